From an optimization exercise on the open Yosys and OpenROAD flow, aimed at a short achievable clock period; shortcuts taken in it are not production practice. RTL that was checked went through simulation tests only; none was proved equivalent to the original. The runs stand in the order in which they began. Some may have run side by side, so a run need not build on the results above it, and the first need not be the original design. Some runs may be left out. An edit can pass the tests and still lose a function that they never use. No functional check of the RTL was part of runs 4, 5 and 30. Power and IR drop assume default switching activity.

**design.v**
```verilog
module alarm_dueby #(
    parameter W = 16
) (
    input  wire [W-1:0] c,        
    input  wire [W-1:0] sched,    
    input  wire [W-1:0] extra,    
    output wire         due
);
    wire [W-1:0] target = sched + extra;
    wire [W-1:0] diff   = c - target;
    assign due = ~diff[W-1];
endmodule
module alarm_timer #(
    parameter TW = 32,
    parameter W  = 24,
    parameter S  = 8
) (
    input  wire          clk,
    input  wire          rst,
    input  wire [TW-1:0] now,
    input  wire [2:0]    t_op,
    input  wire [W-1:0]  t_arg,
    output wire          t_due
);
    localparam [2:0] OP_NOP    = 3'd0;
    localparam [2:0] OP_SET    = 3'd1;
    localparam [2:0] OP_RESET  = 3'd2;
    localparam [2:0] OP_DUEBY  = 3'd3;
    localparam [2:0] OP_WAIT   = 3'd4;
    localparam [2:0] OP_REPEAT = 3'd5;
    reg  [W-1:0] sched;
    wire [W-1:0] c = now[S +: W];
    wire due;
    alarm_dueby #(.W(W)) u_cmp (
        .c     (c),
        .sched (sched),
        .extra (t_arg),
        .due   (due)
    );
    reg due_op;
    always @(*) begin
        case (t_op)
            OP_DUEBY, OP_WAIT, OP_REPEAT: due_op = due;
            default:                      due_op = 1'b0;
        endcase
    end
    assign t_due = due_op & ~rst;
    always @(posedge clk) begin
        if (rst) begin
            sched <= {W{1'b0}};
        end else begin
            case (t_op)
                OP_SET:    sched <= c + t_arg;
                OP_RESET:  sched <= c;
                OP_WAIT:   if (due) sched <= c;
                OP_REPEAT: if (due) sched <= sched + t_arg;
                default:   sched <= sched;
            endcase
        end
    end
endmodule
module dmx_frame_decoder #(
    parameter TW           = 32,
    parameter ALARM_W      = 16,
    parameter ALARM_S      = 0,
    parameter [7:0] CHAR_BASE    = 8'h00,
    parameter [7:0] START_DELIM  = 8'h7E,
    parameter [7:0] SEND_COMMAND = 8'h06,
    parameter [7:0] FINISH_DELIM = 8'hE7,
    parameter [ALARM_W-1:0] IDLE_TIMEOUT = 200,
    parameter MAX_CEILING  = 512
) (
    input  wire          clk,
    input  wire          rst,
    input  wire          init,
    input  wire          in_valid,
    output wire          in_ready,
    input  wire [7:0]    in_data,
    input  wire [TW-1:0] now,
    output reg           sink_cfg_valid,
    output reg  [9:0]    sink_cfg_count,
    output reg           sink_wr_valid,
    output reg  [8:0]    sink_wr_index,
    output reg  [7:0]    sink_wr_data,
    output reg           ok_pulse,
    output reg           err_pulse,
    output reg  [7:0]    err_tag,
    output reg           ok_indicator
);
    localparam [2:0] ST_START  = 3'd0;
    localparam [2:0] ST_CMD    = 3'd1;
    localparam [2:0] ST_LOW    = 3'd2;
    localparam [2:0] ST_HIGH   = 3'd3;
    localparam [2:0] ST_DATA   = 3'd4;
    localparam [2:0] ST_FINISH = 3'd5;
    localparam [7:0] TAG_M    = 8'h4D;
    localparam [7:0] TAG_R    = 8'h52;
    localparam [7:0] TAG_ZERO = 8'h30;
    localparam [7:0] TAG_C    = 8'h43;
    reg [2:0]         state;
    reg [7:0]         pending_byte;
    reg [15:0]        declared_count;
    reg [9:0]         active_count;
    reg [9:0]         write_index;
    reg [ALARM_W-1:0] sched;
    assign in_ready = ~(rst | init);
    wire accept = in_valid & ~rst & ~init;
    wire       ignored = (in_data < CHAR_BASE);
    wire [7:0] ch      = in_data - CHAR_BASE;
    wire [ALARM_W-1:0] c = now[ALARM_S +: ALARM_W];
    wire idle_due;
    alarm_dueby #(.W(ALARM_W)) u_idle (
        .c     (c),
        .sched (sched),
        .extra (IDLE_TIMEOUT),
        .due   (idle_due)
    );
    wire in_start = (state == ST_START) || (state > ST_FINISH);
    wire resync   = ~in_start && (ch == START_DELIM) && idle_due;
    wire [15:0] d_new = declared_count + {ch, 8'h00};
    reg [2:0]  n_state;
    reg [15:0] n_declared;
    reg [9:0]  n_active;
    reg [9:0]  n_windex;
    reg        n_ok_ind;
    reg        ev_cfg;
    reg [9:0]  ev_cfg_count;
    reg        ev_wr;
    reg [8:0]  ev_wr_index;
    reg        ev_ok;
    reg        ev_err;
    reg [7:0]  ev_tag;
    reg        full_reset;
    reg [2:0]  st;
    reg        do_finish;
    always @(*) begin
        n_state      = state;
        n_declared   = declared_count;
        n_active     = active_count;
        n_windex     = write_index;
        n_ok_ind     = ok_indicator;
        ev_cfg       = 1'b0;
        ev_cfg_count = 10'd0;
        ev_wr        = 1'b0;
        ev_wr_index  = 9'd0;
        ev_ok        = 1'b0;
        ev_err       = 1'b0;
        ev_tag       = 8'h00;
        full_reset   = 1'b0;
        do_finish    = 1'b0;
        st = in_start ? ST_START : state;
        if (resync) begin
            ev_err       = 1'b1;
            ev_tag       = TAG_R;
            n_active     = 10'd0;
            n_windex     = 10'd0;
            n_ok_ind     = 1'b0;
            ev_cfg       = 1'b1;
            ev_cfg_count = 10'd0;
            st           = ST_START;
        end
        case (st)
            ST_START: begin
                if (ch == START_DELIM) begin
                    n_state = ST_CMD;
                end else begin
                    ev_err     = 1'b1;
                    ev_tag     = TAG_M;
                    full_reset = 1'b1;
                    n_state    = ST_START;
                end
            end
            ST_CMD: begin
                if (ch == SEND_COMMAND) begin
                    n_state = ST_LOW;
                end else begin
                    ev_err     = 1'b1;
                    ev_tag     = TAG_M;
                    full_reset = 1'b1;
                    n_state    = ST_START;
                end
            end
            ST_LOW: begin
                n_declared = {8'h00, ch};
                n_state    = ST_HIGH;
            end
            ST_HIGH: begin
                n_declared = d_new;
                if (d_new == 16'd0) begin
                    ev_err     = 1'b1;
                    ev_tag     = TAG_ZERO;
                    full_reset = 1'b1;
                end else if (d_new > MAX_CEILING) begin
                    ev_err     = 1'b1;
                    ev_tag     = TAG_C;
                    full_reset = 1'b1;
                end else begin
                    if (d_new != {6'd0, active_count}) begin
                        n_active     = d_new[9:0];
                        ev_cfg       = 1'b1;
                        ev_cfg_count = d_new[9:0];
                    end
                    n_windex = 10'd0;
                    n_state  = ST_DATA;
                end
            end
            ST_DATA: begin
                if (write_index < active_count) begin
                    ev_wr       = 1'b1;
                    ev_wr_index = write_index[8:0];
                    n_windex    = write_index + 10'd1;
                    n_state     = ST_DATA;
                end else begin
                    do_finish = 1'b1;
                end
            end
            default: begin
                do_finish = 1'b1;
            end
        endcase
        if (do_finish) begin
            if (ch == FINISH_DELIM) begin
                ev_ok    = 1'b1;
                n_ok_ind = 1'b1;
                n_state  = ST_START;
            end else begin
                ev_err     = 1'b1;
                ev_tag     = TAG_M;
                full_reset = 1'b1;
                n_state    = ST_START;
            end
        end
        if (full_reset) begin
            n_state      = ST_START;
            n_active     = 10'd0;
            n_windex     = 10'd0;
            n_ok_ind     = 1'b0;
            ev_cfg       = 1'b1;
            ev_cfg_count = 10'd0;
        end
    end
    always @(posedge clk) begin
        if (rst || init) begin
            state          <= ST_START;
            active_count   <= 10'd0;
            write_index    <= 10'd0;
            ok_indicator   <= 1'b0;
            sched          <= c;
            if (rst) begin
                pending_byte   <= 8'd0;
                declared_count <= 16'd0;
            end
            sink_cfg_valid <= 1'b1;
            sink_cfg_count <= 10'd0;
            sink_wr_valid  <= 1'b0;
            sink_wr_index  <= 9'd0;
            sink_wr_data   <= 8'd0;
            ok_pulse       <= 1'b0;
            err_pulse      <= 1'b0;
            err_tag        <= 8'h00;
        end else if (accept && !ignored) begin
            state          <= n_state;
            pending_byte   <= ch;
            declared_count <= n_declared;
            active_count   <= n_active;
            write_index    <= n_windex;
            ok_indicator   <= n_ok_ind;
            sched          <= c;           
            sink_cfg_valid <= ev_cfg;
            sink_cfg_count <= ev_cfg_count;
            sink_wr_valid  <= ev_wr;
            sink_wr_index  <= ev_wr_index;
            sink_wr_data   <= ch;
            ok_pulse       <= ev_ok;
            err_pulse      <= ev_err;
            err_tag        <= ev_tag;
        end else begin
            sink_cfg_valid <= 1'b0;
            sink_wr_valid  <= 1'b0;
            ok_pulse       <= 1'b0;
            err_pulse      <= 1'b0;
        end
    end
endmodule
module dmx_core (
    input  wire        clk,
    input  wire        rst,
    input  wire [31:0] now,
    input  wire        init,
    input  wire        in_valid,
    output wire        in_ready,
    input  wire [7:0]  in_data,
    output wire        sink_cfg_valid,
    output wire [9:0]  sink_cfg_count,
    output wire        sink_wr_valid,
    output wire [8:0]  sink_wr_index,
    output wire [7:0]  sink_wr_data,
    output wire        ok_pulse,
    output wire        err_pulse,
    output wire [7:0]  err_tag,
    output wire        ok_indicator,
    input  wire [2:0]  t_op,
    input  wire [23:0] t_arg,
    output wire        t_due
);
    dmx_frame_decoder #(
        .TW      (32),
        .ALARM_W (16),
        .ALARM_S (0)
    ) u_dec (
        .clk            (clk),
        .rst            (rst),
        .init           (init),
        .in_valid       (in_valid),
        .in_ready       (in_ready),
        .in_data        (in_data),
        .now            (now),
        .sink_cfg_valid (sink_cfg_valid),
        .sink_cfg_count (sink_cfg_count),
        .sink_wr_valid  (sink_wr_valid),
        .sink_wr_index  (sink_wr_index),
        .sink_wr_data   (sink_wr_data),
        .ok_pulse       (ok_pulse),
        .err_pulse      (err_pulse),
        .err_tag        (err_tag),
        .ok_indicator   (ok_indicator)
    );
    alarm_timer #(
        .TW (32),
        .W  (24),
        .S  (8)
    ) u_timer (
        .clk   (clk),
        .rst   (rst),
        .now   (now),
        .t_op  (t_op),
        .t_arg (t_arg),
        .t_due (t_due)
    );
endmodule
```
**run.sh**
```bash
#!/bin/bash
# synth_recipe.tcl (not shown) runs the flow's synth.tcl, then flattens the netlist and writes it again
# the make line also repeats each setting of config.mk as NAME=value (left out here)
make -C /OpenROAD-flow-scripts/flow DESIGN_CONFIG=/design/flow/config.mk WORK_HOME=/design/flow/orfs CLKGATE_MAP_FILE= SYNTH_SCRIPT=/design/flow/synth_recipe.tcl finish
```
**config.mk**
```make
export PLATFORM = sky130hd
export DESIGN_NAME = dmx_core
export DESIGN_NICKNAME = dmx_core
export VERILOG_FILES = /design/flow/design.v
export SDC_FILE = /design/flow/constraint.sdc
export NUM_CORES = 4
export LEC_CHECK = 0
export CAP_MARGIN = 20
export CORE_MARGIN = 2
export CORE_UTILIZATION = 40
export SLEW_MARGIN = 20
```
**constraint.sdc**
```tcl
create_clock -name core_clock -period 7.0 [get_ports {clk}]
set_input_delay 1.4000 -clock core_clock [delete_from_list [all_inputs] [get_ports {clk}]]
set_output_delay 1.4000 -clock core_clock [all_outputs]
set_load 0.01 [all_outputs]
```
==> key figures, run 1 <==
Status
  • Run status: finished clean

Clock network
  • Clock transition at the registers of the reported paths: approximately 0.06 ns
  • Insertion delay to the later sink of the worst-skew pair: between 0.4 and 0.5 ns
  • Total number of H-tree levels: 4
  • Maximum number of buffers from clock root to sink: 2
  • CTS buffer count: 17
  • Sinks on the clock net: between 100 and 150
  • Clk root buf: clkbuf_16
  • Clock tree from TritonCTS: done

Min path
  • Path category of the worst min-delay check: flop to flop
  • Beginning of the worst hold path: u_dec.err_tag[5]
  • Number of stages on the worst hold path: 2

GRT
  • Pin count of the biggest net entering global routing: 35
  • Leftover overflow at the end of global routing: 0
  • Initial antenna violation count: 0
  • Number of global-route vias before repair: 8701
  • All-layer global routing usage: between 20 and 25%
  • Wire length of the first global-routing pass: 46700 um

Power
  • Power, Total: 2.75 mW
  • Pwr/cell area: between 200 and 250 nW/um2
  • Max IR drop VDD: between 0.1 and 0.15 mV
  • Leakage: roughly 5.3 nW

Floorplanning
  • Number of placed I/O pins: 113
  • Number of rows created at floorplan: 55
  • Die area: roughly 25000 um2
  • Die outline height: 157 um
  • Area of the placeable core: 22800 um2
  • Width of the die: roughly 160 um
  • Initial core utilization: a little over 40%

Worst setup path
  • RR Startpoint: u_timer.sched[0]
  • Critical path class: primary input to primary output
  • Largest fanout on the critical path: 3
  • Type of element capturing the critical path: primary output
  • CP arrival: ~5.5 ns
  • Startpoint of the most critical setup path: t_arg[4]
  • Crit path launch type: primary input
  • Required time of the worst setup path: 5.60 ns
  • Depth of the worst register-to-register path: 23

STA
  • Worst slew slack as a fraction of its limit: about 29%
  • Hold violation total from the final report: 0
  • Slew @ Worst Pin: 1.06 ns
  • Post-Route Hold Slack: 0.448 ns
  • Min setup slack post-route: 0.0917 ns
  • Fin Clk Skew: roughly 0.012 ns
  • Ratio of final minimum period to clock period: between 90% and 100%
  • Final-report setup violation count: 0
  • Achievable Freq: approximately 140 MHz
  • Shortest clock period the worst path allows after layout: between 6 and 7 ns
  • Final number of max-transition violations: 0
  • Setup TNS: 0 ns

Detailed routing
  • Drc violations: 0
  • Detail-routed via count per cell: between 5 and 6
  • Via Count: 9182
  • Number of routed nets with antenna violations: 0
  • Number of DRC markers in iteration 0: 570
  • Wire length after detailed routing: around 29000 um
  • Average detailed-routed wire length per instance: around 18 um
  • First-pass DRT Iterations: 5

Layout
  • Number of antenna cells inserted: 0
  • Final core utilization: a little over half
  • Fin nets: roughly 1500
  • Commonest non-fill, non-tap cells in the layout: 107 x clkdlybuf4s50_1, 106 x ha_1, 98 x buf_4
  • Layout filler cell count: 2173
  • Area taken by flip-flops and latches: between 2000 and 3000 um2
  • Signed area change from the synthesized netlist to the final layout: 30.8%
  • Most common cell after layout, fill and taps aside: clkdlybuf4s50_1
  • Final cell count without fillers: 1615
  • Area occupied by multi-input gates: approximately 6500 um2
  • Ratio of cells with drive above 1 in the final layout: roughly 14%
  • Final design area excluding fillers: between 10000 and 15000 um2

Logic synthesis
  • XOR/XNOR share of the synthesized area: under 10%
  • Synthesized netlist net count: about 1300
  • Count of yosys warnings during synthesis: 2
  • Share of the synthesized area in compound gates (AO/OA/AOI/OAI): a little over a quarter
  • Most area-hungry cell type in the Yosys netlist: dfxtp_1
  • Combinational family with the most area after synthesis: compound AO/OA/AOI/OAI gates
  • Adder-cell share of the synthesized area: between 10% and 20%
  • Post-synthesis area per instance: 8.49 um2
  • EDFF count, synth: 32
  • Post-synthesis simple-gate area fraction: approximately 17%
  • Multiplexer fraction of the synthesized cell area: 2.18%
  • Combined area of all synthesized cells: between 9000 and 10000 um2
  • Cell types with the largest area share after synthesis: dfxtp_1 18%, ha_1 15%, edfxtp_1 10%
  • Post-synth ARST share: 0%
  • Sequential fraction of the synthesis area: between 20 and 30%
  • Share of the synthesized area in the top cell type: ~18%
  • Mapped Cells: between 1000 and 1500
  • #FFs+latches synth: around 120
  • Most used flip-flop cell after synthesis: dfxtp_1
  • Unique masters post-synth: between 70 and 80

Job
  • Number of violations of the max-capacitance limit: 0

Place
  • Total of buffers placed on input and output ports: ~110
  • Number of cells after detailed placement: 1572
  • Placed instance area: approximately 11000 um2
  • Post-Place Worst Slack: -1.09 ns
  • Final HPWL from detailed placement: between 20000 and 25000 um
  • Gp weighted congestion: around 0.91
-- critical path, cell delays in order --
cell and delay (ns):
clkdlybuf4s50_1 0.53, ha_4 0.23, a211o_1 0.26, a31o_2 0.25, buf_4 0.15, a31oi_4 0.14
o21ai_2 0.09, a31oi_2 0.23, xor2_1 0.24, ha_1 0.29, buf_4 0.14, nand4_1 0.15
buf_4 0.14, nor2_1 0.05, a2111oi_4 0.32, and3b_2 0.27, nor2_2 0.06, xor2_1 0.16
nor3_2 0.22, buf_2 0.17
-- final cells by class --
cell class	count	area share (%)
Tap cell	313	3.20
Multi-Input combinational cell	867	52.8
Timing Repair Buffer	209	15.1
Clock inverter	11	0.716
Sequential cell	117	21.8
Clock buffer	21	4.03
Inverter	77	2.36
-- sequential cells by signal, indices dropped and copies added, names as in the netlist, 8 cells and up --
name	flops
u_timer.sched	24
u_dec.sink_cfg_count	10
u_dec.write_index	10
u_dec.declared_count	16
u_dec.sched	16
u_dec.active_count	10
u_dec.sink_wr_data	8
u_dec.sink_wr_index	9
-- power by group --
group / internal [mW] / switching [mW] / total, mW
clock: 0.509 / 0.356 / 0.865
combinational: 0.544 / 0.574 / 1.12
sequential: 0.739 / 0.0294 / 0.768
total: 1.79 / 0.960 / 2.75
-- synth_stat cells (all sizes together) (12+ instances only) --
cell type    n
a211oi      20
a21o        36
a21oi       82
a221oi      13
a22o        23
clkbuf      37
dfxtp       85
edfxtp      32
ha         112
inv         76
mux2i       17
nand2       84
nand3       30
nor2        77
nor3        37
o211ai      15
o21a        13
o21ai       53
o2bb2ai     12
xnor2       33
xor2        24
-- timing repair --
action	4_1_cts	5_1_grt
hold buffers	0	0
setup buffers	6	5
endpoints found under the setup margin	1	1
pin swaps	17	22
gates resized for setup	22	23
-- final timing paths --
path	to	slack (ns)
worst max-delay path	t_due	0.09
worst min-delay path	u_dec.err_tag[5]	0.45
worst max register to register	u_timer.sched[10]	1.67
worst min register to register	u_dec.err_tag[5]	0.45
-- kinds of logic after synthesis --
kind of cell / after synthesis
xor gates and xnor gates: 57
buffers and inverters: 117
adders and majority gates: 115
and+or+nand+nor: 313
DFF: 117
muxes: 20
other: 1
AOI/OAI and AO/OA: 361
-- per-layer routing --
| metal | global-route usage (%) | part of all wire (%) | vias to the layer above |
|---|---|---|---|
| met5 | 0 | 0 | - |
| met4 | 7.03 | 1.8 | 0 |
| met3 | 4.90 | 6.6 | 44 |
| met2 | 36.4 | 43 | 293 |
| met1 | 35.2 | 49 | 4330 |
| li1 | - | - | 4515 |
==> run 2, diff against run 1 <==
==> design.v (replaced) <==
module alarm_dueby #(
    parameter W = 16
) (
    input  wire [W-1:0] c,        
    input  wire [W-1:0] nsched,   
    input  wire [W-1:0] nextra,   
    output wire         due
);
    wire [W-1:0] s = c ^ nextra ^ nsched;
    wire [W-1:0] k = (c & nextra) | (c & nsched) | (nextra & nsched);
    wire [W-1:0] sum = s + {k[W-2:0], 1'b0};
    assign due = ~sum[W-1];
endmodule
module alarm_timer #(
    parameter TW = 32,
    parameter W  = 24,
    parameter S  = 8
) (
    input  wire          clk,
    input  wire          rst,
    input  wire [TW-1:0] now,
    input  wire [2:0]    t_op,
    input  wire [W-1:0]  t_arg,
    output wire          t_due
);
    reg  [W-1:0] nsched;
    wire [W-1:0] c  = now[S +: W];
    wire [W-1:0] na = ~t_arg;
    wire [W-1:0] nc = ~c;
    wire due;
    alarm_dueby #(.W(W)) u_cmp (
        .c      (c),
        .nsched (nsched),
        .nextra (na),
        .due    (due)
    );
    wire op_due = (t_op == 3'd3) | (t_op == 3'd4) | (t_op == 3'd5);
    assign t_due = due & op_due & ~rst;
    wire [W-1:0] n_set    = nc + na + 3;       
    wire [W-1:0] n_now    = nc + 2;            
    wire [W-1:0] n_repeat = nsched + na + 1;   
    always @(posedge clk) begin
        if (rst) begin
            nsched <= {{(W-1){1'b0}}, 1'b1};
        end else begin
            case (t_op)
                3'd1:    nsched <= n_set;
                3'd2:    nsched <= n_now;
                3'd4:    if (due) nsched <= n_now;
                3'd5:    if (due) nsched <= n_repeat;
                default: nsched <= nsched;
            endcase
        end
    end
endmodule
module dmx_frame_decoder (
    input  wire        clk,
    input  wire        rst,
    input  wire        init,
    input  wire        in_valid,
    output wire        in_ready,
    input  wire [7:0]  in_data,
    input  wire [31:0] now,
    output reg         sink_cfg_valid,
    output reg  [9:0]  sink_cfg_count,
    output reg         sink_wr_valid,
    output reg  [8:0]  sink_wr_index,
    output reg  [7:0]  sink_wr_data,
    output reg         ok_pulse,
    output reg         err_pulse,
    output reg  [7:0]  err_tag,
    output reg         ok_indicator
);
    localparam [7:0] TAG_M    = 8'h4D;
    localparam [7:0] TAG_R    = 8'h52;
    localparam [7:0] TAG_ZERO = 8'h30;
    localparam [7:0] TAG_C    = 8'h43;
    reg        st_start, st_cmd, st_low, st_high, st_data;
    reg [7:0]  low;         
    reg [9:0]  active;      
    reg [9:0]  windex;      
    reg        more;        
    reg [15:0] nidle;       
    assign in_ready = ~(rst | init);
    wire       clr    = rst | init;
    wire       accept = in_valid & ~clr;
    wire [7:0] ch     = in_data;
    wire [15:0] c     = now[15:0];
    wire [15:0] idle_sum = c + nidle;
    wire idle_due = ~idle_sum[15];
    wire is_7e = (ch == 8'h7E);
    wire is_06 = (ch == 8'h06);
    wire is_e7 = (ch == 8'hE7);
    wire resync = ~st_start & is_7e & idle_due;
    wire low_zero = (low == 8'd0);
    wire d_zero   = low_zero & (ch == 8'd0);
    wire d_over   = (ch[7:2] != 6'd0) | (ch[1] & (ch[0] | ~low_zero));
    wire d_neq    = (ch[7:2] != 6'd0) | (ch[1:0] != active[9:8]) |
                    (low != active[7:0]);
    wire d_ok     = ~d_zero & ~d_over;
    wire err_disp = (st_start & ~is_7e) | (st_cmd & ~is_06) |
                    (st_high & ~d_ok) | (st_data & ~more & ~is_e7);
    wire err      = resync | err_disp;
    wire write    = st_data & more & ~resync;
    wire fin_ok   = st_data & ~more & is_e7;
    wire [9:0] windex_inc = windex + 10'd1;
    always @(posedge clk) begin
        sink_cfg_valid <= clr | (accept & (err | (st_high & d_neq)));
        sink_wr_valid  <= accept & write;
        ok_pulse       <= accept & fin_ok;
        err_pulse      <= accept & err;
        sink_cfg_count <= (~clr & st_high & ~d_over) ? {ch[1:0], low} : 10'd0;
        sink_wr_index  <= windex[8:0];
        sink_wr_data   <= ch;
        err_tag        <= resync ? TAG_R :
                          st_high ? (d_zero ? TAG_ZERO : TAG_C) : TAG_M;
        if (clr) begin
            st_start     <= 1'b1;
            st_cmd       <= 1'b0;
            st_low       <= 1'b0;
            st_high      <= 1'b0;
            st_data      <= 1'b0;
            active       <= 10'd0;
            windex       <= 10'd0;
            ok_indicator <= 1'b0;
            nidle        <= ~c + 16'hFF39;
        end else if (accept) begin
            nidle    <= ~c + 16'hFF39;
            st_start <= ~resync & ((st_start & ~is_7e) | (st_cmd & ~is_06) |
                        (st_high & ~d_ok) | (st_data & ~more));
            st_cmd   <= resync | (st_start & is_7e);
            st_low   <= ~resync & st_cmd & is_06;
            st_high  <= ~resync & st_low;
            st_data  <= ~resync & ((st_high & d_ok) | (st_data & more));
            if (st_low)
                low <= ch;
            if (err)
                active <= 10'd0;
            else if (st_high)
                active <= {ch[1:0], low};
            windex <= write ? windex_inc : 10'd0;
            more   <= st_high | (windex_inc != active);
            if (err)
                ok_indicator <= 1'b0;
            else if (fin_ok)
                ok_indicator <= 1'b1;
        end
    end
endmodule
module dmx_core (
    input  wire        clk,
    input  wire        rst,
    input  wire [31:0] now,
    input  wire        init,
    input  wire        in_valid,
    output wire        in_ready,
    input  wire [7:0]  in_data,
    output wire        sink_cfg_valid,
    output wire [9:0]  sink_cfg_count,
    output wire        sink_wr_valid,
    output wire [8:0]  sink_wr_index,
    output wire [7:0]  sink_wr_data,
    output wire        ok_pulse,
    output wire        err_pulse,
    output wire [7:0]  err_tag,
    output wire        ok_indicator,
    input  wire [2:0]  t_op,
    input  wire [23:0] t_arg,
    output wire        t_due
);
    dmx_frame_decoder u_dec (
        .clk            (clk),
        .rst            (rst),
        .init           (init),
        .in_valid       (in_valid),
        .in_ready       (in_ready),
        .in_data        (in_data),
        .now            (now),
        .sink_cfg_valid (sink_cfg_valid),
        .sink_cfg_count (sink_cfg_count),
        .sink_wr_valid  (sink_wr_valid),
        .sink_wr_index  (sink_wr_index),
        .sink_wr_data   (sink_wr_data),
        .ok_pulse       (ok_pulse),
        .err_pulse      (err_pulse),
        .err_tag        (err_tag),
        .ok_indicator   (ok_indicator)
    );
    alarm_timer #(
        .TW (32),
        .W  (24),
        .S  (8)
    ) u_timer (
        .clk   (clk),
        .rst   (rst),
        .now   (now),
        .t_op  (t_op),
        .t_arg (t_arg),
        .t_due (t_due)
    );
endmodule
--- a/config.mk
+++ b/config.mk
@@ -6,6 +6,8 @@
 export NUM_CORES = 4
 export LEC_CHECK = 0
+export ABC_CLOCK_PERIOD_IN_PS = 3000
 export CAP_MARGIN = 20
 export CORE_MARGIN = 2
 export CORE_UTILIZATION = 40
+export SETUP_SLACK_MARGIN = 3.0
 export SLEW_MARGIN = 20
==> run 2 against run 1 <==
  * Flip-flop and latch count shrank 5
  * Fmax grew 38%
  * Die area shrank 2.7%
  * Sequential power shrank 2.9%
==> key figures, run 2 <==
Detailed routing
  • Number of DRC markers in iteration 0: about 500
  • Average detailed-routed wire length per instance: between 15 and 20 um
  • Wire length after detailed routing: 27500 um
  • Drc violations: 0
  • Via Count: 8543
  • First-pass DRT Iterations: 5
  • Number of routed nets with antenna violations: 0
  • Detail-routed via count per cell: about 5.6

Min path
  • Path category of the worst min-delay check: flop to flop
  • Beginning of the worst hold path: u_dec.windex[8]
  • Worst Hold Path EP: u_dec.sink_wr_index[8]
  • Number of stages on the worst hold path: 0

Clock network
  • CTS buffer count: 9
  • Insertion delay to the later sink of the worst-skew pair: between 0.3 and 0.4 ns
  • Clock transition at the registers of the reported paths: 0.08 ns
  • Sinks on the clock net: 112
  • Total number of H-tree levels: 3
  • Clk root buf: clkbuf_16
  • Clock tree from TritonCTS: done
  • # hold bufs at CTS: 0
  • Maximum number of buffers from clock root to sink: 2

Worst setup path
  • Depth of the worst register-to-register path: 15
  • Most common cell on crit path: buf_2
  • Type of element capturing the critical path: primary output
  • Crit path largest cell delay: between 0.5 and 0.6 ns
  • Slowest cell on crit path: fa_1
  • RR Startpoint: u_timer.nsched[22]
  • Number of buffer and inverter stages on the critical path: 3
  • CP arrival: between 3 and 4 ns
  • Critical Path, Cell by Cell: buf_2 > fa_1 > inv_2 > ha_4 > a21oi_1 > o21ai_2 > a221oi_2 > nand3_2 > xnor2_1 > and3_1 > buf_2
  • Internal reg-to-reg setup slack: between 3 and 4 ns
  • Largest fanout on the critical path: 3
  • Critical path class: primary input to primary output
  • Crit path launch type: primary input
  • Critical path's top delay family: adder cells
  • Required time of the worst setup path: 5.60 ns
  • Capturing point of the worst reg2reg path: u_timer.nsched[22]

Logic synthesis
  • Most area-hungry cell type in the Yosys netlist: dfxtp_1
  • Count of yosys warnings during synthesis: 2
  • Combined area of all synthesized cells: between 9000 and 10000 um2
  • Synth cell count leaders: 110 x ha_1, 105 x inv_1, 87 x dfxtp_1, 83 x nor2_1, 70 x xnor2_1
  • Cell types with the largest area share after synthesis: dfxtp_1 19%, ha_1 15%, edfxtp_1 8.3%
  • Share of the synthesized area in the top cell type: a little under a fifth
  • Synthesized netlist net count: around 1300
  • EDFF count, synth: 25
  • Sequential fraction of the synthesis area: approximately 27%
  • Leading cell type by number of instances after synthesis: ha_1
  • Post-synth ARST share: 0%
  • Most used flip-flop cell after synthesis: dfxtp_1
  • Mapped Cells: 1062
  • Post-synthesis area per instance: ~8.6 um2
  • Unique masters post-synth: 64
  • #FFs+latches synth: approximately 110

Layout
  • Commonest non-fill, non-tap cells in the layout: 92 x ha_1, 87 x dfxtp_1, 76 x nor2_1
  • Signed area change from the synthesized netlist to the final layout: 32.0%
  • Most flops, register: u_timer.nsched
  • Number of antenna cells inserted: 0
  • Area occupied by multi-input gates: approximately 6800 um2
  • Ratio of cells with drive above 1 in the final layout: a little over a fifth
  • Registers with the most flip-flops: u_timer.nsched x24, u_dec.nidle x16
  • Fin nets: 1435
  • Most common cell after layout, fill and taps aside: ha_1
  • Layout filler cell count: between 2000 and 2500
  • Area taken by flip-flops and latches: between 2000 and 2500 um2
  • Flip-flop count of the largest register, all copies and words added: 24

Floorplanning
  • Number of rows created at floorplan: 55
  • Die area: ~24000 um2
  • Area of the placeable core: 22400 um2
  • Width of the die: roughly 150 um
  • Die outline height: between 150 and 200 um
  • Initial core utilization: about two fifths
  • Number of placed I/O pins: 113

STA
  • Worst slew slack as a fraction of its limit: between 40% and 50%
  • Final number of max-transition violations: 0
  • Fin Clk Skew: 0.0116 ns
  • Achievable Freq: ~200 MHz
  • Shortest clock period the worst path allows after layout: approximately 5 ns
  • Post-Route Hold Slack: 0.409 ns
  • Hold violation total from the final report: 0
  • Final-report setup violation count: 0
  • Unrepaired setup endpoints after global routing: yes
  • Ratio of final minimum period to clock period: a little under three quarters
  • Slew @ Worst Pin: roughly 0.86 ns
  • Setup TNS: 0 ns

Place
  • Gp weighted congestion: about 0.87
  • Final HPWL from detailed placement: 19200 um
  • Total of buffers placed on input and output ports: between 100 and 150

Power
  • Max IR drop VDD: approximately 0.12 mV
  • Pwr/cell area: just over 200 nW/um2
  • Leakage: just over 5 nW

GRT
  • Initial antenna violation count: 0
  • Leftover overflow at the end of global routing: 0
  • All-layer global routing usage: a little under a quarter
  • Pin count of the biggest net entering global routing: 25
  • Wire length of the first global-routing pass: 42800 um
  • Number of global-route vias before repair: 8303

Status
  • Run status: finished clean

Job
  • Number of violations of the max-capacitance limit: 0
[run 2: area by class of cell]
type                       count  share of cell area (%)
clock buffer                  10                    2.09
clock inverter                 6                   0.605
inverter                     105                    3.43
multi-input combinational    824                    56.8
sequential                   112                    20.8
tap                          285                    2.97
timing repair buffer         178                    13.3
[run 2: layer usage]
layer  share of wire, %  up-vias  GRT usage [%]  wire length, um
met5                  0        -              0                0
met3                5.0       69           2.89             1370
met4                3.4        0           9.92              945
li1                   -     4165              -                -
met1                 46     4075           30.2            12800
met2                 45      234           36.3            12400
[run 2: worst max path at each step]
stage,startpoint,to,slack (ns),cells past startpoint
after floorplan,now[13],t_due,2.32,10
after global routing,t_arg[15],t_due,1.87,12
final,t_arg[13],t_due,1.98,11
after detailed placement,now[11],t_due,0.78,13
after global placement,now[11],t_due,0.73,13
after CTS,now[13],t_due,2.05,13
[run 2: where the power goes]
group	internal, mW	leakage, nW	switching [mW]
clock	0.280	0.159	0.280
sequential	0.706	0.953	0.0395
combinational	0.522	3.98	0.627
total	1.51	5.09	0.947
[run 2: cells by family (layout without fill, tap and decap cells)]
logic type,count (synthesis),count (layout),synth area share [%]
simple gates,319,325,17.5
xor+xnor,94,94,9.06
buf+inv,132,299,5.55
other cells,1,1,0.0413
fa+ha+maj,134,134,20.4
compound gates,262,262,19.1
mux,8,8,0.881
flops,112,112,27.4
[run 2: metrics by stage]
stage / utilization [%] / cell area, um2 / power (mW) / setup slack [ns] / cells
5_1_grt: 53.5 / 12000 / 2.60 / 1.87 / 1520
3_3_place_gp: 47.1 / 10600 / 1.63 / 0.734 / 1439
3_5_place_dp: 47.1 / 10600 / 1.63 / 0.780 / 1439
4_1_cts: 52.0 / 11700 / 2.36 / 2.05 / 1503
6_report: 53.5 / 12000 / 2.45 / 1.98 / 1520
2_1_floorplan: - / 9180 / 1.40 / 2.32 / 1062
[run 2: what timing repair did]
item,in CTS,in global routing
setup buffers,46,12
setup endpoints to repair,39,40
pin swaps,76,35
gates cloned,2,5
resized for setup,305,60
==> run 3, diff against run 2 <==
==> flow/run.sh (new file) <==
#!/bin/bash
# The standard layout, with the full-adder / half-adder cell extraction of
# synthesis turned off so that ABC maps the arithmetic to plain gates.
set -euo pipefail
bash standard.sh ADDER_MAP_FILE= finish > standard.log 2>&1
==> standard.sh (new file) <==
#!/bin/bash
# synth_recipe.tcl (not shown) runs the flow's synth.tcl, then flattens the netlist and writes it again
# the make line also repeats each setting of config.mk as NAME=value (left out here)
make -C /OpenROAD-flow-scripts/flow DESIGN_CONFIG=/design/flow/config.mk WORK_HOME=/design/flow/orfs CLKGATE_MAP_FILE= SYNTH_SCRIPT=/design/flow/synth_recipe.tcl "${@:-finish}"
removed: run.sh
==> run 3 against run 2 <==
  * First-iteration DRC count grew 50%
  * Flip-flop and latch count unchanged
  * Critical path type unchanged
  * Combinational power down 3%
  * Via count increased by 13%
==> key figures, run 3 <==
Layout
  • Final core utilization: ~52%
  • Commonest non-fill, non-tap cells in the layout: 117 x nor2_1, 98 x xnor2_1, 95 x nand2_1
  • Layout filler cell count: around 2300
  • Most common cell after layout, fill and taps aside: nor2_1
  • Most flops, register: u_timer.nsched
  • Registers with the most flip-flops: u_timer.nsched x24, u_dec.nidle x16
  • Number of antenna cells inserted: 0
  • Signed area change from the synthesized netlist to the final layout: 27.5%
  • Fin nets: between 1000 and 1500
  • Final cell count without fillers: about 1700
  • Flip-flop count of the largest register, all copies and words added: 24
  • Ratio of cells with drive above 1 in the final layout: between 20 and 25%

Place
  • Final HPWL from detailed placement: ~21000 um
  • Total of buffers placed on input and output ports: 111
  • Gp weighted congestion: around 0.85
  • Number of cells after detailed placement: ~1700

GRT
  • Initial antenna violation count: 0
  • Leftover overflow at the end of global routing: 0
  • All-layer global routing usage: 22.3%
  • Pin count of the biggest net entering global routing: 32
  • Number of global-route vias before repair: just under 9000
  • Wire length of the first global-routing pass: between 40000 and 50000 um

Logic synthesis
  • Post-synth ARST share: 0%
  • Post-synthesis simple-gate area fraction: a little under a quarter
  • Most area-hungry cell type in the Yosys netlist: dfxtp_1
  • Synth cell count leaders: 123 x nor2_1, 109 x xnor2_1, 98 x nand2_1, 93 x o21ai_0, 87 x dfxtp_1
  • Leading cell type by number of instances after synthesis: nor2_1
  • Most used flip-flop cell after synthesis: dfxtp_1
  • Combinational family with the most area after synthesis: compound AO/OA/AOI/OAI gates
  • Share of the synthesized area in the top cell type: approximately 18%
  • Combined area of all synthesized cells: about 9800 um2
  • #FFs+latches synth: about 110
  • Unique masters post-synth: 87
  • Sequential fraction of the synthesis area: between 20% and 30%
  • Multiplexer fraction of the synthesized cell area: 1.47%
  • Adder-cell share of the synthesized area: between 4 and 5%
  • Count of yosys warnings during synthesis: 2
  • Post-synthesis area per instance: around 7.6 um2
  • EDFF count, synth: 25
  • Synthesized netlist net count: between 1000 and 1500
  • Share of the synthesized area in compound gates (AO/OA/AOI/OAI): about a quarter
  • XOR/XNOR share of the synthesized area: around 15%
  • Cell types with the largest area share after synthesis: dfxtp_1 18%, xnor2_1 9.8%, edfxtp_1 7.7%
  • Mapped Cells: 1286

STA
  • Unrepaired setup endpoints after global routing: yes
  • Worst slew slack as a fraction of its limit: 39.3%
  • Final number of max-transition violations: 0
  • Hold violation total from the final report: 0
  • Shortest clock period the worst path allows after layout: just over 5 ns
  • Setup TNS: 0 ns
  • Slew @ Worst Pin: between 0.9 and 1 ns
  • Final-report setup violation count: 0
  • Achievable Freq: around 200 MHz
  • Ratio of final minimum period to clock period: approximately 73%
  • Fin Clk Skew: roughly 0.013 ns

Power
  • Pwr/cell area: 194 nW/um2
  • Leakage: around 4.6 nW
  • Power, Total: about 2.4 mW
  • Max IR drop VDD: 0.125 mV

Worst setup path
  • Depth of the worst register-to-register path: 16
  • Crit path launch type: primary input
  • CP arrival: about 3.7 ns
  • Capturing point of the worst reg2reg path: u_timer.nsched[19]
  • RR Startpoint: u_timer.nsched[14]
  • Type of element capturing the critical path: primary output
  • Required time of the worst setup path: between 5 and 6 ns
  • Critical path class: primary input to primary output
  • Internal reg-to-reg setup slack: 3.42 ns
  • Largest fanout on the critical path: 3

Floorplanning
  • Number of placed I/O pins: about 110
  • Number of rows created at floorplan: 57
  • Initial core utilization: roughly two fifths
  • Die area: about 26000 um2
  • Area of the placeable core: between 20000 and 25000 um2
  • Width of the die: ~160 um
  • Die outline height: around 160 um

Min path
  • Path category of the worst min-delay check: flop to flop
  • Number of stages on the worst hold path: 0
  • Beginning of the worst hold path: u_dec.windex[8]
  • Worst Hold Path EP: u_dec.sink_wr_index[8]

Clock network
  • Maximum number of buffers from clock root to sink: 2
  • Clk root buf: clkbuf_16
  • Sinks on the clock net: 112
  • Insertion delay to the later sink of the worst-skew pair: about 0.37 ns
  • CTS buffer count: 9
  • Clock tree from TritonCTS: done
  • Total number of H-tree levels: 3
  • Clock transition at the registers of the reported paths: ~0.08 ns

Detailed routing
  • Number of DRC markers in iteration 0: 760
  • Via Count: a little under 10000
  • Number of routed nets with antenna violations: 0
  • Detail-routed via count per cell: ~5.6
  • Drc violations: 0
  • Wire length after detailed routing: approximately 29000 um
  • First-pass DRT Iterations: 5
  • Average detailed-routed wire length per instance: between 15 and 20 um

Job
  • Number of violations of the max-capacitance limit: 0

Status
  • Run status: finished clean
==> run 3: changes by cell type after synthesis, sizes merged, moves of 29 or more <==
cell	previous run	this run
xor2	24	55
nor3	25	54
clkbuf	24	55
maj3	0	40
nand2	66	98
xnor2	70	111
nor2	83	124
ha	110	0
o21ai	50	95
inv	105	57
==> run 3: how the worst max path moves through the flow <==
| stage | from | end | slack, ns |
|---|---|---|---|
| final | now[8] | t_due | 1.87 |
| after global routing | t_arg[12] | t_due | 1.81 |
| after CTS | now[8] | t_due | 1.92 |
| after detailed placement | now[22] | t_due | 0.54 |
| after global placement | now[22] | t_due | 0.59 |
| after floorplan | t_arg[5] | t_due | 2.16 |
==> run 3: per-layer routing <==
| metal | share of wire (%) | vias to the layer above | global-route usage (%) |
|---|---|---|---|
| met5 | 0 | - | 0 |
| met1 | 47 | 4536 | 30.6 |
| li1 | - | 4834 | - |
| met4 | 1.3 | 0 | 4.34 |
| met2 | 47 | 247 | 37.4 |
| met3 | 4.7 | 26 | 3.23 |
==> run 3: worst max-delay path, cell delays in order <==
cell and delay (ns):
buf_6 0.09, buf_6 0.11, maj3_2 0.32, a311o_1 0.37, o221ai_2 0.08, o211ai_1 0.13
a31o_2 0.29, a31oi_4 0.18, o22ai_4 0.10, xor2_2 0.16, a211oi_2 0.31, buf_2 0.19
==> run 3: metrics by stage <==
stage / setup slack, ns / instance area [um2] / hold WS, ns
6_report: 1.87 / 12500 / 0.418
5_1_grt: 1.81 / 12500 / 0.433
4_1_cts: 1.92 / 12300 / 0.411
3_5_place_dp: 0.536 / 11200 / 0.394
3_3_place_gp: 0.591 / 11200 / 0.398
2_1_floorplan: 2.16 / 9910 / 0.329
==> run 3: what timing repair did <==
item / in CTS / in global routing
endpoints found under the setup margin: 50 / 43
setup buffers: 45 / 8
gates cloned: 2 / 3
gates resized for setup: 326 / 70
pin swaps: 63 / 40
hold buffers: 0 / 0
==> run 3: layout make-up <==
class / instances / area [um2] / share of cell area, %
clock inverter: 7 / 88.8 / 0.712
inverter: 57 / 221 / 1.78
timing repair buffer: 184 / 1670 / 13.4
tap: 324 / 405 / 3.25
sequential: 112 / 2490 / 20.0
timing repair inverter: 1 / 6.26 / 0.0502
multi-input combinational: 1039 / 7360 / 59.0
clock buffer: 9 / 225 / 1.81
==> run 3: logic make-up (layout without fill, tap and decap cells) <==
| family | count (synthesis) | after routing |
|---|---|---|
| mux | 14 | 14 |
| fa+ha+maj | 40 | 40 |
| xor+xnor | 168 | 168 |
| compound gates | 356 | 356 |
| flops | 112 | 112 |
| other cells | 1 | 1 |
| buf+inv | 137 | 258 |
| simple gates | 458 | 460 |
==> run 3: where the power goes <==
part / internal [mW] / leakage (nW) / switching [mW]
clock network: 0.261 / 0.153 / 0.285
registers: 0.706 / 0.953 / 0.0630
logic: 0.516 / 3.53 / 0.589
total: 1.48 / 4.64 / 0.937
==> run 4, diff against run 3 <==
--- a/design.v
+++ b/design.v
@@ -9,6 +9,30 @@
     wire [W-1:0] s = c ^ nextra ^ nsched;
     wire [W-1:0] k = (c & nextra) | (c & nsched) | (nextra & nsched);
-    wire [W-1:0] sum = s + {k[W-2:0], 1'b0};
-    assign due = ~sum[W-1];
+    localparam N = W - 1;
+    wire [N-1:0] kk = {k[N-2:0], 1'b0};
+    wire [N-1:0] g0 = s[N-1:0] & kk;
+    wire [N-1:0] p0 = s[N-1:0] | kk;
+    localparam L = $clog2(N);
+    wire [N-1:0] g [0:L];
+    wire [N-1:0] p [0:L];
+    assign g[0] = g0;
+    assign p[0] = p0;
+    genvar l, i;
+    generate
+        for (l = 0; l < L; l = l + 1) begin : lvl
+            for (i = 0; i < N; i = i + 1) begin : bt
+                if (i >= (1 << l)) begin : comb
+                    assign g[l+1][i] = g[l][i] | (p[l][i] & g[l][i - (1 << l)]);
+                    assign p[l+1][i] = p[l][i] & p[l][i - (1 << l)];
+                end else begin : thru
+                    assign g[l+1][i] = g[l][i];
+                    assign p[l+1][i] = p[l][i];
+                end
+            end
+        end
+    endgenerate
+    wire carry = g[L][N-1];       
+    wire top   = s[W-1] ^ k[W-2];
+    assign due = ~(top ^ carry);
 endmodule
 module alarm_timer #(
==> run.sh (new file) <==
#!/bin/bash
# synth_recipe.tcl (not shown) runs the flow's synth.tcl, then flattens the netlist and writes it again
# the make line also repeats each setting of config.mk as NAME=value (left out here)
make -C /OpenROAD-flow-scripts/flow DESIGN_CONFIG=/design/flow/config.mk WORK_HOME=/design/flow/orfs CLKGATE_MAP_FILE= SYNTH_SCRIPT=/design/flow/synth_recipe.tcl finish
removed: flow/run.sh
removed: standard.sh
==> run 4 against run 3 <==
  * Via count decreased by 14%
  * Worst setup slack better by 0.37 ns
  * Sequential power decreased by 2%
  * Highest routed layer unchanged
  * Non-clock buffer count is 9 lower
  * Largest cell class unchanged
  * Die area fell by 8.8%
  * Clock skew grew 0.0036 ns
  * First-iteration DRC count down 33%
  * Register-to-register slack improved by 0.41 ns
  * Combinational power is 7% higher
  * Cell count fell by 16%
  * Critical path type unchanged
  * Clock-buffer cell count is 2 higher
==> key figures, run 4 <==
Status
  • Run status: finished clean

Logic synthesis
  • Cell types with the largest area share after synthesis: dfxtp_1 20%, ha_1 13%, edfxtp_1 8.4%
  • Sequential fraction of the synthesis area: between 20% and 30%
  • Post-synthesis simple-gate area fraction: 16.9%
  • EDFF count, synth: 25
  • Post-synthesis area per instance: 8.73 um2
  • Share of the synthesized area in the top cell type: 19.6%
  • XOR/XNOR share of the synthesized area: around a tenth
  • Post-synth ARST share: 0%
  • Multiplexer fraction of the synthesized cell area: less than 1%
  • Unique masters post-synth: between 80 and 90
  • Mapped Cells: about 1000
  • Count of yosys warnings during synthesis: 3
  • Adder-cell share of the synthesized area: between 15 and 20%
  • Share of the synthesized area in compound gates (AO/OA/AOI/OAI): between 20% and 30%
  • Most used flip-flop cell after synthesis: dfxtp_1
  • Most area-hungry cell type in the Yosys netlist: dfxtp_1
  • Synthesized netlist net count: 1203
  • Synth cell count leaders: 89 x ha_1, 87 x dfxtp_1, 84 x nor2_1, 75 x inv_1
  • #FFs+latches synth: 112
  • Combined area of all synthesized cells: between 8000 and 9000 um2
  • Leading cell type by number of instances after synthesis: ha_1
  • Combinational family with the most area after synthesis: compound AO/OA/AOI/OAI gates

STA
  • Unrepaired setup endpoints after global routing: yes
  • Shortest clock period the worst path allows after layout: ~4.8 ns
  • Fin Clk Skew: approximately 0.017 ns
  • Hold violation total from the final report: 0
  • Worst slew slack as a fraction of its limit: about a fifth
  • Final-report setup violation count: 0
  • Ratio of final minimum period to clock period: about two thirds
  • Final number of max-transition violations: 0
  • Achievable Freq: about 210 MHz
  • Slew @ Worst Pin: 1.19 ns
  • Setup TNS: 0 ns

Worst setup path
  • Depth of the worst register-to-register path: 11
  • Capturing point of the worst reg2reg path: u_timer.nsched[2]
  • CP arrival: between 3 and 4 ns
  • RR Startpoint: u_timer.nsched[16]
  • Critical Path, Cell by Cell: buf_4 > fa_2 > a22oi_2 > o32ai_4 > a211oi_2 > o22ai_2 > a21oi_2 > xnor2_1 > nor3_2 > buf_2
  • Largest fanout on the critical path: 4
  • Required time of the worst setup path: approximately 5.6 ns
  • Crit path largest cell delay: around 0.61 ns
  • Number of buffer and inverter stages on the critical path: 2
  • Slowest cell on crit path: fa_2
  • Internal reg-to-reg setup slack: around 3.8 ns
  • Crit path launch type: primary input
  • Critical path class: primary input to primary output
  • Critical path's top delay family: compound AO/OA/AOI/OAI gates
  • Type of element capturing the critical path: primary output

Min path
  • Beginning of the worst hold path: u_dec.windex[8]
  • Path category of the worst min-delay check: flop to flop
  • Number of stages on the worst hold path: 0
  • Worst Hold Path EP: u_dec.sink_wr_index[8]

Detailed routing
  • Via Count: 8255
  • Drc violations: 0
  • Number of DRC markers in iteration 0: between 500 and 600
  • First-pass DRT Iterations: 5
  • Wire length after detailed routing: 27400 um
  • Detail-routed via count per cell: between 5 and 6
  • Average detailed-routed wire length per instance: ~19 um
  • Number of routed nets with antenna violations: 0

Floorplanning
  • Initial core utilization: 40.8%
  • Width of the die: 153 um
  • Number of rows created at floorplan: 54
  • Die outline height: roughly 150 um
  • Number of placed I/O pins: ~110
  • Die area: approximately 23000 um2
  • Area of the placeable core: about 22000 um2

Job
  • Number of violations of the max-capacitance limit: 0

Clock network
  • # hold bufs at CTS: 0
  • Insertion delay to the later sink of the worst-skew pair: ~0.37 ns
  • Clock transition at the registers of the reported paths: 0.08 ns
  • CTS buffer count: 9
  • Sinks on the clock net: roughly 110
  • Maximum number of buffers from clock root to sink: 2
  • Clock tree from TritonCTS: done
  • Clk root buf: clkbuf_16
  • Total number of H-tree levels: 3

Place
  • Number of cells after detailed placement: approximately 1400
  • Total of buffers placed on input and output ports: 111
  • Gp weighted congestion: 0.937
  • Final HPWL from detailed placement: 19500 um

GRT
  • GRT met1 Usage: between 20 and 30%
  • Grt met2 use: between 30% and 40%
  • Number of global-route vias before repair: just over 8000
  • All-layer global routing usage: 22.7%
  • Layer carrying the most global-route usage: met2
  • Met3 Track Usage GR: ~3.1%
  • Wire length of the first global-routing pass: 42900 um
  • Initial antenna violation count: 0
  • Leftover overflow at the end of global routing: 0
  • Pin count of the biggest net entering global routing: between 40 and 50

Layout
  • Most flops, register: u_timer.nsched
  • Ratio of cells with drive above 1 in the final layout: a little under a quarter
  • Registers with the most flip-flops: u_timer.nsched x24, u_dec.nidle x16
  • Layout filler cell count: 2020
  • Commonest non-fill, non-tap cells in the layout: 87 x dfxtp_1, 81 x ha_1, 77 x nor2_1
  • Flip-flop count of the largest register, all copies and words added: 24
  • Fin nets: approximately 1400
  • Most common cell after layout, fill and taps aside: dfxtp_1
  • Number of antenna cells inserted: 0
  • Signed area change from the synthesized netlist to the final layout: 31.1%
  • Final core utilization: 53.4%
  • Final cell count without fillers: approximately 1500

Power
  • Net Sw Frac: ~39%
  • Leakage: ~4.8 nW
  • Pwr/cell area: ~210 nW/um2
  • Net switching power: 0.980 mW
  • Max IR drop VDD: around 0.12 mV
  • Clock Power Share: ~22%
  • Int Pwr: around 1.5 mW
  • Power, Total: roughly 2.5 mW
  • Portion of total power attributed to combinational logic: 47.8%
  • Sequential group share of total power: between 30% and 40%
## run 4: cell count changes after synthesis, moves of 11 or more
cell,before,now
a21o_1,10,28
a21oi_1,75,64
clkbuf_1,55,23
fa_1,0,24
ha_1,0,89
inv_1,55,75
maj3_1,38,0
nand2_1,98,56
nand2b_1,28,12
nor2_1,123,84
nor3_1,54,25
o21ai_0,93,37
xnor2_1,109,64
xor2_1,55,31
## run 4: metal layers
layer	wire [um]	vias up	share of wire, %
li1	-	4048	-
met1	12100	3903	44
met2	13300	244	49
met3	1210	60	4.4
met4	830	0	3.0
met5	0	-	0
## run 4: power by group through the flow
stage	clock, mW	combinational [mW]	sequential [mW]
floorplan	0	0.663	0.749
global placement	0	0.909	0.759
detailed placement	0	0.915	0.759
CTS	0.566	1.09	0.749
global route	0.588	1.29	0.756
finish	0.554	1.19	0.750
## run 4: how the worst max path moves through the flow
stage | start | end | slack, ns | cells past startpoint
5_1_grt | now[16] | t_due | 2.15 | 10
6_report | now[24] | t_due | 2.24 | 10
3_3_place_gp | now[14] | t_due | 0.97 | 10
3_5_place_dp | now[14] | t_due | 0.95 | 10
2_1_floorplan | t_arg[16] | t_due | 2.61 | 9
4_1_cts | now[11] | t_due | 2.20 | 10
## run 4: layout make-up
| cell class | count | area, um2 | area share [%] |
|---|---|---|---|
| Clock buffer | 11 | 264 | 2.26 |
| Sequential cell | 112 | 2490 | 21.4 |
| Timing Repair Buffer | 175 | 1540 | 13.2 |
| Multi-Input combinational cell | 802 | 6680 | 57.2 |
| Inverter | 76 | 290 | 2.49 |
| Tap cell | 280 | 350 | 3.00 |
| Clock inverter | 5 | 51.3 | 0.440 |
## run 4: per-stage QoR
stage | setup slack [ns] | hold WS (ns) | instance area, um2
after floorplan | 2.61 | 0.329 | 8930
after global placement | 0.972 | 0.400 | 10300
after detailed placement | 0.953 | 0.390 | 10300
after CTS | 2.20 | 0.401 | 11300
after global routing | 2.15 | 0.410 | 11700
final | 2.24 | 0.403 | 11700
## run 4: cells by family after synthesis
group	count (synthesis)
muxes	4
DFF	112
other	1
and+or+nand+nor	300
buffers and inverters	106
AOI/OAI and AO/OA	288
adders and majority gates	113
xor gates and xnor gates	95
## run 4: what timing repair did
action,CTS,global route
endpoints found under the setup margin,48,38
cloned,0,1
pin swaps,76,48
resized for setup,290,60
setup buffers,45,15
==> run 5, diff against run 4 <==
==> flow/run.sh (new file) <==
#!/bin/bash
# The standard layout (standard.sh), with the standard flow's synthesis run through
# synth_delay.tcl: the same synthesis, but ABC maps the logic with the
# delay-driven abc_delay.script, and the full-/half-adder cell extraction is
# off so that ABC sees the arithmetic as plain logic. Everything after
# synthesis is the standard flow. Output goes to standard.log; each tool's
# own log is under orfs/logs/.
set -euo pipefail
here=$(cd "$(dirname "${BASH_SOURCE[0]}")" && pwd)
export FLOW_SYNTH_TCL="$PWD/synth_recipe.tcl"
bash standard.sh SYNTH_SCRIPT="$here/synth_delay.tcl" ADDER_MAP_FILE= finish > standard.log 2>&1
==> flow/abc_delay.script (new file) <==
strash
dch -f
map -D 500
topo
buffer -c
upsize -c -D 500
dnsize -c -D 500
==> flow/synth_delay.tcl (new file) <==
# The standard flow's synthesis (synth_recipe.tcl, beside the work folder) with one change:
# the ABC run that maps the logic uses the delay-driven script in this folder
# (classic "map" with a tight delay target) instead of ORFS's abc_speed.script.
# Registers, their names and cell types are left exactly as the standard flow's synthesis
# makes them.
set ::delay_abc_script [file join [file dirname [info script]] abc_delay.script]
proc abc {args} {
    set i [lsearch -exact $args -script]
    if { $i >= 0 } {
        set args [lreplace $args [expr {$i + 1}] [expr {$i + 1}] $::delay_abc_script]
    }
    yosys abc {*}$args
}
source $::env(FLOW_SYNTH_TCL)
==> standard.sh (new file) <==
#!/bin/bash
# synth_recipe.tcl (not shown) runs the flow's synth.tcl, then flattens the netlist and writes it again
# the make line also repeats each setting of config.mk as NAME=value (left out here)
make -C /OpenROAD-flow-scripts/flow DESIGN_CONFIG=/design/flow/config.mk WORK_HOME=/design/flow/orfs CLKGATE_MAP_FILE= SYNTH_SCRIPT=/design/flow/synth_recipe.tcl "${@:-finish}"
--- a/config.mk
+++ b/config.mk
@@ -6,5 +6,4 @@
 export NUM_CORES = 4
 export LEC_CHECK = 0
-export ABC_CLOCK_PERIOD_IN_PS = 3000
 export CAP_MARGIN = 20
 export CORE_MARGIN = 2
removed: run.sh
==> run 5 against run 4 <==
  * Still clean on timing, DRC and antenna
  * Clock skew up 0.0031 ns
  * Flip-flop and latch count unchanged
  * Clock power is 6.3% higher
  * Synthesized cell count grew 67%
  * Via count up 59%
  * Critical path type unchanged
==> key figures, run 5 <==
Status
  • Run status: finished clean

STA
  • Setup TNS: 0 ns
  • Shortest clock period the worst path allows after layout: 4.54 ns
  • Final-report setup violation count: 0
  • Final number of max-transition violations: 0
  • Unrepaired setup endpoints after global routing: yes
  • Slew @ Worst Pin: approximately 0.93 ns
  • Hold violation total from the final report: 0
  • Min setup slack post-route: between 2 and 2.5 ns
  • Fin Clk Skew: between 0.015 and 0.02 ns
  • Worst slew slack as a fraction of its limit: 38.0%
  • Ratio of final minimum period to clock period: between 60% and 70%
  • Achievable Freq: ~220 MHz

Detailed routing
  • Number of routed nets with antenna violations: 0
  • Number of DRC markers in iteration 0: ~1800
  • Detail-routed via count per cell: about 6
  • Met2 wire length: 19400 um
  • Via Count: 13200
  • Metal3 WL: approximately 4300 um
  • Uppermost layer routed: met4
  • Drc violations: 0
  • Wire length after detailed routing: roughly 45000 um
  • First-pass DRT Iterations: 6
  • Routed metal-1 wire length: 20300 um
  • Average detailed-routed wire length per instance: ~21 um

Logic synthesis
  • Count of yosys warnings during synthesis: 3
  • Synthesized netlist net count: approximately 1800
  • Most used flip-flop cell after synthesis: dfxtp_1
  • Cell types with the largest area share after synthesis: dfxtp_1 16%, nand2_1 15%, nand3_1 9.4%
  • Sequential fraction of the synthesis area: between 20% and 30%
  • Leading cell type by number of instances after synthesis: nand2_1
  • EDFF count, synth: 25
  • Most area-hungry cell type in the Yosys netlist: dfxtp_1
  • Share of the synthesized area in the top cell type: between 15 and 20%
  • Synth cell count leaders: 414 x nand2_1, 198 x nand3_1, 167 x nor2_1, 135 x inv_1, 108 x a21oi_1
  • Mapped Cells: around 1700
  • Post-synth ARST share: 0%
  • Post-synthesis area per instance: 6.21 um2
  • Combined area of all synthesized cells: approximately 11000 um2
  • Unique masters post-synth: 70
  • #FFs+latches synth: approximately 110

Clock network
  • Sinks on the clock net: 112
  • Clock tree from TritonCTS: done
  • # hold bufs at CTS: 0
  • Total number of H-tree levels: 3
  • Maximum number of buffers from clock root to sink: 2
  • CTS buffer count: 9
  • Clk root buf: clkbuf_16
  • Clock transition at the registers of the reported paths: about 0.10 ns
  • Insertion delay to the later sink of the worst-skew pair: 0.38 ns

Floorplanning
  • Number of rows created at floorplan: 59
  • Number of placed I/O pins: between 100 and 150
  • Initial core utilization: 40.7%
  • Die outline height: between 150 and 200 um
  • Area of the placeable core: 26000 um2
  • Die area: about 28000 um2
  • Width of the die: between 150 and 200 um

Worst setup path
  • CP arrival: ~3.1 ns
  • Slowest cell on crit path: o211ai_1
  • Required time of the worst setup path: about 5.6 ns
  • Number of buffer and inverter stages on the critical path: 2
  • RR Startpoint: u_timer.nsched[2]
  • Startpoint of the most critical setup path: t_arg[2]
  • Most common cell on crit path: nand3_2
  • Crit path launch type: primary input
  • Critical Path, Cell by Cell: buf_12 > nor2_1 > nand3b_1 > nand3_1 > a41oi_2 > o211ai_1 > nand3_2 > nand3_2 > nand2_2 > a211oi_2 > buf_2
  • Critical path class: primary input to primary output
  • Type of element capturing the critical path: primary output
  • Crit path largest cell delay: approximately 0.43 ns
  • Largest fanout on the critical path: 7
  • Critical path's top delay family: compound AO/OA/AOI/OAI gates
  • Internal reg-to-reg setup slack: approximately 3.7 ns

GRT
  • Wire length of the first global-routing pass: just under 70000 um
  • Number of global-route vias before repair: 11900
  • Initial antenna violation count: 1
  • All-layer global routing usage: between 30% and 40%
  • Leftover overflow at the end of global routing: 0
  • Pin count of the biggest net entering global routing: 25

Min path
  • Path category of the worst min-delay check: flop to flop
  • Beginning of the worst hold path: u_dec.windex[2]

Place
  • Final HPWL from detailed placement: about 35000 um
  • Post-Place Worst Slack: between 1 and 1.5 ns
  • Total of buffers placed on input and output ports: about 110
  • Gp weighted congestion: around 1

Power
  • Leakage: about 5.6 nW
  • Power, Total: ~2.3 mW
  • Max IR drop VDD: roughly 0.12 mV
  • Pwr/cell area: 172 nW/um2

Layout
  • Signed area change from the synthesized netlist to the final layout: 25.7%
  • Most common cell after layout, fill and taps aside: nand2_1
  • Final core utilization: between 50% and 60%
  • Most flops, register: u_timer.nsched
  • Ratio of cells with drive above 1 in the final layout: 19.3%
  • Registers with the most flip-flops: u_timer.nsched x24, u_dec.nidle x16
  • Flip-flop count of the largest register, all copies and words added: 24
  • Commonest non-fill, non-tap cells in the layout: 362 x nand2_1, 172 x nand3_1, 158 x nor2_1
  • Fin nets: 1911

Job
  • Number of violations of the max-capacitance limit: 0
[run 5: cell types whose count changed in the layout (fill, tap and decap cells not counted), sizes merged, moves of 24 or more]
cell	delta
nand2	+364
nand3	+191
nor2	+90
ha	-89
nand4	+84
inv	+79
o21ai	+64
xnor2	-56
a21oi	+55
fa	-24
[run 5: per-stage QoR]
| step | hold slack (ns) | instance area, um2 | std cells |
|---|---|---|---|
| 2_1_floorplan | 0.351 | 10800 | 1704 |
| 3_3_place_gp | 0.359 | 12100 | 2117 |
| 3_5_place_dp | 0.359 | 12100 | 2117 |
| 4_1_cts | 0.368 | 13200 | 2174 |
| 5_1_grt | 0.366 | 13300 | 2180 |
| 6_report | 0.372 | 13300 | 2181 |
[run 5: power breakdown]
| group | internal, mW | leakage, nW | switching (mW) | total (mW) |
|---|---|---|---|---|
| clock | 0.266 | 0.157 | 0.323 | 0.589 |
| combinational | 0.322 | 4.47 | 0.654 | 0.977 |
| sequential | 0.694 | 0.954 | 0.0331 | 0.727 |
[run 5: path summary, 6_finish.rpt]
path	endpoint	cells after the start
worst min register to register	u_dec.sink_wr_index[2]	0
worst max-delay path	t_due	11
worst max register to register	u_timer.nsched[17]	14
worst min-delay path	u_dec.sink_wr_index[2]	0
[run 5: cell families after synthesis]
group	count (synthesis)	share of synthesized area, %
flops	112	23.5
other cells	1	0.0354
xor+xnor	34	2.88
buf+inv	198	7.81
compound gates	374	22.4
simple gates	985	43.3
[run 5: what timing repair did]
item	CTS	global route
gates resized for setup	384	32
pin swaps	40	12
setup buffers	41	5
setup endpoints to repair	45	22
[run 5: per-layer routing]
metal / vias to the layer above / global-route usage (%)
met3: 81 / 6.46
met1: 6153 / 44.4
met2: 641 / 47.9
met4: 0 / 8.47
met5: - / 0
li1: 6284 / -
[run 5: worst register-to-register path, cell delays in order, from the launching register on]
cell and delay, ns:
dfxtp_1 0.50, inv_1 0.10, nand2_2 0.11, nand3_2 0.09, nand3_1 0.11, a41oi_2 0.14, o211ai_1 0.43, nand3_2 0.18
nand3_2 0.14, nand2_2 0.07, buf_4 0.13, nand3_1 0.44, buf_4 0.37, nand4_1 0.20, a21oi_1 0.20
[run 5: cell type report]
class / count / area, um2
fillers: 2686 / 12700
multi-input cells: 1394 / 7960
flip-flops and latches: 112 / 2490
repair buffers: 164 / 1450
inverters: 159 / 644
well taps: 335 / 419
clock buffers: 9 / 225
clock inverters: 7 / 101
diodes: 1 / 2.50
==> run 6, diff against run 5 <==
--- a/design.v
+++ b/design.v
@@ -13,5 +13,5 @@
     wire [N-1:0] g0 = s[N-1:0] & kk;
     wire [N-1:0] p0 = s[N-1:0] | kk;
-    localparam L = $clog2(N);
+    localparam L = (N > 32) ? 6 : (N > 16) ? 5 : (N > 8) ? 4 : (N > 4) ? 3 : (N > 2) ? 2 : 1;
     wire [N-1:0] g [0:L];
     wire [N-1:0] p [0:L];
==> run.sh (new file) <==
#!/bin/bash
# synth_recipe.tcl (not shown) runs the flow's synth.tcl, then flattens the netlist and writes it again
# the make line also repeats each setting of config.mk as NAME=value (left out here)
make -C /OpenROAD-flow-scripts/flow DESIGN_CONFIG=/design/flow/config.mk WORK_HOME=/design/flow/orfs CLKGATE_MAP_FILE= SYNTH_SCRIPT=/design/flow/synth_recipe.tcl finish
--- a/config.mk
+++ b/config.mk
@@ -6,4 +6,5 @@
 export NUM_CORES = 4
 export LEC_CHECK = 0
+export ABC_CLOCK_PERIOD_IN_PS = 3000
 export CAP_MARGIN = 20
 export CORE_MARGIN = 2
removed: flow/run.sh
removed: flow/abc_delay.script
removed: flow/synth_delay.tcl
removed: standard.sh
==> run 6 against run 5 <==
  * Worst setup slack got worse by 0.22 ns
  * Clock skew down 0.0031 ns
  * Cell count decreased by 33%
  * Utilization grew 2.3 points
  * Die area decreased by 16%
  * Sequential share of layout area increased by 2.6 points
  * Synthesized cell count down 40%
  * Global-route usage shrank 8.5 points
  * Synthesized area decreased by 16%
  * Critical endpoint unchanged
  * Largest power group unchanged
==> key figures, run 6 <==
Layout
  • Registers with the most flip-flops: u_timer.nsched x24, u_dec.nidle x16
  • Flip-flop count of the largest register, all copies and words added: 24
  • Ratio of cells with drive above 1 in the final layout: a little under a quarter
  • Final cell count without fillers: ~1500
  • Signed area change from the synthesized netlist to the final layout: 31.1%
  • Commonest non-fill, non-tap cells in the layout: 87 x dfxtp_1, 81 x ha_1, 77 x nor2_1
  • Layout filler cell count: about 2000
  • Number of antenna cells inserted: 0
  • Most common cell after layout, fill and taps aside: dfxtp_1
  • Most flops, register: u_timer.nsched
  • Fin nets: 1360

Clock network
  • Total number of H-tree levels: 3
  • CTS buffer count: 9
  • Insertion delay to the later sink of the worst-skew pair: 0.37 ns
  • Clock transition at the registers of the reported paths: 0.08 ns
  • Clk root buf: clkbuf_16
  • Clock tree from TritonCTS: done
  • Maximum number of buffers from clock root to sink: 2
  • Sinks on the clock net: ~110

Place
  • Final HPWL from detailed placement: a little under 20000 um
  • Gp weighted congestion: 0.937
  • Total of buffers placed on input and output ports: approximately 110
  • Number of cells after detailed placement: 1384

Status
  • Run status: finished clean

Floorplanning
  • Number of placed I/O pins: about 110
  • Die outline height: around 150 um
  • Width of the die: 153 um
  • Die area: 23400 um2
  • Number of rows created at floorplan: 54
  • Initial core utilization: between 40% and 50%
  • Area of the placeable core: approximately 22000 um2

Logic synthesis
  • Post-synth ARST share: 0%
  • #FFs+latches synth: roughly 110
  • Synthesized netlist net count: 1203
  • Combined area of all synthesized cells: roughly 9000 um2
  • Synth cell count leaders: 89 x ha_1, 87 x dfxtp_1, 84 x nor2_1, 75 x inv_1
  • Leading cell type by number of instances after synthesis: ha_1
  • Most area-hungry cell type in the Yosys netlist: dfxtp_1
  • Share of the synthesized area in the top cell type: 19.6%
  • Most used flip-flop cell after synthesis: dfxtp_1
  • Sequential fraction of the synthesis area: 28.0%
  • Post-synthesis area per instance: slightly below 9 um2
  • Cell types with the largest area share after synthesis: dfxtp_1 20%, ha_1 13%, edfxtp_1 8.4%
  • Count of yosys warnings during synthesis: 3
  • Unique masters post-synth: approximately 80
  • EDFF count, synth: 25
  • Mapped Cells: between 1000 and 1500

Worst setup path
  • Largest fanout on the critical path: 4
  • Required time of the worst setup path: ~5.6 ns
  • Critical path class: primary input to primary output
  • CP arrival: 3.36 ns
  • Crit path launch type: primary input
  • Type of element capturing the critical path: primary output

STA
  • Final-report setup violation count: 0
  • Slew @ Worst Pin: 1.19 ns
  • Final number of max-transition violations: 0
  • Fin Clk Skew: 0.0167 ns
  • Achievable Freq: 210 MHz
  • Post-Route Hold Slack: between 0.4 and 0.5 ns
  • Setup TNS: 0 ns
  • Worst slew slack as a fraction of its limit: a little over 20%
  • Hold violation total from the final report: 0
  • Unrepaired setup endpoints after global routing: yes
  • Shortest clock period the worst path allows after layout: about 4.8 ns
  • Ratio of final minimum period to clock period: approximately two thirds

Detailed routing
  • Average detailed-routed wire length per instance: around 19 um
  • First-pass DRT Iterations: 5
  • Wire length after detailed routing: around 27000 um
  • Via Count: ~8300
  • Number of DRC markers in iteration 0: ~500
  • Number of routed nets with antenna violations: 0
  • Drc violations: 0
  • Detail-routed via count per cell: between 5 and 6

Power
  • Max IR drop VDD: approximately 0.12 mV
  • Leakage: 4.83 nW
  • Pwr/cell area: ~210 nW/um2

GRT
  • Pin count of the biggest net entering global routing: 47
  • Leftover overflow at the end of global routing: 0
  • Initial antenna violation count: 0
  • All-layer global routing usage: 22.7%
  • Number of global-route vias before repair: 8132
  • Wire length of the first global-routing pass: 42900 um

Min path
  • Path category of the worst min-delay check: flop to flop

Job
  • Number of violations of the max-capacitance limit: 0
## run 6: changes by cell type in the layout (fill, tap and decap cells not counted), moves of 48 or more
cell,before,now
nand2_2,53,5
ha_1,0,81
nor2_1,158,77
a21oi_1,101,52
xnor2_1,7,63
nand3_1,172,24
nand2_1,362,50
inv_1,114,51
nand4_1,95,13
## run 6: what timing repair did
item,CTS,global route
gates resized for setup,290,60
cloned,0,1
hold buffers,0,0
setup endpoints to repair,48,38
pin swaps,76,48
setup buffers,45,15
## run 6: cell families (layout without fill, tap and decap cells)
kind of cell / after synthesis / after routing / share of synthesized area, %
buffers and inverters: 106 / 267 / 4.66
AND/OR/NAND/NOR: 300 / 301 / 16.9
multiplexers: 4 / 4 / 0.520
other: 1 / 1 / 0.0422
flip-flops: 112 / 112 / 28.0
AO/OA/AOI/OAI: 288 / 288 / 22.6
XOR/XNOR: 95 / 95 / 9.36
adder cells (fa/ha/maj): 113 / 113 / 17.9
## run 6: worst paths after layout
check | start | endpoint | slack (ns) | cells past startpoint
min reg2reg | u_dec.windex[8] | u_dec.sink_wr_index[8] | 0.40 | 0
max reg2reg | u_timer.nsched[16] | u_timer.nsched[2] | 3.83 | 11
max | now[24] | t_due | 2.24 | 10
min | u_dec.windex[8] | u_dec.sink_wr_index[8] | 0.40 | 0
## run 6: area by class of cell
class,instances,area (um2),share of cell area (%)
sequential,112,2490,21.4
timing repair buffer,175,1540,13.2
multi-input combinational,802,6680,57.2
clock buffer,11,264,2.26
clock inverter,5,51.3,0.440
tap,280,350,3.00
inverter,76,290,2.49
## run 6: power breakdown
part,internal [mW],switching [mW],total [mW]
sequential,0.707,0.0434,0.750
combinational,0.530,0.665,1.19
clock,0.283,0.272,0.554
## run 6: layer usage
| metal | global-route usage, % | share of wire [%] | vias to the layer above |
|---|---|---|---|
| met2 | 38.4 | 49 | 244 |
| met1 | 29.7 | 44 | 3903 |
| met4 | 7.89 | 3.0 | 0 |
| met5 | 0 | 0 | - |
| met3 | 3.06 | 4.4 | 60 |
| li1 | - | - | 4048 |
## run 6: critical path, stage by stage
cell	delay [ns]
buf_4	0.14
fa_2	0.61
a22oi_2	0.10
o32ai_4	0.36
a211oi_2	0.13
o22ai_2	0.13
a21oi_2	0.07
xnor2_1	0.14
nor3_2	0.13
buf_2	0.16
## run 6: through the flow
step	power, mW	instance area (um2)	util, %	setup slack (ns)
2_1_floorplan	1.41	8930	-	2.61
3_3_place_gp	1.67	10300	47.1	0.972
3_5_place_dp	1.67	10300	47.1	0.953
4_1_cts	2.40	11300	52.0	2.20
5_1_grt	2.64	11700	53.4	2.15
6_report	2.50	11700	53.4	2.24
==> run 7, diff against run 6 <==
==> flow/run.sh (new file) <==
#!/bin/bash
# The standard layout (standard.sh), with the standard flow's synthesis run through
# synth_delay.tcl: the same synthesis, but ABC maps the logic with the
# delay-driven abc_delay.script, and the full-/half-adder cell extraction is
# off so that ABC sees the arithmetic as plain logic. Everything after
# synthesis is the standard flow. Output goes to standard.log; each tool's
# own log is under orfs/logs/.
set -euo pipefail
here=$(cd "$(dirname "${BASH_SOURCE[0]}")" && pwd)
export FLOW_SYNTH_TCL="$PWD/synth_recipe.tcl"
bash standard.sh SYNTH_SCRIPT="$here/synth_delay.tcl" ADDER_MAP_FILE= finish > standard.log 2>&1
==> flow/abc_delay.script (new file) <==
strash
dch -f
map -D 500
topo
buffer -c
upsize -c -D 500
dnsize -c -D 500
==> flow/synth_delay.tcl (new file) <==
# The standard flow's synthesis (synth_recipe.tcl, beside the work folder) with one change:
# the ABC run that maps the logic uses the delay-driven script in this folder
# (classic "map" with a tight delay target) instead of ORFS's abc_speed.script.
# Registers, their names and cell types are left exactly as the standard flow's synthesis
# makes them.
set ::delay_abc_script [file join [file dirname [info script]] abc_delay.script]
proc abc {args} {
    set i [lsearch -exact $args -script]
    if { $i >= 0 } {
        set args [lreplace $args [expr {$i + 1}] [expr {$i + 1}] $::delay_abc_script]
    }
    yosys abc {*}$args
}
source $::env(FLOW_SYNTH_TCL)
==> standard.sh (new file) <==
#!/bin/bash
# synth_recipe.tcl (not shown) runs the flow's synth.tcl, then flattens the netlist and writes it again
# the make line also repeats each setting of config.mk as NAME=value (left out here)
make -C /OpenROAD-flow-scripts/flow DESIGN_CONFIG=/design/flow/config.mk WORK_HOME=/design/flow/orfs CLKGATE_MAP_FILE= SYNTH_SCRIPT=/design/flow/synth_recipe.tcl "${@:-finish}"
--- a/config.mk
+++ b/config.mk
@@ -6,5 +6,4 @@
 export NUM_CORES = 4
 export LEC_CHECK = 0
-export ABC_CLOCK_PERIOD_IN_PS = 3000
 export CAP_MARGIN = 20
 export CORE_MARGIN = 2
removed: run.sh
==> run 7 against run 6 <==
  * Clock power increased by 6.3%
  * Power is 8.3% lower
  * Synthesized cell count grew 67%
  * Routed wire length grew 65%
  * Clock-buffer cell count fell by 2
  * Cell count rose by 49%
==> key figures, run 7 <==
Status
  • Run status: finished clean

Detailed routing
  • Number of routed nets with antenna violations: 0
  • Drc violations: 0
  • Number of DRC markers in iteration 0: 1753
  • Detail-routed via count per cell: roughly 6.0
  • Average detailed-routed wire length per instance: slightly above 20 um
  • Wire length after detailed routing: about 45000 um
  • First-pass DRT Iterations: 6
  • Via Count: about 13000

Clock network
  • CTS buffer count: 9
  • Total number of H-tree levels: 3
  • Clock tree from TritonCTS: done
  • Clk root buf: clkbuf_16
  • Sinks on the clock net: ~110
  • Insertion delay to the later sink of the worst-skew pair: approximately 0.38 ns
  • Clock transition at the registers of the reported paths: 0.10 ns
  • Maximum number of buffers from clock root to sink: 2

Floorplanning
  • Die area: about 28000 um2
  • Die outline height: ~170 um
  • Number of rows created at floorplan: 59
  • Initial core utilization: between 40 and 50%
  • Number of placed I/O pins: around 110
  • Width of the die: approximately 170 um
  • Area of the placeable core: ~26000 um2

STA
  • Post-Route Hold Slack: 0.372 ns
  • Hold violation total from the final report: 0
  • Slew @ Worst Pin: 0.930 ns
  • Shortest clock period the worst path allows after layout: about 4.5 ns
  • Worst slew slack as a fraction of its limit: a little under two fifths
  • Achievable Freq: around 220 MHz
  • Fin Clk Skew: 0.0198 ns
  • Setup TNS: 0 ns
  • Final-report setup violation count: 0
  • Final number of max-transition violations: 0
  • Unrepaired setup endpoints after global routing: yes
  • Ratio of final minimum period to clock period: 64.8%

Layout
  • Signed area change from the synthesized netlist to the final layout: 25.7%
  • Registers with the most flip-flops: u_timer.nsched x24, u_dec.nidle x16
  • Most common cell after layout, fill and taps aside: nand2_1
  • Ratio of cells with drive above 1 in the final layout: 19.3%
  • Flip-flop count of the largest register, all copies and words added: 24
  • Most flops, register: u_timer.nsched
  • Commonest non-fill, non-tap cells in the layout: 362 x nand2_1, 172 x nand3_1, 158 x nor2_1
  • Fin nets: ~1900
  • Final design area excluding fillers: 13300 um2

Place
  • Total of buffers placed on input and output ports: approximately 110
  • Placed instance area: around 12000 um2
  • Final HPWL from detailed placement: roughly 35000 um
  • Gp weighted congestion: approximately 1

Logic synthesis
  • Synthesized netlist net count: 1775
  • Most used flip-flop cell after synthesis: dfxtp_1
  • Unique masters post-synth: 70
  • Combined area of all synthesized cells: around 11000 um2
  • Most area-hungry cell type in the Yosys netlist: dfxtp_1
  • Synth cell count leaders: 414 x nand2_1, 198 x nand3_1, 167 x nor2_1, 135 x inv_1, 108 x a21oi_1
  • Share of the synthesized area in the top cell type: 16.5%
  • Leading cell type by number of instances after synthesis: nand2_1
  • Mapped Cells: about 1700
  • EDFF count, synth: 25
  • Count of yosys warnings during synthesis: 3
  • Sequential fraction of the synthesis area: between 20% and 30%
  • #FFs+latches synth: between 100 and 150
  • Cell types with the largest area share after synthesis: dfxtp_1 16%, nand2_1 15%, nand3_1 9.4%
  • Post-synth ARST share: 0%
  • Post-synthesis area per instance: about 6.2 um2

Power
  • Clock Power Share: 25.7%
  • Portion of total power attributed to combinational logic: between 40% and 50%
  • Leakage: approximately 5.6 nW
  • Int Pwr: 1.28 mW
  • Pwr/cell area: 172 nW/um2
  • Net Sw Frac: approximately 44%
  • Net switching power: approximately 1.0 mW
  • Max IR drop VDD: about 0.12 mV
  • Sequential group share of total power: between 30% and 40%

GRT
  • Pin count of the biggest net entering global routing: 25
  • Leftover overflow at the end of global routing: 0
  • All-layer global routing usage: between 30% and 40%
  • Initial antenna violation count: 1
  • Wire length of the first global-routing pass: 68200 um
  • Number of global-route vias before repair: approximately 12000

Worst setup path
  • Crit path launch type: primary input
  • Type of element capturing the critical path: primary output
  • Required time of the worst setup path: between 5 and 6 ns
  • CP arrival: 3.14 ns
  • Largest fanout on the critical path: 7
  • Critical path class: primary input to primary output

Job
  • Number of violations of the max-capacitance limit: 0

Min path
  • Path category of the worst min-delay check: flop to flop
run 7: cell types whose count changed after synthesis, moves of 21 or more:
cell	change
nand2_1	+358
nand3_1	+173
ha_1	-89
nor2_1	+83
nand4_1	+82
inv_1	+60
xnor2_1	-57
o21ai_0	+49
a21oi_1	+44
fa_1	-24
a21o_1	-21
inv_2	+21
run 7: metrics by stage:
step	power (mW)	setup WS, ns	cells	utilization (%)
floorplan	1.29	2.95	1704	-
global placement	1.58	1.27	2117	46.6
detailed placement	1.58	1.28	2117	46.6
CTS	2.25	2.52	2174	50.6
global route	2.39	2.39	2180	51.2
finish	2.29	2.46	2181	51.2
run 7: metal layers:
layer  routed length, um  GRT usage [%]  vias to the layer above
met5                   0              0                        -
met4                1140           8.47                        0
met3                4270           6.46                       81
met2               19400           47.9                      641
met1               20300           44.4                     6153
li1                    -              -                     6284
run 7: path summary, 6_finish.rpt:
check	end	from	slack (ns)	cells past startpoint
worst max-delay path	t_due	t_arg[2]	2.46	11
worst min-delay path	u_dec.sink_wr_index[2]	u_dec.windex[2]	0.37	0
worst max register to register	u_timer.nsched[17]	u_timer.nsched[2]	3.73	14
worst min register to register	u_dec.sink_wr_index[2]	u_dec.windex[2]	0.37	0
run 7: timing repair:
action                     CTS  global route
pin swaps                   40            12
resized for setup          384            32
setup buffers               41             5
setup endpoints to repair   45            22
hold buffers                 0             0
run 7: critical path, cell delays in order:
cell	delay (ns)
buf_12	0.09
nor2_1	0.03
nand3b_1	0.20
nand3_1	0.12
a41oi_2	0.14
o211ai_1	0.43
nand3_2	0.18
nand3_2	0.14
nand2_2	0.07
a211oi_2	0.17
buf_2	0.17
run 7: final cells by class:
type / instances / area, um2
fillers: 2686 / 12700
multi-input cells: 1394 / 7960
flip-flops and latches: 112 / 2490
repair buffers: 164 / 1450
inverters: 159 / 644
well taps: 335 / 419
clock buffers: 9 / 225
clock inverters: 7 / 101
diodes: 1 / 2.50
run 7: cell families after synthesis:
family / Yosys count / synth area share, %
and+or+nand+nor: 985 / 43.3
AOI/OAI and AO/OA: 374 / 22.4
other: 1 / 0.0354
buffers and inverters: 198 / 7.81
xor gates and xnor gates: 34 / 2.88
DFF: 112 / 23.5
run 7: power by group through the flow:
stage,combinational [mW],clock (mW),sequential (mW)
after detailed placement,0.838,0,0.738
after floorplan,0.563,0,0.732
final,0.977,0.589,0.727
after global placement,0.840,0,0.738
after global routing,1.05,0.616,0.732
after CTS,0.927,0.597,0.726
==> run 8, diff against run 7 <==
--- a/config.mk
+++ b/config.mk
@@ -8,5 +8,5 @@
 export CAP_MARGIN = 20
 export CORE_MARGIN = 2
-export CORE_UTILIZATION = 40
-export SETUP_SLACK_MARGIN = 3.0
+export CORE_UTILIZATION = 60
+export SETUP_SLACK_MARGIN = 4.0
 export SLEW_MARGIN = 20
==> run 8 against run 7 <==
  * The flow now stops in 5_1_grt
  * Synthesized area stayed put
  * Synthesized cell count unchanged
==> key figures, run 8 <==
Status
  • Run status: did not finish
  • Stage at which the flow ended: 5_1_grt
  • Error that ended the run: [ERROR GRT-0232] Routing congestion too high. Check the congestion heatmap in the GUI.

Logic synthesis
  • Count of yosys warnings during synthesis: 3
  • Combined area of all synthesized cells: between 10000 and 15000 um2
  • EDFF count, synth: 25
  • Leading cell type by number of instances after synthesis: nand2_1
  • Adder-cell share of the synthesized area: 0%
  • Sequential fraction of the synthesis area: a little under a quarter
  • Unique masters post-synth: 70
  • Most area-hungry cell type in the Yosys netlist: dfxtp_1
  • Cell types with the largest area share after synthesis: dfxtp_1 16%, nand2_1 15%, nand3_1 9.4%
  • Post-synthesis simple-gate area fraction: between 40% and 50%
  • Mapped Cells: 1704
  • XOR/XNOR share of the synthesized area: between 2 and 3%
  • Post-synthesis area per instance: a little over 6 um2
  • #FFs+latches synth: between 100 and 150
  • Synthesized netlist net count: 1775
  • Post-synth ARST share: 0%
  • Share of the synthesized area in the top cell type: between 10% and 20%
  • Most used flip-flop cell after synthesis: dfxtp_1
  • Combinational family with the most area after synthesis: simple AND/OR/NAND/NOR gates
  • Multiplexer fraction of the synthesized cell area: 0%
  • Synth cell count leaders: 414 x nand2_1, 198 x nand3_1, 167 x nor2_1, 135 x inv_1, 108 x a21oi_1
  • Share of the synthesized area in compound gates (AO/OA/AOI/OAI): 22.4%

Floorplanning
  • Die outline height: ~140 um
  • Initial core utilization: about three fifths
  • Number of rows created at floorplan: 48
  • Width of the die: 137 um
  • Number of placed I/O pins: roughly 110

Clock network
  • # hold bufs at CTS: 0
  • Sinks on the clock net: about 110
  • Maximum number of buffers from clock root to sink: 2
  • Total number of H-tree levels: 3
  • Clk root buf: clkbuf_16
  • CTS buffer count: 9

Place
  • Total of buffers placed on input and output ports: between 100 and 150
  • Gp weighted congestion: 1.12
  • Final HPWL from detailed placement: about 32000 um

GRT
  • Pin count of the biggest net entering global routing: 26
  • Leftover overflow at the end of global routing: a little under 70
  • All-layer global routing usage: ~74%

STA
  • Worst setup endpoint GRT: t_due
  • Worst endpoint type: top-level output
[run 8: per-stage QoR]
step                cells  setup slack (ns)  power (mW)  util [%]  cell area (um2)
global placement     2004              1.18        1.54      69.5            12000
detailed placement   2004              1.20        1.55      69.5            12000
floorplan            1704              2.95        1.30         -            10900
CTS                  2116              2.45        2.31      81.0            14000
[run 8: cell families after synthesis]
logic type,after synthesis
AND/OR/NAND/NOR,985
AO/OA/AOI/OAI,374
buffers and inverters,198
flip-flops,112
XOR/XNOR,34
other,1
[run 8: worst max path at each step]
stage          slack [ns]  startpoint  endpoint
4_1_cts              2.45    t_arg[2]     t_due
3_5_place_dp         1.20      now[9]     t_due
3_3_place_gp         1.18      now[9]     t_due
2_1_floorplan        2.95   t_arg[10]     t_due
[run 8: power groups by stage]
stage	registers, mW	clock network (mW)	logic [mW]
global placement	0.735	0	0.800
CTS	0.724	0.580	1.01
detailed placement	0.737	0	0.813
floorplan	0.732	0	0.567
[run 8: repair_timing]
action / in CTS
setup buffers: 87
gates resized for setup: 477
pin swaps: 82
setup endpoints to repair: 92
gates cloned: 9
[run 8: metal layers]
layer,GRT overflow,track usage (%)
met1,0,75.3
met2,29,91.3
met3,0,57.4
met4,40,75.6
met5,0,11.1
==> run 9, diff against run 8 <==
--- a/design.v
+++ b/design.v
@@ -61,4 +61,6 @@
     wire op_due = (t_op == 3'd3) | (t_op == 3'd4) | (t_op == 3'd5);
     assign t_due = due & op_due & ~rst;
+    wire [W-1:0] usum = c + na + nsched;
+    wire due_u = ~usum[W-1];
     wire [W-1:0] n_set    = nc + na + 3;       
     wire [W-1:0] n_now    = nc + 2;            
@@ -71,6 +73,6 @@
                 3'd1:    nsched <= n_set;
                 3'd2:    nsched <= n_now;
-                3'd4:    if (due) nsched <= n_now;
-                3'd5:    if (due) nsched <= n_repeat;
+                3'd4:    if (due_u) nsched <= n_now;
+                3'd5:    if (due_u) nsched <= n_repeat;
                 default: nsched <= nsched;
             endcase
==> flow/abc_delay.script (replaced) <==
strash
dch -f
map -r -D 500
topo
buffer -c
upsize -c -D 500
dnsize -c -D 500
--- a/config.mk
+++ b/config.mk
@@ -8,5 +8,5 @@
 export CAP_MARGIN = 20
 export CORE_MARGIN = 2
-export CORE_UTILIZATION = 60
-export SETUP_SLACK_MARGIN = 4.0
+export CORE_UTILIZATION = 40
+export SETUP_SLACK_MARGIN = 3.0
 export SLEW_MARGIN = 20
==> run 9 against run 8 <==
  * Now clean on timing, DRC and antenna
  * Synthesized cell count grew 40%
  * Synthesized area increased by 45%
==> key figures, run 9 <==
Status
  • Run status: finished clean

Job
  • Number of violations of the max-capacitance limit: 0

Clock network
  • Clk root buf: clkbuf_16
  • Insertion delay to the later sink of the worst-skew pair: between 0.3 and 0.4 ns
  • Total number of H-tree levels: 3
  • Clock tree from TritonCTS: done
  • CTS buffer count: 9
  • Clock transition at the registers of the reported paths: approximately 0.1 ns
  • Sinks on the clock net: 112
  • # hold bufs at CTS: 0
  • Maximum number of buffers from clock root to sink: 2

STA
  • Worst slew slack as a fraction of its limit: between 30% and 40%
  • Final number of max-transition violations: 0
  • Unrepaired setup endpoints after global routing: yes
  • Achievable Freq: 224 MHz
  • Shortest clock period the worst path allows after layout: about 4.5 ns
  • Setup TNS: 0 ns
  • Ratio of final minimum period to clock period: 63.9%
  • Fin Clk Skew: ~0.019 ns
  • Final-report setup violation count: 0
  • Slew @ Worst Pin: around 1.0 ns
  • Hold violation total from the final report: 0

Worst setup path
  • Required time of the worst setup path: ~5.6 ns
  • Critical path class: primary input to primary output
  • Most common cell on crit path: nand3_4
  • Type of element capturing the critical path: primary output
  • Largest fanout on the critical path: 16
  • CP arrival: about 3.1 ns
  • Critical Path, Cell by Cell: buf_2 > nor2b_1 > a2bb2oi_1 > o21ai_2 > nand3_2 > nand3_4 > nand3_4 > nand4_4 > nand2_2 > nor2_4 > buf_6
  • Crit path launch type: primary input
  • Slowest cell on crit path: nor2b_1
  • Crit path largest cell delay: 0.34 ns

Logic synthesis
  • Post-synth ARST share: 0%
  • Most area-hungry cell type in the Yosys netlist: dfxtp_1
  • Post-synthesis area per instance: 6.41 um2
  • EDFF count, synth: 25
  • Sequential fraction of the synthesis area: about 16%
  • Count of yosys warnings during synthesis: 3
  • Synth cell count leaders: 414 x nand2_1, 274 x nand3_1, 177 x nand4_1, 167 x nor2_1, 147 x a21oi_1
  • Most used flip-flop cell after synthesis: dfxtp_1
  • Cell types with the largest area share after synthesis: dfxtp_1 11%, nand2_1 10%, nand3_1 9.0%
  • Leading cell type by number of instances after synthesis: nand2_1
  • Combined area of all synthesized cells: 15300 um2
  • Unique masters post-synth: 74
  • Share of the synthesized area in the top cell type: 11.4%
  • Mapped Cells: around 2400
  • #FFs+latches synth: approximately 110
  • Synthesized netlist net count: ~2500

Layout
  • Final core utilization: 47.3%
  • Commonest non-fill, non-tap cells in the layout: 407 x nand2_1, 261 x nand3_1, 177 x nand4_1
  • Most common cell after layout, fill and taps aside: nand2_1
  • Final cell count without fillers: 2960
  • Fin nets: ~2500
  • Most flops, register: u_timer.nsched
  • Signed area change from the synthesized netlist to the final layout: 16.3%
  • Registers with the most flip-flops: u_timer.nsched x24, u_dec.nidle x16
  • Flip-flop count of the largest register, all copies and words added: 24
  • Ratio of cells with drive above 1 in the final layout: 12.8%
  • Number of antenna cells inserted: 0

GRT
  • Pin count of the biggest net entering global routing: 32
  • Number of global-route vias before repair: around 18000
  • Initial antenna violation count: 1
  • All-layer global routing usage: a little over a third
  • Wire length of the first global-routing pass: between 100000 and 150000 um
  • Leftover overflow at the end of global routing: 0

Place
  • Final HPWL from detailed placement: about 56000 um
  • Gp weighted congestion: 1.01
  • Number of cells after detailed placement: about 2900
  • Total of buffers placed on input and output ports: between 100 and 150

Detailed routing
  • Detail-routed via count per cell: between 6 and 7
  • First-pass DRT Iterations: 7
  • Drc violations: 0
  • Via Count: 19100
  • Number of DRC markers in iteration 0: ~2000
  • Wire length after detailed routing: around 72000 um
  • Number of routed nets with antenna violations: 0
  • Average detailed-routed wire length per instance: approximately 24 um

Floorplanning
  • Width of the die: 200 um
  • Number of placed I/O pins: between 100 and 150
  • Number of rows created at floorplan: just over 70
  • Die outline height: 200 um
  • Die area: around 40000 um2
  • Area of the placeable core: 37700 um2
  • Initial core utilization: between 40% and 50%

Power
  • Max IR drop VDD: 0.104 mV
  • Leakage: between 6 and 7 nW
  • Pwr/cell area: ~150 nW/um2

Min path
  • Path category of the worst min-delay check: flop to flop
[run 9: metal layers]
layer	up-vias	part of all wire, %	GRT usage (%)
met4	2	5.9	19.6
met1	9098	40	44.3
met3	169	8.4	7.51
li1	8952	-	-
met2	902	45	58.0
met5	-	0.025	0
[run 9: cell families after synthesis]
group / synth area share (%)
other: 0.0245
buffers and inverters: 7.93
flip-flops: 16.3
AO/OA/AOI/OAI: 25.5
XOR/XNOR: 1.68
AND/OR/NAND/NOR: 48.6
[run 9: area by class of cell]
| type | count | area [um2] |
|---|---|---|
| fill | 4009 | 19900 |
| multi-input combinational | 2026 | 12200 |
| sequential | 112 | 2490 |
| timing repair buffer | 179 | 1690 |
| tap | 511 | 639 |
| inverter | 116 | 448 |
| clock buffer | 9 | 225 |
| clock inverter | 7 | 95.1 |
[run 9: timing repair]
item | CTS | global route
gates resized for setup | 387 | 58
setup buffers | 40 | 10
gates cloned | 2 | 0
endpoints found under the setup margin | 49 | 30
pin swaps | 31 | 28
[run 9: power breakdown]
part	switching, mW	leakage [nW]	internal (mW)
Sequential	0.0637	0.955	0.691
Combinational	0.839	5.69	0.422
Clock	0.338	0.158	0.267
[run 9: metrics by stage]
step	hold slack (ns)	cell area, um2	power, mW	setup slack [ns]
5_1_grt	0.463	17800	2.74	2.47
2_1_floorplan	0.329	15300	1.52	3.00
3_3_place_gp	0.424	16500	1.89	1.04
4_1_cts	0.444	17500	2.56	2.54
3_5_place_dp	0.428	16500	1.89	1.06
6_report	0.445	17800	2.62	2.53
[run 9: final timing paths]
check / start / endpoint / slack [ns] / cells past startpoint
setup / recovery: t_arg[1] / t_due / 2.53 / 11
hold / removal: u_dec.windex[8] / u_dec.sink_wr_index[8] / 0.44 / 0
setup reg to reg: u_timer.nsched[16] / u_timer.nsched[23] / 3.64 / 12
hold reg to reg: u_dec.windex[8] / u_dec.sink_wr_index[8] / 0.44 / 0
[run 9: worst max-delay path, delay by kind of cell]
kind                   cells  cell delay [ns]
buffers and inverters      2             0.38
and+or+nand+nor            7             0.93
AOI/OAI and AO/OA          2             0.35
==> run 10, diff against run 9 <==
--- a/design.v
+++ b/design.v
@@ -61,6 +61,4 @@
     wire op_due = (t_op == 3'd3) | (t_op == 3'd4) | (t_op == 3'd5);
     assign t_due = due & op_due & ~rst;
-    wire [W-1:0] usum = c + na + nsched;
-    wire due_u = ~usum[W-1];
     wire [W-1:0] n_set    = nc + na + 3;       
     wire [W-1:0] n_now    = nc + 2;            
@@ -73,6 +71,6 @@
                 3'd1:    nsched <= n_set;
                 3'd2:    nsched <= n_now;
-                3'd4:    if (due_u) nsched <= n_now;
-                3'd5:    if (due_u) nsched <= n_repeat;
+                3'd4:    if (due) nsched <= n_now;
+                3'd5:    if (due) nsched <= n_repeat;
                 default: nsched <= nsched;
             endcase
==> flow/abc_delay.script (replaced) <==
strash
dch -f
map -D 500
topo
buffer -c
upsize -c -D 500
dnsize -c -D 500
--- a/config.mk
+++ b/config.mk
@@ -8,5 +8,6 @@
 export CAP_MARGIN = 20
 export CORE_MARGIN = 2
-export CORE_UTILIZATION = 40
+export CORE_UTILIZATION = 50
+export PLACE_DENSITY = 0.7
 export SETUP_SLACK_MARGIN = 3.0
 export SLEW_MARGIN = 20
==> run 10 against run 9 <==
  * Still clean on timing, DRC and antenna
  * Power is 16% lower
  * First-iteration DRC count is 29% lower
  * Combinational power is 26% lower
  * Utilization is 15 points higher
  * Clock-buffer cell count is 1 higher
  * Die area is 44% lower
  * Via count is 30% lower
  * Routed wire length is 41% lower
  * Synthesized area is 31% lower
  * Critical endpoint unchanged
==> key figures, run 10 <==
Status
  • Run status: finished clean

Layout
  • Area occupied by multi-input gates: 7840 um2
  • Area taken by flip-flops and latches: 2490 um2
  • Most common cell after layout, fill and taps aside: nand2_1
  • Commonest non-fill, non-tap cells in the layout: 365 x nand2_1, 175 x nand3_1, 155 x nor2_1
  • Flip-flop count of the largest register, all copies and words added: 24
  • Registers with the most flip-flops: u_timer.nsched x24, u_dec.nidle x16
  • Final core utilization: about 62%
  • Layout filler cell count: around 2000
  • Most flops, register: u_timer.nsched
  • Fin nets: approximately 1900
  • Ratio of cells with drive above 1 in the final layout: a little under a fifth
  • Signed area change from the synthesized netlist to the final layout: 22.3%
  • Final design area excluding fillers: ~13000 um2

Worst setup path
  • Crit path largest cell delay: just over 0.3 ns
  • CP arrival: around 3.2 ns
  • RR Startpoint: u_timer.nsched[18]
  • Slowest cell on crit path: nor3_4
  • Critical Path, Cell by Cell: buf_2 > inv_2 > nand2_2 > nand2_2 > nand2_2 > nand3_2 > nand4_1 > nor3_4 > nand3_2 > nand3_2 > nand2_2 > a211oi_2 > buf_4
  • Critical path class: primary input to primary output
  • Startpoint of the most critical setup path: t_arg[18]
  • Depth of the worst register-to-register path: 16
  • Largest fanout on the critical path: 6
  • Most common cell on crit path: nand2_2
  • Crit path launch type: primary input
  • Type of element capturing the critical path: primary output
  • Required time of the worst setup path: approximately 5.6 ns

Logic synthesis
  • Unique masters post-synth: 70
  • Leading cell type by number of instances after synthesis: nand2_1
  • Sequential fraction of the synthesis area: a little under a quarter
  • Count of yosys warnings during synthesis: 3
  • Cell types with the largest area share after synthesis: dfxtp_1 16%, nand2_1 15%, nand3_1 9.4%
  • #FFs+latches synth: ~110
  • Post-synthesis area per instance: slightly above 6 um2
  • Mapped Cells: 1704
  • Post-synth ARST share: 0%
  • Synth cell count leaders: 414 x nand2_1, 198 x nand3_1, 167 x nor2_1, 135 x inv_1, 108 x a21oi_1
  • Share of the synthesized area in the top cell type: between 10% and 20%
  • Synthesized netlist net count: 1775
  • Combined area of all synthesized cells: ~11000 um2
  • Most area-hungry cell type in the Yosys netlist: dfxtp_1
  • EDFF count, synth: 25
  • Most used flip-flop cell after synthesis: dfxtp_1

Floorplanning
  • Number of rows created at floorplan: 53
  • Number of placed I/O pins: around 110
  • Die area: 22300 um2
  • Area of the placeable core: 20900 um2
  • Width of the die: about 150 um
  • Initial core utilization: 50.7%
  • Die outline height: about 150 um

Clock network
  • Clock tree from TritonCTS: done
  • CTS buffer count: 9
  • Sinks on the clock net: about 110
  • Total number of H-tree levels: 3
  • Clk root buf: clkbuf_16
  • # hold bufs at CTS: 0
  • Maximum number of buffers from clock root to sink: 2
  • Insertion delay to the later sink of the worst-skew pair: around 0.39 ns
  • Clock transition at the registers of the reported paths: ~0.09 ns

STA
  • Final number of max-transition violations: 0
  • Fin Clk Skew: approximately 0.031 ns
  • Setup TNS: 0 ns
  • Hold violation total from the final report: 0
  • Worst slew slack as a fraction of its limit: between 30% and 40%
  • Ratio of final minimum period to clock period: about two thirds
  • Shortest clock period the worst path allows after layout: 4.62 ns
  • Post-Route Hold Slack: around 0.38 ns
  • Slew @ Worst Pin: ~0.93 ns
  • Final-report setup violation count: 0
  • Achievable Freq: 217 MHz
  • Unrepaired setup endpoints after global routing: yes

Min path
  • Number of stages on the worst hold path: 0
  • Path category of the worst min-delay check: flop to flop
  • Beginning of the worst hold path: u_dec.windex[7]

Detailed routing
  • Wire length after detailed routing: 42900 um
  • Via Count: about 13000
  • Met2 wire length: around 19000 um
  • Routed metal-1 wire length: about 17000 um
  • Average detailed-routed wire length per instance: just over 20 um
  • Metal3 WL: around 4400 um
  • First-pass DRT Iterations: 7
  • Number of routed nets with antenna violations: 0
  • Detail-routed via count per cell: 6.31
  • Uppermost layer routed: met5
  • Number of DRC markers in iteration 0: between 1000 and 1500
  • Drc violations: 0

Place
  • Gp weighted congestion: between 1 and 1.5
  • Total of buffers placed on input and output ports: approximately 110
  • Final HPWL from detailed placement: about 32000 um
  • Placed instance area: approximately 12000 um2

Job
  • Number of violations of the max-capacitance limit: 0

GRT
  • Initial antenna violation count: 2
  • Leftover overflow at the end of global routing: 0
  • Wire length of the first global-routing pass: about 65000 um
  • Pin count of the biggest net entering global routing: 25
  • Number of global-route vias before repair: between 10000 and 15000
  • All-layer global routing usage: roughly 38%

Power
  • Max IR drop VDD: approximately 0.19 mV
  • Pwr/cell area: between 150 and 200 nW/um2
  • Leakage: approximately 5.5 nW
  • Power, Total: 2.21 mW
-- run 10: area by class of cell --
cell class / count / share of cell area (%)
antenna: 1 / 0.0193
clock buffer: 10 / 1.77
clock inverter: 6 / 0.445
inverter: 159 / 4.92
multi-input combinational: 1394 / 60.6
sequential: 112 / 19.3
tap: 275 / 2.66
timing repair buffer: 157 / 10.3
-- run 10: final timing paths --
kind | to | slack [ns]
min | u_dec.sink_wr_index[7] | 0.38
max | t_due | 2.38
max reg2reg | u_timer.nsched[23] | 3.63
min reg2reg | u_dec.sink_wr_index[7] | 0.38
-- run 10: kinds of logic after synthesis --
family	synth area share (%)
other	0.0354
xor gates and xnor gates	2.88
buffers and inverters	7.81
DFF	23.5
AOI/OAI and AO/OA	22.4
and+or+nand+nor	43.3
-- run 10: metal layers --
layer | GRT usage [%] | up-vias
li1 | - | 6284
met1 | 47.5 | 6157
met3 | 7.50 | 154
met4 | 19.0 | 2
met5 | 0 | -
met2 | 60.9 | 748
-- run 10: repair_timing --
| item | CTS | global route |
|---|---|---|
| gates resized for setup | 326 | 42 |
| pin swaps | 29 | 13 |
| setup endpoints to repair | 45 | 20 |
| setup buffers | 34 | 7 |
-- run 10: power breakdown --
part | internal (mW) | leakage, nW | switching (mW)
registers | 0.694 | 0.954 | 0.0337
logic | 0.306 | 4.39 | 0.626
clock network | 0.253 | 0.141 | 0.302
-- run 10: per-stage QoR --
step | setup WS, ns | std cells
2_1_floorplan | 2.95 | 1704
3_3_place_gp | 1.24 | 2056
3_5_place_dp | 1.24 | 2056
4_1_cts | 2.47 | 2106
5_1_grt | 2.32 | 2113
6_report | 2.38 | 2114
-- run 10: critical path, delay by kind of cell --
kind / cells / cell delay (ns)
AOI/OAI and AO/OA: 1 / 0.22
and+or+nand+nor: 9 / 1.18
buffers and inverters: 3 / 0.41
==> run 11, diff against run 10 <==
==> flow/run.sh (replaced) <==
#!/bin/bash
# The standard layout (standard.sh), with the standard flow's synthesis run through
# synth_delay.tcl: the same synthesis, but ABC maps the logic with the
# delay-driven abc_delay.script, and the full-/half-adder cell extraction is
# off so that ABC sees the arithmetic as plain logic. Pin placement gets the
# constraints in io_pins.tcl (sourced just before ORFS's place_pins).
# Everything else is the standard flow. Output goes to standard.log; each
# tool's own log is under orfs/logs/.
set -euo pipefail
here=$(cd "$(dirname "${BASH_SOURCE[0]}")" && pwd)
export FLOW_SYNTH_TCL="$PWD/synth_recipe.tcl"
bash standard.sh SYNTH_SCRIPT="$here/synth_delay.tcl" ADDER_MAP_FILE= \
    PRE_IO_PLACEMENT_TCL="$here/io_pins.tcl" finish > standard.log 2>&1
==> flow/io_pins.tcl (new file) <==
# Pin placement hook, sourced just before ORFS's place_pins.
# The stand-alone timer's inputs and its combinational output t_due sit
# side by side on the bottom edge, in bit order, so that the due test's
# logic cone is compact; in_ready sits next to its inputs rst and init.
set_io_pin_constraint -group -order -region bottom:* -pin_names {t_arg[0] now[8] t_arg[1] now[9] t_arg[2] now[10] t_arg[3] now[11] t_arg[4] now[12] t_arg[5] now[13] t_arg[6] now[14] t_arg[7] now[15] t_arg[8] now[16] t_arg[9] now[17] t_arg[10] now[18] t_arg[11] now[19] t_op[0] t_op[1] t_op[2] t_due rst init in_ready t_arg[12] now[20] t_arg[13] now[21] t_arg[14] now[22] t_arg[15] now[23] t_arg[16] now[24] t_arg[17] now[25] t_arg[18] now[26] t_arg[19] now[27] t_arg[20] now[28] t_arg[21] now[29] t_arg[22] now[30] t_arg[23] now[31]}
--- a/config.mk
+++ b/config.mk
@@ -8,6 +8,5 @@
 export CAP_MARGIN = 20
 export CORE_MARGIN = 2
-export CORE_UTILIZATION = 50
-export PLACE_DENSITY = 0.7
+export CORE_UTILIZATION = 40
 export SETUP_SLACK_MARGIN = 3.0
 export SLEW_MARGIN = 20
==> run 11 against run 10 <==
  * Still clean on timing, DRC and antenna
  * Worst hold slack lost 0.013 ns
  * Non-clock buffer count is the same
  * Flip-flop and latch count is the same
  * Design area grew 2.6%
  * Register-to-register slack gained 0.12 ns
  * Sequential share of layout area shrank 0.50 points
  * Clock skew shrank 0.014 ns
  * Global-route usage shrank 2.8 points
  * Cell count grew 2.9%
  * Routed wire length grew 17%
  * Highest routed layer is now met4
==> key figures, run 11 <==
Status
  • Run status: finished clean

Clock network
  • Clk root buf: clkbuf_16
  • Clock transition at the registers of the reported paths: about 0.10 ns
  • # hold bufs at CTS: 0
  • Insertion delay to the later sink of the worst-skew pair: about 0.38 ns
  • Clock tree from TritonCTS: done
  • Maximum number of buffers from clock root to sink: 2
  • CTS buffer count: 9
  • Total number of H-tree levels: 3
  • Sinks on the clock net: around 110

Job
  • Number of violations of the max-capacitance limit: 0

Logic synthesis
  • Cell types with the largest area share after synthesis: dfxtp_1 16%, nand2_1 15%, nand3_1 9.4%
  • Synth cell count leaders: 414 x nand2_1, 198 x nand3_1, 167 x nor2_1, 135 x inv_1, 108 x a21oi_1
  • Most area-hungry cell type in the Yosys netlist: dfxtp_1
  • Count of yosys warnings during synthesis: 3
  • Unique masters post-synth: 70
  • Post-synthesis area per instance: 6.21 um2
  • Synthesized netlist net count: 1775
  • Share of the synthesized area in the top cell type: approximately 16%
  • Post-synth ARST share: 0%
  • Most used flip-flop cell after synthesis: dfxtp_1
  • Leading cell type by number of instances after synthesis: nand2_1
  • Mapped Cells: 1704
  • Combined area of all synthesized cells: 10600 um2
  • #FFs+latches synth: between 100 and 150
  • Sequential fraction of the synthesis area: between 20% and 30%
  • EDFF count, synth: 25

STA
  • Hold violation total from the final report: 0
  • Final-report setup violation count: 0
  • Setup TNS: 0 ns
  • Slew @ Worst Pin: around 0.9 ns
  • Worst slew slack as a fraction of its limit: approximately two fifths
  • Ratio of final minimum period to clock period: 65.7%
  • Achievable Freq: 217 MHz
  • Final number of max-transition violations: 0
  • Shortest clock period the worst path allows after layout: approximately 4.6 ns
  • Min setup slack post-route: approximately 2.4 ns
  • Fin Clk Skew: about 0.017 ns
  • Unrepaired setup endpoints after global routing: yes

Layout
  • Signed area change from the synthesized netlist to the final layout: 25.5%
  • Layout filler cell count: 2742
  • Ratio of cells with drive above 1 in the final layout: just under 20%
  • Most common cell after layout, fill and taps aside: nand2_1
  • Area taken by flip-flops and latches: around 2500 um2
  • Area occupied by multi-input gates: between 7000 and 8000 um2
  • Final core utilization: between 50 and 60%
  • Most flops, register: u_timer.nsched
  • Commonest non-fill, non-tap cells in the layout: 352 x nand2_1, 170 x nand3_1, 159 x nor2_1
  • Registers with the most flip-flops: u_timer.nsched x24, u_dec.nidle x16
  • Flip-flop count of the largest register, all copies and words added: 24
  • Fin nets: between 1500 and 2000

Power
  • Net Sw Frac: about 44%
  • Leakage: about 5.6 nW
  • Sequential group share of total power: 31.9%
  • Clock Power Share: between 20% and 30%
  • Portion of total power attributed to combinational logic: 42.8%
  • Max IR drop VDD: 0.122 mV
  • Pwr/cell area: around 170 nW/um2
  • Net switching power: between 1 and 1.5 mW
  • Int Pwr: about 1.3 mW
  • Power, Total: about 2.3 mW

Worst setup path
  • CP arrival: 3.20 ns
  • Required time of the worst setup path: about 5.6 ns
  • Critical path class: primary input to primary output
  • Type of element capturing the critical path: primary output
  • Largest fanout on the critical path: 4
  • Crit path launch type: primary input

Floorplanning
  • Number of placed I/O pins: 113
  • Die outline height: roughly 170 um
  • Die area: roughly 28000 um2
  • Initial core utilization: between 40% and 50%
  • Number of rows created at floorplan: between 50 and 60
  • Area of the placeable core: 26000 um2
  • Width of the die: between 150 and 200 um

Min path
  • Path category of the worst min-delay check: flop to flop

Place
  • Total of buffers placed on input and output ports: 111
  • Post-Place Worst Slack: roughly 1.1 ns
  • Gp weighted congestion: roughly 1.1
  • Final HPWL from detailed placement: between 30000 and 40000 um

Detailed routing
  • Number of routed nets with antenna violations: 0
  • Average detailed-routed wire length per instance: about 23 um
  • Wire length after detailed routing: 50100 um
  • Number of DRC markers in iteration 0: approximately 1300
  • Drc violations: 0
  • Via Count: roughly 13000
  • First-pass DRT Iterations: 5
  • Detail-routed via count per cell: 6.15

GRT
  • Pin count of the biggest net entering global routing: 26
  • Leftover overflow at the end of global routing: 0
  • Wire length of the first global-routing pass: about 74000 um
  • Initial antenna violation count: 2
  • All-layer global routing usage: a little over a third
  • Number of global-route vias before repair: 12400
## run 11: power groups by stage
| stage | registers [mW] | clock network, mW | logic (mW) |
|---|---|---|---|
| after floorplan | 0.732 | 0 | 0.563 |
| after global placement | 0.740 | 0 | 0.854 |
| after detailed placement | 0.741 | 0 | 0.856 |
| after CTS | 0.728 | 0.593 | 0.898 |
| after global routing | 0.736 | 0.614 | 1.05 |
| final | 0.732 | 0.581 | 0.980 |
## run 11: layout make-up
| class | instances | share of cell area, % |
|---|---|---|
| multi-input cells | 1394 | 60.0 |
| flip-flops and latches | 112 | 18.8 |
| repair buffers | 157 | 10.6 |
| inverters | 159 | 5.01 |
| well taps | 335 | 3.16 |
| clock buffers | 9 | 1.70 |
| clock inverters | 7 | 0.725 |
| diodes | 2 | 0.0377 |
## run 11: critical path: stages
cell and delay (ns):
clkdlybuf4s15_2 0.21, inv_2 0.07, nand2_2 0.05, a21oi_2 0.13, a41oi_2 0.16, o211ai_1 0.35
nand3_2 0.17, nand3_2 0.13, nand2_2 0.06, a211oi_2 0.27, buf_2 0.18
## run 11: kinds of logic (layout without fill, tap and decap cells)
kind of cell | count (synthesis) | count (layout) | synth area share, %
simple gates | 985 | 985 | 43.3
compound gates | 374 | 374 | 22.4
buf+inv | 198 | 332 | 7.81
flops | 112 | 112 | 23.5
xor+xnor | 34 | 34 | 2.88
other cells | 1 | 3 | 0.0354
## run 11: metal layers
metal / vias up / GRT usage (%) / share of wire, %
met5: - / 0 / 0
met4: 0 / 22.0 / 7.7
met3: 172 / 5.96 / 7.4
met2: 634 / 58.2 / 46
met1: 6277 / 41.3 / 39
li1: 6303 / - / -
## run 11: worst paths after layout
path | start | to | slack (ns) | cells past startpoint
worst min register to register | u_dec.windex[5] | u_dec.sink_wr_index[5] | 0.36 | 0
worst min-delay path | u_dec.windex[5] | u_dec.sink_wr_index[5] | 0.36 | 0
worst max-delay path | t_arg[0] | t_due | 2.40 | 11
worst max register to register | u_timer.nsched[2] | u_timer.nsched[23] | 3.75 | 12
## run 11: metrics by stage
stage	hold slack, ns	cell area (um2)	cells
after floorplan	0.351	10800	1704
after detailed placement	0.361	12100	2122
after CTS	0.364	12800	2156
after global placement	0.360	12100	2122
final	0.364	13300	2175
after global routing	0.376	13300	2175
## run 11: repair_timing
action / 4_1_cts / 5_1_grt
cloned: 0 / 0
resized for setup: 345 / 124
setup buffers: 18 / 17
endpoints found under the setup margin: 36 / 8
pin swaps: 26 / 34
==> run 12, diff against run 11 <==
--- a/flow/run.sh
+++ b/flow/run.sh
@@ -5,4 +5,5 @@
 # off so that ABC sees the arithmetic as plain logic. Pin placement gets the
 # constraints in io_pins.tcl (sourced just before ORFS's place_pins).
+# Port buffers are buf_4 rather than the smallest buffer (a delay cell).
 # Everything else is the standard flow. Output goes to standard.log; each
 # tool's own log is under orfs/logs/.
@@ -11,3 +12,4 @@
 export FLOW_SYNTH_TCL="$PWD/synth_recipe.tcl"
 bash standard.sh SYNTH_SCRIPT="$here/synth_delay.tcl" ADDER_MAP_FILE= \
-    PRE_IO_PLACEMENT_TCL="$here/io_pins.tcl" finish > standard.log 2>&1
+    PRE_IO_PLACEMENT_TCL="$here/io_pins.tcl" \
+    BUFFER_PORTS_ARGS="-buffer_cell sky130_fd_sc_hd__buf_4" finish > standard.log 2>&1
==> run 12 against run 11 <==
  * Routed wire length about the same
  * First-iteration DRC count rose by 6.7%
  * Synthesized cell count did not move
  * Clock skew up 0.0082 ns
  * Design area decreased by 4.8%
  * Cell count is 1.0% lower
  * Worst setup slack worse by 0.074 ns
  * Die area is the same
  * Combinational power fell by 6.0%
  * Worst hold slack improved by 0.0066 ns
  * Fmax fell by 1.6%
  * Register-to-register slack improved by 0.03 ns
==> key figures, run 12 <==
Layout
  • Commonest non-fill, non-tap cells in the layout: 383 x nand2_1, 178 x nand3_1, 162 x nor2_1
  • Most common cell after layout, fill and taps aside: nand2_1
  • Final cell count without fillers: approximately 2200
  • Flip-flop count of the largest register, all copies and words added: 24
  • Signed area change from the synthesized netlist to the final layout: 19.5%
  • Ratio of cells with drive above 1 in the final layout: 18.8%
  • Fin nets: about 1900
  • Registers with the most flip-flops: u_timer.nsched x24, u_dec.nidle x16
  • Most flops, register: u_timer.nsched

Floorplanning
  • Width of the die: 167 um
  • Die area: approximately 28000 um2
  • Area of the placeable core: 26000 um2
  • Number of rows created at floorplan: between 50 and 60
  • Initial core utilization: around two fifths
  • Die outline height: ~170 um
  • Number of placed I/O pins: roughly 110

Power
  • Net switching power: approximately 0.99 mW
  • Clock Power Share: between 20% and 30%
  • Net Sw Frac: around 44%
  • Pwr/cell area: around 180 nW/um2
  • Sequential group share of total power: between 30 and 40%
  • Int Pwr: 1.25 mW
  • Max IR drop VDD: ~0.13 mV
  • Leakage: 5.46 nW
  • Portion of total power attributed to combinational logic: a little over 40%

Detailed routing
  • Number of routed nets with antenna violations: 0
  • Wire length after detailed routing: approximately 50000 um
  • First-pass DRT Iterations: 6
  • Metal3 WL: roughly 3100 um
  • Routed metal-1 wire length: 19300 um
  • Detail-routed via count per cell: slightly above 6
  • Uppermost layer routed: met4
  • Number of DRC markers in iteration 0: between 1000 and 1500
  • Met2 wire length: 23900 um
  • Average detailed-routed wire length per instance: between 20 and 25 um
  • Via Count: 13100
  • Drc violations: 0

STA
  • Ratio of final minimum period to clock period: around 67%
  • Slew @ Worst Pin: around 0.93 ns
  • Fin Clk Skew: about 0.025 ns
  • Hold violation total from the final report: 0
  • Shortest clock period the worst path allows after layout: 4.67 ns
  • Worst slew slack as a fraction of its limit: ~38%
  • Final number of max-transition violations: 0
  • Final-report setup violation count: 0
  • Achievable Freq: between 200 and 250 MHz
  • Unrepaired setup endpoints after global routing: yes
  • Min setup slack post-route: 2.33 ns
  • Setup TNS: 0 ns

Logic synthesis
  • Cell types with the largest area share after synthesis: dfxtp_1 16%, nand2_1 15%, nand3_1 9.4%
  • Unique masters post-synth: 70
  • Share of the synthesized area in the top cell type: between 15 and 20%
  • Synthesized netlist net count: 1775
  • Count of yosys warnings during synthesis: 3
  • #FFs+latches synth: approximately 110
  • Mapped Cells: between 1500 and 2000
  • Most area-hungry cell type in the Yosys netlist: dfxtp_1
  • Post-synthesis area per instance: slightly above 6 um2
  • Most used flip-flop cell after synthesis: dfxtp_1
  • Post-synth ARST share: 0%
  • Synth cell count leaders: 414 x nand2_1, 198 x nand3_1, 167 x nor2_1, 135 x inv_1, 108 x a21oi_1
  • Leading cell type by number of instances after synthesis: nand2_1
  • Sequential fraction of the synthesis area: roughly a quarter
  • Combined area of all synthesized cells: ~11000 um2
  • EDFF count, synth: 25

Worst setup path
  • Crit path largest cell delay: about 0.33 ns
  • Most common cell on crit path: nand3_2
  • Critical path's top delay family: simple AND/OR/NAND/NOR gates
  • CP arrival: 3.27 ns
  • Critical Path, Cell by Cell: buf_8 > inv_2 > o211ai_1 > nand3b_1 > o2111ai_2 > nor3_2 > nand3_2 > nand3_2 > nand2_2 > a211oi_4 > buf_4
  • Number of buffer and inverter stages on the critical path: 3
  • Required time of the worst setup path: between 5 and 6 ns
  • Largest fanout on the critical path: 6
  • Critical path class: primary input to primary output
  • Internal reg-to-reg setup slack: 3.78 ns
  • Crit path launch type: primary input
  • Type of element capturing the critical path: primary output
  • Slowest cell on crit path: nor3_2

Clock network
  • Clk root buf: clkbuf_16
  • Sinks on the clock net: between 100 and 150
  • # hold bufs at CTS: 0
  • Insertion delay to the later sink of the worst-skew pair: 0.39 ns
  • CTS buffer count: 9
  • Clock transition at the registers of the reported paths: roughly 0.1 ns
  • Total number of H-tree levels: 3
  • Maximum number of buffers from clock root to sink: 2
  • Clock tree from TritonCTS: done

Status
  • Run status: finished clean

Place
  • Post-Place Worst Slack: about 2.1 ns
  • Total of buffers placed on input and output ports: between 100 and 150
  • Number of cells after detailed placement: approximately 2100
  • Gp weighted congestion: between 1 and 1.5
  • Final HPWL from detailed placement: about 40000 um

Job
  • Number of violations of the max-capacitance limit: 0

GRT
  • Initial antenna violation count: 2
  • Wire length of the first global-routing pass: 75500 um
  • All-layer global routing usage: 35.4%
  • Pin count of the biggest net entering global routing: 26
  • Number of global-route vias before repair: 12500
  • Leftover overflow at the end of global routing: 0

Min path
  • Path category of the worst min-delay check: flop to flop
-- run 12: cell counts after synthesis --
No cell type changed its count.
-- run 12: final cells by class --
class                           instances  area [um2]
Multi-Input combinational cell       1394        7690
Inverter                              159         624
Fill cell                            2728       13300
Antenna cell                            2        5.00
Clock buffer                            9         225
Clock inverter                          7        93.8
Tap cell                              335         419
Timing Repair Buffer                  135        1090
Sequential cell                       112        2490
-- run 12: final timing paths --
kind	from	endpoint	cells past startpoint
setup / recovery	now[19]	t_due	11
hold / removal	u_dec.windex[4]	u_dec.sink_wr_index[4]	0
setup reg to reg	u_timer.nsched[18]	u_timer.nsched[13]	11
hold reg to reg	u_dec.windex[4]	u_dec.sink_wr_index[4]	0
-- run 12: timing repair --
item / 4_1_cts / 5_1_grt
setup endpoints to repair: 21 / 2
pin swaps: 25 / 10
resized for setup: 87 / 11
setup buffers: 15 / 3
-- run 12: kinds of logic after synthesis --
logic type / after synthesis / share of synthesized area (%)
DFF: 112 / 23.5
AOI/OAI and AO/OA: 374 / 22.4
buffers and inverters: 198 / 7.81
other: 1 / 0.0354
xor gates and xnor gates: 34 / 2.88
and+or+nand+nor: 985 / 43.3
-- run 12: routing by layer --
metal | up-vias | global-route usage, %
met2 | 611 | 61.2
met1 | 6115 | 40.5
li1 | 6240 | -
met5 | - | 0
met3 | 137 | 5.47
met4 | 0 | 23.9
-- run 12: power groups by stage --
stage / registers [mW] / logic, mW / clock network [mW]
2_1_floorplan: 0.732 / 0.563 / 0
3_3_place_gp: 0.741 / 0.842 / 0
3_5_place_dp: 0.742 / 0.838 / 0
4_1_cts: 0.728 / 0.887 / 0.599
5_1_grt: 0.734 / 0.995 / 0.619
6_report: 0.730 / 0.921 / 0.591
-- run 12: through the flow --
step	hold WS [ns]	utilization (%)	cell area (um2)	power, mW
6_report	0.370	48.7	12600	2.24
5_1_grt	0.391	48.7	12600	2.35
4_1_cts	0.376	48.4	12600	2.21
3_5_place_dp	0.362	45.5	11800	1.58
3_3_place_gp	0.361	45.5	11800	1.58
2_1_floorplan	0.351	-	10800	1.29
==> run 13, diff against run 12 <==
--- a/flow/run.sh
+++ b/flow/run.sh
@@ -5,5 +5,4 @@
 # off so that ABC sees the arithmetic as plain logic. Pin placement gets the
 # constraints in io_pins.tcl (sourced just before ORFS's place_pins).
-# Port buffers are buf_4 rather than the smallest buffer (a delay cell).
 # Everything else is the standard flow. Output goes to standard.log; each
 # tool's own log is under orfs/logs/.
@@ -12,4 +11,3 @@
 export FLOW_SYNTH_TCL="$PWD/synth_recipe.tcl"
 bash standard.sh SYNTH_SCRIPT="$here/synth_delay.tcl" ADDER_MAP_FILE= \
-    PRE_IO_PLACEMENT_TCL="$here/io_pins.tcl" \
-    BUFFER_PORTS_ARGS="-buffer_cell sky130_fd_sc_hd__buf_4" finish > standard.log 2>&1
+    PRE_IO_PLACEMENT_TCL="$here/io_pins.tcl" finish > standard.log 2>&1
--- a/config.mk
+++ b/config.mk
@@ -8,5 +8,6 @@
 export CAP_MARGIN = 20
 export CORE_MARGIN = 2
-export CORE_UTILIZATION = 40
+export CORE_UTILIZATION = 55
+export PLACE_DENSITY = 0.75
 export SETUP_SLACK_MARGIN = 3.0
 export SLEW_MARGIN = 20
==> run 13 against run 12 <==
  * Combinational power up 4.1%
  * Clock-buffer cell count did not move
  * Cell count shrank 3.9%
  * Critical path type unchanged
  * Largest cell class unchanged
  * Largest power group unchanged
==> key figures, run 13 <==
Status
  • Run status: finished clean

Floorplanning
  • Number of placed I/O pins: approximately 110
  • Area of the placeable core: 18800 um2
  • Initial core utilization: a little under three fifths
  • Die area: between 20000 and 25000 um2
  • Width of the die: approximately 140 um
  • Die outline height: 143 um
  • Number of rows created at floorplan: 50

STA
  • Achievable Freq: about 220 MHz
  • Ratio of final minimum period to clock period: between 60% and 70%
  • Final-report setup violation count: 0
  • Fin Clk Skew: about 0.018 ns
  • Hold violation total from the final report: 0
  • Unrepaired setup endpoints after global routing: yes
  • Worst slew slack as a fraction of its limit: between 10% and 20%
  • Min setup slack post-route: 2.36 ns
  • Shortest clock period the worst path allows after layout: 4.64 ns
  • Final number of max-transition violations: 0
  • Slew @ Worst Pin: roughly 1.2 ns
  • Setup TNS: 0 ns

Clock network
  • CTS buffer count: 9
  • Maximum number of buffers from clock root to sink: 2
  • Clock transition at the registers of the reported paths: 0.09 ns
  • Insertion delay to the later sink of the worst-skew pair: between 0.3 and 0.4 ns
  • Sinks on the clock net: around 110
  • Total number of H-tree levels: 3
  • Clock tree from TritonCTS: done
  • # hold bufs at CTS: 0
  • Clk root buf: clkbuf_16

Layout
  • Most common cell after layout, fill and taps aside: nand2_1
  • Flip-flop count of the largest register, all copies and words added: 24
  • Registers with the most flip-flops: u_timer.nsched x24, u_dec.nidle x16
  • Most flops, register: u_timer.nsched
  • Signed area change from the synthesized netlist to the final layout: 23.1%
  • Ratio of cells with drive above 1 in the final layout: between 10% and 20%
  • Fin nets: about 1900
  • Commonest non-fill, non-tap cells in the layout: 351 x nand2_1, 176 x nand3_1, 158 x nor2_1
  • Final cell count without fillers: slightly above 2000

Detailed routing
  • Via Count: 14000
  • Average detailed-routed wire length per instance: around 23 um
  • Drc violations: 0
  • Detail-routed via count per cell: roughly 6.8
  • Number of DRC markers in iteration 0: 1761
  • Wire length after detailed routing: ~48000 um
  • First-pass DRT Iterations: 9
  • Number of routed nets with antenna violations: 0

Logic synthesis
  • Post-synth ARST share: 0%
  • Unique masters post-synth: 70
  • Most area-hungry cell type in the Yosys netlist: dfxtp_1
  • Sequential fraction of the synthesis area: between 20% and 30%
  • EDFF count, synth: 25
  • Share of the synthesized area in the top cell type: around 16%
  • Combined area of all synthesized cells: 10600 um2
  • Most used flip-flop cell after synthesis: dfxtp_1
  • Post-synthesis area per instance: between 6 and 7 um2
  • Leading cell type by number of instances after synthesis: nand2_1
  • Synthesized netlist net count: between 1500 and 2000
  • #FFs+latches synth: approximately 110
  • Count of yosys warnings during synthesis: 3
  • Mapped Cells: around 1700
  • Cell types with the largest area share after synthesis: dfxtp_1 16%, nand2_1 15%, nand3_1 9.4%
  • Synth cell count leaders: 414 x nand2_1, 198 x nand3_1, 167 x nor2_1, 135 x inv_1, 108 x a21oi_1

Worst setup path
  • Crit path launch type: primary input
  • Type of element capturing the critical path: primary output
  • Largest fanout on the critical path: 9
  • CP arrival: 3.24 ns
  • Required time of the worst setup path: 5.60 ns
  • Critical path class: primary input to primary output

Power
  • Sequential group share of total power: about a third
  • Pwr/cell area: approximately 170 nW/um2
  • Net switching power: between 1 and 1.5 mW
  • Leakage: 5.54 nW
  • Max IR drop VDD: 0.172 mV
  • Portion of total power attributed to combinational logic: between 40% and 50%
  • Clock Power Share: ~25%
  • Net Sw Frac: between 40% and 50%
  • Int Pwr: around 1.3 mW

Place
  • Gp weighted congestion: 1.12
  • Total of buffers placed on input and output ports: around 110
  • Post-Place Worst Slack: 1.14 ns
  • Final HPWL from detailed placement: around 36000 um
  • Number of cells after detailed placement: around 2000

Min path
  • Path category of the worst min-delay check: flop to flop

GRT
  • All-layer global routing usage: about 46%
  • Initial antenna violation count: 3
  • Wire length of the first global-routing pass: around 71000 um
  • Leftover overflow at the end of global routing: 0
  • Pin count of the biggest net entering global routing: 25
  • Number of global-route vias before repair: between 10000 and 15000

Job
  • Number of violations of the max-capacitance limit: 0
==> run 13: cell count changes in the layout (fill, tap and decap cells not counted), sizes merged <==
cell / change
buf: -53
clkbuf: +4
clkdlybuf4s50: +61
clkinv: +1
clkinvlp: -2
diode: +1
dlygate4sd2: +3
dlymetal6s2s: +1
inv: +1
==> run 13: metal layers <==
layer	wire, um	part of all wire, %	GRT usage, %	vias up
li1	-	-	-	6281
met1	16300	34	47.9	6381
met2	21600	45	74.4	1035
met3	4700	9.9	12.8	333
met4	5040	11	41.3	0
met5	0	0	0	-
==> run 13: cell type report <==
cell class / count / area [um2]
fill: 1597 / 5740
timing repair buffer: 151 / 1340
antenna: 3 / 7.51
inverter: 159 / 659
multi-input combinational: 1394 / 7920
clock buffer: 9 / 225
sequential: 112 / 2490
tap: 234 / 293
clock inverter: 7 / 91.3
==> run 13: worst paths after layout <==
check,start,end,slack [ns],cells past startpoint
worst max-delay path,now[24],t_due,2.36,11
worst min-delay path,u_dec.windex[2],u_dec.sink_wr_index[2],0.38,0
worst max register to register,u_timer.nsched[19],u_timer.nsched[6],3.18,13
worst min register to register,u_dec.windex[2],u_dec.sink_wr_index[2],0.38,0
==> run 13: critical path: stages <==
cell and delay (ns):
buf_4 0.18, inv_2 0.09, nand3_2 0.09, nand2_2 0.10, a22oi_2 0.20, nand4_1 0.29
o21bai_4 0.30, nand3_2 0.09, nand2_2 0.07, a211oi_2 0.23, buf_2 0.16
==> run 13: power groups by stage <==
| stage | Combinational, mW | Clock (mW) | Sequential, mW |
|---|---|---|---|
| floorplan | 0.563 | 0 | 0.732 |
| global placement | 0.810 | 0 | 0.740 |
| detailed placement | 0.822 | 0 | 0.742 |
| CTS | 0.890 | 0.573 | 0.730 |
| global route | 1.02 | 0.591 | 0.736 |
| finish | 0.959 | 0.575 | 0.734 |
==> run 13: stage by stage <==
stage | instance area (um2) | power [mW] | util, % | hold slack (ns)
5_1_grt | 13000 | 2.35 | 69.4 | 0.384
3_3_place_gp | 12000 | 1.55 | 63.9 | 0.366
4_1_cts | 12800 | 2.19 | 68.3 | 0.376
2_1_floorplan | 10800 | 1.29 | - | 0.351
6_report | 13000 | 2.27 | 69.4 | 0.377
3_5_place_dp | 12000 | 1.56 | 63.9 | 0.364
==> run 13: kinds of logic after synthesis <==
logic type / synth area share (%)
xor+xnor: 2.88
compound gates: 22.4
other cells: 0.0354
simple gates: 43.3
flops: 23.5
buf+inv: 7.81
==> run 13: repair_timing <==
action | 4_1_cts | 5_1_grt
pin swaps | 33 | 16
resized for setup | 398 | 45
setup buffers | 28 | 6
endpoints found under the setup margin | 68 | 25
==> run 14, diff against run 13 <==
--- a/config.mk
+++ b/config.mk
@@ -8,6 +8,6 @@
 export CAP_MARGIN = 20
 export CORE_MARGIN = 2
-export CORE_UTILIZATION = 55
-export PLACE_DENSITY = 0.75
+export CORE_UTILIZATION = 40
+export PLACE_DENSITY = 0.85
 export SETUP_SLACK_MARGIN = 3.0
 export SLEW_MARGIN = 20
==> run 14 against run 13 <==
  * Sequential power is essentially flat
  * Cell count rose by 4.7%
  * Still clean
  * Clock-buffer cell count grew 1
  * Register-to-register slack gained 0.61 ns
  * Via count shrank 2.3%
  * Largest power group unchanged
  * Combinational power rose by 4%
  * Clock power is 2% higher
  * Largest cell class unchanged
==> key figures, run 14 <==
Status
  • Run status: finished clean

Logic synthesis
  • Sequential fraction of the synthesis area: 23.5%
  • Post-synthesis area per instance: about 6.2 um2
  • Leading cell type by number of instances after synthesis: nand2_1
  • Combined area of all synthesized cells: approximately 11000 um2
  • Cell types with the largest area share after synthesis: dfxtp_1 16%, nand2_1 15%, nand3_1 9.4%
  • Count of yosys warnings during synthesis: 3
  • EDFF count, synth: 25
  • Unique masters post-synth: 70
  • Most used flip-flop cell after synthesis: dfxtp_1
  • #FFs+latches synth: 112
  • Mapped Cells: 1704
  • Synthesized netlist net count: 1775
  • Synth cell count leaders: 414 x nand2_1, 198 x nand3_1, 167 x nor2_1, 135 x inv_1, 108 x a21oi_1
  • Post-synth ARST share: 0%
  • Share of the synthesized area in the top cell type: 16.5%
  • Most area-hungry cell type in the Yosys netlist: dfxtp_1

Floorplanning
  • Die outline height: about 170 um
  • Number of rows created at floorplan: between 50 and 60
  • Initial core utilization: between 40% and 50%
  • Width of the die: approximately 170 um
  • Number of placed I/O pins: between 100 and 150
  • Die area: around 28000 um2
  • Area of the placeable core: approximately 26000 um2

STA
  • Final number of max-transition violations: 0
  • Min setup slack post-route: about 2.4 ns
  • Fin Clk Skew: 0.0149 ns
  • Unrepaired setup endpoints after global routing: yes
  • Ratio of final minimum period to clock period: 65.6%
  • Final-report setup violation count: 0
  • Shortest clock period the worst path allows after layout: approximately 4.6 ns
  • Achievable Freq: between 200 and 250 MHz
  • Slew @ Worst Pin: between 0.9 and 1 ns
  • Post-Route Hold Slack: 0.370 ns
  • Worst slew slack as a fraction of its limit: 37.3%
  • Setup TNS: 0 ns
  • Hold violation total from the final report: 0

Detailed routing
  • Number of DRC markers in iteration 0: around 1600
  • Via Count: 13700
  • Number of routed nets with antenna violations: 0
  • Detail-routed via count per cell: approximately 6.3
  • First-pass DRT Iterations: 8
  • Average detailed-routed wire length per instance: roughly 23 um
  • Wire length after detailed routing: approximately 49000 um
  • Drc violations: 0

Layout
  • Flip-flop count of the largest register, all copies and words added: 24
  • Registers with the most flip-flops: u_timer.nsched x24, u_dec.nidle x16
  • Layout filler cell count: approximately 2600
  • Ratio of cells with drive above 1 in the final layout: about a fifth
  • Commonest non-fill, non-tap cells in the layout: 358 x nand2_1, 172 x nand3_1, 158 x nor2_1
  • Fin nets: between 1500 and 2000
  • Number of antenna cells inserted: 0
  • Most flops, register: u_timer.nsched
  • Most common cell after layout, fill and taps aside: nand2_1
  • Signed area change from the synthesized netlist to the final layout: 27.2%

Clock network
  • Total number of H-tree levels: 3
  • # hold bufs at CTS: 0
  • Maximum number of buffers from clock root to sink: 2
  • Insertion delay to the later sink of the worst-skew pair: roughly 0.38 ns
  • Clock transition at the registers of the reported paths: approximately 0.09 ns
  • Clk root buf: clkbuf_16
  • Clock tree from TritonCTS: done
  • Sinks on the clock net: between 100 and 150
  • CTS buffer count: 9

GRT
  • All-layer global routing usage: 34.2%
  • Pin count of the biggest net entering global routing: 26
  • Initial antenna violation count: 1
  • Number of global-route vias before repair: approximately 13000
  • Wire length of the first global-routing pass: roughly 74000 um
  • Leftover overflow at the end of global routing: 0

Worst setup path
  • Required time of the worst setup path: 5.60 ns
  • Startpoint of the most critical setup path: t_arg[10]
  • CP arrival: 3.19 ns
  • Internal reg-to-reg setup slack: ~3.8 ns
  • Crit path launch type: primary input
  • Critical path class: primary input to primary output
  • RR Startpoint: u_timer.nsched[7]
  • Type of element capturing the critical path: primary output
  • Largest fanout on the critical path: 8
  • Depth of the worst register-to-register path: 11
  • Capturing point of the worst reg2reg path: u_timer.nsched[23]
  • Destination of the critical timing path: t_due

Job
  • Number of violations of the max-capacitance limit: 0

Place
  • Final HPWL from detailed placement: around 40000 um
  • Gp weighted congestion: 1.02
  • Post-Place Worst Slack: 1.01 ns
  • Total of buffers placed on input and output ports: 111

Power
  • Max IR drop VDD: approximately 0.12 mV
  • Leakage: 5.61 nW
  • Pwr/cell area: about 170 nW/um2

Min path
  • Path category of the worst min-delay check: flop to flop
## run 14: cell type report
| class | count | area [um2] | share of cell area, % |
|---|---|---|---|
| inverters | 159 | 684 | 5.09 |
| multi-input cells | 1394 | 8030 | 59.6 |
| clock buffers | 10 | 250 | 1.86 |
| well taps | 335 | 419 | 3.11 |
| flip-flops and latches | 112 | 2490 | 18.5 |
| repair buffers | 151 | 1520 | 11.3 |
| clock inverters | 6 | 67.6 | 0.502 |
## run 14: critical path, stage by stage
cell and delay, ns:
buf_12 0.11, nor2_2 0.03, nand3b_1 0.24, nand3_4 0.15, nand4_1 0.22, a21oi_2 0.28, o21bai_4 0.11, nand3_4 0.08
nand2_4 0.06, a211oi_4 0.30, buf_2 0.18
## run 14: repair_timing
| action | 4_1_cts | 5_1_grt |
|---|---|---|
| cloned | 1 | 0 |
| resized for setup | 492 | 26 |
| setup buffers | 25 | 4 |
| endpoints found under the setup margin | 45 | 15 |
| pin swaps | 51 | 13 |
## run 14: worst min path at each step
| stage | start | end | cells after the start |
|---|---|---|---|
| CTS | u_dec.windex[4] | u_dec.sink_wr_index[4] | 0 |
| finish | u_dec.windex[4] | u_dec.sink_wr_index[4] | 0 |
| floorplan | u_dec.windex[4] | u_dec.sink_wr_index[4] | 0 |
| global route | u_dec.windex[4] | u_dec.sink_wr_index[4] | 0 |
| detailed placement | u_dec.windex[4] | u_dec.sink_wr_index[4] | 0 |
| global placement | u_dec.windex[4] | u_dec.sink_wr_index[4] | 0 |
## run 14: per-layer routing
| metal | part of all wire [%] | global-route usage [%] |
|---|---|---|
| met1 | 39 | 42.4 |
| met3 | 9.8 | 7.15 |
| met4 | 7.0 | 21.0 |
| met5 | 0.022 | 0 |
| met2 | 44 | 54.5 |
## run 14: cell families after synthesis
logic type / synth area share [%]
AOI/OAI and AO/OA: 22.4
xor gates and xnor gates: 2.88
buffers and inverters: 7.81
DFF: 23.5
other: 0.0354
and+or+nand+nor: 43.3
## run 14: metrics by stage
stage | utilization (%) | std cells | area [um2] | total power, mW
2_1_floorplan | - | 1704 | 10800 | 1.29
3_3_place_gp | 46.7 | 2121 | 12100 | 1.59
3_5_place_dp | 46.7 | 2121 | 12100 | 1.60
4_1_cts | 51.3 | 2163 | 13300 | 2.27
5_1_grt | 51.8 | 2167 | 13500 | 2.41
6_report | 51.8 | 2167 | 13500 | 2.32
## run 14: power breakdown
| part | internal, mW | switching, mW |
|---|---|---|
| Clock | 0.278 | 0.307 |
| Sequential | 0.694 | 0.0378 |
| Combinational | 0.328 | 0.675 |
| Total | 1.30 | 1.02 |
==> run 15, diff against run 14 <==
--- a/flow/run.sh
+++ b/flow/run.sh
@@ -5,5 +5,6 @@
 # off so that ABC sees the arithmetic as plain logic. Pin placement gets the
 # constraints in io_pins.tcl (sourced just before ORFS's place_pins).
-# Everything else is the standard flow. Output goes to standard.log; each
+# Global placement weights the nets of critical paths more heavily
+# (GLOBAL_PLACEMENT_ARGS). Everything else is the standard flow. Output goes to standard.log; each
 # tool's own log is under orfs/logs/.
 set -euo pipefail
@@ -11,3 +12,5 @@
 export FLOW_SYNTH_TCL="$PWD/synth_recipe.tcl"
 bash standard.sh SYNTH_SCRIPT="$here/synth_delay.tcl" ADDER_MAP_FILE= \
-    PRE_IO_PLACEMENT_TCL="$here/io_pins.tcl" finish > standard.log 2>&1
+    PRE_IO_PLACEMENT_TCL="$here/io_pins.tcl" \
+    GLOBAL_PLACEMENT_ARGS="-timing_driven_net_weight_max 8 -timing_driven_nets_percentage 5" \
+    finish > standard.log 2>&1
--- a/config.mk
+++ b/config.mk
@@ -9,5 +9,4 @@
 export CORE_MARGIN = 2
 export CORE_UTILIZATION = 40
-export PLACE_DENSITY = 0.85
 export SETUP_SLACK_MARGIN = 3.0
 export SLEW_MARGIN = 20
==> run 15 against run 14 <==
  * Global-route usage is 2.5 points higher
  * Largest cell class unchanged
  * Via count is 0.16% lower
  * Still clean on timing, DRC and antenna
  * Fmax is 3.1% higher
  * Sequential power hardly changed
  * Worst hold slack better by 0.0065 ns
  * Critical path type unchanged
  * Non-clock buffer count is 37 higher
  * Largest power group unchanged
  * Combinational power is 8% higher
  * Cell count is 1.8% higher
==> key figures, run 15 <==
Status
  • Run status: finished clean

Detailed routing
  • First-pass DRT Iterations: 6
  • Number of DRC markers in iteration 0: between 1000 and 1500
  • Number of routed nets with antenna violations: 0
  • Wire length after detailed routing: between 50000 and 60000 um
  • Average detailed-routed wire length per instance: between 20 and 25 um
  • Detail-routed via count per cell: between 6 and 7
  • Via Count: between 10000 and 15000
  • Drc violations: 0

Logic synthesis
  • Leading cell type by number of instances after synthesis: nand2_1
  • Unique masters post-synth: 70
  • Count of yosys warnings during synthesis: 3
  • Cell types with the largest area share after synthesis: dfxtp_1 16%, nand2_1 15%, nand3_1 9.4%
  • Combined area of all synthesized cells: roughly 11000 um2
  • Synth cell count leaders: 414 x nand2_1, 198 x nand3_1, 167 x nor2_1, 135 x inv_1, 108 x a21oi_1
  • Post-synthesis area per instance: ~6.2 um2
  • Synthesized netlist net count: approximately 1800
  • Post-synth ARST share: 0%
  • Mapped Cells: between 1500 and 2000
  • Most area-hungry cell type in the Yosys netlist: dfxtp_1
  • Most used flip-flop cell after synthesis: dfxtp_1
  • Share of the synthesized area in the top cell type: 16.5%
  • Sequential fraction of the synthesis area: 23.5%
  • EDFF count, synth: 25
  • #FFs+latches synth: 112

Clock network
  • Total number of H-tree levels: 3
  • Clock tree from TritonCTS: done
  • Clock transition at the registers of the reported paths: ~0.1 ns
  • Insertion delay to the later sink of the worst-skew pair: between 0.3 and 0.4 ns
  • Maximum number of buffers from clock root to sink: 2
  • Clk root buf: clkbuf_16
  • CTS buffer count: 9
  • Sinks on the clock net: between 100 and 150

Place
  • Gp weighted congestion: between 1 and 1.5
  • Final HPWL from detailed placement: between 40000 and 50000 um
  • Total of buffers placed on input and output ports: between 100 and 150
  • Post-Place Worst Slack: 1.17 ns

STA
  • Unrepaired setup endpoints after global routing: yes
  • Achievable Freq: about 220 MHz
  • Min setup slack post-route: about 2.5 ns
  • Worst slew slack as a fraction of its limit: 40.4%
  • Slew @ Worst Pin: slightly below 0.9 ns
  • Setup TNS: 0 ns
  • Ratio of final minimum period to clock period: a little under two thirds
  • Final number of max-transition violations: 0
  • Fin Clk Skew: 0.0248 ns
  • Shortest clock period the worst path allows after layout: approximately 4.5 ns
  • Final-report setup violation count: 0
  • Post-Route Hold Slack: approximately 0.38 ns
  • Hold violation total from the final report: 0

Power
  • Int Pwr: between 1 and 1.5 mW
  • Clock Power Share: ~25%
  • Net Sw Frac: about 44%
  • Sequential group share of total power: approximately 30%
  • Net switching power: 1.07 mW
  • Portion of total power attributed to combinational logic: about 45%
  • Max IR drop VDD: about 0.12 mV
  • Leakage: a little under 6 nW
  • Pwr/cell area: approximately 170 nW/um2

Floorplanning
  • Die outline height: 167 um
  • Number of placed I/O pins: roughly 110
  • Area of the placeable core: about 26000 um2
  • Initial core utilization: 40.7%
  • Width of the die: about 170 um
  • Die area: ~28000 um2
  • Number of rows created at floorplan: a little under 60

Layout
  • Commonest non-fill, non-tap cells in the layout: 346 x nand2_1, 166 x nand3_1, 158 x nor2_1
  • Most common cell after layout, fill and taps aside: nand2_1
  • Ratio of cells with drive above 1 in the final layout: a little over a fifth
  • Flip-flop count of the largest register, all copies and words added: 24
  • Fin nets: 1935
  • Signed area change from the synthesized netlist to the final layout: 31.4%
  • Most flops, register: u_timer.nsched
  • Registers with the most flip-flops: u_timer.nsched x24, u_dec.nidle x16
  • Layout filler cell count: roughly 2600

Worst setup path
  • Critical path class: primary input to primary output
  • Crit path launch type: primary input
  • Critical Path, Cell by Cell: buf_16 > clkinv_8 > nand2_8 > o211ai_1 > nand3_2 > nand2_2 > nand4_1 > a21oi_2 > o21bai_4 > nand3_2 > nand2_2 > a211oi_2 > buf_2
  • Critical path's top delay family: simple AND/OR/NAND/NOR gates
  • CP arrival: between 3 and 4 ns
  • Crit path largest cell delay: 0.25 ns
  • Largest fanout on the critical path: 6
  • Required time of the worst setup path: about 5.6 ns
  • Type of element capturing the critical path: primary output
  • Internal reg-to-reg setup slack: 2.97 ns
  • Slowest cell on crit path: nand4_1
  • Number of buffer and inverter stages on the critical path: 3

GRT
  • Pin count of the biggest net entering global routing: 26
  • All-layer global routing usage: between 30% and 40%
  • Wire length of the first global-routing pass: ~80000 um
  • Leftover overflow at the end of global routing: 0
  • Initial antenna violation count: 2
  • Number of global-route vias before repair: 12900

Job
  • Number of violations of the max-capacitance limit: 0

Min path
  • Path category of the worst min-delay check: flop to flop
## run 15: cell counts after synthesis
Identical to the previous run, type by type.
## run 15: logic make-up after synthesis
group,after synthesis,synth area share (%)
buffers and inverters,198,7.81
flip-flops,112,23.5
XOR/XNOR,34,2.88
AND/OR/NAND/NOR,985,43.3
other,1,0.0354
AO/OA/AOI/OAI,374,22.4
## run 15: worst paths after layout
| path | from | to | cells past startpoint |
|---|---|---|---|
| setup / recovery | t_arg[7] | t_due | 13 |
| hold / removal | u_dec.windex[2] | u_dec.sink_wr_index[2] | 0 |
| setup reg to reg | u_timer.nsched[10] | u_timer.nsched[10] | 26 |
| hold reg to reg | u_dec.windex[2] | u_dec.sink_wr_index[2] | 0 |
## run 15: power groups by stage
stage | combinational (mW) | sequential (mW) | clock, mW
floorplan | 0.563 | 0.732 | 0
global placement | 0.869 | 0.741 | 0
detailed placement | 0.865 | 0.741 | 0
CTS | 0.985 | 0.731 | 0.614
global route | 1.15 | 0.737 | 0.633
finish | 1.08 | 0.733 | 0.602
## run 15: final cells by class
type / instances / area, um2 / area share (%)
multi-input combinational: 1394 / 8120 / 58.4
sequential: 112 / 2490 / 17.9
timing repair buffer: 188 / 1860 / 13.4
inverter: 159 / 696 / 5.00
tap: 335 / 419 / 3.01
clock buffer: 9 / 225 / 1.62
clock inverter: 7 / 93.8 / 0.675
antenna: 1 / 2.50 / 0.0180
## run 15: layer usage
| layer | routed length (um) | part of all wire (%) | global-route usage, % | vias to the layer above |
|---|---|---|---|---|
| met3 | 4100 | 7.8 | 6.70 | 192 |
| met2 | 24600 | 47 | 62.3 | 727 |
| met5 | 16 | 0.030 | 0 | - |
| met4 | 4220 | 8.0 | 24.7 | 2 |
| li1 | - | - | - | 6366 |
| met1 | 19900 | 38 | 42.2 | 6400 |
## run 15: what timing repair did
| action | 4_1_cts | 5_1_grt |
|---|---|---|
| endpoints found under the setup margin | 48 | 27 |
| hold buffers | 0 | 0 |
| setup buffers | 46 | 19 |
| gates cloned | 0 | 1 |
| resized for setup | 508 | 42 |
| endpoints found under the hold margin | 0 | 0 |
| pin swaps | 51 | 11 |
## run 15: per-stage QoR
step	total power, mW	cells	cell area (um2)	util (%)
final	2.41	2205	13900	53.5
after global routing	2.52	2205	13900	53.5
after global placement	1.61	2122	12100	46.7
after floorplan	1.29	1704	10800	-
after detailed placement	1.61	2122	12100	46.7
after CTS	2.33	2184	13500	51.9
==> run 16, diff against run 15 <==
==> flow/run.sh (replaced) <==
#!/bin/bash
# The standard layout (standard.sh), with the standard flow's synthesis run through
# synth_delay.tcl: the same synthesis, but ABC maps the logic with the
# delay-driven abc_delay.script, and the full-/half-adder cell extraction is
# off so that ABC sees the arithmetic as plain logic. Pin placement gets the
# constraints in io_pins.tcl (sourced just before ORFS's place_pins).
# Everything else is the standard flow. Output goes to standard.log; each
# tool's own log is under orfs/logs/.
set -euo pipefail
here=$(cd "$(dirname "${BASH_SOURCE[0]}")" && pwd)
export FLOW_SYNTH_TCL="$PWD/synth_recipe.tcl"
bash standard.sh SYNTH_SCRIPT="$here/synth_delay.tcl" ADDER_MAP_FILE= \
    PRE_IO_PLACEMENT_TCL="$here/io_pins.tcl" finish > standard.log 2>&1
--- a/config.mk
+++ b/config.mk
@@ -9,4 +9,6 @@
 export CORE_MARGIN = 2
 export CORE_UTILIZATION = 40
+export GPL_ROUTABILITY_DRIVEN = 0
+export PLACE_DENSITY = 0.8
 export SETUP_SLACK_MARGIN = 3.0
 export SLEW_MARGIN = 20
==> run 16 against run 15 <==
  * Die area is the same
  * Clock skew shrank 0.0097 ns
  * Fmax shrank 2.8%
  * First-iteration DRC count grew 37%
  * Combinational power shrank about 10%
  * Flip-flop and latch count is the same
  * Utilization shrank 2.9 points
  * Sequential share of layout area grew 1.0 points
  * Power shrank 6.0%
  * Routed wire length shrank 15%
  * Clock-buffer cell count is the same
  * Critical path type unchanged
  * Largest cell class unchanged
==> key figures, run 16 <==
Logic synthesis
  • EDFF count, synth: 25
  • Count of yosys warnings during synthesis: 3
  • XOR/XNOR share of the synthesized area: ~2.9%
  • Share of the synthesized area in the top cell type: between 10% and 20%
  • Post-synthesis area per instance: around 6.2 um2
  • Post-synth ARST share: 0%
  • Post-synthesis simple-gate area fraction: 43.3%
  • Combinational family with the most area after synthesis: simple AND/OR/NAND/NOR gates
  • Sequential fraction of the synthesis area: 23.5%
  • Combined area of all synthesized cells: 10600 um2
  • Share of the synthesized area in compound gates (AO/OA/AOI/OAI): between 20 and 25%
  • Most used flip-flop cell after synthesis: dfxtp_1
  • Multiplexer fraction of the synthesized cell area: 0%
  • Adder-cell share of the synthesized area: 0%
  • Mapped Cells: 1704
  • #FFs+latches synth: 112
  • Unique masters post-synth: 70
  • Leading cell type by number of instances after synthesis: nand2_1
  • Cell types with the largest area share after synthesis: dfxtp_1 16%, nand2_1 15%, nand3_1 9.4%
  • Synthesized netlist net count: 1775
  • Synth cell count leaders: 414 x nand2_1, 198 x nand3_1, 167 x nor2_1, 135 x inv_1, 108 x a21oi_1
  • Most area-hungry cell type in the Yosys netlist: dfxtp_1

STA
  • Unrepaired setup endpoints after global routing: yes
  • Worst slew slack as a fraction of its limit: 34.9%
  • Final number of max-transition violations: 0
  • Ratio of final minimum period to clock period: 65.4%
  • Final-report setup violation count: 0
  • Hold violation total from the final report: 0
  • Slew @ Worst Pin: between 0.9 and 1 ns
  • Setup TNS: 0 ns
  • Post-Route Hold Slack: between 0.3 and 0.4 ns
  • Shortest clock period the worst path allows after layout: about 4.6 ns
  • Achievable Freq: about 220 MHz
  • Fin Clk Skew: around 0.015 ns

Detailed routing
  • Via Count: 13900
  • First-pass DRT Iterations: 9
  • Drc violations: 0
  • Detail-routed via count per cell: between 6 and 7
  • Number of routed nets with antenna violations: 0
  • Average detailed-routed wire length per instance: approximately 21 um
  • Wire length after detailed routing: roughly 45000 um
  • Number of DRC markers in iteration 0: 1878

Job
  • Number of violations of the max-capacitance limit: 0

GRT
  • Initial antenna violation count: 3
  • All-layer global routing usage: a little under a third
  • Wire length of the first global-routing pass: ~70000 um
  • Number of global-route vias before repair: roughly 13000
  • Pin count of the biggest net entering global routing: 26
  • Leftover overflow at the end of global routing: 0

Worst setup path
  • CP arrival: 3.18 ns
  • Critical path class: primary input to primary output
  • Largest fanout on the critical path: 7
  • Type of element capturing the critical path: primary output
  • Required time of the worst setup path: between 5 and 6 ns
  • Crit path launch type: primary input

Layout
  • Most flops, register: u_timer.nsched
  • Ratio of cells with drive above 1 in the final layout: 18.6%
  • Final core utilization: 50.6%
  • Registers with the most flip-flops: u_timer.nsched x24, u_dec.nidle x16
  • Fin nets: ~1900
  • Commonest non-fill, non-tap cells in the layout: 362 x nand2_1, 173 x nand3_1, 160 x nor2_1
  • Signed area change from the synthesized netlist to the final layout: 24.2%
  • Most common cell after layout, fill and taps aside: nand2_1
  • Flip-flop count of the largest register, all copies and words added: 24

Clock network
  • CTS buffer count: 9
  • Clock tree from TritonCTS: done
  • Insertion delay to the later sink of the worst-skew pair: 0.37 ns
  • Clock transition at the registers of the reported paths: roughly 0.090 ns
  • Total number of H-tree levels: 3
  • # hold bufs at CTS: 0
  • Clk root buf: clkbuf_16
  • Maximum number of buffers from clock root to sink: 2
  • Sinks on the clock net: about 110

Min path
  • Path category of the worst min-delay check: flop to flop

Power
  • Pwr/cell area: between 150 and 200 nW/um2
  • Leakage: 5.55 nW
  • Max IR drop VDD: between 0.1 and 0.15 mV

Status
  • Run status: finished clean

Place
  • Total of buffers placed on input and output ports: ~110
  • Final HPWL from detailed placement: 32400 um

Floorplanning
  • Width of the die: 167 um
  • Number of placed I/O pins: about 110
  • Number of rows created at floorplan: 59
  • Die outline height: approximately 170 um
  • Initial core utilization: about two fifths
  • Die area: approximately 28000 um2
  • Area of the placeable core: 26000 um2
[run 16: cell counts after synthesis]
Identical to the previous run, type by type.
[run 16: path summary, 6_finish.rpt]
kind	from	endpoint	slack (ns)	cells past startpoint
min reg2reg	u_dec.windex[5]	u_dec.sink_wr_index[5]	0.37	0
max reg2reg	u_timer.nsched[18]	u_timer.nsched[23]	3.74	16
min	u_dec.windex[5]	u_dec.sink_wr_index[5]	0.37	0
max	now[23]	t_due	2.42	12
[run 16: through the flow]
stage	power (mW)	instances	worst slack [ns]	instance area [um2]
2_1_floorplan	1.29	1704	2.95	10800
3_3_place_gp	1.53	2117	1.24	12100
3_5_place_dp	1.55	2117	1.21	12100
4_1_cts	2.18	2169	2.63	13000
5_1_grt	2.36	2175	2.44	13100
6_report	2.26	2177	2.42	13100
[run 16: metal layers]
metal / up-vias / track usage [%] / part of all wire, %
li1: 6290 / - / -
met1: 6240 / 35.9 / 35
met2: 1042 / 48.6 / 42
met3: 347 / 11.5 / 12
met4: 0 / 25.9 / 11
met5: - / 0 / 0
[run 16: area by class of cell]
type | count | area (um2)
Clock inverter | 7 | 96.3
Fill cell | 2482 | 12800
Multi-Input combinational cell | 1394 | 7840
Sequential cell | 112 | 2490
Timing Repair Buffer | 159 | 1430
Antenna cell | 2 | 5.00
Clock buffer | 9 | 225
Inverter | 159 | 649
Tap cell | 335 | 419
[run 16: logic make-up (layout without fill, tap and decap cells)]
logic type / Yosys count / in the layout
simple gates: 985 / 985
compound gates: 374 / 374
buf+inv: 198 / 334
flops: 112 / 112
xor+xnor: 34 / 34
other cells: 1 / 3
[run 16: what timing repair did]
action                     4_1_cts  5_1_grt
setup endpoints to repair       36       35
gates cloned                     1        0
setup buffers                   35        6
pin swaps                       38        2
resized for setup              407       13
[run 16: report_power, final]
group | internal, mW | total, mW | switching (mW)
Sequential | 0.694 | 0.732 | 0.0384
Clock | 0.265 | 0.565 | 0.300
Combinational | 0.319 | 0.968 | 0.649
Total | 1.28 | 2.26 | 0.987
[run 16: worst max-delay path: stages]
cell,delay (ns)
buf_4,0.21
inv_2,0.12
nand3_2,0.11
nand2_1,0.08
nand2_1,0.07
nand4_1,0.23
nor3_4,0.28
nand3_2,0.14
nand3_2,0.12
nand2_2,0.08
a211oi_2,0.17
buf_2,0.17
==> run 17, diff against run 16 <==
--- a/design.v
+++ b/design.v
@@ -61,4 +61,6 @@
     wire op_due = (t_op == 3'd3) | (t_op == 3'd4) | (t_op == 3'd5);
     assign t_due = due & op_due & ~rst;
+    wire [W-1:0] usum = c + na + nsched;
+    wire due_u = ~usum[W-1];
     wire [W-1:0] n_set    = nc + na + 3;       
     wire [W-1:0] n_now    = nc + 2;            
@@ -71,6 +73,6 @@
                 3'd1:    nsched <= n_set;
                 3'd2:    nsched <= n_now;
-                3'd4:    if (due) nsched <= n_now;
-                3'd5:    if (due) nsched <= n_repeat;
+                3'd4:    if (due_u) nsched <= n_now;
+                3'd5:    if (due_u) nsched <= n_repeat;
                 default: nsched <= nsched;
             endcase
==> flow/abc_delay.script (replaced) <==
strash
dch -f
map -r -D 500
topo
buffer -c
upsize -c -D 500
dnsize -c -D 500
--- a/config.mk
+++ b/config.mk
@@ -9,6 +9,4 @@
 export CORE_MARGIN = 2
 export CORE_UTILIZATION = 40
-export GPL_ROUTABILITY_DRIVEN = 0
-export PLACE_DENSITY = 0.8
 export SETUP_SLACK_MARGIN = 3.0
 export SLEW_MARGIN = 20
==> run 17 against run 16 <==
  * Flip-flop and latch count is the same
  * Largest power group unchanged
  * Synthesized cell count rose by 40%
  * First-iteration DRC count increased by 4.2%
  * Via count grew 37%
  * Power rose by 14%
  * Still clean on timing, DRC and antenna
  * Worst setup slack improved by 0.13 ns
==> key figures, run 17 <==
Clock network
  • Insertion delay to the later sink of the worst-skew pair: around 0.40 ns
  • Clk root buf: clkbuf_16
  • Sinks on the clock net: 112
  • Clock tree from TritonCTS: done
  • CTS buffer count: 9
  • Total number of H-tree levels: 3
  • Clock transition at the registers of the reported paths: ~0.090 ns
  • Maximum number of buffers from clock root to sink: 2
  • # hold bufs at CTS: 0

Logic synthesis
  • Share of the synthesized area in the top cell type: about 11%
  • Leading cell type by number of instances after synthesis: nand2_1
  • Combined area of all synthesized cells: ~15000 um2
  • Synthesized netlist net count: between 2000 and 2500
  • Post-synth ARST share: 0%
  • Synth cell count leaders: 414 x nand2_1, 274 x nand3_1, 177 x nand4_1, 167 x nor2_1, 147 x a21oi_1
  • EDFF count, synth: 25
  • #FFs+latches synth: between 100 and 150
  • Most used flip-flop cell after synthesis: dfxtp_1
  • Count of yosys warnings during synthesis: 3
  • Most area-hungry cell type in the Yosys netlist: dfxtp_1
  • Post-synthesis area per instance: around 6.4 um2
  • Mapped Cells: around 2400
  • Cell types with the largest area share after synthesis: dfxtp_1 11%, nand2_1 10%, nand3_1 9.0%
  • Sequential fraction of the synthesis area: between 10% and 20%
  • Unique masters post-synth: 74

STA
  • Shortest clock period the worst path allows after layout: 4.45 ns
  • Hold violation total from the final report: 0
  • Final-report setup violation count: 0
  • Setup TNS: 0 ns
  • Final number of max-transition violations: 0
  • Unrepaired setup endpoints after global routing: yes
  • Min setup slack post-route: roughly 2.5 ns
  • Slew @ Worst Pin: 1.19 ns
  • Achievable Freq: around 220 MHz
  • Ratio of final minimum period to clock period: a little under two thirds
  • Post-Route Hold Slack: about 0.48 ns
  • Fin Clk Skew: 0.0232 ns
  • Worst slew slack as a fraction of its limit: 20.7%

Layout
  • Registers with the most flip-flops: u_timer.nsched x24, u_dec.nidle x16
  • Final design area excluding fillers: approximately 17000 um2
  • Area taken by flip-flops and latches: between 2000 and 2500 um2
  • Flip-flop count of the largest register, all copies and words added: 24
  • Most flops, register: u_timer.nsched
  • Area occupied by multi-input gates: 12200 um2
  • Signed area change from the synthesized netlist to the final layout: 14.1%
  • Commonest non-fill, non-tap cells in the layout: 409 x nand2_1, 269 x nand3_1, 177 x nand4_1
  • Fin nets: ~2500
  • Layout filler cell count: about 4000
  • Ratio of cells with drive above 1 in the final layout: between 10 and 15%
  • Most common cell after layout, fill and taps aside: nand2_1

Power
  • Int Pwr: 1.36 mW
  • Sequential group share of total power: 29.3%
  • Pwr/cell area: approximately 150 nW/um2
  • Leakage: 6.63 nW
  • Clock Power Share: roughly 23%
  • Net switching power: ~1.2 mW
  • Net Sw Frac: between 40% and 50%
  • Portion of total power attributed to combinational logic: 47.6%
  • Max IR drop VDD: 0.235 mV
  • Power, Total: ~2.6 mW

Detailed routing
  • Average detailed-routed wire length per instance: between 20 and 25 um
  • Wire length after detailed routing: about 73000 um
  • Via Count: around 19000
  • Number of routed nets with antenna violations: 0
  • Detail-routed via count per cell: about 6.5
  • Number of DRC markers in iteration 0: just under 2000
  • First-pass DRT Iterations: 6
  • Drc violations: 0

Floorplanning
  • Area of the placeable core: about 38000 um2
  • Width of the die: roughly 200 um
  • Number of placed I/O pins: around 110
  • Number of rows created at floorplan: between 70 and 80
  • Die area: roughly 40000 um2
  • Initial core utilization: 40.6%
  • Die outline height: approximately 200 um

Min path
  • Path category of the worst min-delay check: flop to flop
  • Beginning of the worst hold path: u_dec.windex[8]

Place
  • Gp weighted congestion: ~1.0
  • Placed instance area: between 15000 and 20000 um2
  • Final HPWL from detailed placement: a little under 60000 um
  • Total of buffers placed on input and output ports: ~110
  • Post-Place Worst Slack: ~0.96 ns

Worst setup path
  • Largest fanout on the critical path: 4
  • Type of element capturing the critical path: primary output
  • CP arrival: between 3 and 4 ns
  • Critical path class: primary input to primary output
  • RR Startpoint: u_timer.nsched[18]
  • Crit path launch type: primary input
  • Required time of the worst setup path: 5.60 ns
  • Startpoint of the most critical setup path: now[8]

GRT
  • All-layer global routing usage: 36.6%
  • Wire length of the first global-routing pass: around 110000 um
  • Pin count of the biggest net entering global routing: 32
  • Initial antenna violation count: 2
  • Leftover overflow at the end of global routing: 0
  • Number of global-route vias before repair: about 18000

Job
  • Number of violations of the max-capacitance limit: 0

Status
  • Run status: finished clean
## run 17: path summary, 6_finish.rpt
kind,endpoint,slack [ns],cells after the start
max,t_due,2.55,12
min,u_dec.sink_wr_index[8],0.48,0
max reg2reg,u_timer.nsched[19],3.70,10
min reg2reg,u_dec.sink_wr_index[8],0.48,0
## run 17: per-layer routing
metal / part of all wire, % / GRT usage [%] / up-vias
met2: 45 / 59.1 / 858
met3: 7.1 / 6.43 / 240
met5: 0 / 0 / -
met1: 40 / 44.7 / 9053
met4: 7.6 / 24.0 / 0
li1: - / - / 8863
## run 17: worst max-delay path, stage by stage
cell        delay [ns]
buf_6             0.07
buf_6             0.12
clkinvlp_4        0.11
o211ai_1          0.19
nand3_1           0.15
o21ai_2           0.20
nand3_2           0.13
nand3_4           0.12
nand3_4           0.11
a31oi_2           0.25
nor2_4            0.08
buf_6             0.12
## run 17: final cells by class
| class | count | area share [%] |
|---|---|---|
| diodes | 2 | 0.0287 |
| clock buffers | 9 | 1.29 |
| clock inverters | 7 | 0.573 |
| inverters | 116 | 2.60 |
| multi-input cells | 2026 | 69.7 |
| flip-flops and latches | 112 | 14.3 |
| well taps | 511 | 3.66 |
| repair buffers | 146 | 7.87 |
## run 17: power groups by stage
stage	sequential, mW	combinational, mW	clock (mW)
floorplan	0.724	0.798	0
global placement	0.763	1.13	0
detailed placement	0.764	1.12	0
CTS	0.756	1.19	0.611
global route	0.765	1.32	0.629
finish	0.758	1.23	0.598
## run 17: cell families after synthesis
kind of cell | share of synthesized area [%]
other cells | 0.0245
xor+xnor | 1.68
buf+inv | 7.93
compound gates | 25.5
simple gates | 48.6
flops | 16.3
## run 17: timing repair
| action | CTS | global route |
|---|---|---|
| setup buffers | 17 | 1 |
| setup endpoints to repair | 48 | 13 |
| resized for setup | 422 | 15 |
| hold endpoints to repair | 0 | 0 |
| pin swaps | 21 | 10 |
## run 17: through the flow
| step | cells | utilization (%) |
|---|---|---|
| global placement | 2893 | 43.7 |
| detailed placement | 2893 | 43.7 |
| floorplan | 2387 | - |
| CTS | 2926 | 46.1 |
| global route | 2929 | 46.3 |
| finish | 2929 | 46.3 |
==> run 18, diff against run 17 <==
--- a/flow/run.sh
+++ b/flow/run.sh
@@ -5,5 +5,6 @@
 # off so that ABC sees the arithmetic as plain logic. Pin placement gets the
 # constraints in io_pins.tcl (sourced just before ORFS's place_pins).
-# Everything else is the standard flow. Output goes to standard.log; each
+# Global placement weights the nets of critical paths more heavily
+# (GLOBAL_PLACEMENT_ARGS). Everything else is the standard flow. Output goes to standard.log; each
 # tool's own log is under orfs/logs/.
 set -euo pipefail
@@ -11,3 +12,5 @@
 export FLOW_SYNTH_TCL="$PWD/synth_recipe.tcl"
 bash standard.sh SYNTH_SCRIPT="$here/synth_delay.tcl" ADDER_MAP_FILE= \
-    PRE_IO_PLACEMENT_TCL="$here/io_pins.tcl" finish > standard.log 2>&1
+    PRE_IO_PLACEMENT_TCL="$here/io_pins.tcl" \
+    GLOBAL_PLACEMENT_ARGS="-timing_driven_net_weight_max 20 -timing_driven_nets_percentage 10" \
+    finish > standard.log 2>&1
==> run 18 against run 17 <==
  * Highest routed layer is now met5
  * Still clean
  * Flip-flop and latch count unchanged
  * Register-to-register slack worse by 0.34 ns
  * Clock power decreased by 1%
==> key figures, run 18 <==
STA
  • Worst slew slack as a fraction of its limit: 21.8%
  • Setup TNS: 0 ns
  • Achievable Freq: 219 MHz
  • Final-report setup violation count: 0
  • Final number of max-transition violations: 0
  • Shortest clock period the worst path allows after layout: between 4 and 5 ns
  • Slew @ Worst Pin: roughly 1.2 ns
  • Hold violation total from the final report: 0
  • Fin Clk Skew: approximately 0.023 ns
  • Ratio of final minimum period to clock period: between 60% and 70%
  • Unrepaired setup endpoints after global routing: yes
  • Post-Route Hold Slack: 0.452 ns

Detailed routing
  • Wire length after detailed routing: 89000 um
  • Metal3 WL: 11200 um
  • Met2 wire length: 37600 um
  • Uppermost layer routed: met5
  • First-pass DRT Iterations: 7
  • Average detailed-routed wire length per instance: between 30 and 40 um
  • Detail-routed via count per cell: approximately 7
  • Drc violations: 0
  • Routed metal-1 wire length: 31400 um
  • Number of routed nets with antenna violations: 0
  • Number of DRC markers in iteration 0: 2588
  • Via Count: approximately 20000

Worst setup path
  • Number of buffer and inverter stages on the critical path: 2
  • Largest fanout on the critical path: 12
  • Critical Path, Cell by Cell: buf_2 > nor2_4 > nand3b_1 > nand3_1 > nand2_1 > nand2_1 > nand2_1 > a21oi_4 > a31oi_4 > nor2_4 > buf_6
  • Depth of the worst register-to-register path: 13
  • CP arrival: around 3.2 ns
  • Critical path's top delay family: simple AND/OR/NAND/NOR gates
  • Slowest cell on crit path: buf_2
  • Required time of the worst setup path: 5.60 ns
  • Cell depth of the worst setup path: 11
  • Crit path launch type: primary input
  • Type of element capturing the critical path: primary output
  • Critical path class: primary input to primary output
  • Crit path largest cell delay: 0.29 ns
  • RR Startpoint: u_timer.nsched[19]
  • Startpoint of the most critical setup path: now[29]
  • Most common cell on crit path: nand2_1

GRT
  • All-layer global routing usage: about 46%
  • Wire length of the first global-routing pass: approximately 130000 um
  • Leftover overflow at the end of global routing: 0
  • Initial antenna violation count: 23
  • Pin count of the biggest net entering global routing: 32
  • Number of global-route vias before repair: between 15000 and 20000

Layout
  • Fin nets: between 2000 and 2500
  • Signed area change from the synthesized netlist to the final layout: 16.8%
  • Commonest non-fill, non-tap cells in the layout: 406 x nand2_1, 267 x nand3_1, 177 x nand4_1
  • Final core utilization: between 40% and 50%
  • Flip-flop count of the largest register, all copies and words added: 24
  • Most flops, register: u_timer.nsched
  • Final cell count without fillers: 2958
  • Most common cell after layout, fill and taps aside: nand2_1
  • Registers with the most flip-flops: u_timer.nsched x24, u_dec.nidle x16
  • Ratio of cells with drive above 1 in the final layout: about an eighth

Clock network
  • Clock transition at the registers of the reported paths: 0.08 ns
  • Clock tree from TritonCTS: done
  • Total number of H-tree levels: 3
  • Insertion delay to the later sink of the worst-skew pair: between 0.4 and 0.5 ns
  • Maximum number of buffers from clock root to sink: 2
  • CTS buffer count: 9
  • # hold bufs at CTS: 0
  • Sinks on the clock net: about 110
  • Clk root buf: clkbuf_16

Floorplanning
  • Area of the placeable core: 37700 um2
  • Number of rows created at floorplan: about 70
  • Width of the die: ~200 um
  • Number of placed I/O pins: between 100 and 150
  • Die outline height: between 150 and 200 um
  • Die area: approximately 40000 um2
  • Initial core utilization: 40.6%

Status
  • Run status: finished clean

Logic synthesis
  • Combined area of all synthesized cells: approximately 15000 um2
  • Post-synth ARST share: 0%
  • Synth cell count leaders: 414 x nand2_1, 274 x nand3_1, 177 x nand4_1, 167 x nor2_1, 147 x a21oi_1
  • Leading cell type by number of instances after synthesis: nand2_1
  • Unique masters post-synth: between 70 and 80
  • Sequential fraction of the synthesis area: roughly 16%
  • Count of yosys warnings during synthesis: 3
  • Post-synthesis area per instance: between 6 and 7 um2
  • Most area-hungry cell type in the Yosys netlist: dfxtp_1
  • Most used flip-flop cell after synthesis: dfxtp_1
  • Mapped Cells: between 2000 and 2500
  • EDFF count, synth: 25
  • Cell types with the largest area share after synthesis: dfxtp_1 11%, nand2_1 10%, nand3_1 9.0%
  • Synthesized netlist net count: approximately 2500
  • Share of the synthesized area in the top cell type: 11.4%
  • #FFs+latches synth: about 110

Min path
  • Path category of the worst min-delay check: flop to flop
  • Beginning of the worst hold path: u_dec.windex[8]
  • Number of stages on the worst hold path: 0

Place
  • Total of buffers placed on input and output ports: ~110
  • Number of cells after detailed placement: 2895
  • Gp weighted congestion: 1.23
  • Final HPWL from detailed placement: between 60000 and 70000 um

Job
  • Number of violations of the max-capacitance limit: 0

Power
  • Pwr/cell area: 154 nW/um2
  • Max IR drop VDD: roughly 0.16 mV
  • Leakage: 6.79 nW
## run 18: cell type report
type,instances,area (um2)
Fill cell,4065,19800
Multi-Input combinational cell,2026,12400
Clock buffer,9,225
Sequential cell,112,2490
Clock inverter,7,96.3
Timing Repair Buffer,162,1530
Inverter,116,449
Tap cell,511,639
Antenna cell,15,37.5
## run 18: stage by stage
step	power (mW)	setup slack (ns)	instance area (um2)
4_1_cts	2.60	2.57	17500
6_report	2.74	2.43	17900
5_1_grt	2.84	2.45	17900
3_3_place_gp	1.97	0.843	16500
3_5_place_dp	1.94	0.860	16500
2_1_floorplan	1.52	3.00	15300
## run 18: kinds of logic after synthesis
| kind of cell | after synthesis | share of synthesized area, % |
|---|---|---|
| other | 1 | 0.0245 |
| xor gates and xnor gates | 19 | 1.68 |
| AOI/OAI and AO/OA | 580 | 25.5 |
| buffers and inverters | 249 | 7.93 |
| DFF | 112 | 16.3 |
| and+or+nand+nor | 1426 | 48.6 |
## run 18: per-layer routing
layer,up-vias,global-route usage [%]
met5,-,3.19
met3,453,23.6
met2,1439,66.5
met1,9628,50.7
met4,20,36.3
li1,8928,-
## run 18: worst paths after layout
| check | to | slack, ns |
|---|---|---|
| worst max-delay path | t_due | 2.43 |
| worst min-delay path | u_dec.sink_wr_index[8] | 0.45 |
| worst max register to register | u_timer.nsched[9] | 3.36 |
| worst min register to register | u_dec.sink_wr_index[8] | 0.45 |
## run 18: repair_timing
item	4_1_cts	5_1_grt
pin swaps	25	13
resized for setup	439	44
setup buffers	23	7
gates cloned	2	0
endpoints found under the setup margin	53	35
## run 18: power by group
part / internal [mW] / switching, mW / leakage, nW
combinational: 0.422 / 0.959 / 5.68
clock: 0.265 / 0.327 / 0.156
sequential: 0.691 / 0.0796 / 0.955
total: 1.38 / 1.37 / 6.79
==> run 19, diff against run 18 <==
--- a/flow/run.sh
+++ b/flow/run.sh
@@ -13,4 +13,4 @@
 bash standard.sh SYNTH_SCRIPT="$here/synth_delay.tcl" ADDER_MAP_FILE= \
     PRE_IO_PLACEMENT_TCL="$here/io_pins.tcl" \
-    GLOBAL_PLACEMENT_ARGS="-timing_driven_net_weight_max 20 -timing_driven_nets_percentage 10" \
+    GLOBAL_PLACEMENT_ARGS="-timing_driven_net_weight_max 8 -timing_driven_nets_percentage 5" \
     finish > standard.log 2>&1
==> run 19 against run 18 <==
  * Still clean
  * Clock power is 2% lower
  * Flip-flop and latch count is the same
  * Routed wire length down 17%
  * Cell count shrank 0.24%
  * Sequential power decreased by 1%
==> key figures, run 19 <==
Status
  • Run status: finished clean

Clock network
  • Total number of H-tree levels: 3
  • # hold bufs at CTS: 0
  • Maximum number of buffers from clock root to sink: 2
  • Clock tree from TritonCTS: done
  • Clock transition at the registers of the reported paths: ~0.080 ns
  • Insertion delay to the later sink of the worst-skew pair: about 0.42 ns
  • CTS buffer count: 9
  • Clk root buf: clkbuf_16
  • Sinks on the clock net: roughly 110

STA
  • Slew @ Worst Pin: 1.12 ns
  • Unrepaired setup endpoints after global routing: yes
  • Ratio of final minimum period to clock period: around 63%
  • Final number of max-transition violations: 0
  • Worst slew slack as a fraction of its limit: about a quarter
  • Fin Clk Skew: just over 0.02 ns
  • Shortest clock period the worst path allows after layout: between 4 and 5 ns
  • Achievable Freq: approximately 230 MHz
  • Final-report setup violation count: 0
  • Setup TNS: 0 ns
  • Hold violation total from the final report: 0

Layout
  • Final design area excluding fillers: 18000 um2
  • Registers with the most flip-flops: u_timer.nsched x24, u_dec.nidle x16
  • Commonest non-fill, non-tap cells in the layout: 405 x nand2_1, 265 x nand3_1, 177 x nand4_1
  • Area taken by flip-flops and latches: about 2500 um2
  • Ratio of cells with drive above 1 in the final layout: about an eighth
  • Fin nets: between 2000 and 3000
  • Most flops, register: u_timer.nsched
  • Signed area change from the synthesized netlist to the final layout: 17.3%
  • Layout filler cell count: 3953
  • Area occupied by multi-input gates: 12300 um2
  • Most common cell after layout, fill and taps aside: nand2_1
  • Flip-flop count of the largest register, all copies and words added: 24

GRT
  • Pin count of the biggest net entering global routing: 32
  • Leftover overflow at the end of global routing: 0
  • Number of global-route vias before repair: between 15000 and 20000
  • Initial antenna violation count: 2
  • All-layer global routing usage: a little under two fifths
  • Wire length of the first global-routing pass: 110000 um

Logic synthesis
  • Count of yosys warnings during synthesis: 3
  • Combinational family with the most area after synthesis: simple AND/OR/NAND/NOR gates
  • Adder-cell share of the synthesized area: 0%
  • Post-synthesis area per instance: 6.41 um2
  • Synthesized netlist net count: about 2500
  • Mapped Cells: about 2400
  • Synth cell count leaders: 414 x nand2_1, 274 x nand3_1, 177 x nand4_1, 167 x nor2_1, 147 x a21oi_1
  • Unique masters post-synth: between 70 and 80
  • Leading cell type by number of instances after synthesis: nand2_1
  • Post-synthesis simple-gate area fraction: 48.6%
  • Most area-hungry cell type in the Yosys netlist: dfxtp_1
  • Combined area of all synthesized cells: between 15000 and 20000 um2
  • #FFs+latches synth: about 110
  • Cell types with the largest area share after synthesis: dfxtp_1 11%, nand2_1 10%, nand3_1 9.0%
  • Share of the synthesized area in the top cell type: ~11%
  • EDFF count, synth: 25
  • XOR/XNOR share of the synthesized area: roughly 1.7%
  • Multiplexer fraction of the synthesized cell area: 0%
  • Most used flip-flop cell after synthesis: dfxtp_1
  • Post-synth ARST share: 0%
  • Share of the synthesized area in compound gates (AO/OA/AOI/OAI): between 20% and 30%
  • Sequential fraction of the synthesis area: 16.3%

Detailed routing
  • First-pass DRT Iterations: 7
  • Wire length after detailed routing: approximately 74000 um
  • Number of routed nets with antenna violations: 0
  • Drc violations: 0
  • Via Count: 19200
  • Number of DRC markers in iteration 0: about 1600
  • Average detailed-routed wire length per instance: approximately 25 um
  • Detail-routed via count per cell: between 6 and 7

Floorplanning
  • Die outline height: 200 um
  • Number of placed I/O pins: between 100 and 150
  • Die area: about 40000 um2
  • Width of the die: about 200 um
  • Number of rows created at floorplan: between 70 and 80
  • Area of the placeable core: around 38000 um2
  • Initial core utilization: 40.6%

Worst setup path
  • Crit path launch type: primary input
  • CP arrival: ~3.0 ns
  • Largest fanout on the critical path: 3
  • Critical path class: primary input to primary output
  • Required time of the worst setup path: around 5.6 ns
  • Type of element capturing the critical path: primary output

Place
  • Final HPWL from detailed placement: approximately 58000 um
  • Total of buffers placed on input and output ports: 111
  • Gp weighted congestion: between 1 and 1.5
  • Placed instance area: 16500 um2

Power
  • Net switching power: 1.23 mW
  • Net Sw Frac: between 40% and 50%
  • Sequential group share of total power: between 20% and 30%
  • Max IR drop VDD: between 0.2 and 0.25 mV
  • Clock Power Share: around 22%
  • Portion of total power attributed to combinational logic: 48.7%
  • Leakage: 6.89 nW
  • Pwr/cell area: 145 nW/um2
  • Int Pwr: 1.38 mW

Min path
  • Path category of the worst min-delay check: flop to flop

Job
  • Number of violations of the max-capacitance limit: 0
## run 19: cell count changes in the layout (fill, tap and decap cells not counted), moves of 4 or more
| cell | delta |
|---|---|
| a21oi_2 | -4 |
| o21ai_1 | -6 |
| inv_1 | -4 |
| diode_2 | -13 |
| a2bb2oi_1 | +4 |
| buf_2 | -4 |
| buf_6 | +5 |
| a2bb2oi_2 | -4 |
## run 19: area by class of cell
| cell class | instances | area share (%) |
|---|---|---|
| clock buffers | 9 | 1.25 |
| well taps | 511 | 3.56 |
| multi-input cells | 2026 | 68.8 |
| repair buffers | 168 | 9.44 |
| inverters | 116 | 2.57 |
| diodes | 2 | 0.0279 |
| flip-flops and latches | 112 | 13.9 |
| clock inverters | 7 | 0.495 |
## run 19: stage by stage
step / setup slack (ns) / utilization [%] / total power [mW] / hold WS, ns / cells
2_1_floorplan: 3.00 / - / 1.52 / 0.329 / 2387
3_3_place_gp: 0.804 / 43.8 / 1.90 / 0.429 / 2898
3_5_place_dp: 0.833 / 43.8 / 1.90 / 0.438 / 2898
4_1_cts: 2.56 / 46.6 / 2.55 / 0.450 / 2935
5_1_grt: 2.51 / 47.7 / 2.72 / 0.461 / 2951
6_report: 2.57 / 47.7 / 2.61 / 0.449 / 2951
## run 19: power groups by stage
stage          logic, mW  clock network, mW  registers, mW
2_1_floorplan      0.798                  0          0.724
3_3_place_gp        1.14                  0          0.764
3_5_place_dp        1.13                  0          0.765
4_1_cts             1.20              0.589          0.756
5_1_grt             1.35              0.604          0.766
6_report            1.27              0.578          0.761
## run 19: logic make-up after synthesis
kind of cell              after synthesis
and+or+nand+nor                      1426
xor gates and xnor gates               19
other                                   1
buffers and inverters                 249
AOI/OAI and AO/OA                     580
DFF                                   112
## run 19: routing by layer
layer  global-route usage [%]  vias to the layer above  share of wire, %
met1                     42.5                     9084                39
met4                     27.6                        0               8.8
met3                     6.63                      258               7.0
li1                         -                     8927                 -
met5                        0                        -                 0
met2                     60.3                      919                45
## run 19: repair_timing
| action | CTS | global route |
|---|---|---|
| gates resized for setup | 433 | 79 |
| endpoints found under the setup margin | 50 | 14 |
| cloned | 3 | 0 |
| setup buffers | 18 | 14 |
| pin swaps | 23 | 35 |
## run 19: path summary, 6_finish.rpt
| kind | start | to | slack [ns] | cells past startpoint |
|---|---|---|---|---|
| max | now[8] | t_due | 2.57 | 13 |
| min | u_dec.windex[8] | u_dec.sink_wr_index[8] | 0.45 | 0 |
| max reg2reg | u_timer.nsched[1] | u_timer.nsched[14] | 3.72 | 9 |
| min reg2reg | u_dec.windex[8] | u_dec.sink_wr_index[8] | 0.45 | 0 |
## run 19: worst max-delay path, stage by stage
cell	delay, ns
buf_6	0.07
buf_6	0.11
clkinvlp_4	0.10
o211ai_1	0.22
nand3_2	0.10
o21ai_2	0.18
nand3_2	0.11
nand3_4	0.14
nand3_4	0.12
nand4_4	0.13
nand2_4	0.06
nor2_4	0.15
buf_6	0.13
==> run 20, diff against run 19 <==
==> flow/abc_rest.script (new file) <==
strash
dch -f
map -D 500
topo
buffer -c
upsize -c -D 500
dnsize -c -D 500
==> flow/synth_delay.tcl (replaced) <==
# The standard flow's synthesis (synth_recipe.tcl, beside the work folder) with one change
# in how ABC maps the logic: the fan-in cone of the combinational output
# t_due (up to the registers) is mapped first, on its own, with the
# delay-driven abc_delay.script (classic "map" with a tight delay target and
# no area recovery); the rest of the logic is then mapped with
# abc_rest.script (the same delay-driven "map", with area recovery). Registers, their names and cell types are left exactly as
# the standard flow's synthesis makes them.
set ::delay_abc_script [file join [file dirname [info script]] abc_delay.script]
set ::rest_abc_script [file join [file dirname [info script]] abc_rest.script]
proc abc {args} {
    set i [lsearch -exact $args -script]
    set dargs $args
    set rargs $args
    if { $i >= 0 } {
        set dargs [lreplace $args [expr {$i + 1}] [expr {$i + 1}] $::delay_abc_script]
        set rargs [lreplace $args [expr {$i + 1}] [expr {$i + 1}] $::rest_abc_script]
    }
    # the cone stops at the registers, which are library cells by now
    set stop ""
    foreach t {dfxtp_1 dfxtp_2 dfxtp_4 edfxtp_1 dfrtp_1 dfrtp_2 dfrtp_4 dfstp_1 dfstp_2 dfstp_4 dfxbp_1 dfxbp_2} {
        append stop ":-sky130_fd_sc_hd__$t"
    }
    yosys select -set due_cone o:t_due %ci*$stop
    yosys abc {*}$dargs @due_cone
    yosys abc {*}$rargs
}
source $::env(FLOW_SYNTH_TCL)
==> run 20 against run 19 <==
  * Flip-flop and latch count unchanged
  * Fmax about the same
  * Critical endpoint unchanged
  * Clock power down 4.5%
  * Global-route usage down 2.8 points
  * Largest cell class unchanged
  * Critical path type unchanged
  * Non-clock buffer count down 6
  * First-iteration DRC count down 0.89%
  * Combinational power up 5%
  * Still clean on timing, DRC and antenna
  * Synthesized area down 15%
  * Largest power group unchanged
  * Sequential share of layout area up 1.6 points
  * Power up 1.9%
  * Sequential power up 1%
==> key figures, run 20 <==
Logic synthesis
  • Synth cell count leaders: 436 x nand2_1, 234 x inv_1, 195 x nand3_1, 173 x nor2_1, 150 x o21ai_0
  • Count of yosys warnings during synthesis: 3
  • Post-synthesis area per instance: 6.17 um2
  • Leading cell type by number of instances after synthesis: nand2_1
  • Sequential fraction of the synthesis area: 19.1%
  • EDFF count, synth: 25
  • Cell types with the largest area share after synthesis: dfxtp_1 13%, nand2_1 13%, nand3_1 7.5%
  • Share of the synthesized area in the top cell type: 13.4%
  • Mapped Cells: ~2100
  • Post-synth ARST share: 0%
  • Unique masters post-synth: between 80 and 90
  • #FFs+latches synth: ~110
  • Most area-hungry cell type in the Yosys netlist: dfxtp_1
  • Most used flip-flop cell after synthesis: dfxtp_1
  • Synthesized netlist net count: about 2200
  • Combined area of all synthesized cells: 13000 um2

STA
  • Ratio of final minimum period to clock period: 63.3%
  • Hold violation total from the final report: 0
  • Setup TNS: 0 ns
  • Final-report setup violation count: 0
  • Worst slew slack as a fraction of its limit: between 20% and 30%
  • Shortest clock period the worst path allows after layout: 4.43 ns
  • Achievable Freq: approximately 230 MHz
  • Post-Route Hold Slack: ~0.38 ns
  • Fin Clk Skew: 0.0180 ns
  • Unrepaired setup endpoints after global routing: yes
  • Final number of max-transition violations: 0
  • Slew @ Worst Pin: roughly 1.1 ns

Clock network
  • Sinks on the clock net: 112
  • Total number of H-tree levels: 3
  • Clock tree from TritonCTS: done
  • Clock transition at the registers of the reported paths: ~0.08 ns
  • CTS buffer count: 9
  • Clk root buf: clkbuf_16
  • Maximum number of buffers from clock root to sink: 2
  • Insertion delay to the later sink of the worst-skew pair: ~0.40 ns

Floorplanning
  • Initial core utilization: a little over 40%
  • Die outline height: ~180 um
  • Width of the die: around 180 um
  • Area of the placeable core: between 30000 and 40000 um2
  • Number of placed I/O pins: 113
  • Die area: ~34000 um2
  • Number of rows created at floorplan: between 60 and 70

Layout
  • Signed area change from the synthesized netlist to the final layout: 23.4%
  • Registers with the most flip-flops: u_timer.nsched x24, u_dec.nidle x16
  • Most common cell after layout, fill and taps aside: nand2_1
  • Commonest non-fill, non-tap cells in the layout: 435 x nand2_1, 233 x inv_1, 181 x nand3_1
  • Layout filler cell count: approximately 3300
  • Ratio of cells with drive above 1 in the final layout: between 10% and 20%
  • Fin nets: 2327
  • Most flops, register: u_timer.nsched
  • Area taken by flip-flops and latches: between 2000 and 2500 um2
  • Flip-flop count of the largest register, all copies and words added: 24
  • Area occupied by multi-input gates: roughly 10000 um2

Detailed routing
  • Met2 wire length: between 20000 and 30000 um
  • Metal3 WL: just under 4000 um
  • Wire length after detailed routing: between 50000 and 60000 um
  • Via Count: between 15000 and 20000
  • Routed metal-1 wire length: 23800 um
  • Number of routed nets with antenna violations: 0
  • Average detailed-routed wire length per instance: roughly 22 um
  • Detail-routed via count per cell: between 6 and 7
  • Drc violations: 0
  • First-pass DRT Iterations: 6
  • Uppermost layer routed: met4
  • Number of DRC markers in iteration 0: about 1600

GRT
  • All-layer global routing usage: 33.9%
  • Initial antenna violation count: 4
  • Pin count of the biggest net entering global routing: 26
  • Number of global-route vias before repair: roughly 15000
  • Wire length of the first global-routing pass: about 87000 um
  • Leftover overflow at the end of global routing: 0

Worst setup path
  • Crit path launch type: primary input
  • Critical Path, Cell by Cell: buf_6 > nor2b_2 > o21ai_0 > nand3_2 > nand4_1 > a21oi_1 > o21bai_1 > nand4_1 > a21oi_2 > buf_2
  • Most common cell on crit path: nand4_1
  • Required time of the worst setup path: approximately 5.6 ns
  • Critical path class: primary input to primary output
  • Slowest cell on crit path: o21ai_0
  • Largest fanout on the critical path: 13
  • Type of element capturing the critical path: primary output
  • Crit path largest cell delay: 0.27 ns
  • CP arrival: 3.03 ns

Job
  • Number of violations of the max-capacitance limit: 0

Status
  • Run status: finished clean

Min path
  • Path category of the worst min-delay check: flop to flop

Place
  • Final HPWL from detailed placement: around 46000 um
  • Gp weighted congestion: between 1 and 1.5
  • Total of buffers placed on input and output ports: 111

Power
  • Power, Total: ~2.7 mW
  • Max IR drop VDD: between 0.4 and 0.5 mV
  • Leakage: a little over 7 nW
  • Pwr/cell area: ~170 nW/um2
## run 20: cells by family after synthesis
family | share of synthesized area, %
flops | 19.1
buf+inv | 8.25
simple gates | 41.3
other cells | 0.0288
compound gates | 28.2
xor+xnor | 3.06
## run 20: what timing repair did
| item | in CTS | in global routing |
|---|---|---|
| setup buffers | 34 | 7 |
| setup endpoints to repair | 56 | 49 |
| pin swaps | 48 | 25 |
| resized for setup | 451 | 46 |
| hold buffers | 0 | 0 |
| gates cloned | 0 | 1 |
## run 20: where the power goes
group | switching, mW | internal, mW | total (mW)
sequential | 0.0767 | 0.695 | 0.772
combinational | 0.871 | 0.463 | 1.33
clock | 0.296 | 0.257 | 0.552
## run 20: final timing paths
check | from | to | slack, ns | cells past startpoint
max reg2reg | u_timer.nsched[13] | u_timer.nsched[16] | 3.66 | 13
max | t_arg[9] | t_due | 2.57 | 10
min reg2reg | u_dec.windex[8] | u_dec.sink_wr_index[8] | 0.38 | 0
min | u_dec.windex[8] | u_dec.sink_wr_index[8] | 0.38 | 0
## run 20: routing by layer
| metal | track usage, % | vias up |
|---|---|---|
| met1 | 41.1 | 7643 |
| met3 | 5.43 | 179 |
| li1 | - | 7752 |
| met5 | 0 | - |
| met2 | 57.1 | 683 |
| met4 | 18.9 | 0 |
## run 20: per-stage QoR
step | area [um2] | setup slack [ns] | cells | utilization, %
final | 16100 | 2.57 | 2707 | 49.8
after global placement | 14600 | 0.837 | 2645 | 45.2
after floorplan | 13000 | 3.07 | 2114 | -
after global routing | 16100 | 2.50 | 2706 | 49.8
after CTS | 15800 | 2.64 | 2695 | 49.0
after detailed placement | 14600 | 0.916 | 2645 | 45.2
## run 20: critical path: cells and delay by family
family	cells	cell delay, ns
simple gates	4	0.66
compound gates	4	0.68
buf+inv	2	0.27
## run 20: area by class of cell
cell class	count	share of cell area, %
Multi-Input combinational cell	1733	63.3
Antenna cell	4	0.0622
Tap cell	442	3.44
Timing Repair Buffer	162	10.2
Inverter	238	5.55
Clock inverter	7	0.513
Clock buffer	9	1.40
Sequential cell	112	15.5
==> run 21, diff against run 20 <==
--- a/flow/run.sh
+++ b/flow/run.sh
@@ -14,3 +14,3 @@
     PRE_IO_PLACEMENT_TCL="$here/io_pins.tcl" \
     GLOBAL_PLACEMENT_ARGS="-timing_driven_net_weight_max 8 -timing_driven_nets_percentage 5" \
-    finish > standard.log 2>&1
+    MATCH_CELL_FOOTPRINT=0 finish > standard.log 2>&1
==> flow/synth_delay.tcl (replaced) <==
# The standard flow's synthesis (synth_recipe.tcl, beside the work folder) with one change:
# the ABC run that maps the logic uses the delay-driven script in this folder
# (classic "map" with a tight delay target) instead of ORFS's abc_speed.script.
# Registers, their names and cell types are left exactly as the standard flow's synthesis
# makes them.
set ::delay_abc_script [file join [file dirname [info script]] abc_delay.script]
proc abc {args} {
    set i [lsearch -exact $args -script]
    if { $i >= 0 } {
        set args [lreplace $args [expr {$i + 1}] [expr {$i + 1}] $::delay_abc_script]
    }
    yosys abc {*}$args
}
source $::env(FLOW_SYNTH_TCL)
removed: flow/abc_rest.script
==> run 21 against run 20 <==
  * Still clean on timing, DRC and antenna
  * Die area up 17%
  * Critical path depth up 3
  * Via count increased by 18%
  * Routed wire length grew 27%
  * Critical endpoint unchanged
==> key figures, run 21 <==
Status
  • Run status: finished clean

STA
  • Hold violation total from the final report: 0
  • Final number of max-transition violations: 0
  • Final-report setup violation count: 0
  • Fin Clk Skew: about 0.023 ns
  • Shortest clock period the worst path allows after layout: between 4 and 5 ns
  • Achievable Freq: 226 MHz
  • Slew @ Worst Pin: roughly 1.1 ns
  • Unrepaired setup endpoints after global routing: yes
  • Worst slew slack as a fraction of its limit: roughly a quarter
  • Ratio of final minimum period to clock period: 63.2%
  • Setup TNS: 0 ns

GRT
  • Wire length of the first global-routing pass: around 110000 um
  • Initial antenna violation count: 2
  • All-layer global routing usage: 36.7%
  • Leftover overflow at the end of global routing: 0
  • Number of global-route vias before repair: roughly 18000
  • Pin count of the biggest net entering global routing: 32

Layout
  • Signed area change from the synthesized netlist to the final layout: 17.5%
  • Commonest non-fill, non-tap cells in the layout: 406 x nand2_1, 266 x nand3_1, 177 x nand4_1
  • Ratio of cells with drive above 1 in the final layout: approximately 14%
  • Final design area excluding fillers: about 18000 um2
  • Registers with the most flip-flops: u_timer.nsched x24, u_dec.nidle x16
  • Most flops, register: u_timer.nsched
  • Most common cell after layout, fill and taps aside: nand2_1
  • Layout filler cell count: 3954
  • Fin nets: about 2500
  • Flip-flop count of the largest register, all copies and words added: 24

Floorplanning
  • Number of placed I/O pins: between 100 and 150
  • Number of rows created at floorplan: 71
  • Initial core utilization: approximately two fifths
  • Die area: 39800 um2
  • Die outline height: 200 um
  • Width of the die: between 150 and 200 um
  • Area of the placeable core: about 38000 um2

Logic synthesis
  • Sequential fraction of the synthesis area: approximately 16%
  • Synthesized netlist net count: ~2500
  • Adder-cell share of the synthesized area: 0%
  • Count of yosys warnings during synthesis: 3
  • Unique masters post-synth: 74
  • Post-synthesis simple-gate area fraction: between 40% and 50%
  • Post-synth ARST share: 0%
  • Most area-hungry cell type in the Yosys netlist: dfxtp_1
  • Post-synthesis area per instance: ~6.4 um2
  • Combinational family with the most area after synthesis: simple AND/OR/NAND/NOR gates
  • Most used flip-flop cell after synthesis: dfxtp_1
  • Mapped Cells: around 2400
  • Share of the synthesized area in the top cell type: a little under an eighth
  • Synth cell count leaders: 414 x nand2_1, 274 x nand3_1, 177 x nand4_1, 167 x nor2_1, 147 x a21oi_1
  • EDFF count, synth: 25
  • Multiplexer fraction of the synthesized cell area: 0%
  • Cell types with the largest area share after synthesis: dfxtp_1 11%, nand2_1 10%, nand3_1 9.0%
  • Combined area of all synthesized cells: ~15000 um2
  • Leading cell type by number of instances after synthesis: nand2_1
  • XOR/XNOR share of the synthesized area: 1.68%
  • Share of the synthesized area in compound gates (AO/OA/AOI/OAI): roughly 25%
  • #FFs+latches synth: around 110

Detailed routing
  • First-pass DRT Iterations: 6
  • Number of routed nets with antenna violations: 0
  • Average detailed-routed wire length per instance: about 25 um
  • Number of DRC markers in iteration 0: about 1700
  • Wire length after detailed routing: approximately 74000 um
  • Drc violations: 0
  • Via Count: between 15000 and 20000
  • Detail-routed via count per cell: 6.48

Worst setup path
  • Largest fanout on the critical path: 3
  • CP arrival: a little over 3 ns
  • Internal reg-to-reg setup slack: between 3 and 4 ns
  • Type of element capturing the critical path: primary output
  • Crit path launch type: primary input
  • Critical path class: primary input to primary output
  • Startpoint of the most critical setup path: now[8]
  • RR Startpoint: u_timer.nsched[5]
  • Required time of the worst setup path: ~5.6 ns

Clock network
  • Maximum number of buffers from clock root to sink: 2
  • # hold bufs at CTS: 0
  • Sinks on the clock net: between 100 and 150
  • Clock tree from TritonCTS: done
  • Total number of H-tree levels: 3
  • CTS buffer count: 9
  • Clock transition at the registers of the reported paths: roughly 0.08 ns
  • Clk root buf: clkbuf_16
  • Insertion delay to the later sink of the worst-skew pair: between 0.4 and 0.5 ns

Min path
  • Path category of the worst min-delay check: flop to flop
  • Beginning of the worst hold path: u_dec.windex[8]

Power
  • Power, Total: around 2.6 mW
  • Pwr/cell area: ~150 nW/um2
  • Leakage: 6.93 nW
  • Max IR drop VDD: ~0.25 mV

Place
  • Final HPWL from detailed placement: approximately 58000 um
  • Total of buffers placed on input and output ports: ~110
  • Gp weighted congestion: around 1.0
  • Placed instance area: roughly 16000 um2

Job
  • Number of violations of the max-capacitance limit: 0
[run 21: cell count changes in the layout (fill, tap and decap cells not counted), sizes merged, moves of 22 or more]
| cell | delta |
|---|---|
| nand2b | +54 |
| a21oi | +34 |
| o21ai | -117 |
| nand4 | +99 |
| nand2 | -22 |
| nand3b | +50 |
| inv | -124 |
| o22ai | +38 |
| and2 | +24 |
| nor4 | +29 |
| nand3 | +76 |
[run 21: path summary, 6_finish.rpt]
check                      endpoint  depth (start not counted)
min          u_dec.sink_wr_index[8]                          0
min reg2reg  u_dec.sink_wr_index[8]                          0
max                           t_due                         13
max reg2reg      u_timer.nsched[23]                         13
[run 21: final cells by class]
class                           instances  area, um2  area share (%)
Tap cell                              511        639            3.56
Inverter                              116        460            2.56
Sequential cell                       112       2490            13.9
Clock inverter                          7       88.8           0.494
Antenna cell                            2       5.00          0.0278
Timing Repair Buffer                  177       1740            9.70
Clock buffer                            9        225            1.25
Multi-Input combinational cell       2026      12300            68.5
[run 21: timing repair]
action | CTS | global route
gates cloned | 2 | 0
pin swaps | 30 | 34
setup buffers | 25 | 17
endpoints found under the setup margin | 50 | 15
resized for setup | 373 | 68
[run 21: cells by family (layout without fill, tap and decap cells)]
kind of cell | after synthesis | count (layout)
compound gates | 580 | 580
simple gates | 1426 | 1426
buf+inv | 249 | 309
flops | 112 | 112
other cells | 1 | 3
xor+xnor | 19 | 19
[run 21: worst max-delay path: stages]
cell	delay (ns)
buf_6	0.07
buf_6	0.11
clkinvlp_4	0.11
o211ai_1	0.20
nand3_1	0.13
o21ai_2	0.19
nand3_2	0.12
nand3_4	0.13
nand3_4	0.12
nand4_4	0.13
nand2_4	0.06
nor2_4	0.13
buf_6	0.12
[run 21: stage by stage]
step / std cells / utilization [%] / setup WS [ns] / hold WS (ns)
2_1_floorplan: 2387 / - / 3.00 / 0.329
3_3_place_gp: 2898 / 43.8 / 0.804 / 0.429
3_5_place_dp: 2898 / 43.8 / 0.833 / 0.438
4_1_cts: 2941 / 46.8 / 2.57 / 0.450
5_1_grt: 2960 / 47.7 / 2.51 / 0.461
6_report: 2960 / 47.7 / 2.58 / 0.452
[run 21: power by group]
| group | total [mW] | switching (mW) | internal [mW] |
|---|---|---|---|
| sequential | 0.761 | 0.0701 | 0.691 |
| clock | 0.579 | 0.318 | 0.260 |
| combinational | 1.27 | 0.842 | 0.428 |
[run 21: routing by layer]
| metal | vias up | routed length, um | GRT usage [%] |
|---|---|---|---|
| li1 | 8943 | - | - |
| met1 | 9095 | 28900 | 42.8 |
| met2 | 919 | 33900 | 60.5 |
| met3 | 234 | 5340 | 6.53 |
| met4 | 0 | 6130 | 27.1 |
| met5 | - | 0 | 0 |
==> run 22, diff against run 21 <==
==> flow/abc_rest.script (new file) <==
strash
dch -f
map -D 500
topo
buffer -c
upsize -c -D 500
dnsize -c -D 500
==> flow/synth_delay.tcl (replaced) <==
# The standard flow's synthesis (synth_recipe.tcl, beside the work folder) with one change
# in how ABC maps the logic: the fan-in cone of the combinational output
# t_due (up to the registers) is mapped first, on its own, with the
# delay-driven abc_delay.script (classic "map" with a tight delay target and
# no area recovery); the rest of the logic is then mapped with
# abc_rest.script (the same delay-driven "map", with area recovery). Registers, their names and cell types are left exactly as
# the standard flow's synthesis makes them.
set ::delay_abc_script [file join [file dirname [info script]] abc_delay.script]
set ::rest_abc_script [file join [file dirname [info script]] abc_rest.script]
proc abc {args} {
    set i [lsearch -exact $args -script]
    set dargs $args
    set rargs $args
    if { $i >= 0 } {
        set dargs [lreplace $args [expr {$i + 1}] [expr {$i + 1}] $::delay_abc_script]
        set rargs [lreplace $args [expr {$i + 1}] [expr {$i + 1}] $::rest_abc_script]
    }
    # the cone stops at the registers, which are library cells by now
    set stop ""
    foreach t {dfxtp_1 dfxtp_2 dfxtp_4 edfxtp_1 dfrtp_1 dfrtp_2 dfrtp_4 dfstp_1 dfstp_2 dfstp_4 dfxbp_1 dfxbp_2} {
        append stop ":-sky130_fd_sc_hd__$t"
    }
    yosys select -set due_cone o:t_due %ci*$stop
    yosys abc {*}$dargs @due_cone
    yosys abc {*}$rargs
}
source $::env(FLOW_SYNTH_TCL)
==> run 22 against run 21 <==
  * Critical path type unchanged
  * Utilization rose by 2.1 points
  * Worst hold slack got worse by 0.077 ns
  * Worst setup slack improved by 0.029 ns
  * Via count fell by 16%
  * Routed wire length fell by 22%
  * Global-route usage fell by 2.7 points
  * Synthesized area fell by 15%
==> key figures, run 22 <==
Worst setup path
  • Most common cell on crit path: o21ai_1
  • Internal reg-to-reg setup slack: between 3 and 4 ns
  • Crit path largest cell delay: ~0.26 ns
  • Critical Path, Cell by Cell: buf_8 > nor2b_2 > o21ai_1 > nand3_1 > nand4_1 > a21oi_4 > nor2_2 > o21ai_1 > o22ai_2 > a21oi_2 > buf_2
  • Slowest cell on crit path: a21oi_4
  • Crit path launch type: primary input
  • Required time of the worst setup path: ~5.6 ns
  • RR Startpoint: u_timer.nsched[13]
  • Type of element capturing the critical path: primary output
  • Largest fanout on the critical path: 12
  • CP arrival: approximately 3.0 ns
  • Critical path class: primary input to primary output
  • Startpoint of the most critical setup path: t_arg[3]

Clock network
  • Clock transition at the registers of the reported paths: approximately 0.08 ns
  • Clock tree from TritonCTS: done
  • Clk root buf: clkbuf_16
  • # hold bufs at CTS: 0
  • Total number of H-tree levels: 3
  • Sinks on the clock net: 112
  • Maximum number of buffers from clock root to sink: 2
  • Insertion delay to the later sink of the worst-skew pair: a little under 0.4 ns
  • CTS buffer count: 9

STA
  • Worst slew slack as a fraction of its limit: a little over a quarter
  • Post-Route Hold Slack: ~0.37 ns
  • Setup TNS: 0 ns
  • Min setup slack post-route: ~2.6 ns
  • Fin Clk Skew: between 0.015 and 0.02 ns
  • Slew @ Worst Pin: ~1.1 ns
  • Achievable Freq: ~230 MHz
  • Final-report setup violation count: 0
  • Hold violation total from the final report: 0
  • Ratio of final minimum period to clock period: a little over three fifths
  • Unrepaired setup endpoints after global routing: yes
  • Final number of max-transition violations: 0
  • Shortest clock period the worst path allows after layout: 4.39 ns

Layout
  • Flip-flop count of the largest register, all copies and words added: 24
  • Commonest non-fill, non-tap cells in the layout: 434 x nand2_1, 233 x inv_1, 185 x nand3_1
  • Registers with the most flip-flops: u_timer.nsched x24, u_dec.nidle x16
  • Most common cell after layout, fill and taps aside: nand2_1
  • Most flops, register: u_timer.nsched
  • Signed area change from the synthesized netlist to the final layout: 23.4%
  • Final core utilization: ~50%
  • Ratio of cells with drive above 1 in the final layout: between 10% and 20%
  • Fin nets: 2330
  • Final cell count without fillers: ~2700

Logic synthesis
  • Share of the synthesized area in the top cell type: a little over an eighth
  • Share of the synthesized area in compound gates (AO/OA/AOI/OAI): 28.2%
  • XOR/XNOR share of the synthesized area: between 3 and 4%
  • Combinational family with the most area after synthesis: simple AND/OR/NAND/NOR gates
  • #FFs+latches synth: 112
  • Count of yosys warnings during synthesis: 3
  • Multiplexer fraction of the synthesized cell area: 0%
  • Leading cell type by number of instances after synthesis: nand2_1
  • Unique masters post-synth: 83
  • Most used flip-flop cell after synthesis: dfxtp_1
  • Post-synthesis simple-gate area fraction: between 40% and 50%
  • Most area-hungry cell type in the Yosys netlist: dfxtp_1
  • Post-synth ARST share: 0%
  • Cell types with the largest area share after synthesis: dfxtp_1 13%, nand2_1 13%, nand3_1 7.5%
  • EDFF count, synth: 25
  • Synthesized netlist net count: 2185
  • Adder-cell share of the synthesized area: 0%
  • Synth cell count leaders: 436 x nand2_1, 234 x inv_1, 195 x nand3_1, 173 x nor2_1, 150 x o21ai_0
  • Mapped Cells: about 2100
  • Combined area of all synthesized cells: around 13000 um2
  • Sequential fraction of the synthesis area: a little under a fifth
  • Post-synthesis area per instance: 6.17 um2

Detailed routing
  • Via Count: around 16000
  • Wire length after detailed routing: a little under 60000 um
  • Number of DRC markers in iteration 0: approximately 1400
  • Detail-routed via count per cell: 5.96
  • First-pass DRT Iterations: 6
  • Number of routed nets with antenna violations: 0
  • Average detailed-routed wire length per instance: 21.5 um
  • Drc violations: 0

GRT
  • Initial antenna violation count: 3
  • GRT met1 Usage: 41.1%
  • Number of global-route vias before repair: between 15000 and 20000
  • All-layer global routing usage: 34.0%
  • Met3 Track Usage GR: under 10%
  • Wire length of the first global-routing pass: ~88000 um
  • Leftover overflow at the end of global routing: 0
  • Layer carrying the most global-route usage: met2
  • Grt met2 use: 57.2%
  • Pin count of the biggest net entering global routing: 26

Status
  • Run status: finished clean

Power
  • Sequential group share of total power: about 29%
  • Int Pwr: approximately 1.4 mW
  • Clock Power Share: about a fifth
  • Leakage: just over 7 nW
  • Pwr/cell area: between 150 and 200 nW/um2
  • Net Sw Frac: around 47%
  • Max IR drop VDD: about 0.45 mV
  • Portion of total power attributed to combinational logic: approximately half
  • Net switching power: between 1 and 1.5 mW

Place
  • Gp weighted congestion: between 1 and 1.5
  • Post-Place Worst Slack: just over 0.9 ns
  • Number of cells after detailed placement: roughly 2600
  • Total of buffers placed on input and output ports: between 100 and 150
  • Final HPWL from detailed placement: 46400 um

Floorplanning
  • Die area: about 34000 um2
  • Number of rows created at floorplan: 66
  • Width of the die: between 150 and 200 um
  • Area of the placeable core: 32300 um2
  • Number of placed I/O pins: approximately 110
  • Initial core utilization: between 40% and 50%
  • Die outline height: approximately 180 um

Min path
  • Beginning of the worst hold path: u_dec.windex[8]
  • Path category of the worst min-delay check: flop to flop

Job
  • Number of violations of the max-capacitance limit: 0
-- run 22: cell types whose count changed after synthesis, moves of 30 or more --
cell / change
inv_1: +120
nor4_1: -30
o22ai_1: -35
o21ai_0: +76
nand3_1: -79
buf_2: -39
a21oi_1: -32
nand2b_1: -55
nor2b_1: -31
nand4_1: -89
o21ai_1: +33
nand3b_1: -42
-- run 22: timing repair --
item | 4_1_cts | 5_1_grt
setup endpoints to repair | 56 | 50
pin swaps | 55 | 23
setup buffers | 35 | 9
gates cloned | 0 | 1
gates resized for setup | 408 | 27
-- run 22: cells by family after synthesis --
kind of cell,Yosys count
AOI/OAI and AO/OA,570
xor gates and xnor gates,44
buffers and inverters,270
DFF,112
other,1
and+or+nand+nor,1117
-- run 22: layer usage --
layer / share of wire [%] / up-vias
li1: - / 7762
met1: 41 / 7555
met2: 46 / 650
met3: 6.5 / 182
met4: 6.4 / 2
met5: 0.022 / -
-- run 22: power groups by stage --
stage | Clock (mW) | Combinational, mW | Sequential (mW)
after global placement | 0 | 1.16 | 0.780
after floorplan | 0 | 0.775 | 0.754
after CTS | 0.561 | 1.26 | 0.769
after detailed placement | 0 | 1.16 | 0.781
final | 0.553 | 1.33 | 0.773
after global routing | 0.583 | 1.44 | 0.778
-- run 22: path summary, 6_finish.rpt --
check,to,cells past startpoint
hold / removal,u_dec.sink_wr_index[8],0
hold reg to reg,u_dec.sink_wr_index[8],0
setup reg to reg,u_timer.nsched[16],12
setup / recovery,t_due,11
-- run 22: critical path, delay by kind of cell --
kind / cells / cell delay [ns]
AND/OR/NAND/NOR: 4 / 0.56
AO/OA/AOI/OAI: 5 / 0.75
buffers and inverters: 2 / 0.28
-- run 22: metrics by stage --
step / power (mW) / cell area, um2
after global routing: 2.80 / 16100
after detailed placement: 1.94 / 14600
after CTS: 2.59 / 15900
after global placement: 1.94 / 14600
after floorplan: 1.53 / 13000
final: 2.65 / 16100
-- run 22: cell type report --
cell class              instances  area [um2]
clock buffers                   9         225
multi-input cells            1733       10200
repair buffers                165        1670
diodes                          2        5.00
flip-flops and latches        112        2490
well taps                     442         553
clock inverters                 7        82.6
inverters                     238         893
fillers                      3332       16200
==> run 23, diff against run 22 <==
==> flow/run.sh (replaced) <==
#!/bin/bash
# The standard layout (standard.sh) with these changes:
# - synthesis runs through synth_delay.tcl: the standard flow's own synthesis, except
#   that ABC maps the fan-in cone of t_due on its own with the delay-driven
#   abc_delay.script and the rest of the logic with abc_rest.script, and the
#   full-/half-adder cell extraction is off (ADDER_MAP_FILE empty) so that
#   ABC sees the arithmetic as plain logic;
# - pin placement gets the constraints in io_pins.tcl (sourced just before
#   ORFS's place_pins);
# - global placement weights the nets of critical paths more heavily
#   (GLOBAL_PLACEMENT_ARGS);
# - the repairs may change a gate's footprint (MATCH_CELL_FOOTPRINT=0).
# Everything else is the standard flow. The flow's output goes to
# standard.log; each tool's own log is under orfs/logs/.
set -euo pipefail
here=$(cd "$(dirname "${BASH_SOURCE[0]}")" && pwd)
export FLOW_SYNTH_TCL="$PWD/synth_recipe.tcl"
bash standard.sh SYNTH_SCRIPT="$here/synth_delay.tcl" ADDER_MAP_FILE= \
    PRE_IO_PLACEMENT_TCL="$here/io_pins.tcl" \
    GLOBAL_PLACEMENT_ARGS="-timing_driven_net_weight_max 8 -timing_driven_nets_percentage 5" \
    MATCH_CELL_FOOTPRINT=0 finish > standard.log 2>&1
==> run 23 against run 22 <==
  * Clock skew unchanged
  * Synthesized cell count stayed put
  * Worst hold slack is the same
  * Design area is the same
  * Via count unchanged
  * Global-route usage unchanged
  * Critical path depth unchanged
  * Sequential power about the same
  * Cell count is the same
  * Die area stayed put
  * Utilization unchanged
  * Register-to-register slack barely moved
  * Critical endpoint unchanged
  * Largest power group unchanged
  * Highest routed layer unchanged
==> key figures, run 23 <==
Layout
  • Ratio of cells with drive above 1 in the final layout: 13.2%
  • Registers with the most flip-flops: u_timer.nsched x24, u_dec.nidle x16
  • Fin nets: about 2300
  • Signed area change from the synthesized netlist to the final layout: 23.4%
  • Commonest non-fill, non-tap cells in the layout: 434 x nand2_1, 233 x inv_1, 185 x nand3_1
  • Most flops, register: u_timer.nsched
  • Most common cell after layout, fill and taps aside: nand2_1
  • Flip-flop count of the largest register, all copies and words added: 24

Power
  • Int Pwr: 1.41 mW
  • Sequential group share of total power: about 29%
  • Max IR drop VDD: between 0.4 and 0.5 mV
  • Leakage: between 7 and 8 nW
  • Net switching power: roughly 1.2 mW
  • Clock Power Share: about a fifth
  • Net Sw Frac: between 40% and 50%
  • Pwr/cell area: 165 nW/um2
  • Portion of total power attributed to combinational logic: approximately 50%

Clock network
  • Clock transition at the registers of the reported paths: roughly 0.080 ns
  • Sinks on the clock net: roughly 110
  • Clk root buf: clkbuf_16
  • Clock tree from TritonCTS: done
  • Total number of H-tree levels: 3
  • Insertion delay to the later sink of the worst-skew pair: slightly below 0.4 ns
  • Maximum number of buffers from clock root to sink: 2
  • CTS buffer count: 9
  • # hold bufs at CTS: 0

STA
  • Achievable Freq: between 200 and 250 MHz
  • Final number of max-transition violations: 0
  • Worst slew slack as a fraction of its limit: 27.4%
  • Unrepaired setup endpoints after global routing: yes
  • Setup TNS: 0 ns
  • Shortest clock period the worst path allows after layout: ~4.4 ns
  • Slew @ Worst Pin: around 1.1 ns
  • Final-report setup violation count: 0
  • Ratio of final minimum period to clock period: between 60% and 70%
  • Min setup slack post-route: 2.61 ns
  • Hold violation total from the final report: 0
  • Fin Clk Skew: 0.0178 ns

Logic synthesis
  • Count of yosys warnings during synthesis: 3
  • Share of the synthesized area in the top cell type: between 10% and 20%
  • Synth cell count leaders: 436 x nand2_1, 234 x inv_1, 195 x nand3_1, 173 x nor2_1, 150 x o21ai_0
  • Mapped Cells: roughly 2100
  • Leading cell type by number of instances after synthesis: nand2_1
  • #FFs+latches synth: around 110
  • Combined area of all synthesized cells: 13000 um2
  • Cell types with the largest area share after synthesis: dfxtp_1 13%, nand2_1 13%, nand3_1 7.5%
  • Sequential fraction of the synthesis area: a little under a fifth
  • Post-synthesis area per instance: 6.17 um2
  • Post-synth ARST share: 0%
  • Unique masters post-synth: just over 80
  • Most area-hungry cell type in the Yosys netlist: dfxtp_1
  • Most used flip-flop cell after synthesis: dfxtp_1
  • Synthesized netlist net count: around 2200
  • EDFF count, synth: 25

Worst setup path
  • Internal reg-to-reg setup slack: roughly 3.7 ns
  • Capturing point of the worst reg2reg path: u_timer.nsched[16]
  • Largest fanout on the critical path: 12
  • Slowest cell on crit path: a21oi_4
  • CP arrival: 2.99 ns
  • Critical path class: primary input to primary output
  • Type of element capturing the critical path: primary output
  • Most common cell on crit path: o21ai_1
  • Critical Path, Cell by Cell: buf_8 > nor2b_2 > o21ai_1 > nand3_1 > nand4_1 > a21oi_4 > nor2_2 > o21ai_1 > o22ai_2 > a21oi_2 > buf_2
  • Depth of the worst register-to-register path: 12
  • Startpoint of the most critical setup path: t_arg[3]
  • Crit path launch type: primary input
  • Required time of the worst setup path: 5.60 ns
  • Crit path largest cell delay: approximately 0.26 ns
  • RR Startpoint: u_timer.nsched[13]

Floorplanning
  • Width of the die: roughly 180 um
  • Area of the placeable core: 32300 um2
  • Die outline height: around 180 um
  • Number of rows created at floorplan: 66
  • Number of placed I/O pins: 113
  • Die area: 34100 um2
  • Initial core utilization: between 40% and 50%

Place
  • Gp weighted congestion: 1.10
  • Final HPWL from detailed placement: roughly 46000 um
  • Total of buffers placed on input and output ports: 111
  • Post-Place Worst Slack: slightly above 0.9 ns

Job
  • Number of violations of the max-capacitance limit: 0

Min path
  • Worst Hold Path EP: u_dec.sink_wr_index[8]
  • Beginning of the worst hold path: u_dec.windex[8]
  • Number of stages on the worst hold path: 0
  • Path category of the worst min-delay check: flop to flop

GRT
  • Pin count of the biggest net entering global routing: 26
  • Number of global-route vias before repair: 15000
  • All-layer global routing usage: 34.0%
  • Leftover overflow at the end of global routing: 0
  • Wire length of the first global-routing pass: 87700 um
  • Initial antenna violation count: 3

Detailed routing
  • Via Count: between 15000 and 20000
  • First-pass DRT Iterations: 6
  • Average detailed-routed wire length per instance: 21.5 um
  • Number of routed nets with antenna violations: 0
  • Detail-routed via count per cell: 5.96
  • Wire length after detailed routing: 58300 um
  • Number of DRC markers in iteration 0: between 1000 and 1500
  • Drc violations: 0

Status
  • Run status: finished clean
[run 23: cells by family (layout without fill, tap and decap cells)]
kind of cell,after synthesis,in the layout,synth area share (%)
other cells,1,3,0.0288
compound gates,570,571,28.2
simple gates,1117,1117,41.3
xor+xnor,44,44,3.06
buf+inv,270,419,8.25
flops,112,112,19.1
[run 23: power groups by stage]
stage / Combinational (mW) / Clock (mW) / Sequential [mW]
after floorplan: 0.775 / 0 / 0.754
after global placement: 1.16 / 0 / 0.780
after detailed placement: 1.16 / 0 / 0.781
after CTS: 1.26 / 0.561 / 0.769
after global routing: 1.44 / 0.583 / 0.778
final: 1.33 / 0.553 / 0.773
[run 23: how the worst max path moves through the flow]
stage                     cells past startpoint     to
after CTS                                    11  t_due
final                                        11  t_due
after floorplan                               8  t_due
after detailed placement                     11  t_due
after global placement                       11  t_due
after global routing                         11  t_due
[run 23: routing by layer]
layer,share of wire [%],vias to the layer above,track usage (%)
met3,6.5,182,5.79
li1,-,7762,-
met5,0.022,-,0
met2,46,650,57.2
met4,6.4,2,19.0
met1,41,7555,41.1
[run 23: timing repair]
| item | 4_1_cts | 5_1_grt |
|---|---|---|
| endpoints found under the setup margin | 56 | 50 |
| pin swaps | 55 | 23 |
| gates cloned | 0 | 1 |
| resized for setup | 408 | 27 |
| setup buffers | 35 | 9 |
[run 23: layout make-up]
| type | count | area (um2) |
|---|---|---|
| diodes | 2 | 5.00 |
| well taps | 442 | 553 |
| fillers | 3332 | 16200 |
| repair buffers | 165 | 1670 |
| inverters | 238 | 893 |
| flip-flops and latches | 112 | 2490 |
| multi-input cells | 1733 | 10200 |
| clock buffers | 9 | 225 |
| clock inverters | 7 | 82.6 |
[run 23: metrics by stage]
| stage | hold WS (ns) | std cells | utilization (%) | cell area [um2] | power (mW) |
|---|---|---|---|---|---|
| after floorplan | 0.351 | 2114 | - | 13000 | 1.53 |
| after global placement | 0.365 | 2645 | 45.2 | 14600 | 1.94 |
| after detailed placement | 0.359 | 2645 | 45.2 | 14600 | 1.94 |
| after CTS | 0.375 | 2696 | 49.1 | 15900 | 2.59 |
| after global routing | 0.387 | 2708 | 49.8 | 16100 | 2.80 |
| final | 0.375 | 2708 | 49.8 | 16100 | 2.65 |
[run 23: worst max-delay path, delay by kind of cell]
| kind | cells | cell delay [ns] |
|---|---|---|
| AOI/OAI and AO/OA | 5 | 0.75 |
| buffers and inverters | 2 | 0.28 |
| and+or+nand+nor | 4 | 0.56 |
==> run 24, diff against run 23 <==
==> flow/io_pins.tcl (replaced) <==
# Pin placement hook, sourced just before ORFS's place_pins.
# The stand-alone timer's inputs and its combinational output t_due sit
# side by side on the bottom edge, in bit order, so that the due test's
# logic cone is compact; in_ready sits next to its inputs rst and init.
set_io_pin_constraint -group -order -region bottom:* -pin_names {t_arg[0] now[8] t_arg[1] now[9] t_arg[2] now[10] t_arg[3] now[11] t_arg[4] now[12] t_arg[5] now[13] t_arg[6] now[14] t_arg[7] now[15] t_arg[8] now[16] t_arg[9] now[17] t_arg[10] now[18] t_arg[11] now[19] t_arg[12] now[20] t_arg[13] now[21] t_arg[14] now[22] t_arg[15] now[23] t_arg[16] now[24] t_arg[17] now[25] t_arg[18] now[26] t_arg[19] now[27] t_arg[20] now[28] t_op[0] t_op[1] t_op[2] t_due rst init in_ready t_arg[21] now[29] t_arg[22] now[30] t_arg[23] now[31]}
==> run 24 against run 23 <==
  * Register-to-register slack barely moved
  * Fmax about the same
  * Still clean on timing, DRC and antenna
  * Die area unchanged
  * Sequential share of layout area fell by 0.26 points
  * Routed wire length is 2.0% higher
==> key figures, run 24 <==
STA
  • Final-report setup violation count: 0
  • Fin Clk Skew: 0.0112 ns
  • Slew @ Worst Pin: about 0.95 ns
  • Achievable Freq: about 230 MHz
  • Unrepaired setup endpoints after global routing: yes
  • Setup TNS: 0 ns
  • Final number of max-transition violations: 0
  • Shortest clock period the worst path allows after layout: ~4.4 ns
  • Worst slew slack as a fraction of its limit: between 30 and 40%
  • Ratio of final minimum period to clock period: between 60% and 70%
  • Hold violation total from the final report: 0

Status
  • Run status: finished clean

Layout
  • Signed area change from the synthesized netlist to the final layout: 25.5%
  • Most flops, register: u_timer.nsched
  • Flip-flop count of the largest register, all copies and words added: 24
  • Registers with the most flip-flops: u_timer.nsched x24, u_dec.nidle x16
  • Commonest non-fill, non-tap cells in the layout: 436 x nand2_1, 233 x inv_1, 182 x nand3_1
  • Most common cell after layout, fill and taps aside: nand2_1
  • Ratio of cells with drive above 1 in the final layout: around 14%
  • Fin nets: 2342
  • Layout filler cell count: around 3300

Power
  • Pwr/cell area: ~160 nW/um2
  • Max IR drop VDD: ~0.12 mV
  • Leakage: just over 7 nW
  • Power, Total: roughly 2.7 mW

GRT
  • Layer carrying the most global-route usage: met2
  • Initial antenna violation count: 1
  • Grt met2 use: 55.8%
  • Number of global-route vias before repair: ~15000
  • Leftover overflow at the end of global routing: 0
  • Wire length of the first global-routing pass: 89500 um
  • Met3 Track Usage GR: 7.27%
  • Pin count of the biggest net entering global routing: 25
  • All-layer global routing usage: 34.7%
  • GRT met1 Usage: between 40 and 50%

Worst setup path
  • Most common cell on crit path: o211ai_1
  • Largest fanout on the critical path: 15
  • Critical Path, Cell by Cell: buf_8 > nand2b_4 > o211ai_1 > a32oi_2 > o2bb2ai_4 > o211ai_1 > nand4_1 > a21oi_1 > buf_2
  • CP arrival: ~3.0 ns
  • Type of element capturing the critical path: primary output
  • Required time of the worst setup path: between 5 and 6 ns
  • Crit path launch type: primary input
  • Critical path class: primary input to primary output
  • Slowest cell on crit path: a32oi_2
  • Crit path largest cell delay: around 0.36 ns

Logic synthesis
  • Cell types with the largest area share after synthesis: dfxtp_1 13%, nand2_1 13%, nand3_1 7.5%
  • Most area-hungry cell type in the Yosys netlist: dfxtp_1
  • Unique masters post-synth: 83
  • Share of the synthesized area in the top cell type: between 10% and 20%
  • Post-synth ARST share: 0%
  • Combined area of all synthesized cells: between 10000 and 15000 um2
  • #FFs+latches synth: about 110
  • Leading cell type by number of instances after synthesis: nand2_1
  • Sequential fraction of the synthesis area: a little under a fifth
  • EDFF count, synth: 25
  • Count of yosys warnings during synthesis: 3
  • Synth cell count leaders: 436 x nand2_1, 234 x inv_1, 195 x nand3_1, 173 x nor2_1, 150 x o21ai_0
  • Synthesized netlist net count: about 2200
  • Mapped Cells: approximately 2100
  • Most used flip-flop cell after synthesis: dfxtp_1
  • Post-synthesis area per instance: 6.17 um2

Detailed routing
  • Number of routed nets with antenna violations: 0
  • Detail-routed via count per cell: 6.06
  • First-pass DRT Iterations: 6
  • Wire length after detailed routing: between 50000 and 60000 um
  • Via Count: 16500
  • Drc violations: 0
  • Average detailed-routed wire length per instance: 21.9 um
  • Number of DRC markers in iteration 0: between 1500 and 2000

Min path
  • Path category of the worst min-delay check: flop to flop

Floorplanning
  • Width of the die: between 150 and 200 um
  • Number of rows created at floorplan: 66
  • Die outline height: 185 um
  • Number of placed I/O pins: roughly 110
  • Area of the placeable core: roughly 32000 um2
  • Initial core utilization: between 40 and 50%
  • Die area: approximately 34000 um2

Clock network
  • Maximum number of buffers from clock root to sink: 2
  • Sinks on the clock net: 112
  • # hold bufs at CTS: 0
  • Clock transition at the registers of the reported paths: roughly 0.09 ns
  • Clk root buf: clkbuf_16
  • Insertion delay to the later sink of the worst-skew pair: ~0.38 ns
  • CTS buffer count: 9
  • Clock tree from TritonCTS: done
  • Total number of H-tree levels: 3

Place
  • Total of buffers placed on input and output ports: 111
  • Final HPWL from detailed placement: around 46000 um
  • Gp weighted congestion: 1.12

Job
  • Number of violations of the max-capacitance limit: 0
run 24: cell counts after synthesis:
No cell type changed its count.
run 24: power by group:
group	total (mW)	switching, mW	internal (mW)
Clock	0.560	0.300	0.260
Combinational	1.36	0.880	0.484
Sequential	0.773	0.0775	0.695
run 24: worst paths after layout:
| path | to | cells past startpoint | startpoint | slack (ns) |
|---|---|---|---|---|
| worst min-delay path | u_dec.sink_wr_index[2] | 0 | u_dec.windex[2] | 0.38 |
| worst max-delay path | t_due | 9 | t_arg[2] | 2.60 |
| worst min register to register | u_dec.sink_wr_index[2] | 0 | u_dec.windex[2] | 0.38 |
| worst max register to register | u_timer.nsched[18] | 17 | u_timer.nsched[21] | 3.67 |
run 24: layout make-up:
type                            count  area (um2)  share of cell area (%)
Multi-Input combinational cell   1733       10300                    62.8
Sequential cell                   112        2490                    15.2
Timing Repair Buffer              177        1820                    11.1
Inverter                          238         897                    5.48
Tap cell                          442         553                    3.38
Clock buffer                        9         225                    1.38
Clock inverter                      7        91.3                   0.558
Antenna cell                        1        2.50                  0.0153
run 24: stage by stage:
step	area (um2)	cells	hold WS, ns	setup WS, ns	utilization [%]
floorplan	13000	2114	0.351	3.07	-
global placement	14600	2641	0.362	1.05	45.1
detailed placement	14600	2641	0.364	1.16	45.1
CTS	15900	2691	0.377	2.68	49.3
global route	16400	2719	0.388	2.56	50.7
finish	16400	2719	0.377	2.60	50.7
run 24: worst max-delay path, delay by kind of cell:
family                 cells  cell delay [ns]
AOI/OAI and AO/OA          5             1.00
buffers and inverters      2             0.31
and+or+nand+nor            2             0.29
run 24: timing repair:
action | in CTS | in global routing
setup buffers | 33 | 26
resized for setup | 411 | 56
setup endpoints to repair | 63 | 44
pin swaps | 54 | 37
gates cloned | 1 | 0
run 24: cell families after synthesis:
logic type	synth area share (%)
other	0.0288
AND/OR/NAND/NOR	41.3
flip-flops	19.1
AO/OA/AOI/OAI	28.2
buffers and inverters	8.25
XOR/XNOR	3.06
run 24: layer usage:
layer / up-vias / part of all wire [%]
met5: - / 0
met4: 0 / 8.4
met3: 219 / 8.2
met2: 761 / 44
met1: 7732 / 39
li1: 7775 / -
==> run 25, diff against run 24 <==
==> flow/io_pins.tcl (replaced) <==
# Pin placement hook, sourced just before ORFS's place_pins.
# The stand-alone timer's inputs and its combinational output t_due sit
# side by side on the bottom edge, in bit order, so that the due test's
# logic cone is compact; in_ready sits next to its inputs rst and init.
set_io_pin_constraint -group -order -region bottom:* -pin_names {t_arg[0] now[8] t_arg[1] now[9] t_arg[2] now[10] t_arg[3] now[11] t_arg[4] now[12] t_arg[5] now[13] t_arg[6] now[14] t_arg[7] now[15] t_arg[8] now[16] t_arg[9] now[17] t_arg[10] now[18] t_arg[11] now[19] t_op[0] t_op[1] t_op[2] t_due rst init in_ready t_arg[12] now[20] t_arg[13] now[21] t_arg[14] now[22] t_arg[15] now[23] t_arg[16] now[24] t_arg[17] now[25] t_arg[18] now[26] t_arg[19] now[27] t_arg[20] now[28] t_arg[21] now[29] t_arg[22] now[30] t_arg[23] now[31]}
--- a/config.mk
+++ b/config.mk
@@ -9,4 +9,4 @@
 export CORE_MARGIN = 2
 export CORE_UTILIZATION = 40
-export SETUP_SLACK_MARGIN = 3.0
+export SETUP_SLACK_MARGIN = 3.3
 export SLEW_MARGIN = 20
==> run 25 against run 24 <==
  * Still clean on timing, DRC and antenna
  * Sequential share of layout area fell by 0.14 points
  * Global-route usage rose by 0.40 points
  * Power up 3.3%
  * Synthesized area did not move
  * Via count is 0.63% lower
  * Die area stayed put
  * Utilization grew 0.47 points
  * Register-to-register slack improved by 0.22 ns
  * Design area increased by 0.93%
  * Critical path type unchanged
  * Critical endpoint unchanged
==> key figures, run 25 <==
STA
  • Shortest clock period the worst path allows after layout: about 4.4 ns
  • Achievable Freq: 227 MHz
  • Ratio of final minimum period to clock period: ~63%
  • Slew @ Worst Pin: slightly above 0.8 ns
  • Unrepaired setup endpoints after global routing: yes
  • Worst slew slack as a fraction of its limit: 46.2%
  • Fin Clk Skew: roughly 0.018 ns
  • Hold violation total from the final report: 0
  • Final number of max-transition violations: 0
  • Setup TNS: 0 ns
  • Final-report setup violation count: 0

Layout
  • Most common cell after layout, fill and taps aside: nand2_1
  • Registers with the most flip-flops: u_timer.nsched x24, u_dec.nidle x16
  • Fin nets: around 2300
  • Flip-flop count of the largest register, all copies and words added: 24
  • Final core utilization: about half
  • Most flops, register: u_timer.nsched
  • Ratio of cells with drive above 1 in the final layout: 15.1%
  • Signed area change from the synthesized netlist to the final layout: 26.6%
  • Commonest non-fill, non-tap cells in the layout: 429 x nand2_1, 231 x inv_1, 184 x nand3_1

Worst setup path
  • Depth of the worst register-to-register path: 13
  • Critical path class: primary input to primary output
  • Required time of the worst setup path: 5.60 ns
  • Crit path largest cell delay: 0.21 ns
  • RR Startpoint: u_timer.nsched[13]
  • Internal reg-to-reg setup slack: about 3.9 ns
  • Most common cell on crit path: a21oi_2
  • CP arrival: about 3 ns
  • Capturing point of the worst reg2reg path: u_timer.nsched[14]
  • Type of element capturing the critical path: primary output
  • Largest fanout on the critical path: 11
  • Crit path launch type: primary input
  • Slowest cell on crit path: a32oi_2
  • Critical Path, Cell by Cell: clkbuf_4 > nor2b_4 > o21ai_1 > nand2_2 > a32oi_2 > nand4_1 > a21oi_2 > o22ai_2 > a21oi_2 > buf_2

Logic synthesis
  • Leading cell type by number of instances after synthesis: nand2_1
  • Cell types with the largest area share after synthesis: dfxtp_1 13%, nand2_1 13%, nand3_1 7.5%
  • Share of the synthesized area in the top cell type: between 10% and 20%
  • Combinational family with the most area after synthesis: simple AND/OR/NAND/NOR gates
  • Post-synthesis simple-gate area fraction: 41.3%
  • Post-synth ARST share: 0%
  • Mapped Cells: approximately 2100
  • Post-synthesis area per instance: 6.17 um2
  • Most area-hungry cell type in the Yosys netlist: dfxtp_1
  • #FFs+latches synth: 112
  • Adder-cell share of the synthesized area: 0%
  • Synth cell count leaders: 436 x nand2_1, 234 x inv_1, 195 x nand3_1, 173 x nor2_1, 150 x o21ai_0
  • EDFF count, synth: 25
  • Count of yosys warnings during synthesis: 3
  • Synthesized netlist net count: between 2000 and 2500
  • Unique masters post-synth: 83
  • Most used flip-flop cell after synthesis: dfxtp_1
  • Combined area of all synthesized cells: roughly 13000 um2
  • Sequential fraction of the synthesis area: 19.1%
  • Share of the synthesized area in compound gates (AO/OA/AOI/OAI): 28.2%
  • XOR/XNOR share of the synthesized area: under 10%
  • Multiplexer fraction of the synthesized cell area: 0%

Clock network
  • Clock transition at the registers of the reported paths: approximately 0.1 ns
  • CTS buffer count: 9
  • # hold bufs at CTS: 0
  • Total number of H-tree levels: 3
  • Sinks on the clock net: 112
  • Clock tree from TritonCTS: done
  • Insertion delay to the later sink of the worst-skew pair: 0.40 ns
  • Maximum number of buffers from clock root to sink: 2
  • Clk root buf: clkbuf_16

Floorplanning
  • Number of rows created at floorplan: 66
  • Die outline height: around 180 um
  • Die area: between 30000 and 40000 um2
  • Area of the placeable core: 32300 um2
  • Initial core utilization: 40.4%
  • Number of placed I/O pins: around 110
  • Width of the die: 185 um

Power
  • Max IR drop VDD: ~0.24 mV
  • Leakage: about 7.3 nW
  • Pwr/cell area: approximately 170 nW/um2

Detailed routing
  • First-pass DRT Iterations: 5
  • Wire length after detailed routing: approximately 60000 um
  • Detail-routed via count per cell: around 6.0
  • Number of routed nets with antenna violations: 0
  • Number of DRC markers in iteration 0: about 1600
  • Average detailed-routed wire length per instance: approximately 22 um
  • Drc violations: 0
  • Via Count: roughly 16000

GRT
  • Initial antenna violation count: 5
  • All-layer global routing usage: around a third
  • Wire length of the first global-routing pass: roughly 90000 um
  • Leftover overflow at the end of global routing: 0
  • Number of global-route vias before repair: around 15000
  • Pin count of the biggest net entering global routing: 26

Place
  • Total of buffers placed on input and output ports: about 110
  • Final HPWL from detailed placement: 47300 um
  • Gp weighted congestion: around 1.1

Min path
  • Beginning of the worst hold path: u_dec.windex[5]
  • Worst Hold Path EP: u_dec.sink_wr_index[5]
  • Number of stages on the worst hold path: 0
  • Path category of the worst min-delay check: flop to flop

Status
  • Run status: finished clean

Job
  • Number of violations of the max-capacitance limit: 0
## run 25: area by class of cell
type | count | area [um2]
diodes | 4 | 10.0
clock buffers | 9 | 225
clock inverters | 7 | 108
fillers | 3315 | 15800
inverters | 238 | 897
multi-input cells | 1736 | 10400
flip-flops and latches | 112 | 2490
well taps | 442 | 553
repair buffers | 179 | 1850
## run 25: cells by family after synthesis
group | count (synthesis)
AND/OR/NAND/NOR | 1117
buffers and inverters | 270
other | 1
flip-flops | 112
XOR/XNOR | 44
AO/OA/AOI/OAI | 570
## run 25: how the worst max path moves through the flow
| stage | startpoint | endpoint | slack (ns) | cells past startpoint |
|---|---|---|---|---|
| floorplan | t_arg[7] | t_due | 3.12 | 9 |
| global placement | now[10] | t_due | 1.04 | 11 |
| detailed placement | now[10] | t_due | 1.15 | 11 |
| global route | t_arg[18] | t_due | 2.51 | 12 |
| CTS | t_arg[18] | t_due | 2.64 | 11 |
| finish | now[28] | t_due | 2.59 | 10 |
## run 25: what timing repair did
item,CTS,global route
setup endpoints to repair,53,38
endpoints found under the hold margin,0,0
pin swaps,41,57
cloned,2,2
gates resized for setup,348,125
setup buffers,35,23
## run 25: stage by stage
step           area, um2  total power, mW  hold WS, ns  setup slack, ns  cells
5_1_grt            16500             2.93        0.361             2.51   2727
2_1_floorplan      13100             1.53        0.351             3.12   2114
3_5_place_dp       14600             1.95        0.358             1.15   2645
6_report           16500             2.79        0.352             2.59   2727
3_3_place_gp       14600             1.95        0.361             1.04   2644
4_1_cts            15800             2.66        0.355             2.64   2698
## run 25: worst max-delay path: cells and delay by family
kind                   cells  cell delay [ns]
AOI/OAI and AO/OA          5             0.81
and+or+nand+nor            3             0.47
buffers and inverters      2             0.33
## run 25: routing by layer
metal  share of wire [%]  GRT usage (%)  wire length, um
met5                   0              0                0
met4                 7.6           23.1             4620
met3                 6.3           5.87             3810
met2                  46           59.1            27900
met1                  40           41.0            24100
## run 25: report_power, final
part           switching (mW)  internal [mW]
registers              0.0756          0.696
logic                   0.913          0.504
clock network           0.328          0.270
==> run 26, diff against run 25 <==
--- a/config.mk
+++ b/config.mk
@@ -9,4 +9,4 @@
 export CORE_MARGIN = 2
 export CORE_UTILIZATION = 40
-export SETUP_SLACK_MARGIN = 3.3
+export SETUP_SLACK_MARGIN = 2.8
 export SLEW_MARGIN = 20
==> run 26 against run 25 <==
  * First-iteration DRC count decreased by 11%
  * Utilization decreased by 1.7 points
  * Clock power decreased by 7.7%
==> key figures, run 26 <==
Status
  • Run status: finished clean

Logic synthesis
  • Cell types with the largest area share after synthesis: dfxtp_1 13%, nand2_1 13%, nand3_1 7.5%
  • Post-synthesis area per instance: approximately 6.2 um2
  • Post-synth ARST share: 0%
  • EDFF count, synth: 25
  • Count of yosys warnings during synthesis: 3
  • Synth cell count leaders: 436 x nand2_1, 234 x inv_1, 195 x nand3_1, 173 x nor2_1, 150 x o21ai_0
  • Share of the synthesized area in the top cell type: about an eighth
  • #FFs+latches synth: 112
  • Unique masters post-synth: 83
  • Leading cell type by number of instances after synthesis: nand2_1
  • Mapped Cells: between 2000 and 2500
  • Most used flip-flop cell after synthesis: dfxtp_1
  • Sequential fraction of the synthesis area: approximately a fifth
  • Combined area of all synthesized cells: 13000 um2
  • Most area-hungry cell type in the Yosys netlist: dfxtp_1
  • Synthesized netlist net count: between 2000 and 2500

STA
  • Min setup slack post-route: roughly 2.6 ns
  • Final number of max-transition violations: 0
  • Hold violation total from the final report: 0
  • Slew @ Worst Pin: about 1.1 ns
  • Worst slew slack as a fraction of its limit: 25.8%
  • Final-report setup violation count: 0
  • Shortest clock period the worst path allows after layout: between 4 and 5 ns
  • Ratio of final minimum period to clock period: a little over three fifths
  • Fin Clk Skew: about 0.017 ns
  • Unrepaired setup endpoints after global routing: yes
  • Setup TNS: 0 ns
  • Achievable Freq: 226 MHz

Worst setup path
  • Type of element capturing the critical path: primary output
  • Required time of the worst setup path: around 5.6 ns
  • Critical path class: primary input to primary output
  • Largest fanout on the critical path: 11
  • Crit path launch type: primary input
  • CP arrival: around 3.0 ns

Clock network
  • Sinks on the clock net: roughly 110
  • CTS buffer count: 9
  • # hold bufs at CTS: 0
  • Clk root buf: clkbuf_16
  • Clock tree from TritonCTS: done
  • Insertion delay to the later sink of the worst-skew pair: 0.39 ns
  • Maximum number of buffers from clock root to sink: 2
  • Total number of H-tree levels: 3
  • Clock transition at the registers of the reported paths: roughly 0.08 ns

Layout
  • Layout filler cell count: about 3300
  • Flip-flop count of the largest register, all copies and words added: 24
  • Most common cell after layout, fill and taps aside: nand2_1
  • Fin nets: 2323
  • Most flops, register: u_timer.nsched
  • Ratio of cells with drive above 1 in the final layout: approximately an eighth
  • Commonest non-fill, non-tap cells in the layout: 434 x nand2_1, 233 x inv_1, 185 x nand3_1
  • Signed area change from the synthesized netlist to the final layout: 22.3%
  • Registers with the most flip-flops: u_timer.nsched x24, u_dec.nidle x16

Place
  • Final HPWL from detailed placement: between 40000 and 50000 um
  • Total of buffers placed on input and output ports: around 110
  • Gp weighted congestion: 1.10
  • Post-Place Worst Slack: between 0.9 and 1 ns

Power
  • Pwr/cell area: 165 nW/um2
  • Max IR drop VDD: between 0.4 and 0.5 mV
  • Leakage: roughly 7 nW

Floorplanning
  • Die outline height: ~180 um
  • Area of the placeable core: between 30000 and 40000 um2
  • Initial core utilization: between 40% and 50%
  • Width of the die: approximately 180 um
  • Number of placed I/O pins: ~110
  • Die area: around 34000 um2
  • Number of rows created at floorplan: 66

Detailed routing
  • Detail-routed via count per cell: between 5 and 6
  • Via Count: roughly 16000
  • Average detailed-routed wire length per instance: around 22 um
  • First-pass DRT Iterations: 6
  • Number of routed nets with antenna violations: 0
  • Drc violations: 0
  • Number of DRC markers in iteration 0: between 1000 and 1500
  • Wire length after detailed routing: about 58000 um

Min path
  • Path category of the worst min-delay check: flop to flop

GRT
  • Wire length of the first global-routing pass: about 88000 um
  • All-layer global routing usage: approximately a third
  • Pin count of the biggest net entering global routing: 26
  • Leftover overflow at the end of global routing: 0
  • Initial antenna violation count: 3
  • Number of global-route vias before repair: around 15000

Job
  • Number of violations of the max-capacitance limit: 0
[run 26: layer usage]
metal  wire (um)  vias to the layer above  track usage, %
met5           0                        -               0
met4        3760                        0            19.1
li1            -                     7736               -
met3        4160                      181            6.01
met2       26900                      662            57.2
met1       23600                     7569            41.0
[run 26: per-stage QoR]
stage               utilization (%)  hold slack, ns  cells  total power, mW  area (um2)
global route                   49.4           0.387   2701             2.78       16000
CTS                            49.0           0.375   2696             2.59       15800
detailed placement             45.2           0.359   2645             1.94       14600
floorplan                         -           0.351   2114             1.53       13000
global placement               45.2           0.365   2645             1.94       14600
finish                         49.4           0.375   2701             2.64       16000
[run 26: area by class of cell]
class                   count  area (um2)  share of cell area, %
diodes                      2        5.00                 0.0314
clock buffers               9         225                   1.41
clock inverters             7        82.6                  0.518
inverters                 238         893                   5.60
multi-input cells        1733       10100                   63.4
flip-flops and latches    112        2490                   15.6
well taps                 442         553                   3.47
repair buffers            158        1590                   9.99
[run 26: critical path, stage by stage]
cell	delay [ns]
buf_6	0.13
nor2b_4	0.15
o21ai_0	0.26
nand3_2	0.18
nand4_1	0.16
a21oi_1	0.09
o21bai_1	0.14
nand4_1	0.18
a21oi_2	0.18
buf_2	0.14
[run 26: timing repair]
item / in CTS / in global routing
gates resized for setup: 402 / 23
endpoints found under the setup margin: 53 / 19
endpoints found under the hold margin: 0 / 0
setup buffers: 35 / 2
gates cloned: 0 / 1
pin swaps: 55 / 22
[run 26: where the power goes]
| group | total [mW] | switching (mW) | internal (mW) |
|---|---|---|---|
| Combinational | 1.31 | 0.860 | 0.451 |
| Sequential | 0.773 | 0.0774 | 0.695 |
| Clock | 0.552 | 0.296 | 0.257 |
[run 26: worst paths after layout]
kind / start / endpoint / slack, ns / cells after the start
setup / recovery: now[17] / t_due / 2.58 / 10
setup reg to reg: u_timer.nsched[13] / u_timer.nsched[13] / 3.58 / 11
hold / removal: u_dec.windex[8] / u_dec.sink_wr_index[8] / 0.37 / 0
hold reg to reg: u_dec.windex[8] / u_dec.sink_wr_index[8] / 0.37 / 0
[run 26: cells by family (layout without fill, tap and decap cells)]
logic type | Yosys count | count (layout) | synth area share (%)
compound gates | 570 | 571 | 28.2
xor+xnor | 44 | 44 | 3.06
buf+inv | 270 | 412 | 8.25
flops | 112 | 112 | 19.1
other cells | 1 | 3 | 0.0288
simple gates | 1117 | 1117 | 41.3
==> run 27, diff against run 26 <==
--- a/flow/run.sh
+++ b/flow/run.sh
@@ -10,5 +10,8 @@
 # - global placement weights the nets of critical paths more heavily
 #   (GLOBAL_PLACEMENT_ARGS);
-# - the repairs may change a gate's footprint (MATCH_CELL_FOOTPRINT=0).
+# - the repairs may change a gate's footprint (MATCH_CELL_FOOTPRINT=0);
+# - after global placement, split_inputs.tcl gives the loads of each input
+#   port that lie outside the fan-in cone of t_due a buffer of their own,
+#   so that the port's buffer drives only the cone (POST_GLOBAL_PLACE_TCL).
 # Everything else is the standard flow. The flow's output goes to
 # standard.log; each tool's own log is under orfs/logs/.
@@ -19,3 +22,3 @@
     PRE_IO_PLACEMENT_TCL="$here/io_pins.tcl" \
     GLOBAL_PLACEMENT_ARGS="-timing_driven_net_weight_max 8 -timing_driven_nets_percentage 5" \
-    MATCH_CELL_FOOTPRINT=0 finish > standard.log 2>&1
+    MATCH_CELL_FOOTPRINT=0 POST_GLOBAL_PLACE_TCL="$here/split_inputs.tcl" finish > standard.log 2>&1
==> flow/split_inputs.tcl (new file) <==
# POST_GLOBAL_PLACE hook: for every input port that feeds the combinational
# fan-in cone of t_due, let the port's buffer drive only the cone's gates,
# and give the port's other loads (register-update logic) a buffer of their
# own, so that the cone's inputs carry less load.
proc si_cone_insts {port} {
  set block [ord::get_db_block]
  set front [list [[$block findBTerm $port] getNet]]
  array set seen {}
  set out {}
  while {[llength $front]} {
    set net [lindex $front 0]; set front [lrange $front 1 end]
    foreach it [$net getITerms] {
      if {![$it isOutputSignal]} continue
      set inst [$it getInst]
      set nm [$inst getName]
      if {[info exists seen($nm)]} continue
      set seen($nm) 1
      if {[[$inst getMaster] isSequential]} continue
      lappend out $nm
      foreach it2 [$inst getITerms] {
        if {[$it2 isInputSignal] && [$it2 getNet] ne "NULL"} { lappend front [$it2 getNet] }
      }
    }
  }
  return $out
}
proc split_inputs {port buffer_cell} {
  set block [ord::get_db_block]
  array set cone {}
  foreach nm [si_cone_insts $port] { set cone($nm) 1 }
  set done 0
  foreach bt [$block getBTerms] {
    if {[$bt getIoType] ne "INPUT"} continue
    set pnet [$bt getNet]
    if {$pnet eq "NULL"} continue
    # the port's own buffer: the single load of the port net
    set its [$pnet getITerms]
    if {[llength $its] != 1} continue
    set buf [[lindex $its 0] getInst]
    if {![info exists cone([$buf getName])]} continue
    set onet ""
    foreach it [$buf getITerms] { if {[$it isOutputSignal]} { set onet [$it getNet] } }
    if {$onet eq "" || $onet eq "NULL"} continue
    set in_cone 0
    set others {}
    foreach it [$onet getITerms] {
      if {[$it isOutputSignal]} continue
      set nm [[$it getInst] getName]
      if {[info exists cone($nm)]} { incr in_cone } else { lappend others "$nm/[[$it getMTerm] getName]" }
    }
    if {$in_cone == 0 || [llength $others] == 0} continue
    insert_buffer -buffer_cell $buffer_cell -net [$onet getName] -load_pins [get_pins $others]
    incr done
  }
  puts "split_inputs: gave the non-cone loads of $done input ports a buffer of their own"
}

split_inputs t_due sky130_fd_sc_hd__buf_2
--- a/config.mk
+++ b/config.mk
@@ -9,4 +9,4 @@
 export CORE_MARGIN = 2
 export CORE_UTILIZATION = 40
-export SETUP_SLACK_MARGIN = 2.8
+export SETUP_SLACK_MARGIN = 3.0
 export SLEW_MARGIN = 20
==> run 27 against run 26 <==
  * Still clean
  * Worst setup slack better by 0.012 ns
  * Cell count up 2.0%
  * Synthesized area is the same
  * Flip-flop and latch count is the same
  * Clock-buffer cell count unchanged
  * Design area rose by 1.6%
==> key figures, run 27 <==
Detailed routing
  • Average detailed-routed wire length per instance: roughly 21 um
  • Number of DRC markers in iteration 0: 1789
  • Number of routed nets with antenna violations: 0
  • Drc violations: 0
  • Detail-routed via count per cell: 5.98
  • Via Count: 16500
  • First-pass DRT Iterations: 6
  • Wire length after detailed routing: 58800 um

Logic synthesis
  • Count of yosys warnings during synthesis: 3
  • Most area-hungry cell type in the Yosys netlist: dfxtp_1
  • Unique masters post-synth: 83
  • #FFs+latches synth: 112
  • Cell types with the largest area share after synthesis: dfxtp_1 13%, nand2_1 13%, nand3_1 7.5%
  • Mapped Cells: about 2100
  • Most used flip-flop cell after synthesis: dfxtp_1
  • Synthesized netlist net count: between 2000 and 2500
  • Share of the synthesized area in the top cell type: between 10% and 20%
  • Leading cell type by number of instances after synthesis: nand2_1
  • Synth cell count leaders: 436 x nand2_1, 234 x inv_1, 195 x nand3_1, 173 x nor2_1, 150 x o21ai_0
  • Post-synthesis area per instance: about 6 um2
  • Combined area of all synthesized cells: approximately 13000 um2
  • Post-synth ARST share: 0%
  • EDFF count, synth: 25
  • Sequential fraction of the synthesis area: a little under a fifth

Clock network
  • Clk root buf: clkbuf_16
  • Clock tree from TritonCTS: done
  • # hold bufs at CTS: 0
  • CTS buffer count: 9
  • Clock transition at the registers of the reported paths: approximately 0.080 ns
  • Total number of H-tree levels: 3
  • Insertion delay to the later sink of the worst-skew pair: a little under 0.4 ns
  • Sinks on the clock net: around 110
  • Maximum number of buffers from clock root to sink: 2

Floorplanning
  • Width of the die: about 180 um
  • Number of rows created at floorplan: 66
  • Die outline height: 185 um
  • Initial core utilization: between 40% and 50%
  • Die area: 34100 um2
  • Area of the placeable core: between 30000 and 40000 um2
  • Number of placed I/O pins: 113

GRT
  • All-layer global routing usage: 34.2%
  • Pin count of the biggest net entering global routing: 26
  • Number of global-route vias before repair: about 15000
  • Leftover overflow at the end of global routing: 0
  • Wire length of the first global-routing pass: roughly 88000 um
  • Initial antenna violation count: 6

Power
  • Leakage: ~7.3 nW
  • Pwr/cell area: ~170 nW/um2
  • Max IR drop VDD: ~0.18 mV

Status
  • Run status: finished clean

Place
  • Total of buffers placed on input and output ports: roughly 110
  • Number of cells after detailed placement: 2696
  • Final HPWL from detailed placement: ~47000 um

STA
  • Unrepaired setup endpoints after global routing: yes
  • Shortest clock period the worst path allows after layout: 4.40 ns
  • Worst slew slack as a fraction of its limit: around 22%
  • Fin Clk Skew: 0.0159 ns
  • Hold violation total from the final report: 0
  • Final number of max-transition violations: 0
  • Final-report setup violation count: 0
  • Ratio of final minimum period to clock period: 62.9%
  • Setup TNS: 0 ns
  • Post-Route Hold Slack: between 0.3 and 0.4 ns
  • Achievable Freq: 227 MHz
  • Slew @ Worst Pin: 1.16 ns

Layout
  • Layout filler cell count: between 3000 and 4000
  • Most flops, register: u_timer.nsched
  • Ratio of cells with drive above 1 in the final layout: ~15%
  • Final cell count without fillers: roughly 2800
  • Flip-flop count of the largest register, all copies and words added: 24
  • Most common cell after layout, fill and taps aside: nand2_1
  • Registers with the most flip-flops: u_timer.nsched x24, u_dec.nidle x16
  • Area taken by flip-flops and latches: 2490 um2
  • Fin nets: roughly 2400
  • Area occupied by multi-input gates: between 10000 and 15000 um2
  • Commonest non-fill, non-tap cells in the layout: 434 x nand2_1, 234 x inv_1, 182 x nand3_1
  • Signed area change from the synthesized netlist to the final layout: 24.3%

Worst setup path
  • Type of element capturing the critical path: primary output
  • Critical path class: primary input to primary output
  • RR Startpoint: u_timer.nsched[13]
  • Required time of the worst setup path: ~5.6 ns
  • Crit path launch type: primary input
  • Largest fanout on the critical path: 6
  • CP arrival: approximately 3 ns
  • Startpoint of the most critical setup path: t_arg[12]

Min path
  • Path category of the worst min-delay check: flop to flop
  • Beginning of the worst hold path: u_dec.windex[7]

Job
  • Number of violations of the max-capacitance limit: 0
==> run 27: timing repair <==
item / CTS / global route
setup buffers: 23 / 14
cloned: 0 / 1
pin swaps: 56 / 42
gates resized for setup: 322 / 62
setup endpoints to repair: 56 / 27
==> run 27: worst max-delay path, cell delays in order <==
cell and delay (ns):
clkbuf_4 0.18, nor2b_2 0.19, o21ai_2 0.16, nand2_1 0.11, a32oi_2 0.24, o21ai_2 0.09
o21bai_1 0.16, nand4_1 0.16, a21oi_2 0.17, buf_2 0.14
==> run 27: logic make-up after synthesis <==
logic type                after synthesis  synth area share [%]
DFF                                   112                  19.1
AOI/OAI and AO/OA                     570                  28.2
buffers and inverters                 270                  8.25
xor gates and xnor gates               44                  3.06
and+or+nand+nor                      1117                  41.3
other                                   1                0.0288
==> run 27: per-layer routing <==
metal  vias to the layer above  global-route usage [%]  routed length (um)  part of all wire, %
li1                       7859                       -                   -                    -
met1                      7684                    41.8               23400                   40
met2                       747                    57.6               27400                   47
met3                       196                    4.43                4070                  6.9
met4                         0                    19.7                3890                  6.6
met5                         -                       0                   0                    0
==> run 27: area by class of cell <==
| type | instances | share of cell area [%] |
|---|---|---|
| multi-input cells | 1733 | 63.0 |
| well taps | 442 | 3.41 |
| flip-flops and latches | 112 | 15.4 |
| inverters | 238 | 5.51 |
| clock buffers | 9 | 1.39 |
| clock inverters | 7 | 0.610 |
| repair buffers | 209 | 10.6 |
| diodes | 5 | 0.0772 |
==> run 27: through the flow <==
step           util (%)  area, um2  total power, mW  worst slack [ns]
6_report           50.2      16200             2.70              2.60
3_3_place_gp       45.2      14600             1.94             0.837
4_1_cts            49.0      15800             2.62              2.64
3_5_place_dp       46.0      14900             1.96              1.25
5_1_grt            50.2      16200             2.84              2.49
2_1_floorplan         -      13000             1.53              3.07
==> run 27: path summary, 6_finish.rpt <==
check                      endpoint  slack, ns  depth (start not counted)
max reg2reg      u_timer.nsched[18]       3.61                         12
max                           t_due       2.60                         10
min reg2reg  u_dec.sink_wr_index[7]       0.38                          0
min          u_dec.sink_wr_index[7]       0.38                          0
==> run 27: report_power, final <==
| part | switching (mW) | total (mW) | internal [mW] |
|---|---|---|---|
| Combinational | 0.877 | 1.34 | 0.465 |
| Sequential | 0.0786 | 0.774 | 0.695 |
| Clock | 0.317 | 0.587 | 0.269 |
==> run 28, diff against run 27 <==
==> flow/run.sh (replaced) <==
#!/bin/bash
# The standard layout (standard.sh), with the standard flow's synthesis run through
# synth_delay.tcl: the same synthesis, but ABC maps the logic with the
# delay-driven abc_delay.script, and the full-/half-adder cell extraction is
# off so that ABC sees the arithmetic as plain logic. Pin placement gets the
# constraints in io_pins.tcl (sourced just before ORFS's place_pins).
# Global placement weights the nets of critical paths more heavily
# (GLOBAL_PLACEMENT_ARGS). The repairs may change a gate's footprint
# (MATCH_CELL_FOOTPRINT=0). Everything else is the standard flow. Output
# goes to standard.log; each
# tool's own log is under orfs/logs/.
set -euo pipefail
here=$(cd "$(dirname "${BASH_SOURCE[0]}")" && pwd)
export FLOW_SYNTH_TCL="$PWD/synth_recipe.tcl"
bash standard.sh SYNTH_SCRIPT="$here/synth_delay.tcl" ADDER_MAP_FILE= \
    PRE_IO_PLACEMENT_TCL="$here/io_pins.tcl" \
    GLOBAL_PLACEMENT_ARGS="-timing_driven_net_weight_max 8 -timing_driven_nets_percentage 5" \
    MATCH_CELL_FOOTPRINT=0 POST_GLOBAL_PLACE_TCL="$here/split_inputs.tcl" finish > standard.log 2>&1
==> flow/synth_delay.tcl (replaced) <==
# The standard flow's synthesis (synth_recipe.tcl, beside the work folder) with one change:
# the ABC run that maps the logic uses the delay-driven script in this folder
# (classic "map" with a tight delay target) instead of ORFS's abc_speed.script.
# Registers, their names and cell types are left exactly as the standard flow's synthesis
# makes them.
set ::delay_abc_script [file join [file dirname [info script]] abc_delay.script]
proc abc {args} {
    set i [lsearch -exact $args -script]
    if { $i >= 0 } {
        set args [lreplace $args [expr {$i + 1}] [expr {$i + 1}] $::delay_abc_script]
    }
    yosys abc {*}$args
}
source $::env(FLOW_SYNTH_TCL)
removed: flow/abc_rest.script
==> run 28 against run 27 <==
  * Clock-buffer cell count stayed put
  * Critical path type is now primary input to flop
  * Fmax is 1.4% lower
  * Still clean on timing, DRC and antenna
  * Design area is 11% higher
  * Clock skew is 0.0074 ns higher
  * Largest cell class unchanged
==> key figures, run 28 <==
Status
  • Run status: finished clean

Detailed routing
  • Detail-routed via count per cell: between 6 and 7
  • Number of routed nets with antenna violations: 0
  • Via Count: roughly 20000
  • Average detailed-routed wire length per instance: 25.7 um
  • Wire length after detailed routing: about 77000 um
  • First-pass DRT Iterations: 5
  • Number of DRC markers in iteration 0: around 1800
  • Drc violations: 0

Clock network
  • Insertion delay to the later sink of the worst-skew pair: 0.40 ns
  • Clock tree from TritonCTS: done
  • Total number of H-tree levels: 3
  • Clk root buf: clkbuf_16
  • Sinks on the clock net: ~110
  • Clock transition at the registers of the reported paths: around 0.11 ns
  • # hold bufs at CTS: 0
  • Maximum number of buffers from clock root to sink: 2
  • CTS buffer count: 9

Layout
  • Most flops, register: u_timer.nsched
  • Signed area change from the synthesized netlist to the final layout: 18.0%
  • Fin nets: roughly 2600
  • Most common cell after layout, fill and taps aside: nand2_1
  • Registers with the most flip-flops: u_timer.nsched x24, u_dec.nidle x16
  • Ratio of cells with drive above 1 in the final layout: 14.5%
  • Final design area excluding fillers: approximately 18000 um2
  • Final cell count without fillers: 3000
  • Flip-flop count of the largest register, all copies and words added: 24
  • Commonest non-fill, non-tap cells in the layout: 407 x nand2_1, 266 x nand3_1, 177 x nand4_1
  • Final core utilization: 47.9%

Worst setup path
  • Depth of the worst register-to-register path: 12
  • CP arrival: just under 5 ns
  • Critical Path, Cell by Cell: buf_2 > inv_2 > nand2_1 > nand3_1 > nand4_1 > nor2_1 > a21oi_1 > o2111ai_1 > a21oi_1 > o211ai_1 > a21oi_1
  • Destination of the critical timing path: u_timer.nsched[23]
  • Largest fanout on the critical path: 9
  • Slowest cell on crit path: nand3_1
  • Required time of the worst setup path: between 7 and 8 ns
  • Capturing point of the worst reg2reg path: u_timer.nsched[9]
  • Crit path launch type: primary input
  • RR Startpoint: u_timer.nsched[14]
  • Most common cell on crit path: a21oi_1
  • Type of element capturing the critical path: flop
  • Internal reg-to-reg setup slack: 3.65 ns
  • Critical path class: primary input to flop
  • Crit path largest cell delay: 0.76 ns
  • Startpoint of the most critical setup path: now[29]

Floorplanning
  • Width of the die: between 150 and 200 um
  • Number of rows created at floorplan: 71
  • Initial core utilization: 40.6%
  • Area of the placeable core: approximately 38000 um2
  • Number of placed I/O pins: between 100 and 150
  • Die outline height: 200 um
  • Die area: 39800 um2

Logic synthesis
  • Multiplexer fraction of the synthesized cell area: 0%
  • Cell types with the largest area share after synthesis: dfxtp_1 11%, nand2_1 10%, nand3_1 9.0%
  • Mapped Cells: between 2000 and 2500
  • Post-synth ARST share: 0%
  • Share of the synthesized area in the top cell type: 11.4%
  • Combined area of all synthesized cells: between 15000 and 20000 um2
  • Most area-hungry cell type in the Yosys netlist: dfxtp_1
  • Adder-cell share of the synthesized area: 0%
  • Synth cell count leaders: 414 x nand2_1, 274 x nand3_1, 177 x nand4_1, 167 x nor2_1, 147 x a21oi_1
  • Synthesized netlist net count: 2458
  • Combinational family with the most area after synthesis: simple AND/OR/NAND/NOR gates
  • Leading cell type by number of instances after synthesis: nand2_1
  • Sequential fraction of the synthesis area: between 15 and 20%
  • #FFs+latches synth: about 110
  • EDFF count, synth: 25
  • Count of yosys warnings during synthesis: 3
  • Most used flip-flop cell after synthesis: dfxtp_1
  • Share of the synthesized area in compound gates (AO/OA/AOI/OAI): about 25%
  • Unique masters post-synth: 74
  • Post-synthesis area per instance: between 6 and 7 um2
  • XOR/XNOR share of the synthesized area: around 1.7%
  • Post-synthesis simple-gate area fraction: about half

Place
  • Placed instance area: roughly 17000 um2
  • Final HPWL from detailed placement: about 60000 um
  • Post-Place Worst Slack: around 1.2 ns
  • Number of cells after detailed placement: slightly below 3000
  • Total of buffers placed on input and output ports: 111

Power
  • Power, Total: 2.64 mW
  • Pwr/cell area: 146 nW/um2
  • Leakage: 7.04 nW
  • Max IR drop VDD: around 0.20 mV

GRT
  • Leftover overflow at the end of global routing: 0
  • All-layer global routing usage: between 30% and 40%
  • Initial antenna violation count: 5
  • Met3 Track Usage GR: about 8.6%
  • Wire length of the first global-routing pass: about 110000 um
  • Layer carrying the most global-route usage: met2
  • Number of global-route vias before repair: ~18000
  • GRT met1 Usage: between 40 and 50%
  • Pin count of the biggest net entering global routing: 32
  • Grt met2 use: between 60 and 70%

STA
  • Slew @ Worst Pin: 0.990 ns
  • Final number of max-transition violations: 0
  • Hold violation total from the final report: 0
  • Fin Clk Skew: ~0.023 ns
  • Setup TNS: 0 ns
  • Achievable Freq: 224 MHz
  • Unrepaired setup endpoints after global routing: yes
  • Final-report setup violation count: 0
  • Min setup slack post-route: roughly 2.5 ns
  • Ratio of final minimum period to clock period: a little under two thirds
  • Worst slew slack as a fraction of its limit: approximately 34%
  • Post-Route Hold Slack: about 0.45 ns
  • Shortest clock period the worst path allows after layout: 4.46 ns

Job
  • Number of violations of the max-capacitance limit: 0

Min path
  • Path category of the worst min-delay check: flop to flop
## run 28: cell count changes after synthesis, sizes merged, moves of 19 or more
| cell | change |
|---|---|
| nand3b | +50 |
| nand3 | +76 |
| nor4 | +29 |
| o22ai | +38 |
| a21oi | +34 |
| and2 | +24 |
| clkbuf | +26 |
| nand2 | -22 |
| xor2 | -19 |
| nand2b | +54 |
| o21ai | -117 |
| buf | +75 |
| nand4 | +99 |
| inv | -122 |
## run 28: how the worst min path moves through the flow
stage                          startpoint                      to  slack, ns  cells past startpoint
after CTS                 u_dec.windex[8]  u_dec.sink_wr_index[8]       0.45                      0
after detailed placement  u_dec.windex[8]  u_dec.sink_wr_index[8]       0.44                      0
final                     u_dec.windex[8]  u_dec.sink_wr_index[8]       0.45                      0
after floorplan           u_dec.windex[3]  u_dec.sink_wr_index[3]       0.33                      0
after global routing      u_dec.windex[8]  u_dec.sink_wr_index[8]       0.48                      0
after global placement    u_dec.windex[8]  u_dec.sink_wr_index[8]       0.43                      0
## run 28: what timing repair did
action	CTS	global route
setup endpoints to repair	50	20
pin swaps	28	19
gates resized for setup	338	58
setup buffers	22	6
endpoints found under the hold margin	0	0
gates cloned	3	1
## run 28: area by class of cell
type                       count  area [um2]
tap                          511         639
antenna                        5        12.5
fill                        4044       19600
inverter                     116         455
timing repair buffer         214        1810
clock inverter                 7        93.8
sequential                   112        2490
clock buffer                   9         225
multi-input combinational   2026       12300
## run 28: power by group
part	switching [mW]	leakage, nW	internal (mW)
registers	0.0708	0.955	0.691
clock network	0.323	0.154	0.264
logic	0.863	5.94	0.433
total	1.26	7.04	1.39
## run 28: logic make-up (layout without fill, tap and decap cells)
kind of cell    count (synthesis)  in the layout
flops                         112            112
simple gates                 1426           1426
buf+inv                       249            346
xor+xnor                       19             19
compound gates                580            580
other cells                     1              6
## run 28: routing by layer
| metal | vias to the layer above | wire (um) |
|---|---|---|
| met5 | - | 0 |
| met4 | 0 | 6650 |
| met3 | 255 | 5890 |
| met2 | 967 | 35000 |
| met1 | 9351 | 29500 |
| li1 | 9030 | - |
## run 28: worst max-delay path, delay by kind of cell
kind | cells | cell delay, ns
buffers and inverters | 2 | 0.38
and+or+nand+nor | 4 | 1.74
AOI/OAI and AO/OA | 5 | 1.27
==> run 29, diff against run 28 <==
==> flow/run.sh (replaced) <==
#!/bin/bash
# The standard layout (standard.sh) with these changes:
# - synthesis runs through synth_delay.tcl: the standard flow's own synthesis, except
#   that ABC maps the fan-in cone of t_due on its own with the delay-driven
#   abc_delay.script and the rest of the logic with abc_rest.script, and the
#   full-/half-adder cell extraction is off (ADDER_MAP_FILE empty) so that
#   ABC sees the arithmetic as plain logic;
# - pin placement gets the constraints in io_pins.tcl (sourced just before
#   ORFS's place_pins);
# - global placement weights the nets of critical paths more heavily
#   (GLOBAL_PLACEMENT_ARGS);
# - the repairs may change a gate's footprint (MATCH_CELL_FOOTPRINT=0).
# Everything else is the standard flow. The flow's output goes to
# standard.log; each tool's own log is under orfs/logs/.
set -euo pipefail
here=$(cd "$(dirname "${BASH_SOURCE[0]}")" && pwd)
export FLOW_SYNTH_TCL="$PWD/synth_recipe.tcl"
bash standard.sh SYNTH_SCRIPT="$here/synth_delay.tcl" ADDER_MAP_FILE= \
    PRE_IO_PLACEMENT_TCL="$here/io_pins.tcl" \
    GLOBAL_PLACEMENT_ARGS="-timing_driven_net_weight_max 8 -timing_driven_nets_percentage 5" \
    MATCH_CELL_FOOTPRINT=0 finish > standard.log 2>&1
==> flow/abc_delay.script (replaced) <==
strash
dch -f
map -r -D 500
topo
buffer -c
upsize -c -D 500
==> flow/abc_rest.script (new file) <==
strash
dch -f
map -D 500
topo
buffer -c
upsize -c -D 500
dnsize -c -D 500
==> flow/synth_delay.tcl (replaced) <==
# The standard flow's synthesis (synth_recipe.tcl, beside the work folder) with one change
# in how ABC maps the logic: the fan-in cone of the combinational output
# t_due (up to the registers) is mapped first, on its own, with the
# delay-driven abc_delay.script (classic "map" with a tight delay target and
# no area recovery); the rest of the logic is then mapped with
# abc_rest.script (the same delay-driven "map", with area recovery). Registers, their names and cell types are left exactly as
# the standard flow's synthesis makes them.
set ::delay_abc_script [file join [file dirname [info script]] abc_delay.script]
set ::rest_abc_script [file join [file dirname [info script]] abc_rest.script]
proc abc {args} {
    set i [lsearch -exact $args -script]
    set dargs $args
    set rargs $args
    if { $i >= 0 } {
        set dargs [lreplace $args [expr {$i + 1}] [expr {$i + 1}] $::delay_abc_script]
        set rargs [lreplace $args [expr {$i + 1}] [expr {$i + 1}] $::rest_abc_script]
    }
    # the cone stops at the registers, which are library cells by now
    set stop ""
    foreach t {dfxtp_1 dfxtp_2 dfxtp_4 edfxtp_1 dfrtp_1 dfrtp_2 dfrtp_4 dfstp_1 dfstp_2 dfstp_4 dfxbp_1 dfxbp_2} {
        append stop ":-sky130_fd_sc_hd__$t"
    }
    yosys select -set due_cone o:t_due %ci*$stop
    yosys abc {*}$dargs @due_cone
    yosys abc {*}$rargs
}
source $::env(FLOW_SYNTH_TCL)
removed: flow/split_inputs.tcl
==> run 29 against run 28 <==
  * Clock power shrank 2%
  * Critical endpoint is now t_due
  * Synthesized area shrank 12%
  * Worst setup slack lost 0.049 ns
  * Synthesized cell count shrank 11%
  * Sequential power grew 2%
==> key figures, run 29 <==
Worst setup path
  • Destination of the critical timing path: t_due
  • Internal reg-to-reg setup slack: ~3.7 ns
  • CP arrival: just over 3 ns
  • Startpoint of the most critical setup path: t_arg[4]
  • RR Startpoint: u_timer.nsched[8]
  • Largest fanout on the critical path: 12
  • Type of element capturing the critical path: primary output
  • Capturing point of the worst reg2reg path: u_timer.nsched[17]
  • Critical path class: primary input to primary output
  • Required time of the worst setup path: 5.60 ns
  • Depth of the worst register-to-register path: 10
  • Crit path launch type: primary input

Clock network
  • Clk root buf: clkbuf_16
  • Insertion delay to the later sink of the worst-skew pair: between 0.3 and 0.4 ns
  • Total number of H-tree levels: 3
  • CTS buffer count: 9
  • Sinks on the clock net: 112
  • Clock tree from TritonCTS: done
  • Clock transition at the registers of the reported paths: approximately 0.08 ns
  • Maximum number of buffers from clock root to sink: 2

Detailed routing
  • Met2 wire length: ~27000 um
  • Uppermost layer routed: met4
  • Routed metal-1 wire length: between 20000 and 25000 um
  • Metal3 WL: approximately 4000 um
  • Number of routed nets with antenna violations: 0
  • Drc violations: 0
  • Number of DRC markers in iteration 0: about 1800
  • Wire length after detailed routing: ~60000 um
  • Average detailed-routed wire length per instance: roughly 22 um
  • Via Count: roughly 16000
  • Detail-routed via count per cell: 6.06
  • First-pass DRT Iterations: 8

Place
  • Total of buffers placed on input and output ports: ~110
  • Gp weighted congestion: between 1 and 1.5
  • Number of cells after detailed placement: around 2700
  • Placed instance area: 15100 um2
  • Final HPWL from detailed placement: around 48000 um
  • Post-Place Worst Slack: 1.02 ns

Logic synthesis
  • Share of the synthesized area in the top cell type: about an eighth
  • Cell types with the largest area share after synthesis: dfxtp_1 13%, nand2_1 12%, nand3_1 6.9%
  • Count of yosys warnings during synthesis: 3
  • Most area-hungry cell type in the Yosys netlist: dfxtp_1
  • Unique masters post-synth: between 80 and 90
  • Post-synth ARST share: 0%
  • Mapped Cells: 2114
  • Leading cell type by number of instances after synthesis: nand2_1
  • Sequential fraction of the synthesis area: between 10% and 20%
  • EDFF count, synth: 25
  • Combined area of all synthesized cells: 13500 um2
  • Synthesized netlist net count: around 2200
  • #FFs+latches synth: roughly 110
  • Synth cell count leaders: 435 x nand2_1, 234 x inv_1, 185 x nand3_1, 171 x nor2_1, 150 x o21ai_0
  • Post-synthesis area per instance: roughly 6.4 um2
  • Most used flip-flop cell after synthesis: dfxtp_1

Layout
  • Signed area change from the synthesized netlist to the final layout: 19.2%
  • Final core utilization: approximately half
  • Final cell count without fillers: around 2700
  • Most common cell after layout, fill and taps aside: nand2_1
  • Flip-flop count of the largest register, all copies and words added: 24
  • Ratio of cells with drive above 1 in the final layout: 15.6%
  • Most flops, register: u_timer.nsched
  • Final design area excluding fillers: approximately 16000 um2
  • Registers with the most flip-flops: u_timer.nsched x24, u_dec.nidle x16
  • Fin nets: between 2000 and 2500
  • Layout filler cell count: 3558
  • Commonest non-fill, non-tap cells in the layout: 433 x nand2_1, 232 x inv_1, 178 x nand3_1

GRT
  • Pin count of the biggest net entering global routing: 25
  • Wire length of the first global-routing pass: roughly 90000 um
  • Initial antenna violation count: 2
  • Number of global-route vias before repair: ~15000
  • Leftover overflow at the end of global routing: 0
  • All-layer global routing usage: 33.4%

STA
  • Unrepaired setup endpoints after global routing: yes
  • Fin Clk Skew: around 0.017 ns
  • Min setup slack post-route: roughly 2.5 ns
  • Slew @ Worst Pin: ~1.1 ns
  • Final-report setup violation count: 0
  • Hold violation total from the final report: 0
  • Achievable Freq: about 220 MHz
  • Shortest clock period the worst path allows after layout: 4.51 ns
  • Setup TNS: 0 ns
  • Final number of max-transition violations: 0
  • Ratio of final minimum period to clock period: approximately 64%
  • Post-Route Hold Slack: ~0.38 ns
  • Worst slew slack as a fraction of its limit: roughly a quarter

Power
  • Net Sw Frac: between 40 and 50%
  • Power, Total: ~2.7 mW
  • Portion of total power attributed to combinational logic: 50.0%
  • Max IR drop VDD: 0.102 mV
  • Int Pwr: ~1.4 mW
  • Pwr/cell area: about 170 nW/um2
  • Net switching power: 1.28 mW
  • Sequential group share of total power: between 20% and 30%
  • Leakage: around 7.0 nW
  • Clock Power Share: 21.3%

Min path
  • Path category of the worst min-delay check: flop to flop

Status
  • Run status: finished clean

Floorplanning
  • Die area: between 30000 and 40000 um2
  • Width of the die: about 190 um
  • Area of the placeable core: 33400 um2
  • Initial core utilization: 40.5%
  • Number of rows created at floorplan: 67
  • Die outline height: between 150 and 200 um
  • Number of placed I/O pins: around 110

Job
  • Number of violations of the max-capacitance limit: 0
run 29: per-layer routing:
layer	GRT usage, %	vias up
met4	20.7	0
met5	0	-
met3	3.69	199
li1	-	7733
met2	54.7	712
met1	42.2	7751
run 29: area by class of cell:
class | instances | area, um2 | share of cell area (%)
diodes | 2 | 5.00 | 0.0311
clock buffers | 9 | 225 | 1.40
clock inverters | 7 | 93.8 | 0.583
inverters | 238 | 897 | 5.57
multi-input cells | 1733 | 10300 | 64.3
flip-flops and latches | 112 | 2490 | 15.5
well taps | 448 | 561 | 3.48
repair buffers | 155 | 1480 | 9.16
run 29: what timing repair did:
| action | in CTS | in global routing |
|---|---|---|
| setup buffers | 14 | 19 |
| cloned | 1 | 0 |
| resized for setup | 213 | 135 |
| endpoints found under the setup margin | 37 | 36 |
| hold buffers | 0 | 0 |
| pin swaps | 16 | 47 |
run 29: worst min path at each step:
stage / start / endpoint / slack, ns / cells past startpoint
floorplan: u_dec.windex[4] / u_dec.sink_wr_index[4] / 0.35 / 0
global placement: u_dec.windex[7] / u_dec.sink_wr_index[7] / 0.37 / 0
detailed placement: u_dec.windex[2] / u_dec.sink_wr_index[2] / 0.36 / 0
CTS: u_dec.windex[2] / u_dec.sink_wr_index[2] / 0.38 / 0
global route: u_dec.windex[8] / u_dec.sink_wr_index[8] / 0.39 / 0
finish: u_dec.windex[2] / u_dec.sink_wr_index[2] / 0.38 / 0
run 29: power by group through the flow:
stage	registers [mW]	logic, mW	clock network [mW]
floorplan	0.756	0.808	0
global placement	0.782	1.20	0
detailed placement	0.783	1.21	0
CTS	0.768	1.25	0.583
global route	0.780	1.45	0.601
finish	0.775	1.35	0.575
run 29: kinds of logic after synthesis:
family                 after synthesis  share of synthesized area, %
buffers and inverters              270                          7.97
AND/OR/NAND/NOR                   1117                          42.6
flip-flops                         112                          18.5
XOR/XNOR                            44                          2.96
AO/OA/AOI/OAI                      570                          27.9
other                                1                        0.0278
run 29: worst max-delay path, stage by stage:
cell and delay (ns):
buf_4 0.18, and2b_2 0.24, o21ai_4 0.13, nand2_1 0.08
a32oi_2 0.23, o2bb2ai_4 0.13, o211ai_1 0.17, nand4_1 0.16
a21oi_2 0.22, buf_2 0.16
==> run 30, diff against run 29 <==
--- a/design.v
+++ b/design.v
@@ -22,7 +22,7 @@
         for (l = 0; l < L; l = l + 1) begin : lvl
             for (i = 0; i < N; i = i + 1) begin : bt
-                if (i >= (1 << l)) begin : comb
-                    assign g[l+1][i] = g[l][i] | (p[l][i] & g[l][i - (1 << l)]);
-                    assign p[l+1][i] = p[l][i] & p[l][i - (1 << l)];
+                if (((i >> l) & 1) == 1) begin : comb
+                    assign g[l+1][i] = g[l][i] | (p[l][i] & g[l][((i >> l) << l) - 1]);
+                    assign p[l+1][i] = p[l][i] & p[l][((i >> l) << l) - 1];
                 end else begin : thru
                     assign g[l+1][i] = g[l][i];
==> flow/abc_delay.script (replaced) <==
strash
dch -f
map -r -D 500
topo
buffer -c
upsize -c -D 500
dnsize -c -D 500
==> run 30 against run 29 <==
  * Clock power is 1% higher
  * Cell count is 0.96% lower
  * Sequential power is 1% higher
  * Die area is 3.0% lower
  * Clock-buffer cell count stayed put
  * Largest cell class unchanged
  * Still clean on timing, DRC and antenna
  * Clock skew is 0.0016 ns higher
  * Design area is 1.3% lower
==> key figures, run 30 <==
Clock network
  • Clock tree from TritonCTS: done
  • Total number of H-tree levels: 3
  • Insertion delay to the later sink of the worst-skew pair: around 0.4 ns
  • Sinks on the clock net: 112
  • Maximum number of buffers from clock root to sink: 2
  • Clk root buf: clkbuf_16
  • CTS buffer count: 9
  • Clock transition at the registers of the reported paths: ~0.090 ns

Logic synthesis
  • Leading cell type by number of instances after synthesis: nand2_1
  • Most used flip-flop cell after synthesis: dfxtp_1
  • Mapped Cells: 2099
  • Multiplexer fraction of the synthesized cell area: 0%
  • XOR/XNOR share of the synthesized area: roughly 3.3%
  • Post-synthesis simple-gate area fraction: around two fifths
  • Unique masters post-synth: 80
  • Cell types with the largest area share after synthesis: dfxtp_1 13%, nand2_1 12%, nand3_1 7.6%
  • Share of the synthesized area in compound gates (AO/OA/AOI/OAI): between 20% and 30%
  • Post-synth ARST share: 0%
  • Combined area of all synthesized cells: 13100 um2
  • Most area-hungry cell type in the Yosys netlist: dfxtp_1
  • Synthesized netlist net count: between 2000 and 2500
  • EDFF count, synth: 25
  • Sequential fraction of the synthesis area: a little under a fifth
  • Share of the synthesized area in the top cell type: between 10% and 20%
  • Post-synthesis area per instance: about 6.2 um2
  • #FFs+latches synth: roughly 110
  • Adder-cell share of the synthesized area: 0%
  • Synth cell count leaders: 426 x nand2_1, 231 x inv_1, 199 x nand3_1, 164 x nor2_1, 134 x o21ai_0
  • Count of yosys warnings during synthesis: 3
  • Combinational family with the most area after synthesis: simple AND/OR/NAND/NOR gates

Power
  • Pwr/cell area: 172 nW/um2
  • Leakage: ~7 nW
  • Power, Total: about 2.7 mW
  • Max IR drop VDD: approximately 0.19 mV

Layout
  • Ratio of cells with drive above 1 in the final layout: about an eighth
  • Registers with the most flip-flops: u_timer.nsched x24, u_dec.nidle x16
  • Flip-flop count of the largest register, all copies and words added: 24
  • Layout filler cell count: approximately 3400
  • Area occupied by multi-input gates: ~10000 um2
  • Commonest non-fill, non-tap cells in the layout: 425 x nand2_1, 231 x inv_1, 185 x nand3_1
  • Most flops, register: u_timer.nsched
  • Final core utilization: between 40% and 50%
  • Final cell count without fillers: 2678
  • Fin nets: between 2000 and 2500
  • Area taken by flip-flops and latches: 2490 um2
  • Signed area change from the synthesized netlist to the final layout: 21.5%
  • Most common cell after layout, fill and taps aside: nand2_1

Worst setup path
  • Type of element capturing the critical path: primary output
  • CP arrival: between 3 and 4 ns
  • Crit path launch type: primary input
  • Critical path class: primary input to primary output
  • Largest fanout on the critical path: 12
  • Required time of the worst setup path: roughly 5.6 ns

GRT
  • Leftover overflow at the end of global routing: 0
  • All-layer global routing usage: 33.2%
  • Wire length of the first global-routing pass: a little under 90000 um
  • GRT met1 Usage: 40.5%
  • Number of global-route vias before repair: 15100
  • Pin count of the biggest net entering global routing: 26
  • Met3 Track Usage GR: between 4 and 5%
  • Grt met2 use: 56.6%
  • Initial antenna violation count: 4
  • Layer carrying the most global-route usage: met2

STA
  • Setup TNS: 0 ns
  • Shortest clock period the worst path allows after layout: ~4.5 ns
  • Achievable Freq: 221 MHz
  • Final-report setup violation count: 0
  • Slew @ Worst Pin: 1.13 ns
  • Ratio of final minimum period to clock period: about 65%
  • Final number of max-transition violations: 0
  • Post-Route Hold Slack: 0.383 ns
  • Hold violation total from the final report: 0
  • Fin Clk Skew: 0.0186 ns
  • Unrepaired setup endpoints after global routing: yes
  • Worst slew slack as a fraction of its limit: 24.7%

Floorplanning
  • Width of the die: about 180 um
  • Die area: approximately 34000 um2
  • Die outline height: roughly 180 um
  • Number of rows created at floorplan: 66
  • Initial core utilization: roughly 40%
  • Area of the placeable core: ~32000 um2
  • Number of placed I/O pins: 113

Place
  • Number of cells after detailed placement: ~2600
  • Total of buffers placed on input and output ports: roughly 110
  • Gp weighted congestion: approximately 1.1
  • Final HPWL from detailed placement: 45800 um

Detailed routing
  • Drc violations: 0
  • Detail-routed via count per cell: between 6 and 7
  • Via Count: approximately 16000
  • Average detailed-routed wire length per instance: roughly 21 um
  • Number of DRC markers in iteration 0: 1748
  • Number of routed nets with antenna violations: 0
  • First-pass DRT Iterations: 6
  • Wire length after detailed routing: around 58000 um

Status
  • Run status: finished clean

Min path
  • Path category of the worst min-delay check: flop to flop

Job
  • Number of violations of the max-capacitance limit: 0
run 30: changes by cell type in the layout (fill, tap and decap cells not counted), moves of 15 or more:
cell,delta
nand3_2,-17
and2b_2,-21
or2b_2,-31
nor2b_1,+15
nand2b_1,+40
buf_4,-17
or2b_4,-17
nand2b_4,+18
run 30: kinds of logic after synthesis:
| group | Yosys count |
|---|---|
| DFF | 112 |
| AOI/OAI and AO/OA | 566 |
| and+or+nand+nor | 1106 |
| xor gates and xnor gates | 48 |
| other | 1 |
| buffers and inverters | 266 |
run 30: what timing repair did:
action                                  in CTS  in global routing
gates resized for setup                    373                 20
endpoints found under the setup margin      26                  4
hold buffers                                 0                  0
setup buffers                               24                  2
pin swaps                                   49                 13
gates cloned                                 0                  1
run 30: report_power, final:
| group | switching, mW | total (mW) | leakage, nW | internal, mW |
|---|---|---|---|---|
| logic | 0.904 | 1.37 | 5.91 | 0.468 |
| clock network | 0.319 | 0.583 | 0.156 | 0.264 |
| registers | 0.0854 | 0.783 | 0.956 | 0.697 |
| total | 1.31 | 2.74 | 7.02 | 1.43 |
run 30: final timing paths:
kind / start / end / slack (ns) / cells after the start
setup / recovery: t_arg[13] / t_due / 2.48 / 11
hold / removal: u_dec.windex[7] / u_dec.sink_wr_index[7] / 0.38 / 0
setup reg to reg: u_timer.nsched[14] / u_timer.nsched[13] / 3.80 / 14
hold reg to reg: u_dec.windex[7] / u_dec.sink_wr_index[7] / 0.38 / 0
run 30: cell type report:
cell class,instances,share of cell area [%]
Sequential cell,112,15.7
Multi-Input combinational cell,1722,64.2
Clock buffer,9,1.42
Tap cell,442,3.48
Antenna cell,4,0.0630
Inverter,236,5.58
Timing Repair Buffer,146,8.91
Clock inverter,7,0.638
run 30: metrics by stage:
step / area [um2] / worst slack, ns
6_report: 15900 / 2.48
5_1_grt: 15900 / 2.48
4_1_cts: 15700 / 2.58
3_5_place_dp: 14600 / 1.10
3_3_place_gp: 14600 / 1.12
2_1_floorplan: 13100 / 3.01
run 30: layer usage:
layer | up-vias | wire (um)
li1 | 7686 | -
met1 | 7461 | 23600
met2 | 744 | 26600
met3 | 197 | 3910
met4 | 0 | 3390
met5 | - | 0
run 30: critical path: stages:
cell and delay [ns]:
buf_6 0.18, nor2b_2 0.20, o21ai_2 0.10, buf_4 0.18, a32oi_2 0.26, nand4_1 0.16
a21oi_2 0.19, o21bai_1 0.11, nand3_1 0.11, a21oi_2 0.08, buf_2 0.14

[what the ideal ports hide]
The results above use ideal ports. As a check the final layouts listed here were re-extracted and re-timed, cells and wires unchanged.
Step 1 assumes that a clkbuf_16 drives the clock port and a buf_2 every other input.
Step 2 times the ports against the registers' clock, not the clock port: input delays grow and output delays shrink by t, the midpoint of the rising clock arrivals with the driver on.
Slacks: no drivers / after step 1 / after step 2; pairs: no drivers / after step 1.
run	shift t [ns]	setup WS [ns]	worst register clock-pin slew, ns	pins driven straight from the clock port
run 1	0.464	0.092 / 0.070 / 0.070	0.06 / 0.06	1
run 2	0.402	1.977 / 1.893 / 1.893	0.09 / 0.09	1
run 3	0.409	1.868 / 1.826 / 1.826	0.09 / 0.09	1
run 4	0.406	2.238 / 2.181 / 2.133	0.09 / 0.09	1
run 5	0.422	2.461 / 2.379 / 2.379	0.10 / 0.10	1
run 6	0.406	2.238 / 2.181 / 2.133	0.09 / 0.09	1
run 7	0.422	2.461 / 2.379 / 2.379	0.10 / 0.10	1
run 9	0.434	2.530 / 2.485 / 2.485	0.11 / 0.11	1
run 10	0.425	2.384 / 2.365 / 2.365	0.11 / 0.11	1
run 11	0.423	2.402 / 2.294 / 2.294	0.10 / 0.10	1
run 12	0.429	2.328 / 2.222 / 2.222	0.11 / 0.11	1
run 13	0.414	2.359 / 2.315 / 2.091	0.10 / 0.10	1
run 14	0.418	2.410 / 2.316 / 2.316	0.09 / 0.09	1
run 15	0.425	2.546 / 2.421 / 2.057	0.11 / 0.11	1
run 16	0.411	2.419 / 2.389 / 2.389	0.09 / 0.09	1
run 17	0.449	2.549 / 2.483 / 2.483	0.11 / 0.11	1
run 18	0.457	2.428 / 2.353 / 2.353	0.11 / 0.11	1
run 19	0.464	2.571 / 2.478 / 2.478	0.10 / 0.10	1
run 20	0.438	2.569 / 2.491 / 2.491	0.09 / 0.09	1
run 21	0.465	2.579 / 2.508 / 2.508	0.10 / 0.10	1
run 22	0.438	2.609 / 2.516 / 2.516	0.09 / 0.09	1
run 23	0.438	2.609 / 2.516 / 2.516	0.09 / 0.09	1
run 24	0.424	2.605 / 2.534 / 2.534	0.09 / 0.09	1
run 25	0.447	2.589 / 2.477 / 2.477	0.10 / 0.10	1
run 26	0.435	2.585 / 2.519 / 2.519	0.09 / 0.09	1
run 27	0.435	2.596 / 2.533 / 2.533	0.10 / 0.10	1
run 28	0.447	2.536 / 2.460 / 2.111	0.11 / 0.11	1
run 29	0.417	2.487 / 2.356 / 2.356	0.10 / 0.10	1
run 30	0.441	2.483 / 2.414 / 2.414	0.10 / 0.10	1
After both steps setup and hold are still met in every run listed. For run 15, which loses most, drivers alone change the setup slack by -0.125 ns; drivers and shift together by -0.489 ns.
